Source: an optimization exercise on an open RTL-to-GDS flow (aim: small area, a short achievable clock period and few clock cycles per item). Production flows keep margins and buffers that such runs may drop.
Where RTL was checked, it was by simulation tests only, not by an equivalence proof against the original.
The runs stand in the order in which they began. Some may have run side by side, so a run need not build on the results above it, and the first need not be the original design.
Not every run is shown, and edits may drop behaviour that the tests do not exercise.
Function not checked in runs 1, 5 to 7, 23 and 24: the RTL went through the layout flow alone.
No driver is modelled on the clock port, so clocking that relies on it looks cheaper here than on a real chip.
Power figures rest on the tool's default switching activity, not on a simulated workload.

### design.v
module ring_monitor #(
    parameter integer N    = 64,
    parameter integer IDXW = 6       
) (
    input  wire            clk,
    input  wire            rst,            
    input  wire            ev_valid,
    output wire            ev_ready,
    input  wire [3:0]      ev_code,
    input  wire            ev_party,       
    input  wire            ev_ring,        
    input  wire [7:0]      ev_index,       
    output reg             done,
    output reg             done_ok,        
    output reg  [IDXW:0]   done_count,     
    output reg             sig_rx,         
    output reg             rx_int_enable,  
    output reg             tx_kick,        
    output reg             reclaim_valid,  
    output reg  [IDXW-1:0] reclaim_idx,
    output reg  [6:0]      viol,
    output reg  [15:0]     err_cnt
);
    localparam [3:0] EV_RING_ALLOC     = 4'h0;
    localparam [3:0] EV_RING_FREE      = 4'h1;
    localparam [3:0] EV_RX_HW_COMPLETE = 4'h2;
    localparam [3:0] EV_RX_ADVANCE     = 4'h3;
    localparam [3:0] EV_TX_SUBMIT      = 4'h4;
    localparam [3:0] EV_TX_HW_COMPLETE = 4'h5;
    localparam [3:0] EV_TX_DRAIN       = 4'h6;
    localparam [3:0] EV_RX_OVERRUN     = 4'h7;
    localparam [3:0] EV_TX_UNDERRUN    = 4'h8;
    localparam [3:0] EV_ACCESS         = 4'h9;
    localparam integer V_OWNERSHIP      = 0;
    localparam integer V_HW_NOT_OWNER   = 1;
    localparam integer V_SW_NOT_OWNER   = 2;
    localparam integer V_TX_UNRECLAIMED = 3;
    localparam integer V_NOT_ALLOCATED  = 4;
    localparam integer V_DOUBLE_ALLOC   = 5;
    localparam integer V_BAD_EVENT      = 6;
    localparam OWN_SW  = 1'b0;
    localparam OWN_DMA = 1'b1;
    localparam [1:0] S_IDLE     = 2'd0;
    localparam [1:0] S_DRAIN    = 2'd1;
    localparam [1:0] S_UNDERRUN = 2'd2;
    reg  [1:0]      state;
    reg             alloc;
    reg  [N-1:0]    rx_own;
    reg  [N-1:0]    tx_own;
    reg  [IDXW-1:0] rx_cur;
    reg  [IDXW-1:0] hw_rx;
    reg  [IDXW-1:0] tx_prod;
    reg  [IDXW-1:0] tx_comp;
    reg  [IDXW-1:0] hw_tx;
    reg  [IDXW:0]   tx_out;
    reg             rx_int_en;
    reg  [IDXW:0]   drain_n;
    assign ev_ready = (state == S_IDLE);
    wire accept = ev_valid && ev_ready;
    function [IDXW-1:0] inc_idx(input [IDXW-1:0] i);
        inc_idx = (i == N - 1) ? {IDXW{1'b0}} : i + 1'b1;
    endfunction
    wire [IDXW-1:0] rx_cur_next = inc_idx(rx_cur);
    wire            index_ok    = (ev_index < N);
    always @(posedge clk) begin
        if (rst) begin
            state         <= S_IDLE;
            alloc         <= 1'b0;
            rx_int_en     <= 1'b0;
            viol          <= 7'd0;
            err_cnt       <= 16'd0;
            done          <= 1'b0;
            sig_rx        <= 1'b0;
            rx_int_enable <= 1'b0;
            tx_kick       <= 1'b0;
            reclaim_valid <= 1'b0;
        end else begin
            done          <= 1'b0;
            done_ok       <= 1'b0;
            done_count    <= {(IDXW+1){1'b0}};
            sig_rx        <= 1'b0;
            rx_int_enable <= 1'b0;
            tx_kick       <= 1'b0;
            reclaim_valid <= 1'b0;
            case (state)
            S_IDLE: if (accept) begin
                if (ev_code > EV_ACCESS) begin
                    viol[V_BAD_EVENT] <= 1'b1;
                    done <= 1'b1;
                end else if (!alloc && ev_code != EV_RING_ALLOC) begin
                    viol[V_NOT_ALLOCATED] <= 1'b1;
                    done <= 1'b1;
                end else begin
                    case (ev_code)
                    EV_RING_ALLOC: begin
                        if (alloc) begin
                            viol[V_DOUBLE_ALLOC] <= 1'b1;
                        end else begin
                            rx_own    <= {N{OWN_DMA}};
                            tx_own    <= {N{OWN_SW}};
                            rx_cur    <= {IDXW{1'b0}};
                            hw_rx     <= {IDXW{1'b0}};
                            tx_prod   <= {IDXW{1'b0}};
                            tx_comp   <= {IDXW{1'b0}};
                            hw_tx     <= {IDXW{1'b0}};
                            tx_out    <= {(IDXW+1){1'b0}};
                            rx_int_en <= 1'b1;
                            alloc     <= 1'b1;
                        end
                        done <= 1'b1;
                    end
                    EV_RING_FREE: begin
                        alloc     <= 1'b0;
                        rx_int_en <= 1'b0;
                        done      <= 1'b1;
                    end
                    EV_RX_HW_COMPLETE: begin
                        if (rx_own[hw_rx] == OWN_DMA) begin
                            rx_own[hw_rx] <= OWN_SW;
                            hw_rx         <= inc_idx(hw_rx);
                            if (rx_int_en) begin
                                rx_int_en <= 1'b0;
                                sig_rx    <= 1'b1;
                            end
                        end else begin
                            viol[V_HW_NOT_OWNER] <= 1'b1;
                        end
                        done <= 1'b1;
                    end
                    EV_RX_ADVANCE: begin
                        if (rx_own[rx_cur] == OWN_DMA) begin
                            viol[V_SW_NOT_OWNER] <= 1'b1;
                        end else begin
                            rx_own[rx_cur] <= OWN_DMA;
                            rx_cur         <= rx_cur_next;
                            if (rx_cur_next == rx_cur || rx_own[rx_cur_next] == OWN_DMA) begin
                                rx_int_en     <= 1'b1;
                                rx_int_enable <= 1'b1;
                            end else begin
                                sig_rx <= 1'b1;
                            end
                        end
                        done <= 1'b1;
                    end
                    EV_TX_SUBMIT: begin
                        if (tx_own[tx_prod] == OWN_DMA) begin
                            done_ok <= 1'b0;
                        end else if (tx_out == N) begin
                            viol[V_TX_UNRECLAIMED] <= 1'b1;
                            done_ok <= 1'b0;
                        end else begin
                            tx_own[tx_prod] <= OWN_DMA;
                            tx_prod         <= inc_idx(tx_prod);
                            tx_out          <= tx_out + 1'b1;
                            tx_kick         <= 1'b1;
                            done_ok         <= 1'b1;
                        end
                        done <= 1'b1;
                    end
                    EV_TX_HW_COMPLETE: begin
                        if (tx_own[hw_tx] == OWN_DMA) begin
                            tx_own[hw_tx] <= OWN_SW;
                            hw_tx         <= inc_idx(hw_tx);
                        end else begin
                            viol[V_HW_NOT_OWNER] <= 1'b1;
                        end
                        done <= 1'b1;
                    end
                    EV_TX_DRAIN: begin
                        drain_n <= {(IDXW+1){1'b0}};
                        state   <= S_DRAIN;
                    end
                    EV_RX_OVERRUN: begin
                        rx_own    <= {N{OWN_DMA}};
                        rx_cur    <= {IDXW{1'b0}};
                        hw_rx     <= {IDXW{1'b0}};
                        rx_int_en <= 1'b1;
                        err_cnt   <= err_cnt + 16'd1;
                        done      <= 1'b1;
                    end
                    EV_TX_UNDERRUN: begin
                        state <= S_UNDERRUN;
                    end
                    default: begin  
                        if (!index_ok)
                            viol[V_BAD_EVENT] <= 1'b1;
                        else if (ev_party != (ev_ring ? tx_own[ev_index[IDXW-1:0]]
                                                      : rx_own[ev_index[IDXW-1:0]]))
                            viol[V_OWNERSHIP] <= 1'b1;
                        done <= 1'b1;
                    end
                    endcase
                end
            end
            S_DRAIN: begin
                if (tx_out != 0 && tx_own[tx_comp] == OWN_SW) begin
                    reclaim_valid <= 1'b1;
                    reclaim_idx   <= tx_comp;
                    tx_comp       <= inc_idx(tx_comp);
                    tx_out        <= tx_out - 1'b1;
                    drain_n       <= drain_n + 1'b1;
                end else begin
                    done       <= 1'b1;
                    done_count <= drain_n;
                    state      <= S_IDLE;
                end
            end
            S_UNDERRUN: begin
                if (tx_out != 0) begin
                    reclaim_valid <= 1'b1;
                    reclaim_idx   <= tx_comp;
                    tx_comp       <= inc_idx(tx_comp);
                    tx_out        <= tx_out - 1'b1;
                end else begin
                    tx_own  <= {N{OWN_SW}};
                    tx_prod <= {IDXW{1'b0}};
                    tx_comp <= {IDXW{1'b0}};
                    hw_tx   <= {IDXW{1'b0}};
                    err_cnt <= err_cnt + 16'd1;
                    done    <= 1'b1;
                    state   <= S_IDLE;
                end
            end
            default: state <= S_IDLE;
            endcase
        end
    end
endmodule
### run.sh
#!/bin/bash
# synth_recipe.tcl (not shown) runs the flow's synth.tcl, then flattens the netlist and writes it again
# the make line also repeats each setting of config.mk as NAME=value (left out here)
make -C /OpenROAD-flow-scripts/flow DESIGN_CONFIG=/design/flow/config.mk WORK_HOME=/design/flow/orfs CLKGATE_MAP_FILE= SYNTH_SCRIPT=/design/flow/synth_recipe.tcl finish
### config.mk
export PLATFORM = sky130hd
export DESIGN_NAME = ring_monitor
export DESIGN_NICKNAME = ring_monitor
export VERILOG_FILES = /design/flow/design.v
export SDC_FILE = /design/flow/constraint.sdc
export NUM_CORES = 4
export LEC_CHECK = 0
export CAP_MARGIN = 20
export CORE_MARGIN = 2
export CORE_UTILIZATION = 40
export PLACE_DENSITY = 0.6
export SLEW_MARGIN = 20
### constraint.sdc
create_clock -name core_clock -period 8.0 [get_ports {clk}]
set_input_delay 1.6000 -clock core_clock [delete_from_list [all_inputs] [get_ports {clk}]]
set_output_delay 1.6000 -clock core_clock [all_outputs]
set_load 0.01 [all_outputs]
==> out/summary.txt, run 1 <==
post-synthesis async set-or-reset flop share -> 0
CTS clk-pin slew, worst paths -> 60 ps
RSZ-0062 raised after global routing -> false
Final Hold Violating Endpoints -> 0
multi-input logic area -> 9510 µm²
Routed WL per cell -> 26.9 µm
FP Rows -> 74
final instance area -> 18100 µm²
first-pass GRT wire length -> 89000 µm
Initial Utilization -> 0.404
Die Y -> 207 µm
Die ar. -> 42700 µm²
Syn Area/Cell -> 9.85 µm²
insertion delay to the later sink of the worst-skew pair -> 560 ps
top cells by area, synth -> edfxtp_1 34%, mux4_2 15%, a21oi_1 5.5%, o21ai_0 4.6%, dfxtp_1 3.9%
PwrDens -> 142 nW/µm²
share of the synthesized area in the top cell type -> 0.340
Synth area leader -> edfxtp_1
PostCTS Resize Cnt -> 0
crit end category -> register
Post-synth EDFFs -> 186
die width -> 207 µm
crit start category -> register
power consumption -> 2.57 mW
Placed Cells -> 2150
gr usage total -> 0.276
Area after DPL -> 17300 µm²
Final #Nets -> 1692
#FFs+latches synth -> 218
ANT cells -> 0
most common cell after layout, fill and taps aside -> edfxtp_1
DR iter-0 viols -> 2153
Clock Tree Buf Depth -> 3
type of the worst setup path -> register to register
fin crit period -> 4730 ps
Post-Syn Instances -> 1666
skew final -> 18.5 ps
Overflow after GRT -> 0
Max VDD drop -> 0.180 mV
drt first pass iters -> 5
CP Data Required Time -> 8500 ps
area grow syn2layout -> 10.6%
# fillers -> 3836
area occupied by registers -> 6230 µm²
non-filler cells, final -> 2198
max_cap viols -> 0
Min Hold Slack -> 478 ps
WHS Path Cells -> 2
Worst R2R Path Depth -> 11
Clock Sinks -> 218
vias per cell -> 6.74
DPL Wire Length -> 41700 µm
Mapped Nets -> 1712
Primary FF master, synth -> edfxtp_1
Synth Cell Area -> 16400 µm²
TritonCTS clock tree -> done
share of cells above drive strength 1 -> 0.120
number of H-tree levels -> 1
Least-Margin Pin Slew -> 1060 ps
crit path DAT -> 5230 ps
largest fanout on the critical path -> 54
clock root buffer -> clkbuf_16
routability cong. -> 1.05
most frequent cells in the layout -> 186 x edfxtp_1, 179 x a21oi_1, 151 x o21ai_0
port bufs -> 59
Yosys warning count -> 1
routed wire length -> 59100 µm
max-slew violations -> 0
DRC -> 0
final setup violation count -> 0
largest net degree at the start of global routing -> 69
Post-CTS Setup Repair Bufs -> 0
cts hold-fix bufs -> 0
via count -> 14.8k
core area -> 40600 µm²
status -> complete, no violations
FMAX -> 0.212 GHz
setup_tns -> 0 ps
Final Cycle Share -> 0.591
Routed Antenna Nets -> 0
number of global-route vias before repair -> 14.0k
sequential fraction of the synthesis area -> 0.379
antenna violations before repair -> 0
Boundary Pins -> 60
worst rel slew slack -> 0.290
Lkg Pwr -> 5.76 nW
post-synth cell types -> 79
Num CTS Buffers -> 26
hold crit path type -> register to register
[worst max-delay path, cell delays in order (launching register included)]
cell and delay [ps]:
edfxtp_1 320, buf_4 560, clkinv_1 500, ha_1 780
nand2b_1 200, o21ai_0 180, a211o_1 300, a211o_1 270
o311ai_1 90, nand4_1 420, nor4_1 810, o31a_1 210
[state kept, by name, summed over array words and instances, names as in the netlist, 7 cells and up]
register,count
rx_own,64
tx_own,64
err_cnt,16
done_count,7
drain_n,7
tx_out,7
viol,7
[cell type report]
type,instances,share of cell area
clock inverter,13,0.00676
tap,532,0.0367
sequential,218,0.343
multi-input combinational,1281,0.524
clock buffer,35,0.0394
timing repair buffer,83,0.0422
inverter,36,0.00745
[cell families after synthesis]
logic type / synth area share
mux: 0.185
fa+ha+maj: 0.0221
simple gates: 0.150
flops: 0.379
xor+xnor: 0.0278
buf+inv: 0.0439
compound gates: 0.193
[cell usage after synthesis, drive strengths merged (12+ instances only)]
| library cell | instances |
|---|---|
| a211oi | 12 |
| a21oi | 181 |
| a31oi | 23 |
| and2 | 26 |
| and3 | 16 |
| buf | 53 |
| clkbuf | 78 |
| dfxtp | 32 |
| edfxtp | 186 |
| ha | 29 |
| inv | 35 |
| mux2i | 46 |
| mux4 | 110 |
| nand2 | 148 |
| nand2b | 16 |
| nand3 | 61 |
| nand4 | 15 |
| nor2 | 124 |
| nor2b | 32 |
| nor3 | 33 |
| o211ai | 50 |
| o21ai | 156 |
| xnor2 | 29 |
| xor2 | 23 |
[per-layer routing]
layer / GRT usage / part of all wire / wire length, µm / up-vias
li1: - / - / - / 6379
met1: 0.383 / 0.40 / 23600 / 7207
met2: 0.411 / 0.43 / 25700 / 1029
met3: 0.0524 / 0.11 / 6550 / 203
met4: 0.143 / 0.057 / 3350 / 0
met5: 0 / 0 / 0 / -
[power breakdown]
group / total, mW / switching [mW] / leakage, nW / internal (mW)
Sequential: 1.24 / 0.00898 / 1.97 / 1.23
Combinational: 0.143 / 0.0869 / 3.39 / 0.0561
Clock: 1.19 / 0.499 / 0.403 / 0.691
Total: 2.57 / 0.594 / 5.76 / 1.98
[stage by stage]
stage / utilization / worst slack (ps)
global route: 0.446 / 2950
detailed placement: 0.425 / 2610
finish: 0.446 / 3270
CTS: 0.446 / 3210
floorplan: - / 1670
global placement: 0.425 / 2840
[final timing paths]
path / from / endpoint / slack [ps]
worst min-delay path: viol[4] / viol[4] / 480
worst max register to register: rx_cur[0] / rx_int_en / 3270
worst min register to register: viol[4] / viol[4] / 480
worst max-delay path: rx_cur[0] / rx_int_en / 3270
==> run 2, diff against run 1 <==
==> design.v (replaced) <==
module ring_monitor #(
    parameter integer N    = 64,
    parameter integer IDXW = 6       
) (
    input  wire            clk,
    input  wire            rst,            
    input  wire            ev_valid,
    output wire            ev_ready,
    input  wire [3:0]      ev_code,
    input  wire            ev_party,       
    input  wire            ev_ring,        
    input  wire [7:0]      ev_index,       
    output reg             done,
    output wire            done_ok,        
    output reg  [IDXW:0]   done_count,     
    output reg             sig_rx,         
    output reg             rx_int_enable,  
    output reg             tx_kick,        
    output reg             reclaim_valid,  
    output wire [IDXW-1:0] reclaim_idx,
    output reg  [6:0]      viol,
    output reg  [15:0]     err_cnt
);
    localparam [3:0] EV_RING_ALLOC     = 4'h0;
    localparam [3:0] EV_RING_FREE      = 4'h1;
    localparam [3:0] EV_RX_HW_COMPLETE = 4'h2;
    localparam [3:0] EV_RX_ADVANCE     = 4'h3;
    localparam [3:0] EV_TX_SUBMIT      = 4'h4;
    localparam [3:0] EV_TX_HW_COMPLETE = 4'h5;
    localparam [3:0] EV_TX_DRAIN       = 4'h6;
    localparam [3:0] EV_RX_OVERRUN     = 4'h7;
    localparam [3:0] EV_TX_UNDERRUN    = 4'h8;
    localparam [3:0] EV_ACCESS         = 4'h9;
    localparam integer V_OWNERSHIP      = 0;
    localparam integer V_HW_NOT_OWNER   = 1;
    localparam integer V_SW_NOT_OWNER   = 2;
    localparam integer V_TX_UNRECLAIMED = 3;
    localparam integer V_NOT_ALLOCATED  = 4;
    localparam integer V_DOUBLE_ALLOC   = 5;
    localparam integer V_BAD_EVENT      = 6;
    localparam [IDXW-1:0] CUR0 = {IDXW{1'b1}};
    reg             v1;
    reg  [3:0]      code1;
    reg             party1;
    reg             ring1;
    reg  [IDXW-1:0] idx1;       
    reg             bad1;       
    reg             alloc;
    reg             rx_int_en;
    reg  [IDXW-1:0] rx_cur;     
    reg  [IDXW-1:0] hw_rx;
    reg             rx_full;
    reg  [IDXW-1:0] tx_comp;
    reg  [IDXW-1:0] hw_tx;
    reg  [IDXW-1:0] tx_prod;
    reg             c_full;
    reg             d_full;
    reg             busy;       
    reg             umode;      
    reg             ufin;       
    assign ev_ready    = !(v1 && busy);
    assign done_ok     = tx_kick;
    assign reclaim_idx = tx_comp;
    wire go = v1 && !busy;
    wire rx_eq   = (rx_cur == hw_rx);
    wire rx_none = rx_eq && !rx_full;         
    wire rx_all  = rx_eq &&  rx_full;         
    wire c_eq    = (tx_comp == hw_tx);
    wire d_eq    = (hw_tx == tx_prod);
    wire o_eq    = (tx_comp == tx_prod);
    wire c_none  = c_eq && !c_full;
    wire d_none  = d_eq && !d_full;
    wire d_all   = d_eq &&  d_full;
    wire o_full  = o_eq && !(c_none && d_none);    
    wire [IDXW-1:0] rx_cur_inc  = rx_cur + 1'b1;
    wire [IDXW-1:0] tx_comp_inc = tx_comp + 1'b1;
    wire [IDXW-1:0] ia   = ring1 ? hw_tx   : rx_cur;
    wire [IDXW-1:0] ib   = ring1 ? tx_prod : hw_rx;
    wire            ifl  = ring1 ? d_full  : rx_full;
    wire            ge_a = (idx1 >= ia);
    wire            lt_b = (idx1 <  ib);
    wire            wrap = (ib < ia);
    wire            in_iv = (ia == ib) ? ifl : (wrap ? (ge_a | lt_b) : (ge_a & lt_b));
    wire            owner = ring1 ? in_iv : !in_iv;
    wire            under1  = (code1 == EV_TX_UNDERRUN);
    wire [IDXW-1:0] s_end   = (busy ? umode : under1) ? tx_prod : hw_tx;
    wire            s_last  = (tx_comp_inc == s_end);
    always @(posedge clk) begin
        if (rst) begin
            v1            <= 1'b0;
            busy          <= 1'b0;
            alloc         <= 1'b0;
            rx_int_en     <= 1'b0;
            viol          <= 7'd0;
            err_cnt       <= 16'd0;
            done          <= 1'b0;
            sig_rx        <= 1'b0;
            rx_int_enable <= 1'b0;
            tx_kick       <= 1'b0;
            reclaim_valid <= 1'b0;
        end else begin
            if (ev_ready) begin
                v1     <= ev_valid;
                code1  <= ev_code;
                party1 <= ev_party;
                ring1  <= ev_ring;
                idx1   <= ev_index[IDXW-1:0] - 1'b1;
                bad1   <= (ev_index[7:IDXW] != 0);
            end
            done          <= 1'b0;
            sig_rx        <= 1'b0;
            rx_int_enable <= 1'b0;
            tx_kick       <= 1'b0;
            reclaim_valid <= 1'b0;
            if (busy) begin
                if (ufin) begin
                    tx_comp <= CUR0;
                    hw_tx   <= CUR0;
                    tx_prod <= CUR0;
                    c_full  <= 1'b0;
                    d_full  <= 1'b0;
                    done    <= 1'b1;
                    busy    <= 1'b0;
                end else begin
                    reclaim_valid <= 1'b1;
                    tx_comp       <= tx_comp_inc;
                    if (s_last) begin
                        if (umode) begin
                            ufin <= 1'b1;
                        end else begin
                            done <= 1'b1;
                            busy <= 1'b0;
                        end
                    end
                end
            end else if (go) begin
                if (code1 > EV_ACCESS) begin
                    viol[V_BAD_EVENT] <= 1'b1;
                    done <= 1'b1;
                end else if (!alloc && code1 != EV_RING_ALLOC) begin
                    viol[V_NOT_ALLOCATED] <= 1'b1;
                    done_count <= {(IDXW+1){1'b0}};
                    done <= 1'b1;
                end else begin
                    case (code1)
                    EV_RING_ALLOC: begin
                        if (alloc) begin
                            viol[V_DOUBLE_ALLOC] <= 1'b1;
                        end else begin
                            rx_cur    <= CUR0;
                            hw_rx     <= CUR0;
                            rx_full   <= 1'b0;
                            tx_comp   <= CUR0;
                            hw_tx     <= CUR0;
                            tx_prod   <= CUR0;
                            c_full    <= 1'b0;
                            d_full    <= 1'b0;
                            rx_int_en <= 1'b1;
                            alloc     <= 1'b1;
                        end
                        done <= 1'b1;
                    end
                    EV_RING_FREE: begin
                        alloc     <= 1'b0;
                        rx_int_en <= 1'b0;
                        done      <= 1'b1;
                    end
                    EV_RX_HW_COMPLETE: begin
                        if (!rx_all) begin
                            hw_rx   <= hw_rx + 1'b1;
                            rx_full <= 1'b1;
                            if (rx_int_en) begin
                                rx_int_en <= 1'b0;
                                sig_rx    <= 1'b1;
                            end
                        end else begin
                            viol[V_HW_NOT_OWNER] <= 1'b1;
                        end
                        done <= 1'b1;
                    end
                    EV_RX_ADVANCE: begin
                        if (rx_none) begin
                            viol[V_SW_NOT_OWNER] <= 1'b1;
                        end else begin
                            rx_cur  <= rx_cur_inc;
                            rx_full <= 1'b0;
                            if (rx_cur_inc == hw_rx) begin
                                rx_int_en     <= 1'b1;
                                rx_int_enable <= 1'b1;
                            end else begin
                                sig_rx <= 1'b1;
                            end
                        end
                        done <= 1'b1;
                    end
                    EV_TX_SUBMIT: begin
                        if (d_all) begin
                        end else if (o_full) begin
                            viol[V_TX_UNRECLAIMED] <= 1'b1;
                        end else begin
                            tx_prod <= tx_prod + 1'b1;
                            d_full  <= 1'b1;
                            tx_kick <= 1'b1;
                        end
                        done <= 1'b1;
                    end
                    EV_TX_HW_COMPLETE: begin
                        if (!d_none) begin
                            hw_tx  <= hw_tx + 1'b1;
                            d_full <= 1'b0;
                            c_full <= 1'b1;
                        end else begin
                            viol[V_HW_NOT_OWNER] <= 1'b1;
                        end
                        done <= 1'b1;
                    end
                    EV_TX_DRAIN: begin
                        done_count <= {c_eq && c_full, hw_tx - tx_comp};
                        c_full     <= 1'b0;
                        if (c_none) begin
                            done <= 1'b1;
                        end else begin
                            reclaim_valid <= 1'b1;
                            tx_comp       <= tx_comp_inc;
                            umode         <= 1'b0;
                            ufin          <= 1'b0;
                            if (s_last) done <= 1'b1;
                            else        busy <= 1'b1;
                        end
                    end
                    EV_RX_OVERRUN: begin
                        rx_cur    <= CUR0;
                        hw_rx     <= CUR0;
                        rx_full   <= 1'b0;
                        rx_int_en <= 1'b1;
                        err_cnt   <= err_cnt + 16'd1;
                        done      <= 1'b1;
                    end
                    EV_TX_UNDERRUN: begin
                        err_cnt <= err_cnt + 16'd1;
                        if (o_eq && !o_full) begin
                            tx_comp <= CUR0;
                            hw_tx   <= CUR0;
                            tx_prod <= CUR0;
                            c_full  <= 1'b0;
                            d_full  <= 1'b0;
                            done    <= 1'b1;
                        end else begin
                            reclaim_valid <= 1'b1;
                            tx_comp       <= tx_comp_inc;
                            umode         <= 1'b1;
                            ufin          <= s_last;
                            busy          <= 1'b1;
                        end
                    end
                    default: begin  
                        if (bad1)
                            viol[V_BAD_EVENT] <= 1'b1;
                        else if (party1 != owner)
                            viol[V_OWNERSHIP] <= 1'b1;
                        done <= 1'b1;
                    end
                    endcase
                end
            end
        end
    end
endmodule
==> out/summary.txt, run 2 <==
Overflow after GRT -> 0 (unchanged)
drt first pass iters -> 5 (unchanged)
crit path DAT -> 3700 ps (was 5230 ps)
ANT cells -> 0 (unchanged)
CP Data Required Time -> 7980 ps (was 8500 ps)
setup_tns -> 0 ps (unchanged)
Routed Antenna Nets -> 0 (unchanged)
share of the synthesized area in the top cell type -> 0.305 (was 0.340)
max-slew violations -> 0 (unchanged)
Initial Utilization -> 0.408 (was 0.404)
via count -> 4310 (was 14.8k)
post-synthesis async set-or-reset flop share -> 0 (unchanged)
worst path cell trace -> clkdlybuf4s50_1, buf_4, inv_1, o21ai_0, a211oi_1, o21ai_0, nor2_1 (was buf_4, clkinv_1, ha_1, nand2b_1, o21ai_0, a211o_1, a211o_1, o311ai_1, nand4_1, nor4_1, o31a_1)
slowest CP cell -> nor2_1 (was nor4_1)
hold crit path type -> register to register (unchanged)
count leader, synth -> nand2_1 (was edfxtp_1)
Num CTS Buffers -> 9 (was 26)
Critical Path Start -> rst (was rx_cur[0])
top cells by area, synth -> edfxtp_1 31%, dfxtp_1 12%, ha_1 7.2%, xor2_1 5.7%, xnor2_1 4.9% (was edfxtp_1 34%, mux4_2 15%, a21oi_1 5.5%, o21ai_0 4.6%, dfxtp_1 3.9%)
gr usage total -> 0.190 (was 0.276)
Final #Nets -> 656 (was 1692)
share of cells above drive strength 1 -> 0.0523 (was 0.120)
final setup violation count -> 0 (unchanged)
Post-synth EDFFs -> 55 (was 186)
top cells by count, synth -> 59 x nand2_1, 55 x edfxtp_1, 49 x nor2_1 (was 186 x edfxtp_1, 180 x a21oi_1, 151 x o21ai_0)
routability cong. -> 0.880 (was 1.05)
Primary FF master, synth -> edfxtp_1 (unchanged)
crit start category -> input pin (was register)
final setup margin -> 4280 ps (was 3270 ps)
Synth Cell Area -> 5410 µm² (was 16400 µm²)
RSZ-0062 raised after global routing -> false (unchanged)
first-pass GRT wire length -> 21500 µm (was 89000 µm)
Mapped Nets -> 612 (was 1712)
DRC -> 0 (unchanged)
Min Hold Slack -> 460 ps (was 478 ps)
power consumption -> 1.01 mW (was 2.57 mW)
port bufs -> 59 (unchanged)
Syn Area/Cell -> 9.60 µm² (was 9.85 µm²)
FMAX -> 0.269 GHz (was 0.212 GHz)
Largest regs -> err_cnt x16, done_count x7, viol x7 (was rx_own x64, tx_own x64, err_cnt x16)
most frequent cells in the layout -> 59 x nand2_1, 59 x clkdlybuf4s50_1, 55 x edfxtp_1 (was 186 x edfxtp_1, 179 x a21oi_1, 151 x o21ai_0)
Clock Sinks -> 87 (was 218)
Yosys warning count -> 1 (unchanged)
number of H-tree levels -> 3 (was 1)
Synth area leader -> edfxtp_1 (unchanged)
number of global-route vias before repair -> 4257 (was 14.0k)
Boundary Pins -> 60 (unchanged)
max reg flops -> 16
post-synth cell types -> 57 (was 79)
antenna violations before repair -> 0 (unchanged)
die width -> 120 µm (was 207 µm)
sequential fraction of the synthesis area -> 0.424 (was 0.379)
vias per cell -> 5.47 (was 6.74)
fin crit period -> 3720 ps (was 4730 ps)
Final Util -> 0.487 (was 0.446)
DR iter-0 viols -> 235 (was 2153)
Top reg by flops -> err_cnt
PostCTS Resize Cnt -> 0 (unchanged)
insertion delay to the later sink of the worst-skew pair -> 350 ps (was 560 ps)
clock root buffer -> clkbuf_16 (unchanged)
type of the worst setup path -> input pin to register (was register to register)
Die Y -> 120 µm (was 207 µm)
largest net degree at the start of global routing -> 35 (was 69)
Routed WL per cell -> 16.6 µm (was 26.9 µm)
worst min-delay path startpoint -> viol[5] (was viol[4])
TritonCTS clock tree -> done (unchanged)
#FFs+latches synth -> 87 (was 218)
PwrDens -> 156 nW/µm² (was 142 nW/µm²)
Max VDD drop -> 0.0844 mV (was 0.180 mV)
area grow syn2layout -> 19.4% (was 10.6%)
Crit path largest cell delay -> 570 ps (was 810 ps)
DPL Wire Length -> 9810 µm (was 41700 µm)
worst slack at placement -> 3890 ps (was 2610 ps)
skew final -> 7.28 ps (was 18.5 ps)
Final Hold Violating Endpoints -> 0 (unchanged)
Final Cycle Share -> 0.465 (was 0.591)
crit end category -> register (unchanged)
Clock Tree Buf Depth -> 2 (was 3)
core area -> 13200 µm² (was 40600 µm²)
Post-CTS Setup Repair Bufs -> 0 (unchanged)
worst rel slew slack -> 0.338 (was 0.290)
Lkg Pwr -> 2.32 nW (was 5.76 nW)
Least-Margin Pin Slew -> 986 ps (was 1060 ps)
Crit path top cell by count -> o21ai_0 (was a211o_1)
cts hold-fix bufs -> 0 (unchanged)
routed wire length -> 13100 µm (was 59100 µm)
Post-Syn Instances -> 563 (was 1666)
FP Rows -> 42 (was 74)
largest fanout on the critical path -> 34 (was 54)
Die ar. -> 14500 µm² (was 42700 µm²)
worst r2r src -> code1[1] (was rx_cur[0])
CTS clk-pin slew, worst paths -> 60 ps (about the same)
max_cap viols -> 0 (unchanged)
status -> complete, no violations (unchanged)
run 2: changes by cell type in the layout (fill, tap and decap cells not counted), sizes merged, moves of 41 or more:
cell,previous run,this run
edfxtp,186,55
nand3,61,20
nor2,124,49
nand2,148,59
o21ai,156,17
o211ai,50,4
a21oi,181,16
mux4,110,0
run 2: area by class of cell:
| type | count | area, µm² |
|---|---|---|
| fillers | 1261 | 6790 |
| multi-input cells | 419 | 2900 |
| flip-flops and latches | 87 | 2290 |
| repair buffers | 62 | 613 |
| clock buffers | 12 | 279 |
| well taps | 176 | 220 |
| inverters | 28 | 105 |
| clock inverters | 4 | 48.8 |
run 2: cells by family after synthesis:
logic type / after synthesis / share of synthesized area
AOI/OAI and AO/OA: 82 / 0.113
adders and majority gates: 32 / 0.0754
DFF: 87 / 0.424
muxes: 16 / 0.0299
buffers and inverters: 57 / 0.0430
xor gates and xnor gates: 66 / 0.110
and+or+nand+nor: 223 / 0.205
run 2: through the flow:
stage	cell area, µm²	instances
2_1_floorplan	5410	563
3_5_place_dp	6110	772
4_1_cts	6440	788
3_3_place_gp	6110	772
5_1_grt	6450	788
6_report	6450	788
run 2: final timing paths:
kind / slack [ps] / end / cells after the start
setup / recovery: 4280 / hw_tx[1] / 7
setup reg to reg: 4590 / hw_tx[1] / 9
hold / removal: 460 / viol[5] / 2
hold reg to reg: 460 / viol[5] / 2
run 2: metal layers:
| layer | share of wire | GRT usage | vias to the layer above |
|---|---|---|---|
| li1 | - | - | 2112 |
| met1 | 0.48 | 0.259 | 2080 |
| met2 | 0.46 | 0.294 | 97 |
| met3 | 0.041 | 0.0344 | 21 |
| met4 | 0.026 | 0.0865 | 0 |
| met5 | 0 | 0 | - |
run 2: critical path: cells and delay by family:
family / cells / cell delay, ps
AOI/OAI and AO/OA: 3 / 670
and+or+nand+nor: 1 / 570
buffers and inverters: 3 / 850
run 2: power by group:
| part | internal [mW] | switching (mW) | leakage, nW |
|---|---|---|---|
| Sequential | 0.481 | 0.00916 | 0.747 |
| Clock | 0.280 | 0.179 | 0.163 |
| Combinational | 0.0284 | 0.0319 | 1.41 |
| Total | 0.789 | 0.220 | 2.32 |
Testbench counts for the RTL of run 2, summed over its fixed seeds: cycles 35,524, events 32,000.
==> run 3, diff against run 2 <==
--- a/config.mk
+++ b/config.mk
@@ -10,3 +10,4 @@
 export CORE_UTILIZATION = 40
 export PLACE_DENSITY = 0.6
+export SETUP_SLACK_MARGIN = 4.5
 export SLEW_MARGIN = 20
==> out/summary.txt, run 3 <==
routability cong. -> 0.880 (unchanged)
Syn Area/Cell -> 9.60 µm² (unchanged)
worst rel slew slack -> 0.342 (was 0.338)
met2 wire len -> 6050 µm (was 5990 µm)
Net Sw Frac -> 0.218 (about the same)
Synth Cell Area -> 5410 µm² (unchanged)
max reg flops -> 16 (unchanged)
Routed Antenna Nets -> 0 (unchanged)
setup_tns -> 0 ps (unchanged)
largest fanout on the critical path -> 34 (unchanged)
ANT cells -> 0 (unchanged)
CP Data Required Time -> 8110 ps (was 7980 ps)
WL met1 -> 6130 µm (was 6260 µm)
Boundary Pins -> 60 (unchanged)
Least-Margin Pin Slew -> 980 ps (was 986 ps)
Lkg Pwr -> 2.32 nW (about the same)
WHS Path Cells -> 2 (unchanged)
Largest regs -> err_cnt x16, done_count x7, viol x7 (unchanged)
clock root buffer -> clkbuf_16 (unchanged)
Cell Int Power -> 0.789 mW (about the same)
Max VDD drop -> 0.0836 mV (was 0.0844 mV)
count leader, synth -> nand2_1 (unchanged)
number of H-tree levels -> 3 (unchanged)
Top reg by flops -> err_cnt (unchanged)
most frequent cells in the layout -> 59 x nand2_1, 59 x clkdlybuf4s50_1, 55 x edfxtp_1 (unchanged)
post-synth cell types -> 57 (unchanged)
top cells by count, synth -> 59 x nand2_1, 55 x edfxtp_1, 49 x nor2_1 (unchanged)
Worst R2R Path Depth -> 7 (was 9)
vias per cell -> 5.48 (was 5.47)
Min Hold Slack -> 458 ps (was 460 ps)
number of global-route vias before repair -> 4260 (was 4257)
max_cap viols -> 0 (unchanged)
CTS clk-pin slew, worst paths -> 60 ps (about the same)
TritonCTS clock tree -> done (unchanged)
crit end category -> register (unchanged)
Synth area leader -> edfxtp_1 (unchanged)
sequential fraction of the synthesis area -> 0.424 (unchanged)
hold crit path type -> register to register (unchanged)
FMAX -> 0.299 GHz (was 0.269 GHz)
fin crit period -> 3340 ps (was 3720 ps)
Overflow after GRT -> 0 (unchanged)
Clock Tree Buf Depth -> 2 (unchanged)
status -> complete, no violations (unchanged)
drt first pass iters -> 4 (was 5)
type of the worst setup path -> input pin to register (unchanged)
Post-Syn Instances -> 563 (unchanged)
Routed WL per cell -> 16.7 µm (was 16.6 µm)
Final Cycle Share -> 0.418 (was 0.465)
routed length on met3 -> 619 µm (was 532 µm)
Max Used Layer -> met4 (unchanged)
top cells by area, synth -> edfxtp_1 31%, dfxtp_1 12%, ha_1 7.2%, xor2_1 5.7%, xnor2_1 4.9% (unchanged)
largest net degree at the start of global routing -> 35 (unchanged)
core area -> 13200 µm² (unchanged)
Die Y -> 120 µm (unchanged)
Mapped Nets -> 612 (unchanged)
Clock Sinks -> 87 (unchanged)
Post-synth EDFFs -> 55 (unchanged)
die width -> 120 µm (unchanged)
first-pass GRT wire length -> 21600 µm (was 21500 µm)
Initial Utilization -> 0.408 (unchanged)
Die ar. -> 14500 µm² (unchanged)
Primary FF master, synth -> edfxtp_1 (unchanged)
switching power -> 0.220 mW (about the same)
clock power share -> 0.454 (was 0.455)
DPL Wire Length -> 9810 µm (unchanged)
Comb power frac -> 0.060 (about the same)
Final Hold Violating Endpoints -> 0 (unchanged)
DR iter-0 viols -> 261 (was 235)
insertion delay to the later sink of the worst-skew pair -> 350 ps (about the same)
Final #Nets -> 657 (was 656)
antenna violations before repair -> 0 (unchanged)
post-synthesis async set-or-reset flop share -> 0 (unchanged)
skew final -> 6.29 ps (was 7.28 ps)
port bufs -> 59 (unchanged)
PwrDens -> 156 nW/µm² (about the same)
Flop pwr share -> 0.486 (about the same)
RSZ-0062 raised after global routing -> false (unchanged)
final setup violation count -> 0 (unchanged)
#FFs+latches synth -> 87 (unchanged)
share of cells above drive strength 1 -> 0.0604 (was 0.0523)
share of the synthesized area in the top cell type -> 0.305 (unchanged)
area grow syn2layout -> 19.7% (was 19.4%)
FP Rows -> 42 (unchanged)
max-slew violations -> 0 (unchanged)
gr usage total -> 0.190 (about the same)
routed wire length -> 13100 µm (about the same)
via count -> 4326 (was 4310)
crit path DAT -> 3450 ps (was 3700 ps)
crit start category -> input pin (unchanged)
Num CTS Buffers -> 9 (unchanged)
DRC -> 0 (unchanged)
Yosys warning count -> 1 (unchanged)
[run 3: cell counts after synthesis]
Identical to the previous run, type by type.
[run 3: cell families (layout without fill, tap and decap cells)]
kind of cell               Yosys count  in the layout  synth area share
AOI/OAI and AO/OA                   82             82             0.113
xor gates and xnor gates            66             66             0.110
adders and majority gates           32             32            0.0754
buffers and inverters               57            107            0.0430
DFF                                 87             87             0.424
muxes                               16             16            0.0299
and+or+nand+nor                    223            223             0.205
[run 3: worst paths after layout]
kind | startpoint | to | slack [ps]
setup / recovery | rst | hw_tx[1] | 4660
hold / removal | viol[5] | viol[5] | 460
setup reg to reg | code1[1] | done | 4770
hold reg to reg | viol[5] | viol[5] | 460
[run 3: what timing repair did]
item	CTS	global route
setup buffers	1	0
pin swaps	1	0
hold buffers	0	0
setup endpoints to repair	13	14
gates resized for setup	3	2
[run 3: worst max-delay path, cell delays in order]
cell,delay (ps)
clkdlybuf4s50_1,450
buf_4,370
clkinvlp_4,260
o21ai_0,220
a211oi_1,90
o21ai_0,210
nor2_2,50
buf_4,180
[run 3: power groups by stage]
stage	Sequential (mW)	Clock [mW]	Combinational, mW
2_1_floorplan	0.494	0	0.0425
3_3_place_gp	0.500	0	0.0585
3_5_place_dp	0.500	0	0.0599
4_1_cts	0.490	0.471	0.0605
5_1_grt	0.491	0.489	0.0671
6_report	0.490	0.459	0.0608
[run 3: area by class of cell]
cell class                 instances  area, µm²
clock buffer                      12        279
clock inverter                     4       48.8
fill                            1256       6770
inverter                          28        109
multi-input combinational        419       2900
sequential                        87       2290
tap                              176        220
timing repair buffer              63        621
[run 3: metal layers]
layer	vias to the layer above	track usage
met3	23	0.0344
li1	2108	-
met4	0	0.0865
met5	-	0
met1	2079	0.260
met2	116	0.295
[run 3: metrics by stage]
step / cell area (µm²) / power, mW / setup WS [ps] / util / std cells
after global placement: 6110 / 0.558 / 3980 / 0.462 / 772
final: 6470 / 1.01 / 4660 / 0.489 / 789
after CTS: 6460 / 1.02 / 4640 / 0.488 / 789
after detailed placement: 6110 / 0.560 / 3890 / 0.462 / 772
after global routing: 6470 / 1.05 / 4520 / 0.489 / 789
after floorplan: 5410 / 0.537 / 4570 / - / 563
==> run 4, diff against run 3 <==
--- a/config.mk
+++ b/config.mk
@@ -10,4 +10,4 @@
 export CORE_UTILIZATION = 40
 export PLACE_DENSITY = 0.6
-export SETUP_SLACK_MARGIN = 4.5
+export SETUP_SLACK_MARGIN = 5
 export SLEW_MARGIN = 20
==> out/summary.txt, run 4 <==
Area after DPL -> 6120 µm² (was 6110 µm²)
max reg flops -> 16 (unchanged)
worst path cell trace -> clkdlybuf4s50_1 (was clkdlybuf4s50_1, buf_4, clkinvlp_4, o21ai_0, a211oi_1, o21ai_0, nor2_2, buf_4)
Net Sw Frac -> 0.221 (was 0.218)
final instance area -> 6730 µm² (was 6470 µm²)
routed wire length -> 13500 µm (was 13100 µm)
Placed Cells -> 770 (was 772)
worst slack at placement -> 4110 ps (was 3890 ps)
max_cap viols -> 0 (unchanged)
Routed WL per cell -> 16.7 µm (about the same)
Die ar. -> 14500 µm² (unchanged)
core area -> 13200 µm² (unchanged)
Max Used Layer -> met4 (unchanged)
share of cells above drive strength 1 -> 0.110 (was 0.0604)
share of the synthesized area in the top cell type -> 0.305 (unchanged)
TritonCTS clock tree -> done (unchanged)
die width -> 120 µm (unchanged)
worst r2r dst -> busy (was done)
non-filler cells, final -> 813 (was 789)
FP Rows -> 42 (unchanged)
Final #Nets -> 682 (was 657)
first-pass GRT wire length -> 21600 µm (about the same)
crit path DAT -> 1340 ps (was 3450 ps)
crit start category -> register (was input pin)
Overflow after GRT -> 0 (unchanged)
Routed Antenna Nets -> 0 (unchanged)
Final Cycle Share -> 0.368 (was 0.418)
final setup violation count -> 0 (unchanged)
post-synth cell types -> 57 (unchanged)
Clock Sinks -> 87 (unchanged)
Max VDD drop -> 0.114 mV (was 0.0836 mV)
Least-Margin Pin Slew -> 962 ps (was 980 ps)
Primary FF master, synth -> edfxtp_1 (unchanged)
most common cell after layout, fill and taps aside -> nand2_1
Largest regs -> err_cnt x16, done_count x7, viol x7 (unchanged)
clock root buffer -> clkbuf_16 (unchanged)
Post-synth EDFFs -> 55 (unchanged)
DR iter-0 viols -> 333 (was 261)
post-synthesis async set-or-reset flop share -> 0 (unchanged)
CP Data Required Time -> 6400 ps (was 8110 ps)
Cell Int Power -> 0.770 mW (was 0.789 mW)
worst r2r src -> code1[2] (was code1[1])
most frequent cells in the layout -> 59 x nand2_1, 57 x clkdlybuf4s50_1, 55 x edfxtp_1 (was 59 x nand2_1, 59 x clkdlybuf4s50_1, 55 x edfxtp_1)
FMAX -> 0.340 GHz (was 0.299 GHz)
worst rel slew slack -> 0.354 (was 0.342)
routability cong. -> 0.893 (was 0.880)
final setup margin -> 5060 ps (was 4660 ps)
WL met1 -> 6420 µm (was 6130 µm)
Clock Tree Buf Depth -> 2 (unchanged)
drt first pass iters -> 6 (was 4)
Crit path largest cell delay -> 570 ps (was 450 ps)
DPL Wire Length -> 9590 µm (was 9810 µm)
Worst R2R Path Depth -> 7 (unchanged)
Syn Area/Cell -> 9.60 µm² (unchanged)
Post-Syn Instances -> 563 (unchanged)
RSZ-0062 raised after global routing -> true (was false)
status -> complete, no violations (unchanged)
number of global-route vias before repair -> 4264 (was 4260)
Num CTS Buffers -> 9 (unchanged)
Synth area leader -> edfxtp_1 (unchanged)
sequential fraction of the synthesis area -> 0.424 (unchanged)
fin crit period -> 2940 ps (was 3340 ps)
hold crit path type -> register to register (unchanged)
DRC -> 0 (unchanged)
Die Y -> 120 µm (unchanged)
Top reg by flops -> err_cnt (unchanged)
critical path depth -> 1 (was 8)
Initial Utilization -> 0.408 (unchanged)
gr usage total -> 0.191 (was 0.190)
end of the critical path -> err_cnt[2] (was hw_tx[1])
type of the worst setup path -> register to output port (was input pin to register)
Yosys warning count -> 1 (unchanged)
Reg2Reg Setup Slack -> 5060 ps (was 4770 ps)
CP top delay family -> buffers and inverters (unchanged)
# fillers -> 1269 (was 1256)
top cells by area, synth -> edfxtp_1 31%, dfxtp_1 12%, ha_1 7.2%, xor2_1 5.7%, xnor2_1 4.9% (unchanged)
Flop pwr share -> 0.491 (was 0.486)
#FFs+latches synth -> 87 (unchanged)
via count -> 4391 (was 4326)
Lkg Pwr -> 2.45 nW (was 2.32 nW)
vias per cell -> 5.40 (was 5.48)
CTS clk-pin slew, worst paths -> 70 ps (was 60 ps)
slowest CP cell -> clkdlybuf4s50_1 (unchanged)
port bufs -> 59 (unchanged)
switching power -> 0.219 mW (was 0.220 mW)
top cells by count, synth -> 59 x nand2_1, 55 x edfxtp_1, 49 x nor2_1 (unchanged)
met2 wire len -> 6210 µm (was 6050 µm)
Final Util -> 0.508 (was 0.489)
count leader, synth -> nand2_1 (unchanged)
max-slew violations -> 0 (unchanged)
Comb power frac -> 0.075 (was 0.060)
antenna violations before repair -> 0 (unchanged)
skew final -> 10.2 ps (was 6.29 ps)
Final Hold Violating Endpoints -> 0 (unchanged)
routed length on met3 -> 613 µm (was 619 µm)
Mapped Nets -> 612 (unchanged)
ANT cells -> 0 (unchanged)
setup_tns -> 0 ps (unchanged)
CP bufs+invs -> 1 (was 4)
insertion delay to the later sink of the worst-skew pair -> 350 ps (about the same)
largest net degree at the start of global routing -> 27 (was 35)
area grow syn2layout -> 24.5% (was 19.7%)
Synth Cell Area -> 5410 µm² (unchanged)
PwrDens -> 147 nW/µm² (was 156 nW/µm²)
largest fanout on the critical path -> 5 (was 34)
clock power share -> 0.434 (was 0.454)
number of H-tree levels -> 3 (unchanged)
Boundary Pins -> 60 (unchanged)
Critical Path Start -> err_cnt[2] (was rst)
crit end category -> output port (was register)
run 4: cell counts after synthesis:
No cell type changed its count.
run 4: cells by family (layout without fill, tap and decap cells):
group / Yosys count / count (layout) / share of synthesized area
fa+ha+maj: 32 / 32 / 0.0754
mux: 16 / 16 / 0.0299
compound gates: 82 / 82 / 0.113
flops: 87 / 87 / 0.424
buf+inv: 57 / 130 / 0.0430
xor+xnor: 66 / 66 / 0.110
simple gates: 223 / 224 / 0.205
run 4: power groups by stage:
stage	registers, mW	logic, mW	clock network [mW]
after floorplan	0.494	0.0431	0
after global placement	0.500	0.0584	0
after detailed placement	0.500	0.0592	0
after CTS	0.485	0.0721	0.435
after global routing	0.486	0.0823	0.455
final	0.485	0.0745	0.429
run 4: worst min-delay path by stage:
stage	start	to	slack, ps	cells past startpoint
CTS	viol[5]	viol[5]	480	2
global route	viol[5]	viol[5]	510	2
detailed placement	viol[5]	viol[5]	470	2
finish	viol[5]	viol[5]	470	2
floorplan	rx_int_en	rx_int_en	470	1
global placement	viol[5]	viol[5]	460	2
run 4: cell type report:
type	instances	area [µm²]	area share
multi-input combinational	420	2960	0.439
sequential	87	2300	0.341
timing repair buffer	87	846	0.126
clock buffer	13	293	0.0435
tap	176	220	0.0327
inverter	28	108	0.0160
clock inverter	2	10.0	0.00149
run 4: stage by stage:
step / hold WS [ps] / total power [mW]
final: 473 / 0.989
after CTS: 475 / 0.992
after detailed placement: 466 / 0.559
after global routing: 509 / 1.02
after floorplan: 472 / 0.538
after global placement: 462 / 0.558
run 4: metal layers:
metal / global-route usage / vias up
li1: - / 2157
met1: 0.268 / 2087
met2: 0.293 / 127
met3: 0.0321 / 20
met4: 0.0799 / 0
met5: 0 / -
run 4: repair_timing:
item | CTS | global route
setup buffers | 18 | 8
pin swaps | 2 | 2
hold buffers | 0 | 0
hold endpoints to repair | 0 | 0
resized for setup | 14 | 7
gates cloned | 1 | 1
setup endpoints to repair | 64 | 41
==> run 5, diff against run 4 <==
--- a/design.v
+++ b/design.v
@@ -50,13 +50,14 @@
     reg  [IDXW-1:0] rx_cur;     
     reg  [IDXW-1:0] hw_rx;
-    reg             rx_full;
+    reg             rx_wrap;    
     reg  [IDXW-1:0] tx_comp;
     reg  [IDXW-1:0] hw_tx;
     reg  [IDXW-1:0] tx_prod;
-    reg             c_full;
-    reg             d_full;
+    reg             c_wrap;     
+    reg             d_wrap;     
     reg             busy;       
     reg             umode;      
     reg             ufin;       
+    reg             rst_q;
     assign ev_ready    = !(v1 && busy);
     assign done_ok     = tx_kick;
@@ -64,12 +65,12 @@
     wire go = v1 && !busy;
     wire rx_eq   = (rx_cur == hw_rx);
-    wire rx_none = rx_eq && !rx_full;         
-    wire rx_all  = rx_eq &&  rx_full;         
+    wire rx_none = rx_eq && !rx_wrap;         
+    wire rx_all  = rx_eq &&  rx_wrap;         
     wire c_eq    = (tx_comp == hw_tx);
     wire d_eq    = (hw_tx == tx_prod);
     wire o_eq    = (tx_comp == tx_prod);
-    wire c_none  = c_eq && !c_full;
-    wire d_none  = d_eq && !d_full;
-    wire d_all   = d_eq &&  d_full;
+    wire c_none  = c_eq && !c_wrap;
+    wire d_none  = d_eq && !d_wrap;
+    wire d_all   = d_eq &&  d_wrap;
     wire o_full  = o_eq && !(c_none && d_none);    
     wire [IDXW-1:0] rx_cur_inc  = rx_cur + 1'b1;
@@ -77,9 +78,6 @@
     wire [IDXW-1:0] ia   = ring1 ? hw_tx   : rx_cur;
     wire [IDXW-1:0] ib   = ring1 ? tx_prod : hw_rx;
-    wire            ifl  = ring1 ? d_full  : rx_full;
-    wire            ge_a = (idx1 >= ia);
-    wire            lt_b = (idx1 <  ib);
-    wire            wrap = (ib < ia);
-    wire            in_iv = (ia == ib) ? ifl : (wrap ? (ge_a | lt_b) : (ge_a & lt_b));
+    wire            iw   = ring1 ? d_wrap  : rx_wrap;
+    wire            in_iv = (idx1 >= ia) ^ (idx1 >= ib) ^ iw;
     wire            owner = ring1 ? in_iv : !in_iv;
     wire            under1  = (code1 == EV_TX_UNDERRUN);
@@ -87,11 +85,14 @@
     wire            s_last  = (tx_comp_inc == s_end);
     always @(posedge clk) begin
+        rst_q <= rst;
+        if (rst_q) begin
+            alloc     <= 1'b0;
+            rx_int_en <= 1'b0;
+            viol      <= 7'd0;
+            err_cnt   <= 16'd0;
+        end
         if (rst) begin
             v1            <= 1'b0;
             busy          <= 1'b0;
-            alloc         <= 1'b0;
-            rx_int_en     <= 1'b0;
-            viol          <= 7'd0;
-            err_cnt       <= 16'd0;
             done          <= 1'b0;
             sig_rx        <= 1'b0;
@@ -118,6 +119,6 @@
                     hw_tx   <= CUR0;
                     tx_prod <= CUR0;
-                    c_full  <= 1'b0;
-                    d_full  <= 1'b0;
+                    c_wrap  <= 1'b0;
+                    d_wrap  <= 1'b0;
                     done    <= 1'b1;
                     busy    <= 1'b0;
@@ -125,4 +126,5 @@
                     reclaim_valid <= 1'b1;
                     tx_comp       <= tx_comp_inc;
+                    done_count    <= done_count + 1'b1;
                     if (s_last) begin
                         if (umode) begin
@@ -150,10 +152,10 @@
                             rx_cur    <= CUR0;
                             hw_rx     <= CUR0;
-                            rx_full   <= 1'b0;
+                            rx_wrap   <= 1'b0;
                             tx_comp   <= CUR0;
                             hw_tx     <= CUR0;
                             tx_prod   <= CUR0;
-                            c_full    <= 1'b0;
-                            d_full    <= 1'b0;
+                            c_wrap    <= 1'b0;
+                            d_wrap    <= 1'b0;
                             rx_int_en <= 1'b1;
                             alloc     <= 1'b1;
@@ -169,5 +171,5 @@
                         if (!rx_all) begin
                             hw_rx   <= hw_rx + 1'b1;
-                            rx_full <= 1'b1;
+                            if (&hw_rx) rx_wrap <= 1'b1;
                             if (rx_int_en) begin
                                 rx_int_en <= 1'b0;
@@ -184,5 +186,5 @@
                         end else begin
                             rx_cur  <= rx_cur_inc;
-                            rx_full <= 1'b0;
+                            if (&rx_cur) rx_wrap <= 1'b0;
                             if (rx_cur_inc == hw_rx) begin
                                 rx_int_en     <= 1'b1;
@@ -200,5 +202,5 @@
                         end else begin
                             tx_prod <= tx_prod + 1'b1;
-                            d_full  <= 1'b1;
+                            if (&tx_prod) d_wrap <= 1'b1;
                             tx_kick <= 1'b1;
                         end
@@ -208,6 +210,8 @@
                         if (!d_none) begin
                             hw_tx  <= hw_tx + 1'b1;
-                            d_full <= 1'b0;
-                            c_full <= 1'b1;
+                            if (&hw_tx) begin
+                                d_wrap <= 1'b0;
+                                c_wrap <= 1'b1;
+                            end
                         end else begin
                             viol[V_HW_NOT_OWNER] <= 1'b1;
@@ -216,6 +220,6 @@
                     end
                     EV_TX_DRAIN: begin
-                        done_count <= {c_eq && c_full, hw_tx - tx_comp};
-                        c_full     <= 1'b0;
+                        done_count <= {{IDXW{1'b0}}, !c_none};
+                        c_wrap     <= 1'b0;
                         if (c_none) begin
                             done <= 1'b1;
@@ -232,5 +236,5 @@
                         rx_cur    <= CUR0;
                         hw_rx     <= CUR0;
-                        rx_full   <= 1'b0;
+                        rx_wrap   <= 1'b0;
                         rx_int_en <= 1'b1;
                         err_cnt   <= err_cnt + 16'd1;
@@ -243,6 +247,6 @@
                             hw_tx   <= CUR0;
                             tx_prod <= CUR0;
-                            c_full  <= 1'b0;
-                            d_full  <= 1'b0;
+                            c_wrap  <= 1'b0;
+                            d_wrap  <= 1'b0;
                             done    <= 1'b1;
                         end else begin
==> flow/run.sh (new file) <==
#!/bin/bash
# Own layout flow: the standard layout (standard.sh), with two settings added to config.mk:
#  - port buffers of a plain buffer cell (sky130_fd_sc_hd__buf_2) instead of the delay buffer
#    the resizer picks by default; every input and output port still gets its own buffer;
#  - a larger setup slack margin for repair_timing, so that it aims at a shorter period.
# The clock period, constraints, synthesis, floorplan, power grid and tap cells are unchanged.
set -euo pipefail
cat >> config.mk <<'EOC'
export BUFFER_PORTS_ARGS = -buffer_cell sky130_fd_sc_hd__buf_2
export SETUP_SLACK_MARGIN = 5.5
EOC
bash standard.sh > standard.log 2>&1
==> standard.sh (new file) <==
#!/bin/bash
# synth_recipe.tcl (not shown) runs the flow's synth.tcl, then flattens the netlist and writes it again
# the make line also repeats each setting of config.mk as NAME=value (left out here)
make -C /OpenROAD-flow-scripts/flow DESIGN_CONFIG=/design/flow/config.mk WORK_HOME=/design/flow/orfs CLKGATE_MAP_FILE= SYNTH_SCRIPT=/design/flow/synth_recipe.tcl "${@:-finish}"
--- a/config.mk
+++ b/config.mk
@@ -10,4 +10,5 @@
 export CORE_UTILIZATION = 40
 export PLACE_DENSITY = 0.6
-export SETUP_SLACK_MARGIN = 5
 export SLEW_MARGIN = 20
+export BUFFER_PORTS_ARGS = -buffer_cell sky130_fd_sc_hd__buf_2
+export SETUP_SLACK_MARGIN = 5.5
removed: run.sh
==> out/summary.txt, run 5 <==
Cell Int Power -> 0.745 mW (was 0.770 mW)
Lkg Pwr -> 2.68 nW (was 2.45 nW)
Die ar. -> 14100 µm² (was 14500 µm²)
clock power share -> 0.407 (was 0.434)
setup_tns -> 0 ps (unchanged)
Final Cycle Share -> 0.324 (was 0.368)
worst slack at placement -> 4380 ps (was 4110 ps)
first-pass GRT wire length -> 21800 µm (was 21600 µm)
Placed Cells -> 748 (was 770)
Post-synth EDFFs -> 55 (unchanged)
Max VDD drop -> 0.0865 mV (was 0.114 mV)
worst path cell trace -> buf_12, nor3b_4, buf_6, nand2_4, nor2_4, nand2_4, or3_1, a21oi_1 (was clkdlybuf4s50_1)
Flop pwr share -> 0.505 (was 0.491)
vias per cell -> 5.34 (was 5.40)
Overflow after GRT -> 0 (unchanged)
Crit path top cell by count -> nand2_4
FMAX -> 0.386 GHz (was 0.340 GHz)
Primary FF master, synth -> edfxtp_1 (unchanged)
crit path DAT -> 2880 ps (was 1340 ps)
CP Data Required Time -> 8290 ps (was 6400 ps)
post-synth cell types -> 61 (was 57)
gr usage total -> 0.196 (was 0.191)
Yosys warning count -> 1 (unchanged)
fin crit period -> 2590 ps (was 2940 ps)
Final #Nets -> 707 (was 682)
Routed WL per cell -> 16.4 µm (was 16.7 µm)
top cells by area, synth -> edfxtp_1 31%, dfxtp_1 13%, xnor2_1 7.5%, ha_1 5.2%, nand2_1 4.2% (was edfxtp_1 31%, dfxtp_1 12%, ha_1 7.2%, xor2_1 5.7%, xnor2_1 4.9%)
TritonCTS clock tree -> done (unchanged)
number of H-tree levels -> 3 (unchanged)
Routed Antenna Nets -> 0 (unchanged)
share of cells above drive strength 1 -> 0.348 (was 0.110)
max-slew violations -> 0 (unchanged)
worst rel slew slack -> 0.461 (was 0.354)
Min Hold Slack -> 451 ps (was 473 ps)
post-synthesis async set-or-reset flop share -> 0 (unchanged)
skew final -> 9.06 ps (was 10.2 ps)
area grow syn2layout -> 32.8% (was 24.5%)
final setup violation count -> 0 (unchanged)
Synth Cell Area -> 5250 µm² (was 5410 µm²)
Final Util -> 0.548 (was 0.508)
DPL Wire Length -> 8960 µm (was 9590 µm)
Net Sw Frac -> 0.235 (was 0.221)
Syn Area/Cell -> 9.60 µm² (about the same)
cts hold-fix bufs -> 0 (unchanged)
DR iter-0 viols -> 287 (was 333)
number of global-route vias before repair -> 4322 (was 4264)
hold crit path type -> register to register (unchanged)
DRC -> 0 (unchanged)
count leader, synth -> nand2_1 (unchanged)
largest net degree at the start of global routing -> 19 (was 27)
Clock Sinks -> 88 (was 87)
largest fanout on the critical path -> 6 (was 5)
max_cap viols -> 0 (unchanged)
Top reg by flops -> err_cnt (unchanged)
port bufs -> 59 (unchanged)
PwrDens -> 140 nW/µm² (was 147 nW/µm²)
die width -> 119 µm (was 120 µm)
final setup margin -> 5410 ps (was 5060 ps)
most common cell after layout, fill and taps aside -> buf_4 (was nand2_1)
routability cong. -> 0.856 (was 0.893)
Crit path largest cell delay -> 370 ps (was 570 ps)
insertion delay to the later sink of the worst-skew pair -> 360 ps (was 350 ps)
switching power -> 0.229 mW (was 0.219 mW)
Mapped Nets -> 586 (was 612)
Post-Syn Instances -> 547 (was 563)
crit end category -> register (was output port)
max reg flops -> 16 (unchanged)
Num CTS Buffers -> 9 (unchanged)
non-filler cells, final -> 845 (was 813)
ANT cells -> 0 (unchanged)
via count -> 4515 (was 4391)
Largest regs -> err_cnt x16, done_count x7, viol x7 (unchanged)
#FFs+latches synth -> 88 (was 87)
sequential fraction of the synthesis area -> 0.440 (was 0.424)
Initial Utilization -> 0.413 (was 0.408)
clock root buffer -> clkbuf_16 (unchanged)
FP Rows -> 41 (was 42)
top cells by count, synth -> 59 x nand2_1, 55 x edfxtp_1, 45 x xnor2_1 (was 59 x nand2_1, 55 x edfxtp_1, 49 x nor2_1)
routed wire length -> 13900 µm (was 13500 µm)
Boundary Pins -> 60 (unchanged)
Die Y -> 119 µm (was 120 µm)
RSZ-0062 raised after global routing -> true (unchanged)
type of the worst setup path -> input pin to register (was register to output port)
Synth area leader -> edfxtp_1 (unchanged)
status -> complete, no violations (unchanged)
most frequent cells in the layout -> 65 x buf_4, 57 x buf_2, 55 x edfxtp_1 (was 59 x nand2_1, 57 x clkdlybuf4s50_1, 55 x edfxtp_1)
core area -> 12700 µm² (was 13200 µm²)
antenna violations before repair -> 0 (unchanged)
# fillers -> 1179 (was 1269)
Clock Tree Buf Depth -> 2 (unchanged)
Comb power frac -> 0.088 (was 0.075)
CTS clk-pin slew, worst paths -> 60 ps (was 70 ps)
slowest CP cell -> or3_1 (was clkdlybuf4s50_1)
Least-Margin Pin Slew -> 802 ps (was 962 ps)
drt first pass iters -> 5 (was 6)
crit start category -> input pin (was register)
share of the synthesized area in the top cell type -> 0.315 (was 0.305)
Final Hold Violating Endpoints -> 0 (unchanged)
run 5: stage by stage:
stage	instance area, µm²	total power, mW
2_1_floorplan	5370	0.546
3_3_place_gp	5730	0.561
3_5_place_dp	5730	0.563
4_1_cts	6590	0.973
5_1_grt	6980	1.01
6_report	6980	0.974
run 5: final cells by class:
class	count	area [µm²]	area share
Clock buffer	13	250	0.0359
Clock inverter	3	17.5	0.00251
Inverter	21	83.8	0.0120
Multi-Input combinational cell	409	3070	0.441
Sequential cell	88	2340	0.336
Tap cell	172	215	0.0309
Timing Repair Buffer	139	991	0.142
run 5: power by group through the flow:
stage | clock network [mW] | logic (mW) | registers [mW]
4_1_cts | 0.406 | 0.0743 | 0.492
3_3_place_gp | 0 | 0.0531 | 0.508
5_1_grt | 0.429 | 0.0933 | 0.492
2_1_floorplan | 0 | 0.0442 | 0.501
3_5_place_dp | 0 | 0.0546 | 0.509
6_report | 0.396 | 0.0858 | 0.491
run 5: kinds of logic after synthesis:
group           count (synthesis)  share of synthesized area
mux                            20                     0.0415
fa+ha+maj                      22                     0.0524
compound gates                102                      0.126
xor+xnor                       68                      0.113
simple gates                  196                      0.186
buf+inv                        51                     0.0410
flops                          88                      0.440
run 5: timing repair:
item,4_1_cts,5_1_grt
resized for setup,61,46
setup buffers,51,29
pin swaps,16,22
setup endpoints to repair,96,85
cloned,1,0
run 5: worst paths after layout:
path / startpoint / endpoint / slack [ps] / cells past startpoint
min reg2reg: err_cnt[14] / err_cnt[14] / 450 / 1
min: err_cnt[14] / err_cnt[14] / 450 / 1
max reg2reg: code1[0] / ufin / 5510 / 8
max: rst / err_cnt[4] / 5410 / 8
run 5: worst max-delay path, delay by kind of cell:
family	cells	cell delay, ps
buffers and inverters	2	270
AOI/OAI and AO/OA	1	120
and+or+nand+nor	5	880
run 5: metal layers:
metal	vias to the layer above	global-route usage	routed length (µm)
li1	2203	-	-
met1	2172	0.255	6270
met2	116	0.315	6650
met3	24	0.0473	660
met4	0	0.0707	279
met5	-	0	0
==> run 6, diff against run 5 <==
==> run.sh (new file) <==
#!/bin/bash
# synth_recipe.tcl (not shown) runs the flow's synth.tcl, then flattens the netlist and writes it again
# the make line also repeats each setting of config.mk as NAME=value (left out here)
make -C /OpenROAD-flow-scripts/flow DESIGN_CONFIG=/design/flow/config.mk WORK_HOME=/design/flow/orfs CLKGATE_MAP_FILE= SYNTH_SCRIPT=/design/flow/synth_recipe.tcl finish
--- a/config.mk
+++ b/config.mk
@@ -9,6 +9,6 @@
 export CORE_MARGIN = 2
 export CORE_UTILIZATION = 40
+export CTS_BUF_LIST = sky130_fd_sc_hd__clkbuf_8
 export PLACE_DENSITY = 0.6
+export SETUP_SLACK_MARGIN = 5
 export SLEW_MARGIN = 20
-export BUFFER_PORTS_ARGS = -buffer_cell sky130_fd_sc_hd__buf_2
-export SETUP_SLACK_MARGIN = 5.5
removed: flow/run.sh
removed: standard.sh
==> out/summary.txt, run 6 <==
worst path cell trace -> clkdlybuf4s15_2, nor3b_4, buf_4, nand3b_1, nor3_2 (was buf_12, nor3b_4, buf_6, nand2_4, nor2_4, nand2_4, or3_1, a21oi_1)
Syn Area/Cell -> 9.60 µm² (unchanged)
CTS clk-pin slew, worst paths -> 80 ps (was 60 ps)
routability cong. -> 0.833 (was 0.856)
area grow syn2layout -> 21.1% (was 32.8%)
max-slew violations -> 0 (unchanged)
largest net degree at the start of global routing -> 22 (was 19)
Lkg Pwr -> 2.16 nW (was 2.68 nW)
routed length on met3 -> 574 µm (was 660 µm)
CP bufs+invs -> 2 (unchanged)
Yosys warning count -> 1 (unchanged)
Initial Utilization -> 0.413 (unchanged)
final setup margin -> 4950 ps (was 5410 ps)
type of the worst setup path -> input pin to register (unchanged)
Least-Margin Pin Slew -> 1060 ps (was 802 ps)
Max Used Layer -> met4 (unchanged)
FP Rows -> 41 (unchanged)
Routed Antenna Nets -> 0 (unchanged)
CP top delay family -> simple AND/OR/NAND/NOR gates (unchanged)
final setup violation count -> 0 (unchanged)
sequential fraction of the synthesis area -> 0.440 (unchanged)
Final #Nets -> 643 (was 707)
status -> complete, no violations (unchanged)
number of H-tree levels -> 3 (unchanged)
crit path DAT -> 3060 ps (was 2880 ps)
#FFs+latches synth -> 88 (unchanged)
setup_tns -> 0 ps (unchanged)
Routed WL per cell -> 15.8 µm (was 16.4 µm)
Crit path largest cell delay -> 530 ps (was 370 ps)
DPL Wire Length -> 8930 µm (was 8960 µm)
PwrDens -> 139 nW/µm² (was 140 nW/µm²)
Final Hold Violating Endpoints -> 0 (unchanged)
antenna violations before repair -> 0 (unchanged)
Die ar. -> 14100 µm² (unchanged)
fin crit period -> 3050 ps (was 2590 ps)
most frequent cells in the layout -> 58 x nand2_1, 57 x clkdlybuf4s50_1, 55 x edfxtp_1 (was 65 x buf_4, 57 x buf_2, 55 x edfxtp_1)
number of global-route vias before repair -> 3980 (was 4322)
Synth Cell Area -> 5250 µm² (unchanged)
Overflow after GRT -> 0 (unchanged)
vias per cell -> 5.27 (was 5.34)
routed wire length -> 12300 µm (was 13900 µm)
Post-synth EDFFs -> 55 (unchanged)
Post-Syn Instances -> 547 (unchanged)
skew final -> 11.5 ps (was 9.06 ps)
non-filler cells, final -> 781 (was 845)
top cells by count, synth -> 59 x nand2_1, 55 x edfxtp_1, 45 x xnor2_1 (unchanged)
share of the synthesized area in the top cell type -> 0.315 (unchanged)
Largest regs -> err_cnt x16, done_count x7, viol x7 (unchanged)
worst slack at placement -> 3470 ps (was 4380 ps)
Clock Tree Buf Depth -> 2 (unchanged)
Die Y -> 119 µm (unchanged)
Top reg by flops -> err_cnt (unchanged)
ANT cells -> 0 (unchanged)
DR iter-0 viols -> 243 (was 287)
top cells by area, synth -> edfxtp_1 31%, dfxtp_1 13%, xnor2_1 7.5%, ha_1 5.2%, nand2_1 4.2% (unchanged)
count leader, synth -> nand2_1 (unchanged)
via count -> 4114 (was 4515)
slowest CP cell -> nor3_2 (was or3_1)
crit end category -> register (unchanged)
Boundary Pins -> 60 (unchanged)
drt first pass iters -> 5 (unchanged)
Primary FF master, synth -> edfxtp_1 (unchanged)
first-pass GRT wire length -> 20200 µm (was 21800 µm)
worst rel slew slack -> 0.290 (was 0.461)
share of cells above drive strength 1 -> 0.112 (was 0.348)
Synth area leader -> edfxtp_1 (unchanged)
TritonCTS clock tree -> done (unchanged)
Min Hold Slack -> 454 ps (was 451 ps)
most common cell after layout, fill and taps aside -> nand2_1 (was buf_4)
max_cap viols -> 0 (unchanged)
Max VDD drop -> 0.135 mV (was 0.0865 mV)
post-synthesis async set-or-reset flop share -> 0 (unchanged)
largest fanout on the critical path -> 14 (was 6)
WL met1 -> 5700 µm (was 6270 µm)
Final Cycle Share -> 0.381 (was 0.324)
clock root buffer -> clkbuf_8 (was clkbuf_16)
port bufs -> 59 (unchanged)
Num CTS Buffers -> 9 (unchanged)
post-synth cell types -> 61 (unchanged)
CP Data Required Time -> 8010 ps (was 8290 ps)
DRC -> 0 (unchanged)
Placed Cells -> 750 (was 748)
met2 wire len -> 5920 µm (was 6650 µm)
Clock Sinks -> 88 (unchanged)
crit start category -> input pin (unchanged)
hold crit path type -> register to register (unchanged)
insertion delay to the later sink of the worst-skew pair -> 380 ps (was 360 ps)
Mapped Nets -> 586 (unchanged)
core area -> 12700 µm² (unchanged)
die width -> 119 µm (unchanged)
RSZ-0062 raised after global routing -> true (unchanged)
gr usage total -> 0.180 (was 0.196)
max reg flops -> 16 (unchanged)
FMAX -> 0.328 GHz (was 0.386 GHz)
-- run 6: changes by cell type in the layout (fill, tap and decap cells not counted), sizes merged --
cell | before | now
bufinv | 0 | 1
clkdlybuf4s50 | 0 | 57
buf | 139 | 17
clkbuf | 13 | 12
clkdlybuf4s15 | 0 | 1
nand2 | 60 | 59
clkinv | 1 | 0
dlymetal6s2s | 0 | 1
inv | 23 | 24
-- run 6: metrics by stage --
| stage | util | power, mW | instance area, µm² |
|---|---|---|---|
| after floorplan | - | 0.543 | 5260 |
| after global placement | 0.467 | 0.565 | 5940 |
| after detailed placement | 0.467 | 0.566 | 5950 |
| after CTS | 0.496 | 0.893 | 6310 |
| after global routing | 0.500 | 0.920 | 6360 |
| final | 0.500 | 0.883 | 6360 |
-- run 6: final cells by class --
cell class                      instances  area, µm²
Tap cell                              172        215
Fill cell                            1222       6360
Sequential cell                        88       2330
Multi-Input combinational cell        408       2810
Clock buffer                           12        165
Timing Repair Buffer                   76        722
Inverter                               21       78.8
Clock inverter                          4       43.8
-- run 6: path summary, 6_finish.rpt --
| kind | startpoint | to | slack [ps] | depth (start not counted) |
|---|---|---|---|---|
| setup / recovery | rst | hw_rx[4] | 4950 | 5 |
| hold / removal | viol[3] | viol[3] | 450 | 2 |
| setup reg to reg | code1[0] | d_wrap | 5030 | 10 |
| hold reg to reg | viol[3] | viol[3] | 450 | 2 |
-- run 6: logic make-up after synthesis --
logic type                 share of synthesized area
AOI/OAI and AO/OA                              0.126
xor gates and xnor gates                       0.113
adders and majority gates                     0.0524
buffers and inverters                         0.0410
DFF                                            0.440
muxes                                         0.0415
and+or+nand+nor                                0.186
-- run 6: what timing repair did --
action,in CTS,in global routing
resized for setup,19,10
setup buffers,14,1
endpoints found under the setup margin,65,38
hold endpoints to repair,0,0
hold buffers,0,0
pin swaps,1,0
-- run 6: metal layers --
layer / global-route usage / vias to the layer above
met5: 0 / -
met4: 0.0454 / 0
met1: 0.237 / 1943
met2: 0.294 / 88
li1: - / 2074
met3: 0.0478 / 9
-- run 6: power by group --
group / internal, mW / leakage, nW / total [mW] / switching (mW)
Clock: 0.168 / 0.116 / 0.322 / 0.154
Sequential: 0.486 / 0.764 / 0.494 / 0.00817
Combinational: 0.0321 / 1.28 / 0.0668 / 0.0347
-- run 6: worst reg2reg max path, cell delays in order, from the launching register on --
cell and delay, ps:
edfxtp_1 460, nor4_4 360, inv_1 110, ha_1 320, inv_1 200, nand3_1 150, a21oi_1 240, nand3b_1 100
o22ai_1 260, nand2_1 170, a221oi_1 300
==> run 7, diff against run 6 <==
--- a/design.v
+++ b/design.v
@@ -86,19 +86,5 @@
     always @(posedge clk) begin
         rst_q <= rst;
-        if (rst_q) begin
-            alloc     <= 1'b0;
-            rx_int_en <= 1'b0;
-            viol      <= 7'd0;
-            err_cnt   <= 16'd0;
-        end
-        if (rst) begin
-            v1            <= 1'b0;
-            busy          <= 1'b0;
-            done          <= 1'b0;
-            sig_rx        <= 1'b0;
-            rx_int_enable <= 1'b0;
-            tx_kick       <= 1'b0;
-            reclaim_valid <= 1'b0;
-        end else begin
+        begin
             if (ev_ready) begin
                 v1     <= ev_valid;
@@ -269,4 +255,19 @@
             end
         end
+        if (rst_q) begin
+            alloc     <= 1'b0;
+            rx_int_en <= 1'b0;
+            viol      <= 7'd0;
+            err_cnt   <= 16'd0;
+        end
+        if (rst) begin
+            v1            <= 1'b0;
+            busy          <= 1'b0;
+            done          <= 1'b0;
+            sig_rx        <= 1'b0;
+            rx_int_enable <= 1'b0;
+            tx_kick       <= 1'b0;
+            reclaim_valid <= 1'b0;
+        end
     end
 endmodule
==> flow/run.sh (new file) <==
#!/bin/bash
# Own layout flow: the standard layout (standard.sh), with two settings added to config.mk:
#  - port buffers of a plain buffer cell (sky130_fd_sc_hd__buf_2) instead of the delay buffer
#    the resizer picks by default; every input and output port still gets its own buffer;
#  - a larger setup slack margin for repair_timing, so that it aims at a shorter period.
# The clock period, constraints, synthesis, floorplan, power grid and tap cells are unchanged.
set -euo pipefail
cat >> config.mk <<'EOC'
export BUFFER_PORTS_ARGS = -buffer_cell sky130_fd_sc_hd__buf_2
export SETUP_SLACK_MARGIN = 5.5
EOC
bash standard.sh > standard.log 2>&1
==> standard.sh (new file) <==
#!/bin/bash
# synth_recipe.tcl (not shown) runs the flow's synth.tcl, then flattens the netlist and writes it again
# the make line also repeats each setting of config.mk as NAME=value (left out here)
make -C /OpenROAD-flow-scripts/flow DESIGN_CONFIG=/design/flow/config.mk WORK_HOME=/design/flow/orfs CLKGATE_MAP_FILE= SYNTH_SCRIPT=/design/flow/synth_recipe.tcl "${@:-finish}"
--- a/config.mk
+++ b/config.mk
@@ -9,6 +9,6 @@
 export CORE_MARGIN = 2
 export CORE_UTILIZATION = 40
-export CTS_BUF_LIST = sky130_fd_sc_hd__clkbuf_8
 export PLACE_DENSITY = 0.6
-export SETUP_SLACK_MARGIN = 5
 export SLEW_MARGIN = 20
+export BUFFER_PORTS_ARGS = -buffer_cell sky130_fd_sc_hd__buf_2
+export SETUP_SLACK_MARGIN = 5.5
removed: run.sh
==> out/summary.txt, run 7 <==
cts hold-fix bufs -> 0 (unchanged)
DRC -> 0 (unchanged)
fin crit period -> 2640 ps (was 3050 ps)
number of global-route vias before repair -> 4186 (was 3980)
Placed Cells -> 725 (was 750)
crit end category -> output port (was register)
Routed Antenna Nets -> 0 (unchanged)
largest fanout on the critical path -> 3 (was 14)
#FFs+latches synth -> 88 (unchanged)
clock root buffer -> clkbuf_16 (was clkbuf_8)
skew final -> 8.29 ps (was 11.5 ps)
largest net degree at the start of global routing -> 27 (was 22)
count leader, synth -> edfxtp_1 (was nand2_1)
Post-Syn Instances -> 527 (was 547)
Initial Utilization -> 0.408 (was 0.413)
worst rel slew slack -> 0.300 (was 0.290)
Die Y -> 117 µm (was 119 µm)
Compound-Gate Fraction of Synth Area -> 0.0979 (was 0.126)
Routed WL per cell -> 16.1 µm (was 15.8 µm)
area grow syn2layout -> 28.7% (was 21.1%)
drt first pass iters -> 4 (was 5)
insertion delay to the later sink of the worst-skew pair -> 340 ps (was 380 ps)
Least-Margin Pin Slew -> 1040 ps (was 1060 ps)
Final Cycle Share -> 0.330 (was 0.381)
Clock Tree Buf Depth -> 2 (unchanged)
most common cell after layout, fill and taps aside -> buf_4 (was nand2_1)
core area -> 12600 µm² (was 12700 µm²)
sequential fraction of the synthesis area -> 0.449 (was 0.440)
number of H-tree levels -> 3 (unchanged)
antenna violations before repair -> 0 (unchanged)
share of cells above drive strength 1 -> 0.304 (was 0.112)
post-synthesis async set-or-reset flop share -> 0 (unchanged)
worst min-delay path startpoint -> viol[1] (was viol[3])
non-filler cells, final -> 807 (was 781)
final setup violation count -> 0 (unchanged)
FMAX -> 0.379 GHz (was 0.328 GHz)
worst r2r src -> hw_tx[0] (was code1[0])
Max VDD drop -> 0.104 mV (was 0.135 mV)
hold crit path type -> register to register (unchanged)
simple-gate share of the synthesized area -> 0.195 (was 0.186)
xor-xnor portion of the synthesized cell area -> 0.130 (was 0.113)
DR iter-0 viols -> 266 (was 243)
crit path DAT -> 1040 ps (was 3060 ps)
Overflow after GRT -> 0 (unchanged)
Reg2Reg Setup Slack -> 5490 ps (was 5030 ps)
post-synth cell types -> 61 (unchanged)
share of the synthesized area in the top cell type -> 0.321 (was 0.315)
Num CTS Buffers -> 9 (unchanged)
TritonCTS clock tree -> done (unchanged)
type of the worst setup path -> register to output port (was input pin to register)
PwrDens -> 150 nW/µm² (was 139 nW/µm²)
gr usage total -> 0.189 (was 0.180)
Clock Sinks -> 88 (unchanged)
Syn Area/Cell -> 9.78 µm² (was 9.60 µm²)
Worst R2R Path Depth -> 8 (was 10)
main combinational cell family by area after synthesis -> simple AND/OR/NAND/NOR gates (unchanged)
adder-cell share of the synthesized area -> 0.0534 (was 0.0524)
vias per cell -> 5.28 (was 5.27)
via count -> 4262 (was 4114)
Yosys warning count -> 1 (unchanged)
Top reg by flops -> err_cnt (unchanged)
top cells by area, synth -> edfxtp_1 32%, dfxtp_1 13%, xor2_1 6.5%, xnor2_1 6.1%, ha_1 5.3% (was edfxtp_1 31%, dfxtp_1 13%, xnor2_1 7.5%, ha_1 5.2%, nand2_1 4.2%)
max reg flops -> 16 (unchanged)
Post-synth EDFFs -> 55 (unchanged)
post-synthesis mux area share -> 0.0357 (was 0.0415)
port bufs -> 59 (unchanged)
Largest regs -> err_cnt x16, done_count x7, viol x7 (unchanged)
ANT cells -> 0 (unchanged)
Final Hold Violating Endpoints -> 0 (unchanged)
CP Data Required Time -> 6400 ps (was 8010 ps)
Primary FF master, synth -> edfxtp_1 (unchanged)
DPL Wire Length -> 8930 µm (about the same)
Mapped Nets -> 566 (was 586)
status -> complete, no violations (unchanged)
first-pass GRT wire length -> 20900 µm (was 20200 µm)
max_cap viols -> 0 (unchanged)
RSZ-0062 raised after global routing -> true (unchanged)
die width -> 117 µm (was 119 µm)
crit start category -> register (was input pin)
routed wire length -> 13000 µm (was 12300 µm)
Synth Cell Area -> 5150 µm² (was 5250 µm²)
FP Rows -> 41 (unchanged)
Lkg Pwr -> 2.61 nW (was 2.16 nW)
CTS clk-pin slew, worst paths -> 60 ps (was 80 ps)
Synth area leader -> edfxtp_1 (unchanged)
worst r2r dst -> tx_prod[3] (was d_wrap)
most frequent cells in the layout -> 57 x buf_4, 55 x edfxtp_1, 55 x buf_2 (was 58 x nand2_1, 57 x clkdlybuf4s50_1, 55 x edfxtp_1)
Final #Nets -> 669 (was 643)
Die ar. -> 13800 µm² (was 14100 µm²)
max-slew violations -> 0 (unchanged)
Final Util -> 0.526 (was 0.500)
WHS Path Cells -> 2 (unchanged)
top cells by count, synth -> 55 x edfxtp_1, 52 x nand2_1, 49 x nor2_1 (was 59 x nand2_1, 55 x edfxtp_1, 45 x xnor2_1)
routability cong. -> 0.882 (was 0.833)
setup_tns -> 0 ps (unchanged)
hold path endpoint -> viol[1] (was viol[3])
Boundary Pins -> 60 (unchanged)
## run 7: changes by cell type in the layout (fill, tap and decap cells not counted), moves of 7 or more
| cell | change |
|---|---|
| clkdlybuf4s50_1 | -57 |
| buf_2 | +55 |
| buf_4 | +40 |
| nor2_1 | +15 |
| xor2_1 | +15 |
| buf_6 | +13 |
| clkbuf_8 | -12 |
| clkbuf_16 | +10 |
| xnor2_1 | -10 |
| inv_1 | -8 |
| nor3_1 | -8 |
| a21oi_1 | -7 |
| nand2_1 | -7 |
| nand2b_1 | -7 |
## run 7: kinds of logic after synthesis
family          after synthesis
compound gates               76
xor+xnor                     75
fa+ha+maj                    22
buf+inv                      50
flops                        88
mux                          18
simple gates                198
## run 7: metal layers
layer / wire [µm] / share of wire / global-route usage
met5: 0 / 0 / 0
met4: 238 / 0.018 / 0.0738
met3: 502 / 0.039 / 0.0281
met2: 6210 / 0.48 / 0.308
met1: 6060 / 0.47 / 0.253
## run 7: power by group
group          internal (mW)  switching, mW
sequential             0.486        0.00792
clock                  0.260          0.171
combinational         0.0342         0.0385
total                  0.779          0.217
## run 7: critical path, cell delays in order (launching register included)
cell	delay [ps]
edfxtp_1	440
buf_6	150
buf_6	110
## run 7: worst max path at each step
stage	depth (start not counted)	slack [ps]	from	to
floorplan	13	5300	code1[3]	err_cnt[9]
global placement	9	5000	ring1	viol[0]
detailed placement	9	4960	ring1	viol[0]
CTS	2	5360	tx_comp[1]	reclaim_idx[1]
global route	2	5320	tx_comp[0]	reclaim_idx[0]
finish	2	5360	tx_comp[0]	reclaim_idx[0]
## run 7: what timing repair did
item / 4_1_cts / 5_1_grt
resized for setup: 32 / 30
setup endpoints to repair: 75 / 60
pin swaps: 14 / 19
setup buffers: 41 / 25
## run 7: final cells by class
type | count | area, µm²
fillers | 1165 | 5990
multi-input cells | 389 | 2850
flip-flops and latches | 88 | 2340
repair buffers | 125 | 850
clock buffers | 11 | 254
well taps | 172 | 215
inverters | 17 | 66.3
clock inverters | 5 | 52.6
## run 7: stage by stage
| step | total power, mW | area (µm²) | setup WS (ps) | hold WS (ps) |
|---|---|---|---|---|
| floorplan | 0.545 | 5240 | 5300 | 493 |
| global placement | 0.560 | 5580 | 5000 | 458 |
| detailed placement | 0.562 | 5580 | 4960 | 465 |
| CTS | 0.996 | 6310 | 5360 | 479 |
| global route | 1.03 | 6630 | 5320 | 513 |
| finish | 0.997 | 6630 | 5360 | 479 |
==> run 8, diff against run 7 <==
--- a/design.v
+++ b/design.v
@@ -56,12 +56,12 @@
     reg             c_wrap;     
     reg             d_wrap;     
-    reg             busy;       
+    reg             idle;       
     reg             umode;      
     reg             ufin;       
     reg             rst_q;
-    assign ev_ready    = !(v1 && busy);
+    assign ev_ready    = idle;
     assign done_ok     = tx_kick;
     assign reclaim_idx = tx_comp;
-    wire go = v1 && !busy;
+    wire go = v1 && idle;
     wire rx_eq   = (rx_cur == hw_rx);
     wire rx_none = rx_eq && !rx_wrap;         
@@ -82,5 +82,5 @@
     wire            owner = ring1 ? in_iv : !in_iv;
     wire            under1  = (code1 == EV_TX_UNDERRUN);
-    wire [IDXW-1:0] s_end   = (busy ? umode : under1) ? tx_prod : hw_tx;
+    wire [IDXW-1:0] s_end   = (!idle ? umode : under1) ? tx_prod : hw_tx;
     wire            s_last  = (tx_comp_inc == s_end);
     always @(posedge clk) begin
@@ -100,5 +100,5 @@
             tx_kick       <= 1'b0;
             reclaim_valid <= 1'b0;
-            if (busy) begin
+            if (!idle) begin
                 if (ufin) begin
                     tx_comp <= CUR0;
@@ -108,5 +108,5 @@
                     d_wrap  <= 1'b0;
                     done    <= 1'b1;
-                    busy    <= 1'b0;
+                    idle    <= 1'b1;
                 end else begin
                     reclaim_valid <= 1'b1;
@@ -118,5 +118,5 @@
                         end else begin
                             done <= 1'b1;
-                            busy <= 1'b0;
+                            idle <= 1'b1;
                         end
                     end
@@ -216,5 +216,5 @@
                             ufin          <= 1'b0;
                             if (s_last) done <= 1'b1;
-                            else        busy <= 1'b1;
+                            else        idle <= 1'b0;
                         end
                     end
@@ -241,5 +241,5 @@
                             umode         <= 1'b1;
                             ufin          <= s_last;
-                            busy          <= 1'b1;
+                            idle          <= 1'b0;
                         end
                     end
@@ -263,5 +263,5 @@
         if (rst) begin
             v1            <= 1'b0;
-            busy          <= 1'b0;
+            idle          <= 1'b1;
             done          <= 1'b0;
             sig_rx        <= 1'b0;
--- a/flow/run.sh
+++ b/flow/run.sh
@@ -8,5 +8,5 @@
 cat >> config.mk <<'EOC'
 export BUFFER_PORTS_ARGS = -buffer_cell sky130_fd_sc_hd__buf_2
-export SETUP_SLACK_MARGIN = 5.5
+export SETUP_SLACK_MARGIN = 5.7
 EOC
 bash standard.sh > standard.log 2>&1
--- a/config.mk
+++ b/config.mk
@@ -12,3 +12,3 @@
 export SLEW_MARGIN = 20
 export BUFFER_PORTS_ARGS = -buffer_cell sky130_fd_sc_hd__buf_2
-export SETUP_SLACK_MARGIN = 5.5
+export SETUP_SLACK_MARGIN = 5.7
==> out/summary.txt, run 8 <==
post-synthesis async set-or-reset flop share -> 0 (unchanged)
most frequent cells in the layout -> 73 x buf_4, 57 x nand2_1, 55 x edfxtp_1 (was 57 x buf_4, 55 x edfxtp_1, 55 x buf_2)
share of cells above drive strength 1 -> 0.354 (was 0.304)
Yosys warning count -> 1 (unchanged)
Lkg Pwr -> 2.78 nW (was 2.61 nW)
CTS clk-pin slew, worst paths -> 70 ps (was 60 ps)
ANT cells -> 0 (unchanged)
gr usage total -> 0.197 (was 0.189)
routed wire length -> 14100 µm (was 13000 µm)
FMAX -> 0.391 GHz (was 0.379 GHz)
die width -> 119 µm (was 117 µm)
Top reg by flops -> err_cnt (unchanged)
crit start category -> register (unchanged)
setup_tns -> 0 ps (unchanged)
DPL Wire Length -> 9020 µm (was 8930 µm)
final instance area -> 7110 µm² (was 6630 µm²)
PwrDens -> 139 nW/µm² (was 150 nW/µm²)
port bufs -> 59 (unchanged)
largest net degree at the start of global routing -> 27 (unchanged)
crit path DAT -> 950 ps (was 1040 ps)
share of the synthesized area in the top cell type -> 0.313 (was 0.321)
worst rel slew slack -> 0.337 (was 0.300)
post-synth cell types -> 58 (was 61)
max reg flops -> 16 (unchanged)
Reg2Reg Setup Slack -> 5650 ps (was 5490 ps)
Overflow after GRT -> 0 (unchanged)
top cells by area, synth -> edfxtp_1 31%, dfxtp_1 13%, xor2_1 6.1%, xnor2_1 5.5%, ha_1 5.2% (was edfxtp_1 32%, dfxtp_1 13%, xor2_1 6.5%, xnor2_1 6.1%, ha_1 5.3%)
DR iter-0 viols -> 293 (was 266)
vias per cell -> 5.32 (was 5.28)
count leader, synth -> nand2_1 (was edfxtp_1)
#FFs+latches synth -> 88 (unchanged)
Boundary Pins -> 60 (unchanged)
Critical Path Start -> idle (was tx_comp[0])
max-slew violations -> 0 (unchanged)
Crit path largest cell delay -> 360 ps (was 440 ps)
final setup margin -> 5450 ps (was 5360 ps)
Initial Utilization -> 0.415 (was 0.408)
antenna violations before repair -> 0 (unchanged)
power consumption -> 0.991 mW (was 0.997 mW)
hold crit path type -> register to register (unchanged)
insertion delay to the later sink of the worst-skew pair -> 360 ps (was 340 ps)
TritonCTS clock tree -> done (unchanged)
type of the worst setup path -> register to output port (unchanged)
worst path cell trace -> buf_12, buf_6 (was buf_6, buf_6)
Clock Tree Buf Depth -> 2 (unchanged)
drt first pass iters -> 5 (was 4)
Final #Nets -> 706 (was 669)
DRC -> 0 (unchanged)
Largest regs -> err_cnt x16, done_count x7, viol x7 (unchanged)
number of H-tree levels -> 3 (unchanged)
Max VDD drop -> 0.0993 mV (was 0.104 mV)
via count -> 4493 (was 4262)
largest fanout on the critical path -> 2 (was 3)
area grow syn2layout -> 34.8% (was 28.7%)
worst min-delay path startpoint -> rx_int_en (was viol[1])
CP Data Required Time -> 6400 ps (about the same)
status -> complete, no violations (unchanged)
top cells by count, synth -> 57 x nand2_1, 55 x edfxtp_1, 48 x nor2_1 (was 55 x edfxtp_1, 52 x nand2_1, 49 x nor2_1)
most common cell after layout, fill and taps aside -> buf_4 (unchanged)
routability cong. -> 0.827 (was 0.882)
final setup violation count -> 0 (unchanged)
sequential fraction of the synthesis area -> 0.438 (was 0.449)
core area -> 12700 µm² (was 12600 µm²)
Synth Cell Area -> 5270 µm² (was 5150 µm²)
FP Rows -> 41 (unchanged)
Primary FF master, synth -> edfxtp_1 (unchanged)
Clock Sinks -> 88 (unchanged)
slowest CP cell -> dfxtp_4 (was edfxtp_1)
Die ar. -> 14100 µm² (was 13800 µm²)
crit end category -> output port (unchanged)
RSZ-0062 raised after global routing -> true (unchanged)
Routed WL per cell -> 16.8 µm (was 16.1 µm)
number of global-route vias before repair -> 4435 (was 4186)
Area after DPL -> 5700 µm² (was 5580 µm²)
Final Cycle Share -> 0.319 (was 0.330)
skew final -> 10.5 ps (was 8.29 ps)
fin crit period -> 2550 ps (was 2640 ps)
Syn Area/Cell -> 9.59 µm² (was 9.78 µm²)
Routed Antenna Nets -> 0 (unchanged)
first-pass GRT wire length -> 22100 µm (was 20900 µm)
Least-Margin Pin Slew -> 985 ps (was 1040 ps)
Mapped Nets -> 589 (was 566)
Synth area leader -> edfxtp_1 (unchanged)
worst slack at placement -> 5230 ps (was 4960 ps)
Final Hold Violating Endpoints -> 0 (unchanged)
worst r2r src -> code1[2] (was hw_tx[0])
clock root buffer -> clkbuf_16 (unchanged)
Die Y -> 119 µm (was 117 µm)
Post-Syn Instances -> 550 (was 527)
max_cap viols -> 0 (unchanged)
Post-synth EDFFs -> 55 (unchanged)
Num CTS Buffers -> 9 (unchanged)
## run 8: cell count changes after synthesis, sizes merged, moves of 4 or more
cell    change
nor2b       +8
a211oi      +5
a21oi       +5
nand2       +5
and2        +4
nand3b      +4
or3         -4
## run 8: layout make-up
| cell class | instances | area (µm²) |
|---|---|---|
| fillers | 1134 | 5610 |
| multi-input cells | 409 | 3030 |
| flip-flops and latches | 88 | 2360 |
| repair buffers | 140 | 1140 |
| clock buffers | 11 | 255 |
| well taps | 172 | 215 |
| inverters | 19 | 73.8 |
| clock inverters | 5 | 35.0 |
## run 8: power by group
group          internal (mW)  switching [mW]  total, mW
combinational         0.0362          0.0442     0.0803
sequential             0.485         0.00665      0.492
clock                  0.233           0.186      0.419
total                  0.754           0.237      0.991
## run 8: worst max-delay path, delay by kind of cell, from the launching register on
family,cells,cell delay (ps)
buf+inv,2,240
flops,1,360
## run 8: kinds of logic (layout without fill, tap and decap cells)
logic type,count (synthesis),in the layout,synth area share
flops,88,88,0.438
buf+inv,54,175,0.0427
simple gates,213,214,0.204
fa+ha+maj,22,22,0.0522
compound gates,83,83,0.103
mux,19,19,0.0389
xor+xnor,71,71,0.121
## run 8: per-layer routing
layer | part of all wire | GRT usage
met1 | 0.46 | 0.265
met2 | 0.48 | 0.314
met3 | 0.045 | 0.0417
met4 | 0.017 | 0.0707
met5 | 0 | 0
## run 8: final timing paths
kind           endpoint  cells past startpoint
max            ev_ready                      2
max reg2reg  tx_prod[3]                      8
min reg2reg   rx_int_en                      2
min           rx_int_en                      2
## run 8: stage by stage
step / hold slack [ps] / util / instances
2_1_floorplan: 434 / - / 550
3_3_place_gp: 451 / 0.448 / 748
3_5_place_dp: 456 / 0.448 / 748
4_1_cts: 467 / 0.527 / 820
5_1_grt: 488 / 0.559 / 844
6_report: 460 / 0.559 / 844
## run 8: what timing repair did
item                                    in CTS  in global routing
resized for setup                           72                 46
endpoints found under the setup margin     111                102
gates cloned                                 1                  1
setup buffers                               55                 23
hold buffers                                 0                  0
pin swaps                                    3                 14
Testbench counts for the RTL of run 8, summed over its fixed seeds: cycles 35,524, events 32,000.
==> run 9, diff against run 8 <==
--- a/flow/run.sh
+++ b/flow/run.sh
@@ -8,5 +8,5 @@
 cat >> config.mk <<'EOC'
 export BUFFER_PORTS_ARGS = -buffer_cell sky130_fd_sc_hd__buf_2
-export SETUP_SLACK_MARGIN = 5.7
+export SETUP_SLACK_MARGIN = 5.1
 EOC
 bash standard.sh > standard.log 2>&1
--- a/config.mk
+++ b/config.mk
@@ -12,3 +12,3 @@
 export SLEW_MARGIN = 20
 export BUFFER_PORTS_ARGS = -buffer_cell sky130_fd_sc_hd__buf_2
-export SETUP_SLACK_MARGIN = 5.7
+export SETUP_SLACK_MARGIN = 5.1
==> out/summary.txt, run 9 <==
status -> complete, no violations (unchanged)
Final #Nets -> 639 (was 706)
most frequent cells in the layout -> 59 x buf_2, 57 x nand2_1, 55 x edfxtp_1 (was 73 x buf_4, 57 x nand2_1, 55 x edfxtp_1)
top cells by count, synth -> 57 x nand2_1, 55 x edfxtp_1, 48 x nor2_1 (unchanged)
Die ar. -> 14100 µm² (unchanged)
insertion delay to the later sink of the worst-skew pair -> 350 ps (was 360 ps)
FP Rows -> 41 (unchanged)
max_cap viols -> 0 (unchanged)
number of H-tree levels -> 3 (unchanged)
met2 usage -> 0.273 (was 0.314)
worst min-delay path startpoint -> rx_int_en (unchanged)
core area -> 12700 µm² (unchanged)
max reg flops -> 16 (unchanged)
CTS clk-pin slew, worst paths -> 70 ps (about the same)
slowest CP cell -> dfxtp_2 (was dfxtp_4)
vias per cell -> 5.36 (was 5.32)
number of global-route vias before repair -> 3870 (was 4435)
type of the worst setup path -> register to output port (unchanged)
top cells by area, synth -> edfxtp_1 31%, dfxtp_1 13%, xor2_1 6.1%, xnor2_1 5.5%, ha_1 5.2% (unchanged)
TritonCTS clock tree -> done (unchanged)
skew final -> 6.48 ps (was 10.5 ps)
worst path cell trace -> buf_12, buf_2 (was buf_12, buf_6)
antenna violations before repair -> 0 (unchanged)
Clock Tree Buf Depth -> 2 (unchanged)
Routed WL per cell -> 16.0 µm (was 16.8 µm)
largest fanout on the critical path -> 34 (was 2)
Clock Sinks -> 88 (unchanged)
hold crit path type -> register to register (unchanged)
Post-synth EDFFs -> 55 (unchanged)
Mapped Nets -> 589 (unchanged)
Least-Margin Pin Slew -> 1030 ps (was 985 ps)
FMAX -> 0.360 GHz (was 0.391 GHz)
Die Y -> 119 µm (unchanged)
ANT cells -> 0 (unchanged)
share of cells above drive strength 1 -> 0.172 (was 0.354)
first-pass GRT wire length -> 19900 µm (was 22100 µm)
GR peak layer -> met2 (unchanged)
port bufs -> 59 (unchanged)
Largest regs -> err_cnt x16, done_count x7, viol x7 (unchanged)
PwrDens -> 161 nW/µm² (was 139 nW/µm²)
clock root buffer -> clkbuf_16 (unchanged)
Top reg by flops -> err_cnt (unchanged)
Final Cycle Share -> 0.348 (was 0.319)
post-synth cell types -> 58 (unchanged)
DRC -> 0 (unchanged)
CP Data Required Time -> 6400 ps (about the same)
Synth area leader -> edfxtp_1 (unchanged)
Initial Utilization -> 0.415 (unchanged)
max-slew violations -> 0 (unchanged)
multi-input logic area -> 2770 µm² (was 3030 µm²)
Yosys warning count -> 1 (unchanged)
Final Hold Violating Endpoints -> 0 (unchanged)
routability cong. -> 0.888 (was 0.827)
hold path endpoint -> rx_int_en (unchanged)
fin crit period -> 2780 ps (was 2550 ps)
die width -> 119 µm (unchanged)
Synth Cell Area -> 5270 µm² (unchanged)
DR iter-0 viols -> 305 (was 293)
crit path DAT -> 1180 ps (was 950 ps)
met3 Resource Use GR -> 0.0369 (was 0.0417)
CP bufs+invs -> 2 (unchanged)
Overflow after GRT -> 0 (unchanged)
via count -> 4167 (was 4493)
GR met1 Demand/Resource -> 0.253 (was 0.265)
setup_tns -> 0 ps (unchanged)
count leader, synth -> nand2_1 (unchanged)
routed wire length -> 12500 µm (was 14100 µm)
RSZ-0062 raised after global routing -> false (was true)
#FFs+latches synth -> 88 (unchanged)
DPL Wire Length -> 9070 µm (was 9020 µm)
gr usage total -> 0.179 (was 0.197)
Crit path largest cell delay -> 420 ps (was 360 ps)
final setup margin -> 5220 ps (was 5450 ps)
area grow syn2layout -> 15.3% (was 34.8%)
Syn Area/Cell -> 9.59 µm² (unchanged)
Num CTS Buffers -> 9 (unchanged)
worst r2r src -> code1[3] (was code1[2])
CP top delay family -> flip-flops (unchanged)
Worst R2R Path Depth -> 7 (was 8)
share of the synthesized area in the top cell type -> 0.313 (unchanged)
worst rel slew slack -> 0.306 (was 0.337)
Primary FF master, synth -> edfxtp_1 (unchanged)
Reg2Reg Setup Slack -> 5270 ps (was 5650 ps)
Max VDD drop -> 0.0926 mV (was 0.0993 mV)
Routed Antenna Nets -> 0 (unchanged)
post-synthesis async set-or-reset flop share -> 0 (unchanged)
Boundary Pins -> 60 (unchanged)
worst slack at placement -> 4860 ps (was 5230 ps)
crit start category -> register (unchanged)
crit end category -> output port (unchanged)
largest net degree at the start of global routing -> 35 (was 27)
sequential fraction of the synthesis area -> 0.438 (unchanged)
worst r2r dst -> tx_prod[3] (unchanged)
most common cell after layout, fill and taps aside -> buf_2 (was buf_4)
WHS Path Cells -> 2 (unchanged)
area occupied by registers -> 2310 µm² (was 2360 µm²)
Post-Syn Instances -> 550 (unchanged)
final setup violation count -> 0 (unchanged)
Lkg Pwr -> 2.32 nW (was 2.78 nW)
drt first pass iters -> 4 (was 5)
# fillers -> 1250 (was 1134)
[run 9: changes by cell type in the layout (fill, tap and decap cells not counted), moves of 4 or more]
cell	change
nor3_1	+5
o21ai_0	+4
buf_2	+28
buf_6	-34
buf_4	-60
a21oi_1	+5
a21oi_2	-5
dfxtp_1	+27
dfxtp_2	-21
dfxtp_4	-6
[run 9: tightest hold or removal path: stages (launching register included)]
cell and delay [ps]:
dfxtp_1 320, inv_1 50, a211oi_1 60
[run 9: cell families (layout without fill, tap and decap cells)]
kind of cell | count (synthesis) | after routing | synth area share
XOR/XNOR | 71 | 71 | 0.121
multiplexers | 19 | 19 | 0.0389
AO/OA/AOI/OAI | 83 | 83 | 0.103
buffers and inverters | 54 | 109 | 0.0427
AND/OR/NAND/NOR | 213 | 213 | 0.204
flip-flops | 88 | 88 | 0.438
adder cells (fa/ha/maj) | 22 | 22 | 0.0522
[run 9: routing by layer]
metal / routed length (µm) / vias up
li1: - / 2037
met1: 6070 / 2015
met2: 5640 / 102
met3: 547 / 13
met4: 201 / 0
met5: 0 / -
[run 9: how the worst max path moves through the flow]
stage                   from         end  slack, ps  cells past startpoint
global placement    code1[1]  tx_prod[4]       5020                      7
global route        code1[1]  tx_prod[3]       5130                      7
floorplan           code1[3]  tx_prod[0]       5260                      9
CTS                 code1[1]  tx_prod[3]       5100                      7
detailed placement  code1[1]  tx_prod[5]       4860                      7
finish                  idle    ev_ready       5220                      2
[run 9: final cells by class]
cell class | count | area share
Multi-Input combinational cell | 408 | 0.455
Sequential cell | 88 | 0.381
Clock buffer | 13 | 0.0447
Clock inverter | 3 | 0.00350
Tap cell | 172 | 0.0354
Timing Repair Buffer | 74 | 0.0692
Inverter | 19 | 0.0117
[run 9: per-stage QoR]
| step | util | area, µm² | hold WS (ps) | cells | total power, mW |
|---|---|---|---|---|---|
| CTS | 0.468 | 5960 | 479 | 764 | 0.981 |
| global route | 0.478 | 6080 | 496 | 777 | 1.01 |
| floorplan | - | 5270 | 434 | 550 | 0.546 |
| finish | 0.478 | 6080 | 475 | 777 | 0.980 |
| global placement | 0.444 | 5650 | 453 | 748 | 0.563 |
| detailed placement | 0.444 | 5650 | 470 | 748 | 0.564 |
[run 9: repair_timing]
| item | CTS | global route |
|---|---|---|
| pin swaps | 0 | 2 |
| setup endpoints to repair | 13 | 39 |
| hold buffers | 0 | 0 |
| gates resized for setup | 5 | 5 |
| setup buffers | 0 | 13 |
[run 9: where the power goes]
group | switching, mW | internal (mW) | leakage, nW
combinational | 0.0363 | 0.0283 | 1.39
sequential | 0.00907 | 0.487 | 0.786
clock | 0.180 | 0.239 | 0.146
==> run 10, diff against run 9 <==
--- a/flow/run.sh
+++ b/flow/run.sh
@@ -8,5 +8,5 @@
 cat >> config.mk <<'EOC'
 export BUFFER_PORTS_ARGS = -buffer_cell sky130_fd_sc_hd__buf_2
-export SETUP_SLACK_MARGIN = 5.1
+export SETUP_SLACK_MARGIN = 5.2
 EOC
 bash standard.sh > standard.log 2>&1
--- a/config.mk
+++ b/config.mk
@@ -12,3 +12,3 @@
 export SLEW_MARGIN = 20
 export BUFFER_PORTS_ARGS = -buffer_cell sky130_fd_sc_hd__buf_2
-export SETUP_SLACK_MARGIN = 5.1
+export SETUP_SLACK_MARGIN = 5.2
==> out/summary.txt, run 10 <==
status -> complete, no violations (unchanged)
routability cong. -> 0.888 (unchanged)
DRC -> 0 (unchanged)
# fillers -> 1246 (was 1250)
Area after DPL -> 5650 µm² (unchanged)
via count -> 4211 (was 4167)
share of the synthesized area in the top cell type -> 0.313 (unchanged)
crit end category -> register (was output port)
skew final -> 6.28 ps (was 6.48 ps)
TritonCTS clock tree -> done (unchanged)
routed wire length -> 12800 µm (was 12500 µm)
Max VDD drop -> 0.0898 mV (was 0.0926 mV)
vias per cell -> 5.40 (was 5.36)
CP top delay family -> multiplexers (was flip-flops)
drt first pass iters -> 4 (unchanged)
final setup violation count -> 0 (unchanged)
crit path DAT -> 2790 ps (was 1180 ps)
type of the worst setup path -> register to register (was register to output port)
RSZ-0062 raised after global routing -> false (unchanged)
count leader, synth -> nand2_1 (unchanged)
DPL Wire Length -> 9070 µm (unchanged)
insertion delay to the later sink of the worst-skew pair -> 350 ps (about the same)
worst rel slew slack -> 0.304 (was 0.306)
sequential fraction of the synthesis area -> 0.438 (unchanged)
PwrDens -> 160 nW/µm² (was 161 nW/µm²)
Syn Area/Cell -> 9.59 µm² (unchanged)
setup_tns -> 0 ps (unchanged)
Routed WL per cell -> 16.4 µm (was 16.0 µm)
Mapped Nets -> 589 (unchanged)
Final #Nets -> 642 (was 639)
Primary FF master, synth -> edfxtp_1 (unchanged)
Clock Sinks -> 88 (unchanged)
largest net degree at the start of global routing -> 35 (unchanged)
Overflow after GRT -> 0 (unchanged)
area grow syn2layout -> 16.1% (was 15.3%)
Final Cycle Share -> 0.339 (was 0.348)
FP Rows -> 41 (unchanged)
Min Hold Slack -> 477 ps (was 475 ps)
end of the critical path -> ufin (was ev_ready)
crit start category -> register (unchanged)
die width -> 119 µm (unchanged)
Synth area leader -> edfxtp_1 (unchanged)
max reg flops -> 16 (unchanged)
share of cells above drive strength 1 -> 0.178 (was 0.172)
most common cell after layout, fill and taps aside -> buf_2 (unchanged)
worst r2r dst -> ufin (was tx_prod[3])
CP bufs+invs -> 2 (unchanged)
Post-Syn Instances -> 550 (unchanged)
first-pass GRT wire length -> 20100 µm (was 19900 µm)
top cells by count, synth -> 57 x nand2_1, 55 x edfxtp_1, 48 x nor2_1 (unchanged)
top cells by area, synth -> edfxtp_1 31%, dfxtp_1 13%, xor2_1 6.1%, xnor2_1 5.5%, ha_1 5.2% (unchanged)
Boundary Pins -> 60 (unchanged)
Least-Margin Pin Slew -> 1030 ps (about the same)
cts hold-fix bufs -> 0 (unchanged)
worst r2r src -> code1[3] (unchanged)
Top reg by flops -> err_cnt (unchanged)
Crit path largest cell delay -> 630 ps (was 420 ps)
Lkg Pwr -> 2.34 nW (was 2.32 nW)
core area -> 12700 µm² (unchanged)
Yosys warning count -> 1 (unchanged)
Initial Utilization -> 0.415 (unchanged)
hold crit path type -> register to register (unchanged)
Routed Antenna Nets -> 0 (unchanged)
largest fanout on the critical path -> 7 (was 34)
ANT cells -> 0 (unchanged)
Clock Tree Buf Depth -> 2 (unchanged)
#FFs+latches synth -> 88 (unchanged)
gr usage total -> 0.181 (was 0.179)
CTS clk-pin slew, worst paths -> 70 ps (about the same)
port bufs -> 59 (unchanged)
Final Hold Violating Endpoints -> 0 (unchanged)
Worst R2R Path Depth -> 7 (unchanged)
Synth Cell Area -> 5270 µm² (unchanged)
power consumption -> 0.980 mW (about the same)
post-synth cell types -> 58 (unchanged)
FMAX -> 0.369 GHz (was 0.360 GHz)
slowest CP cell -> mux4_2 (was dfxtp_2)
most frequent cells in the layout -> 60 x buf_2, 57 x nand2_1, 55 x edfxtp_1 (was 59 x buf_2, 57 x nand2_1, 55 x edfxtp_1)
number of global-route vias before repair -> 3902 (was 3870)
max_cap viols -> 0 (unchanged)
Reg2Reg Setup Slack -> 5290 ps (was 5270 ps)
Die ar. -> 14100 µm² (unchanged)
max-slew violations -> 0 (unchanged)
post-synthesis async set-or-reset flop share -> 0 (unchanged)
fin crit period -> 2710 ps (was 2780 ps)
CP Data Required Time -> 8080 ps (was 6400 ps)
final instance area -> 6120 µm² (was 6080 µm²)
Die Y -> 119 µm (unchanged)
Largest regs -> err_cnt x16, done_count x7, viol x7 (unchanged)
antenna violations before repair -> 0 (unchanged)
Critical Path Start -> code1[3] (was idle)
Num CTS Buffers -> 9 (unchanged)
DR iter-0 viols -> 328 (was 305)
number of H-tree levels -> 3 (unchanged)
clock root buffer -> clkbuf_16 (unchanged)
Final Util -> 0.481 (was 0.478)
critical path depth -> 7 (was 2)
worst path cell trace -> buf_4, or4b_4, inv_1, mux2i_1, mux4_2, nand4_1, o21bai_1 (was buf_12, buf_2)
Post-synth EDFFs -> 55 (unchanged)
[run 10: how the worst min path moves through the flow]
stage	from	end	cells past startpoint
floorplan	rx_int_en	rx_int_en	2
global placement	viol[1]	viol[1]	2
detailed placement	rx_int_en	rx_int_en	2
CTS	rx_int_en	rx_int_en	2
global route	rx_int_en	rx_int_en	2
finish	rx_int_en	rx_int_en	2
[run 10: cells by family (layout without fill, tap and decap cells)]
group	Yosys count	count (layout)	share of synthesized area
and+or+nand+nor	213	213	0.204
DFF	88	88	0.438
AOI/OAI and AO/OA	83	83	0.103
xor gates and xnor gates	71	71	0.121
buffers and inverters	54	112	0.0427
adders and majority gates	22	22	0.0522
muxes	19	19	0.0389
[run 10: metal layers]
layer,share of wire,global-route usage
met5,0,0
met4,0.017,0.0603
met3,0.051,0.0388
met2,0.45,0.277
met1,0.48,0.253
[run 10: tightest hold or removal path, cell delays in order (launching register included)]
cell and delay [ps]:
dfxtp_1 320, inv_1 50, a211oi_1 60
[run 10: layout make-up]
class / count / area (µm²) / area share
Timing Repair Buffer: 77 / 458 / 0.0748
Clock inverter: 3 / 21.3 / 0.00347
Sequential cell: 88 / 2320 / 0.378
Clock buffer: 13 / 272 / 0.0443
Multi-Input combinational cell: 408 / 2770 / 0.453
Tap cell: 172 / 215 / 0.0351
Inverter: 19 / 71.3 / 0.0116
[run 10: repair_timing]
action | 4_1_cts | 5_1_grt
gates resized for setup | 8 | 4
pin swaps | 1 | 2
setup buffers | 3 | 12
endpoints found under the setup margin | 22 | 31
cloned | 0 | 1
[run 10: power breakdown]
part	internal, mW	switching [mW]	total, mW
clock	0.239	0.179	0.419
combinational	0.0290	0.0376	0.0665
sequential	0.487	0.00850	0.495
[run 10: through the flow]
stage                     setup WS (ps)  cells
after CTS                          5210    767
after global routing               5200    780
after global placement             5020    748
final                              5290    780
after floorplan                    5260    550
after detailed placement           4860    748
==> run 11, diff against run 10 <==
--- a/flow/run.sh
+++ b/flow/run.sh
@@ -8,5 +8,5 @@
 cat >> config.mk <<'EOC'
 export BUFFER_PORTS_ARGS = -buffer_cell sky130_fd_sc_hd__buf_2
-export SETUP_SLACK_MARGIN = 5.2
+export SETUP_SLACK_MARGIN = 5.3
 EOC
 bash standard.sh > standard.log 2>&1
--- a/config.mk
+++ b/config.mk
@@ -12,3 +12,3 @@
 export SLEW_MARGIN = 20
 export BUFFER_PORTS_ARGS = -buffer_cell sky130_fd_sc_hd__buf_2
-export SETUP_SLACK_MARGIN = 5.2
+export SETUP_SLACK_MARGIN = 5.3
==> out/summary.txt, run 11 <==
status -> complete, no violations (unchanged)
Least-Margin Pin Slew -> 960 ps (was 1030 ps)
max-slew violations -> 0 (unchanged)
FMAX -> 0.375 GHz (was 0.369 GHz)
FP Rows -> 41 (unchanged)
via count -> 4251 (was 4211)
Net Sw Frac -> 0.217 (was 0.230)
final setup margin -> 5330 ps (was 5290 ps)
RSZ-0062 raised after global routing -> false (unchanged)
#FFs+latches synth -> 88 (unchanged)
Initial Utilization -> 0.415 (unchanged)
Crit path largest cell delay -> 520 ps (was 630 ps)
Clock Sinks -> 88 (unchanged)
Max VDD drop -> 0.0981 mV (was 0.0898 mV)
Final Cycle Share -> 0.333 (was 0.339)
PwrDens -> 164 nW/µm² (was 160 nW/µm²)
Mapped Nets -> 589 (unchanged)
worst slack at placement -> 5090 ps (was 4860 ps)
share of cells above drive strength 1 -> 0.196 (was 0.178)
Post-Syn Instances -> 550 (unchanged)
Syn Area/Cell -> 9.59 µm² (unchanged)
top cells by area, synth -> edfxtp_1 31%, dfxtp_1 13%, xor2_1 6.1%, xnor2_1 5.5%, ha_1 5.2% (unchanged)
routed wire length -> 12900 µm (was 12800 µm)
clock root buffer -> clkbuf_16 (unchanged)
clock power share -> 0.450 (was 0.427)
antenna violations before repair -> 0 (unchanged)
largest fanout on the critical path -> 6 (was 7)
crit start category -> register (unchanged)
first-pass GRT wire length -> 20500 µm (was 20100 µm)
Comb power frac -> 0.067 (was 0.068)
slowest CP cell -> edfxtp_1 (was mux4_2)
Routed Antenna Nets -> 0 (unchanged)
port bufs -> 59 (unchanged)
number of H-tree levels -> 3 (unchanged)
Lkg Pwr -> 2.40 nW (was 2.34 nW)
Clock Tree Buf Depth -> 2 (unchanged)
Flop pwr share -> 0.484 (was 0.505)
CTS clk-pin slew, worst paths -> 60 ps (was 70 ps)
max_cap viols -> 0 (unchanged)
Final Util -> 0.490 (was 0.481)
largest net degree at the start of global routing -> 35 (unchanged)
most frequent cells in the layout -> 60 x buf_2, 57 x nand2_1, 55 x edfxtp_1 (unchanged)
CP bufs+invs -> 1 (was 2)
Cell Int Power -> 0.800 mW (was 0.755 mW)
share of the synthesized area in the top cell type -> 0.313 (unchanged)
DR iter-0 viols -> 305 (was 328)
gr usage total -> 0.182 (was 0.181)
Worst R2R Path Depth -> 7 (unchanged)
WHS Path Cells -> 2 (unchanged)
CP top delay family -> flip-flops (was multiplexers)
number of global-route vias before repair -> 3998 (was 3902)
CP Data Required Time -> 6400 ps (was 8080 ps)
area grow syn2layout -> 18.3% (was 16.1%)
drt first pass iters -> 5 (was 4)
post-synth cell types -> 58 (unchanged)
sequential fraction of the synthesis area -> 0.438 (unchanged)
Yosys warning count -> 1 (unchanged)
Overflow after GRT -> 0 (unchanged)
Top reg by flops -> err_cnt (unchanged)
DRC -> 0 (unchanged)
Largest regs -> err_cnt x16, done_count x7, viol x7 (unchanged)
insertion delay to the later sink of the worst-skew pair -> 350 ps (about the same)
Routed WL per cell -> 16.3 µm (was 16.4 µm)
type of the worst setup path -> register to output port (was register to register)
Die Y -> 119 µm (unchanged)
routability cong. -> 0.875 (was 0.888)
Reg2Reg Setup Slack -> 5420 ps (was 5290 ps)
setup_tns -> 0 ps (unchanged)
Final Hold Violating Endpoints -> 0 (unchanged)
switching power -> 0.221 mW (was 0.225 mW)
crit end category -> output port (was register)
Post-synth EDFFs -> 55 (unchanged)
worst rel slew slack -> 0.353 (was 0.304)
Synth area leader -> edfxtp_1 (unchanged)
final setup violation count -> 0 (unchanged)
Boundary Pins -> 60 (unchanged)
top cells by count, synth -> 57 x nand2_1, 55 x edfxtp_1, 48 x nor2_1 (unchanged)
hold crit path type -> register to register (unchanged)
count leader, synth -> nand2_1 (unchanged)
ANT cells -> 0 (unchanged)
DPL Wire Length -> 9160 µm (was 9070 µm)
TritonCTS clock tree -> done (unchanged)
cts hold-fix bufs -> 0 (unchanged)
critical path depth -> 1 (was 7)
worst path cell trace -> buf_2 (was buf_4, or4b_4, inv_1, mux2i_1, mux4_2, nand4_1, o21bai_1)
vias per cell -> 5.39 (was 5.40)
max reg flops -> 16 (unchanged)
skew final -> 6.78 ps (was 6.28 ps)
die width -> 119 µm (unchanged)
Primary FF master, synth -> edfxtp_1 (unchanged)
Synth Cell Area -> 5270 µm² (unchanged)
post-synthesis async set-or-reset flop share -> 0 (unchanged)
fin crit period -> 2670 ps (was 2710 ps)
crit path DAT -> 1070 ps (was 2790 ps)
Final #Nets -> 650 (was 642)
Die ar. -> 14100 µm² (unchanged)
most common cell after layout, fill and taps aside -> buf_2 (unchanged)
core area -> 12700 µm² (unchanged)
Num CTS Buffers -> 9 (unchanged)
[run 11: logic make-up after synthesis]
kind of cell | synth area share
simple gates | 0.204
fa+ha+maj | 0.0522
compound gates | 0.103
flops | 0.438
buf+inv | 0.0427
mux | 0.0389
xor+xnor | 0.121
[run 11: worst paths after layout]
| check | start | end |
|---|---|---|
| setup / recovery | tx_comp[2] | reclaim_idx[2] |
| hold / removal | rx_int_en | rx_int_en |
| setup reg to reg | code1[2] | err_cnt[11] |
| hold reg to reg | rx_int_en | rx_int_en |
[run 11: through the flow]
stage / total power [mW] / cells / hold slack (ps) / instance area [µm²]
floorplan: 0.546 / 550 / 434 / 5280
global placement: 0.563 / 748 / 455 / 5650
detailed placement: 0.564 / 748 / 463 / 5650
CTS: 1.02 / 767 / 471 / 6040
global route: 1.05 / 788 / 501 / 6240
finish: 1.02 / 788 / 471 / 6240
[run 11: timing repair]
item | in CTS | in global routing
endpoints found under the setup margin | 35 | 38
resized for setup | 7 | 7
setup buffers | 3 | 20
pin swaps | 1 | 2
gates cloned | 0 | 1
[run 11: power groups by stage]
stage	combinational (mW)	clock, mW	sequential [mW]
6_report	0.0682	0.459	0.494
4_1_cts	0.0577	0.468	0.498
5_1_grt	0.0758	0.484	0.495
3_3_place_gp	0.0550	0	0.508
3_5_place_dp	0.0560	0	0.508
2_1_floorplan	0.0441	0	0.502
[run 11: per-layer routing]
metal	wire length [µm]	track usage	vias to the layer above
li1	-	-	2062
met2	5910	0.278	114
met1	6130	0.257	2061
met4	170	0.0580	0
met3	648	0.0417	14
met5	0	0	-
[run 11: layout make-up]
cell class	instances	area, µm²
clock inverters	2	12.5
clock buffers	14	328
fillers	1237	6480
multi-input cells	408	2780
flip-flops and latches	88	2320
well taps	172	215
inverters	19	71.3
repair buffers	85	515
[run 11: worst min-delay path: cells and delay by family (launching register included)]
family                 cells  cell delay, ps
flip-flops                 1             310
AO/OA/AOI/OAI              1              60
buffers and inverters      1              50
==> run 12, diff against run 11 <==
--- a/flow/run.sh
+++ b/flow/run.sh
@@ -9,4 +9,5 @@
 export BUFFER_PORTS_ARGS = -buffer_cell sky130_fd_sc_hd__buf_2
 export SETUP_SLACK_MARGIN = 5.3
+export CTS_ARGS = -sink_clustering_enable -repair_clock_nets -dont_use_dummy_load
 EOC
 bash standard.sh > standard.log 2>&1
--- a/config.mk
+++ b/config.mk
@@ -13,2 +13,3 @@
 export BUFFER_PORTS_ARGS = -buffer_cell sky130_fd_sc_hd__buf_2
 export SETUP_SLACK_MARGIN = 5.3
+export CTS_ARGS = -sink_clustering_enable -repair_clock_nets -dont_use_dummy_load
==> out/summary.txt, run 12 <==
setup_tns -> 0 ps (unchanged)
hold crit path type -> register to register (unchanged)
Boundary Pins -> 60 (unchanged)
Routed Antenna Nets -> 0 (unchanged)
vias per cell -> 5.46 (was 5.39)
number of global-route vias before repair -> 3998 (unchanged)
final setup violation count -> 0 (unchanged)
CP top delay family -> flip-flops (unchanged)
Lkg Pwr -> 2.35 nW (was 2.40 nW)
PwrDens -> 149 nW/µm² (was 164 nW/µm²)
Yosys warning count -> 1 (unchanged)
sequential fraction of the synthesis area -> 0.438 (unchanged)
slowest CP cell -> edfxtp_1 (unchanged)
post-synthesis async set-or-reset flop share -> 0 (unchanged)
Crit path largest cell delay -> 520 ps (about the same)
Synth Cell Area -> 5270 µm² (unchanged)
Largest regs -> err_cnt x16, done_count x7, viol x7 (unchanged)
die width -> 119 µm (unchanged)
area grow syn2layout -> 16.4% (was 18.3%)
most frequent cells in the layout -> 60 x buf_2, 57 x nand2_1, 55 x edfxtp_1 (unchanged)
Top reg by flops -> err_cnt (unchanged)
max-slew violations -> 0 (unchanged)
type of the worst setup path -> register to output port (unchanged)
share of the synthesized area in the top cell type -> 0.313 (unchanged)
first-pass GRT wire length -> 20400 µm (was 20500 µm)
Clock Tree Buf Depth -> 2 (unchanged)
worst path cell trace -> buf_2 (unchanged)
CP Data Required Time -> 6400 ps (about the same)
CTS clk-pin slew, worst paths -> 60 ps (about the same)
number of H-tree levels -> 3 (unchanged)
non-filler cells, final -> 781 (was 788)
insertion delay to the later sink of the worst-skew pair -> 350 ps (about the same)
Final #Nets -> 650 (unchanged)
crit start category -> register (unchanged)
max_cap viols -> 0 (unchanged)
Syn Area/Cell -> 9.59 µm² (unchanged)
drt first pass iters -> 5 (unchanged)
clock root buffer -> clkbuf_16 (unchanged)
Mapped Nets -> 589 (unchanged)
Synth area leader -> edfxtp_1 (unchanged)
top cells by count, synth -> 57 x nand2_1, 55 x edfxtp_1, 48 x nor2_1 (unchanged)
top cells by area, synth -> edfxtp_1 31%, dfxtp_1 13%, xor2_1 6.1%, xnor2_1 5.5%, ha_1 5.2% (unchanged)
DPL Wire Length -> 9160 µm (unchanged)
cts hold-fix bufs -> 0 (unchanged)
Post-synth EDFFs -> 55 (unchanged)
count leader, synth -> nand2_1 (unchanged)
largest fanout on the critical path -> 6 (unchanged)
Least-Margin Pin Slew -> 974 ps (was 960 ps)
crit path DAT -> 1070 ps (about the same)
crit end category -> output port (unchanged)
CP bufs+invs -> 1 (unchanged)
Die Y -> 119 µm (unchanged)
#FFs+latches synth -> 88 (unchanged)
core area -> 12700 µm² (unchanged)
antenna violations before repair -> 0 (unchanged)
status -> complete, no violations (unchanged)
routed wire length -> 12800 µm (was 12900 µm)
RSZ-0062 raised after global routing -> false (unchanged)
share of cells above drive strength 1 -> 0.189 (was 0.196)
max reg flops -> 16 (unchanged)
# fillers -> 1256 (was 1237)
FP Rows -> 41 (unchanged)
post-synth cell types -> 58 (unchanged)
Routed WL per cell -> 16.4 µm (was 16.3 µm)
Placed Cells -> 748 (unchanged)
Num CTS Buffers -> 9 (unchanged)
Primary FF master, synth -> edfxtp_1 (unchanged)
TritonCTS clock tree -> done (unchanged)
Initial Utilization -> 0.415 (unchanged)
Die ar. -> 14100 µm² (unchanged)
worst rel slew slack -> 0.344 (was 0.353)
Overflow after GRT -> 0 (unchanged)
FMAX -> 0.375 GHz (about the same)
Max VDD drop -> 0.0797 mV (was 0.0981 mV)
DR iter-0 viols -> 305 (unchanged)
most common cell after layout, fill and taps aside -> buf_2 (unchanged)
power consumption -> 0.917 mW (was 1.02 mW)
ANT cells -> 0 (unchanged)
via count -> 4261 (was 4251)
largest net degree at the start of global routing -> 35 (unchanged)
Final Hold Violating Endpoints -> 0 (unchanged)
Clock Sinks -> 88 (unchanged)
fin crit period -> 2670 ps (about the same)
gr usage total -> 0.183 (was 0.182)
routability cong. -> 0.875 (unchanged)
skew final -> 12.6 ps (was 6.78 ps)
port bufs -> 59 (unchanged)
DRC -> 0 (unchanged)
Final Cycle Share -> 0.334 (was 0.333)
Post-Syn Instances -> 550 (unchanged)
run 12: cell count changes in the layout (fill, tap and decap cells not counted):
cell and change:
clkbuf_16 -3, clkinv_4 -1, nor2_4 +1, nor2_2 -1, clkinv_1 -1, nand4_4 +1, clkbuf_8 -2, nand4_2 -1
run 12: metrics by stage:
step                      worst slack, ps  hold slack (ps)  instance area [µm²]   util
after global routing                 5290              501                 6140  0.482
after CTS                            5110              471                 5920  0.465
after detailed placement             5090              463                 5650  0.444
after floorplan                      5460              434                 5280      -
final                                5330              473                 6140  0.482
after global placement               5240              455                 5650  0.444
run 12: path summary, 6_finish.rpt:
kind / from / slack, ps / depth (start not counted) / to
min: rx_int_en / 470 / 2 / rx_int_en
max reg2reg: hw_tx[5] / 5430 / 6 / tx_prod[5]
max: tx_comp[2] / 5330 / 1 / reclaim_idx[2]
min reg2reg: rx_int_en / 470 / 2 / rx_int_en
run 12: report_power, final:
| part | internal [mW] | total, mW | switching, mW | leakage, nW |
|---|---|---|---|---|
| Clock | 0.198 | 0.354 | 0.156 | 0.111 |
| Combinational | 0.0297 | 0.0683 | 0.0386 | 1.45 |
| Sequential | 0.487 | 0.495 | 0.00749 | 0.787 |
run 12: repair_timing:
item                                   CTS  global route
pin swaps                                1             2
setup endpoints to repair               35            38
endpoints found under the hold margin    0             0
setup buffers                            3            20
resized for setup                        7             9
gates cloned                             0             1
run 12: kinds of logic after synthesis:
logic type               after synthesis  synth area share
multiplexers                          19            0.0389
AND/OR/NAND/NOR                      213             0.204
flip-flops                            88             0.438
buffers and inverters                 54            0.0427
adder cells (fa/ha/maj)               22            0.0522
XOR/XNOR                              71             0.121
AO/OA/AOI/OAI                         83             0.103
run 12: worst reg2reg max path, delay by kind of cell (launching register included):
| family | cells | cell delay [ps] |
|---|---|---|
| and+or+nand+nor | 3 | 820 |
| AOI/OAI and AO/OA | 2 | 630 |
| DFF | 1 | 540 |
| xor gates and xnor gates | 1 | 220 |
run 12: routing by layer:
layer,GRT usage,part of all wire,up-vias
met4,0.0714,0.018,0
met1,0.254,0.48,2083
met5,0,0,-
met3,0.0330,0.042,18
li1,-,-,2054
met2,0.282,0.46,106
run 12: layout make-up:
class | count | area (µm²) | area share
inverters | 19 | 71.3 | 0.0116
multi-input cells | 408 | 2800 | 0.455
repair buffers | 85 | 515 | 0.0840
well taps | 172 | 215 | 0.0351
flip-flops and latches | 88 | 2320 | 0.377
clock buffers | 9 | 225 | 0.0367
==> run 13, diff against run 12 <==
--- a/flow/run.sh
+++ b/flow/run.sh
@@ -9,5 +9,5 @@
 export BUFFER_PORTS_ARGS = -buffer_cell sky130_fd_sc_hd__buf_2
 export SETUP_SLACK_MARGIN = 5.3
-export CTS_ARGS = -sink_clustering_enable -repair_clock_nets -dont_use_dummy_load
+export CTS_ARGS = -sink_clustering_enable -repair_clock_nets -dont_use_dummy_load -buf_list sky130_fd_sc_hd__clkbuf_8
 EOC
 bash standard.sh > standard.log 2>&1
--- a/config.mk
+++ b/config.mk
@@ -13,3 +13,3 @@
 export BUFFER_PORTS_ARGS = -buffer_cell sky130_fd_sc_hd__buf_2
 export SETUP_SLACK_MARGIN = 5.3
-export CTS_ARGS = -sink_clustering_enable -repair_clock_nets -dont_use_dummy_load
+export CTS_ARGS = -sink_clustering_enable -repair_clock_nets -dont_use_dummy_load -buf_list sky130_fd_sc_hd__clkbuf_8
==> out/summary.txt, run 13 <==
status -> complete, no violations (unchanged)
final setup violation count -> 0 (unchanged)
Synth area leader -> edfxtp_1 (unchanged)
max-slew violations -> 0 (unchanged)
hold crit path type -> register to register (unchanged)
Crit path largest cell delay -> 490 ps (was 520 ps)
Primary FF master, synth -> edfxtp_1 (unchanged)
ANT cells -> 0 (unchanged)
FMAX -> 0.377 GHz (was 0.375 GHz)
die width -> 119 µm (unchanged)
routability cong. -> 0.875 (unchanged)
Die Y -> 119 µm (unchanged)
final instance area -> 6080 µm² (was 6140 µm²)
Overflow after GRT -> 0 (unchanged)
area grow syn2layout -> 15.3% (was 16.4%)
sequential fraction of the synthesis area -> 0.438 (unchanged)
Mapped Nets -> 589 (unchanged)
Max VDD drop -> 0.0703 mV (was 0.0797 mV)
share of the synthesized area in the top cell type -> 0.313 (unchanged)
FP Rows -> 41 (unchanged)
core area -> 12700 µm² (unchanged)
skew final -> 22.5 ps (was 12.6 ps)
slowest CP cell -> edfxtp_1 (unchanged)
largest net degree at the start of global routing -> 35 (unchanged)
Placed Cells -> 748 (unchanged)
vias per cell -> 5.40 (was 5.46)
port bufs -> 59 (unchanged)
crit path DAT -> 1050 ps (was 1070 ps)
CTS clk-pin slew, worst paths -> 90 ps (was 60 ps)
Routed Antenna Nets -> 0 (unchanged)
Final #Nets -> 657 (was 650)
CP top delay family -> flip-flops (unchanged)
DRC -> 0 (unchanged)
Routed WL per cell -> 16.5 µm (was 16.4 µm)
most frequent cells in the layout -> 60 x buf_2, 57 x nand2_1, 55 x edfxtp_1 (unchanged)
# fillers -> 1278 (was 1256)
Final Cycle Share -> 0.332 (was 0.334)
Post-Syn Instances -> 550 (unchanged)
count leader, synth -> nand2_1 (unchanged)
crit start category -> register (unchanged)
via count -> 4255 (was 4261)
DR iter-0 viols -> 238 (was 305)
Post-synth EDFFs -> 55 (unchanged)
post-synth cell types -> 58 (unchanged)
Num CTS Buffers -> 9 (unchanged)
routed wire length -> 13000 µm (was 12800 µm)
TritonCTS clock tree -> done (unchanged)
multi-input logic area -> 2790 µm² (was 2800 µm²)
number of H-tree levels -> 3 (unchanged)
share of cells above drive strength 1 -> 0.198 (was 0.189)
clock root buffer -> clkbuf_8 (was clkbuf_16)
top cells by area, synth -> edfxtp_1 31%, dfxtp_1 13%, xor2_1 6.1%, xnor2_1 5.5%, ha_1 5.2% (unchanged)
Boundary Pins -> 60 (unchanged)
PwrDens -> 133 nW/µm² (was 149 nW/µm²)
gr usage total -> 0.187 (was 0.183)
non-filler cells, final -> 788 (was 781)
Initial Utilization -> 0.415 (unchanged)
top cells by count, synth -> 57 x nand2_1, 55 x edfxtp_1, 48 x nor2_1 (unchanged)
most common cell after layout, fill and taps aside -> buf_2 (unchanged)
Die ar. -> 14100 µm² (unchanged)
worst path cell trace -> buf_2 (unchanged)
setup_tns -> 0 ps (unchanged)
Clock Sinks -> 88 (unchanged)
#FFs+latches synth -> 88 (unchanged)
RSZ-0062 raised after global routing -> false (unchanged)
drt first pass iters -> 6 (was 5)
post-synthesis async set-or-reset flop share -> 0 (unchanged)
max reg flops -> 16 (unchanged)
first-pass GRT wire length -> 20800 µm (was 20400 µm)
max_cap viols -> 0 (unchanged)
crit end category -> output port (unchanged)
worst rel slew slack -> 0.315 (was 0.344)
antenna violations before repair -> 0 (unchanged)
type of the worst setup path -> register to output port (unchanged)
largest fanout on the critical path -> 4 (was 6)
Clock Tree Buf Depth -> 2 (unchanged)
Lkg Pwr -> 2.33 nW (was 2.35 nW)
insertion delay to the later sink of the worst-skew pair -> 380 ps (was 350 ps)
CP bufs+invs -> 1 (unchanged)
Syn Area/Cell -> 9.59 µm² (unchanged)
Final Hold Violating Endpoints -> 0 (unchanged)
Area after DPL -> 5650 µm² (unchanged)
number of global-route vias before repair -> 4070 (was 3998)
area occupied by registers -> 2320 µm² (unchanged)
fin crit period -> 2650 ps (was 2670 ps)
Least-Margin Pin Slew -> 1020 ps (was 974 ps)
Yosys warning count -> 1 (unchanged)
Synth Cell Area -> 5270 µm² (unchanged)
Largest regs -> err_cnt x16, done_count x7, viol x7 (unchanged)
DPL Wire Length -> 9160 µm (unchanged)
CP Data Required Time -> 6400 ps (about the same)
Top reg by flops -> err_cnt (unchanged)
==> run 13: cell counts after synthesis <==
No cell type changed its count.
==> run 13: metrics by stage <==
stage	hold slack [ps]	setup WS (ps)	total power [mW]	utilization
global placement	455	5240	0.563	0.444
CTS	474	5070	0.810	0.463
global route	505	5300	0.839	0.478
finish	472	5350	0.808	0.478
detailed placement	463	5090	0.564	0.444
floorplan	434	5460	0.546	-
==> run 13: area by class of cell <==
| class | count | area share |
|---|---|---|
| clock buffers | 9 | 0.0204 |
| inverters | 19 | 0.0117 |
| multi-input cells | 408 | 0.458 |
| flip-flops and latches | 88 | 0.381 |
| well taps | 172 | 0.0354 |
| repair buffers | 92 | 0.0934 |
==> run 13: report_power, final <==
group          switching [mW]  total (mW)  leakage [nW]  internal, mW
registers             0.00679       0.493         0.787         0.486
clock network           0.144       0.245        0.0647         0.101
logic                  0.0397      0.0697          1.48        0.0300
==> run 13: final timing paths <==
kind,slack [ps],start,cells after the start,end
worst max-delay path,5350,tx_comp[0],1,reclaim_idx[0]
worst min-delay path,470,rx_int_en,2,rx_int_en
worst max register to register,5430,hw_tx[5],6,tx_prod[5]
worst min register to register,470,rx_int_en,2,rx_int_en
==> run 13: kinds of logic after synthesis <==
kind of cell             share of synthesized area
flip-flops                                   0.438
multiplexers                                0.0389
adder cells (fa/ha/maj)                     0.0522
buffers and inverters                       0.0427
XOR/XNOR                                     0.121
AND/OR/NAND/NOR                              0.204
AO/OA/AOI/OAI                                0.103
==> run 13: timing repair <==
action | CTS | global route
pin swaps | 1 | 2
hold buffers | 0 | 0
hold endpoints to repair | 0 | 0
setup buffers | 13 | 17
gates resized for setup | 6 | 8
endpoints found under the setup margin | 39 | 35
cloned | 0 | 1
==> run 13: per-layer routing <==
| metal | routed length (µm) | GRT usage | up-vias |
|---|---|---|---|
| met1 | 6240 | 0.263 | 2054 |
| li1 | - | - | 2065 |
| met2 | 5900 | 0.282 | 117 |
| met5 | 0 | 0 | - |
| met4 | 224 | 0.0699 | 0 |
| met3 | 623 | 0.0398 | 19 |
==> run 14, diff against run 13 <==
--- a/flow/run.sh
+++ b/flow/run.sh
@@ -9,5 +9,5 @@
 export BUFFER_PORTS_ARGS = -buffer_cell sky130_fd_sc_hd__buf_2
 export SETUP_SLACK_MARGIN = 5.3
-export CTS_ARGS = -sink_clustering_enable -repair_clock_nets -dont_use_dummy_load -buf_list sky130_fd_sc_hd__clkbuf_8
+export CTS_ARGS = -sink_clustering_enable -repair_clock_nets -dont_use_dummy_load -buf_list sky130_fd_sc_hd__clkbuf_8 -sink_clustering_size 50 -sink_clustering_max_diameter 200
 EOC
 bash standard.sh > standard.log 2>&1
--- a/config.mk
+++ b/config.mk
@@ -13,3 +13,3 @@
 export BUFFER_PORTS_ARGS = -buffer_cell sky130_fd_sc_hd__buf_2
 export SETUP_SLACK_MARGIN = 5.3
-export CTS_ARGS = -sink_clustering_enable -repair_clock_nets -dont_use_dummy_load -buf_list sky130_fd_sc_hd__clkbuf_8
+export CTS_ARGS = -sink_clustering_enable -repair_clock_nets -dont_use_dummy_load -buf_list sky130_fd_sc_hd__clkbuf_8 -sink_clustering_size 50 -sink_clustering_max_diameter 200
==> out/summary.txt, run 14 <==
status -> complete, no violations (unchanged)
#FFs+latches synth -> 88 (unchanged)
Compound-Gate Fraction of Synth Area -> 0.103 (unchanged)
Clock Sinks -> 88 (unchanged)
crit path DAT -> 1050 ps (about the same)
# fillers -> 1278 (unchanged)
Final Cycle Share -> 0.332 (unchanged)
CP Data Required Time -> 6400 ps (about the same)
vias per cell -> 5.40 (unchanged)
worst min-delay path startpoint -> rx_int_en (unchanged)
Worst R2R Path Depth -> 6 (unchanged)
crit start category -> register (unchanged)
count leader, synth -> nand2_1 (unchanged)
area grow syn2layout -> 15.3% (unchanged)
insertion delay to the later sink of the worst-skew pair -> 380 ps (about the same)
WHS Path Cells -> 2 (unchanged)
clock root buffer -> clkbuf_8 (unchanged)
Reg2Reg Setup Slack -> 5430 ps (about the same)
Yosys warning count -> 1 (unchanged)
routed wire length -> 13000 µm (unchanged)
Initial Utilization -> 0.415 (unchanged)
Die Y -> 119 µm (unchanged)
CP top delay family -> flip-flops (unchanged)
Max VDD drop -> 0.0703 mV (unchanged)
drt first pass iters -> 6 (unchanged)
number of global-route vias before repair -> 4070 (unchanged)
Routed WL per cell -> 16.5 µm (unchanged)
max reg flops -> 16 (unchanged)
worst r2r dst -> tx_prod[5] (unchanged)
Primary FF master, synth -> edfxtp_1 (unchanged)
largest net degree at the start of global routing -> 35 (unchanged)
Lkg Pwr -> 2.33 nW (unchanged)
hold path endpoint -> rx_int_en (unchanged)
PwrDens -> 133 nW/µm² (unchanged)
Boundary Pins -> 60 (unchanged)
Clock Tree Buf Depth -> 2 (unchanged)
Syn Area/Cell -> 9.59 µm² (unchanged)
top cells by count, synth -> 57 x nand2_1, 55 x edfxtp_1, 48 x nor2_1 (unchanged)
adder-cell share of the synthesized area -> 0.0522 (unchanged)
RSZ-0062 raised after global routing -> false (unchanged)
Routed Antenna Nets -> 0 (unchanged)
hold crit path type -> register to register (unchanged)
worst rel slew slack -> 0.315 (unchanged)
type of the worst setup path -> register to output port (unchanged)
core area -> 12700 µm² (unchanged)
final setup violation count -> 0 (unchanged)
Least-Margin Pin Slew -> 1020 ps (unchanged)
max-slew violations -> 0 (unchanged)
Post-Syn Instances -> 550 (unchanged)
DR iter-0 viols -> 238 (unchanged)
gr usage total -> 0.187 (unchanged)
port bufs -> 59 (unchanged)
xor-xnor portion of the synthesized cell area -> 0.121 (unchanged)
sequential fraction of the synthesis area -> 0.438 (unchanged)
Num CTS Buffers -> 9 (unchanged)
Mapped Nets -> 589 (unchanged)
Post-synth EDFFs -> 55 (unchanged)
number of H-tree levels -> 3 (unchanged)
max_cap viols -> 0 (unchanged)
DPL Wire Length -> 9160 µm (unchanged)
via count -> 4255 (unchanged)
skew final -> 22.5 ps (unchanged)
CTS clk-pin slew, worst paths -> 90 ps (about the same)
Critical Path Start -> tx_comp[0] (unchanged)
Largest regs -> err_cnt x16, done_count x7, viol x7 (unchanged)
Synth Cell Area -> 5270 µm² (unchanged)
first-pass GRT wire length -> 20800 µm (unchanged)
setup_tns -> 0 ps (unchanged)
post-synth cell types -> 58 (unchanged)
most frequent cells in the layout -> 60 x buf_2, 57 x nand2_1, 55 x edfxtp_1 (unchanged)
Die ar. -> 14100 µm² (unchanged)
worst r2r src -> hw_tx[5] (unchanged)
top cells by area, synth -> edfxtp_1 31%, dfxtp_1 13%, xor2_1 6.1%, xnor2_1 5.5%, ha_1 5.2% (unchanged)
Final Util -> 0.478 (unchanged)
CP bufs+invs -> 1 (unchanged)
FMAX -> 0.377 GHz (unchanged)
most common cell after layout, fill and taps aside -> buf_2 (unchanged)
FP Rows -> 41 (unchanged)
TritonCTS clock tree -> done (unchanged)
share of the synthesized area in the top cell type -> 0.313 (unchanged)
Min Hold Slack -> 472 ps (unchanged)
Overflow after GRT -> 0 (unchanged)
slowest CP cell -> edfxtp_1 (unchanged)
antenna violations before repair -> 0 (unchanged)
Synth area leader -> edfxtp_1 (unchanged)
routability cong. -> 0.875 (unchanged)
die width -> 119 µm (unchanged)
crit end category -> output port (unchanged)
largest fanout on the critical path -> 4 (unchanged)
DRC -> 0 (unchanged)
cts hold-fix bufs -> 0 (unchanged)
Top reg by flops -> err_cnt (unchanged)
simple-gate share of the synthesized area -> 0.204 (unchanged)
Crit path largest cell delay -> 490 ps (about the same)
fin crit period -> 2650 ps (unchanged)
main combinational cell family by area after synthesis -> simple AND/OR/NAND/NOR gates (unchanged)
ANT cells -> 0 (unchanged)
Final #Nets -> 657 (unchanged)
post-synthesis mux area share -> 0.0389 (unchanged)
worst path cell trace -> buf_2 (unchanged)
Final Hold Violating Endpoints -> 0 (unchanged)
post-synthesis async set-or-reset flop share -> 0 (unchanged)
share of cells above drive strength 1 -> 0.198 (unchanged)
## run 14: cell counts after synthesis
Identical to the previous run, type by type.
## run 14: how the worst max path moves through the flow
stage,endpoint,slack [ps],cells after the start
detailed placement,tx_comp[5],5090,6
floorplan,tx_prod[0],5460,9
finish,reclaim_idx[0],5350,1
CTS,ev_ready,5070,2
global placement,err_cnt[11],5240,7
global route,tx_prod[5],5300,6
## run 14: area by class of cell
class | instances | area [µm²] | share of cell area
multi-input combinational | 408 | 2790 | 0.458
sequential | 88 | 2320 | 0.381
timing repair buffer | 92 | 568 | 0.0934
tap | 172 | 215 | 0.0354
clock buffer | 9 | 124 | 0.0204
inverter | 19 | 71.3 | 0.0117
## run 14: per-layer routing
layer | global-route usage | wire length, µm | vias to the layer above
li1 | - | - | 2065
met5 | 0 | 0 | -
met3 | 0.0398 | 623 | 19
met4 | 0.0699 | 224 | 0
met1 | 0.263 | 6240 | 2054
met2 | 0.282 | 5900 | 117
## run 14: metrics by stage
step / area (µm²) / worst slack [ps] / power, mW / instances
after detailed placement: 5650 / 5090 / 0.564 / 748
after floorplan: 5280 / 5460 / 0.546 / 550
after global placement: 5650 / 5240 / 0.563 / 748
final: 6080 / 5350 / 0.808 / 788
after CTS: 5890 / 5070 / 0.810 / 770
after global routing: 6080 / 5300 / 0.839 / 788
## run 14: worst min-delay path, cell delays in order (launching register included)
cell      delay [ps]
dfxtp_1          320
inv_1             50
a211oi_1          60
## run 14: logic make-up (layout without fill, tap and decap cells)
family	after synthesis	in the layout
flip-flops	88	88
AND/OR/NAND/NOR	213	213
buffers and inverters	54	120
adder cells (fa/ha/maj)	22	22
XOR/XNOR	71	71
AO/OA/AOI/OAI	83	83
multiplexers	19	19
## run 14: report_power, final
part	internal (mW)	leakage, nW	switching, mW	total, mW
clock	0.101	0.0647	0.144	0.245
sequential	0.486	0.787	0.00679	0.493
combinational	0.0300	1.48	0.0397	0.0697
## run 14: what timing repair did
item / 4_1_cts / 5_1_grt
gates resized for setup: 6 / 8
setup endpoints to repair: 39 / 35
pin swaps: 1 / 2
gates cloned: 0 / 1
setup buffers: 13 / 17
endpoints found under the hold margin: 0 / 0
==> run 15, diff against run 14 <==
--- a/flow/run.sh
+++ b/flow/run.sh
@@ -7,7 +7,7 @@
 set -euo pipefail
 cat >> config.mk <<'EOC'
-export BUFFER_PORTS_ARGS = -buffer_cell sky130_fd_sc_hd__buf_2
+export BUFFER_PORTS_ARGS = -buffer_cell sky130_fd_sc_hd__buf_1
 export SETUP_SLACK_MARGIN = 5.3
-export CTS_ARGS = -sink_clustering_enable -repair_clock_nets -dont_use_dummy_load -buf_list sky130_fd_sc_hd__clkbuf_8 -sink_clustering_size 50 -sink_clustering_max_diameter 200
+export CTS_ARGS = -sink_clustering_enable -repair_clock_nets -dont_use_dummy_load -buf_list sky130_fd_sc_hd__clkbuf_8
 EOC
 bash standard.sh > standard.log 2>&1
--- a/config.mk
+++ b/config.mk
@@ -11,5 +11,5 @@
 export PLACE_DENSITY = 0.6
 export SLEW_MARGIN = 20
-export BUFFER_PORTS_ARGS = -buffer_cell sky130_fd_sc_hd__buf_2
+export BUFFER_PORTS_ARGS = -buffer_cell sky130_fd_sc_hd__buf_1
 export SETUP_SLACK_MARGIN = 5.3
-export CTS_ARGS = -sink_clustering_enable -repair_clock_nets -dont_use_dummy_load -buf_list sky130_fd_sc_hd__clkbuf_8 -sink_clustering_size 50 -sink_clustering_max_diameter 200
+export CTS_ARGS = -sink_clustering_enable -repair_clock_nets -dont_use_dummy_load -buf_list sky130_fd_sc_hd__clkbuf_8
==> out/summary.txt, run 15 <==
Crit path largest cell delay -> 520 ps (was 490 ps)
Routed WL per cell -> 16.2 µm (was 16.5 µm)
setup_tns -> 0 ps (unchanged)
CP bufs+invs -> 1 (unchanged)
final setup violation count -> 0 (unchanged)
DR iter-0 viols -> 290 (was 238)
slowest CP cell -> edfxtp_1 (unchanged)
TritonCTS clock tree -> done (unchanged)
largest fanout on the critical path -> 6 (was 4)
number of H-tree levels -> 3 (unchanged)
Final #Nets -> 650 (was 657)
share of the synthesized area in the top cell type -> 0.313 (unchanged)
FP Rows -> 41 (unchanged)
#FFs+latches synth -> 88 (unchanged)
insertion delay to the later sink of the worst-skew pair -> 370 ps (was 380 ps)
first-pass GRT wire length -> 20300 µm (was 20800 µm)
type of the worst setup path -> register to output port (unchanged)
clock root buffer -> clkbuf_8 (unchanged)
crit path DAT -> 1070 ps (was 1050 ps)
die width -> 119 µm (unchanged)
port bufs -> 59 (unchanged)
share of cells above drive strength 1 -> 0.0887 (was 0.198)
vias per cell -> 5.39 (was 5.40)
Boundary Pins -> 60 (unchanged)
met3 Resource Use GR -> 0.0335 (was 0.0398)
Least-Margin Pin Slew -> 981 ps (was 1020 ps)
Lkg Pwr -> 2.09 nW (was 2.33 nW)
GR met1 Demand/Resource -> 0.247 (was 0.263)
CP top delay family -> flip-flops (unchanged)
ANT cells -> 0 (unchanged)
PwrDens -> 135 nW/µm² (was 133 nW/µm²)
Yosys warning count -> 1 (unchanged)
fin crit period -> 2670 ps (was 2650 ps)
max reg flops -> 16 (unchanged)
Post-synth EDFFs -> 55 (unchanged)
Routed Antenna Nets -> 0 (unchanged)
post-synthesis async set-or-reset flop share -> 0 (unchanged)
most common cell after layout, fill and taps aside -> buf_1 (was buf_2)
via count -> 4209 (was 4255)
worst rel slew slack -> 0.341 (was 0.315)
count leader, synth -> nand2_1 (unchanged)
gr usage total -> 0.181 (was 0.187)
crit end category -> output port (unchanged)
worst path cell trace -> buf_1 (was buf_2)
GR peak layer -> met2 (unchanged)
Max VDD drop -> 0.0953 mV (was 0.0703 mV)
Clock Sinks -> 88 (unchanged)
RSZ-0062 raised after global routing -> true (was false)
routed wire length -> 12600 µm (was 13000 µm)
Clock Tree Buf Depth -> 2 (unchanged)
core area -> 12700 µm² (unchanged)
top cells by count, synth -> 57 x nand2_1, 55 x edfxtp_1, 48 x nor2_1 (unchanged)
status -> complete, no violations (unchanged)
Top reg by flops -> err_cnt (unchanged)
Die Y -> 119 µm (unchanged)
skew final -> 21.4 ps (was 22.5 ps)
Largest regs -> err_cnt x16, done_count x7, viol x7 (unchanged)
Num CTS Buffers -> 9 (unchanged)
DPL Wire Length -> 9070 µm (was 9160 µm)
largest net degree at the start of global routing -> 35 (unchanged)
Synth Cell Area -> 5270 µm² (unchanged)
Synth area leader -> edfxtp_1 (unchanged)
Syn Area/Cell -> 9.59 µm² (unchanged)
hold crit path type -> register to register (unchanged)
Min Hold Slack -> 469 ps (was 472 ps)
most frequent cells in the layout -> 59 x buf_1, 57 x nand2_1, 55 x edfxtp_1 (was 60 x buf_2, 57 x nand2_1, 55 x edfxtp_1)
Initial Utilization -> 0.415 (unchanged)
met2 usage -> 0.284 (was 0.282)
antenna violations before repair -> 0 (unchanged)
area grow syn2layout -> 12.9% (was 15.3%)
Die ar. -> 14100 µm² (unchanged)
DRC -> 0 (unchanged)
power consumption -> 0.806 mW (was 0.808 mW)
Final Cycle Share -> 0.334 (was 0.332)
FMAX -> 0.374 GHz (was 0.377 GHz)
Post-Syn Instances -> 550 (unchanged)
max_cap viols -> 0 (unchanged)
CP Data Required Time -> 6400 ps (about the same)
sequential fraction of the synthesis area -> 0.438 (unchanged)
Final Hold Violating Endpoints -> 0 (unchanged)
number of global-route vias before repair -> 3990 (was 4070)
drt first pass iters -> 5 (was 6)
post-synth cell types -> 58 (unchanged)
routability cong. -> 0.875 (about the same)
max-slew violations -> 0 (unchanged)
CTS clk-pin slew, worst paths -> 80 ps (was 90 ps)
crit start category -> register (unchanged)
Mapped Nets -> 589 (unchanged)
Primary FF master, synth -> edfxtp_1 (unchanged)
Overflow after GRT -> 0 (unchanged)
top cells by area, synth -> edfxtp_1 31%, dfxtp_1 13%, xor2_1 6.1%, xnor2_1 5.5%, ha_1 5.2% (unchanged)
[run 15: cell counts after synthesis]
Identical to the previous run, type by type.
[run 15: final cells by class]
cell class / count / area (µm²)
repair buffers: 85 / 457
fillers: 1262 / 6770
inverters: 19 / 71.3
multi-input cells: 408 / 2770
well taps: 172 / 215
clock buffers: 9 / 124
flip-flops and latches: 88 / 2320
[run 15: report_power, final]
| part | internal (mW) | leakage, nW | switching, mW |
|---|---|---|---|
| Combinational | 0.0287 | 1.24 | 0.0391 |
| Sequential | 0.486 | 0.787 | 0.00656 |
| Clock | 0.101 | 0.0647 | 0.145 |
| Total | 0.616 | 2.09 | 0.190 |
[run 15: logic make-up after synthesis]
kind of cell               Yosys count  synth area share
DFF                                 88             0.438
and+or+nand+nor                    213             0.204
buffers and inverters               54            0.0427
muxes                               19            0.0389
AOI/OAI and AO/OA                   83             0.103
adders and majority gates           22            0.0522
xor gates and xnor gates            71             0.121
[run 15: routing by layer]
layer  routed length [µm]  share of wire
met5                    0              0
met4                  268          0.021
met3                  630          0.050
met2                 5760           0.46
met1                 5980           0.47
[run 15: what timing repair did]
action                                  4_1_cts  5_1_grt
setup buffers                                11       12
cloned                                        0        1
endpoints found under the setup margin       28       35
gates resized for setup                       7        5
hold buffers                                  0        0
endpoints found under the hold margin         0        0
pin swaps                                     0        2
[run 15: worst paths after layout]
| check | from | to | slack [ps] | cells past startpoint |
|---|---|---|---|---|
| min | rx_int_en | rx_int_en | 470 | 2 |
| max reg2reg | code1[0] | err_cnt[6] | 5440 | 8 |
| max | tx_comp[0] | reclaim_idx[0] | 5330 | 1 |
| min reg2reg | rx_int_en | rx_int_en | 470 | 2 |
[run 15: per-stage QoR]
stage / worst slack, ps / area [µm²] / utilization / instances
global route: 5290 / 5960 / 0.468 / 781
floorplan: 5460 / 5280 / - / 550
finish: 5330 / 5960 / 0.468 / 781
global placement: 5240 / 5580 / 0.438 / 748
CTS: 5160 / 5800 / 0.456 / 768
detailed placement: 5100 / 5580 / 0.438 / 748
==> run 16, diff against run 15 <==
--- a/flow/run.sh
+++ b/flow/run.sh
@@ -9,5 +9,5 @@
 export BUFFER_PORTS_ARGS = -buffer_cell sky130_fd_sc_hd__buf_1
 export SETUP_SLACK_MARGIN = 5.3
-export CTS_ARGS = -sink_clustering_enable -repair_clock_nets -dont_use_dummy_load -buf_list sky130_fd_sc_hd__clkbuf_8
+export CTS_ARGS = -repair_clock_nets -dont_use_dummy_load -buf_list sky130_fd_sc_hd__clkbuf_16
 EOC
 bash standard.sh > standard.log 2>&1
--- a/config.mk
+++ b/config.mk
@@ -13,3 +13,3 @@
 export BUFFER_PORTS_ARGS = -buffer_cell sky130_fd_sc_hd__buf_1
 export SETUP_SLACK_MARGIN = 5.3
-export CTS_ARGS = -sink_clustering_enable -repair_clock_nets -dont_use_dummy_load -buf_list sky130_fd_sc_hd__clkbuf_8
+export CTS_ARGS = -repair_clock_nets -dont_use_dummy_load -buf_list sky130_fd_sc_hd__clkbuf_16
==> out/summary.txt, run 16 <==
CP Data Required Time -> 6400 ps (about the same)
top cells by area, synth -> edfxtp_1 31%, dfxtp_1 13%, xor2_1 6.1%, xnor2_1 5.5%, ha_1 5.2% (unchanged)
share of cells above drive strength 1 -> 0.0905 (was 0.0887)
Reg2Reg Setup Slack -> 5370 ps (was 5440 ps)
top cells by count, synth -> 57 x nand2_1, 55 x edfxtp_1, 48 x nor2_1 (unchanged)
Final Cycle Share -> 0.331 (was 0.334)
core area -> 12700 µm² (unchanged)
Syn Area/Cell -> 9.59 µm² (unchanged)
final setup violation count -> 0 (unchanged)
port bufs -> 59 (unchanged)
antenna violations before repair -> 0 (unchanged)
insertion delay to the later sink of the worst-skew pair -> 340 ps (was 370 ps)
Final Hold Violating Endpoints -> 0 (unchanged)
most frequent cells in the layout -> 59 x buf_1, 57 x nand2_1, 55 x edfxtp_1 (unchanged)
routability cong. -> 0.875 (unchanged)
CTS clk-pin slew, worst paths -> 60 ps (was 80 ps)
ANT cells -> 0 (unchanged)
max reg flops -> 16 (unchanged)
Least-Margin Pin Slew -> 1000 ps (was 981 ps)
most common cell after layout, fill and taps aside -> buf_1 (unchanged)
WHS Path Cells -> 2 (unchanged)
die width -> 119 µm (unchanged)
Overflow after GRT -> 0 (unchanged)
crit path DAT -> 1040 ps (was 1070 ps)
final setup margin -> 5360 ps (was 5330 ps)
final instance area -> 6050 µm² (was 5960 µm²)
RSZ-0062 raised after global routing -> false (was true)
DR iter-0 viols -> 229 (was 290)
largest fanout on the critical path -> 5 (was 6)
Yosys warning count -> 1 (unchanged)
crit end category -> output port (unchanged)
fin crit period -> 2640 ps (was 2670 ps)
Crit path largest cell delay -> 520 ps (about the same)
count leader, synth -> nand2_1 (unchanged)
Boundary Pins -> 60 (unchanged)
type of the worst setup path -> register to output port (unchanged)
worst r2r dst -> tx_prod[5] (was err_cnt[6])
slowest CP cell -> edfxtp_1 (unchanged)
hold crit path type -> register to register (unchanged)
routed wire length -> 12500 µm (was 12600 µm)
Die ar. -> 14100 µm² (unchanged)
post-synthesis async set-or-reset flop share -> 0 (unchanged)
Primary FF master, synth -> edfxtp_1 (unchanged)
clock root buffer -> clkbuf_16 (was clkbuf_8)
worst path cell trace -> buf_1 (unchanged)
setup_tns -> 0 ps (unchanged)
CP bufs+invs -> 1 (unchanged)
FP Rows -> 41 (unchanged)
Final #Nets -> 649 (was 650)
cts hold-fix bufs -> 0 (unchanged)
Clock Tree Buf Depth -> 2 (unchanged)
Die Y -> 119 µm (unchanged)
post-synth cell types -> 58 (unchanged)
number of H-tree levels -> 3 (unchanged)
number of global-route vias before repair -> 4011 (was 3990)
Clock Sinks -> 88 (unchanged)
largest net degree at the start of global routing -> 35 (unchanged)
hold path endpoint -> rx_int_en (unchanged)
Post-Syn Instances -> 550 (unchanged)
max_cap viols -> 0 (unchanged)
#FFs+latches synth -> 88 (unchanged)
Synth Cell Area -> 5270 µm² (unchanged)
worst r2r src -> tx_comp[0] (was code1[0])
sequential fraction of the synthesis area -> 0.438 (unchanged)
status -> complete, no violations (unchanged)
worst rel slew slack -> 0.328 (was 0.341)
first-pass GRT wire length -> 20300 µm (about the same)
worst slack at placement -> 5100 ps (unchanged)
Synth area leader -> edfxtp_1 (unchanged)
max-slew violations -> 0 (unchanged)
Lkg Pwr -> 2.13 nW (was 2.09 nW)
PwrDens -> 151 nW/µm² (was 135 nW/µm²)
Largest regs -> err_cnt x16, done_count x7, viol x7 (unchanged)
CP top delay family -> flip-flops (unchanged)
Initial Utilization -> 0.415 (unchanged)
Routed WL per cell -> 16.0 µm (was 16.2 µm)
Num CTS Buffers -> 9 (unchanged)
share of the synthesized area in the top cell type -> 0.313 (unchanged)
area grow syn2layout -> 14.7% (was 12.9%)
Worst R2R Path Depth -> 6 (was 8)
gr usage total -> 0.180 (was 0.181)
worst min-delay path startpoint -> rx_int_en (unchanged)
Mapped Nets -> 589 (unchanged)
Max VDD drop -> 0.0893 mV (was 0.0953 mV)
FMAX -> 0.378 GHz (was 0.374 GHz)
Min Hold Slack -> 469 ps (about the same)
DRC -> 0 (unchanged)
Routed Antenna Nets -> 0 (unchanged)
via count -> 4198 (was 4209)
Top reg by flops -> err_cnt (unchanged)
# fillers -> 1237 (was 1262)
Area after DPL -> 5580 µm² (unchanged)
Post-synth EDFFs -> 55 (unchanged)
vias per cell -> 5.38 (was 5.39)
skew final -> 15.3 ps (was 21.4 ps)
DPL Wire Length -> 9070 µm (unchanged)
crit start category -> register (unchanged)
TritonCTS clock tree -> done (unchanged)
drt first pass iters -> 5 (unchanged)
run 16: worst max path at each step:
stage                           to        from  slack (ps)  cells past startpoint
global route            err_cnt[5]    code1[1]        5300                      8
global placement        tx_comp[0]    code1[1]        5240                      6
floorplan               tx_prod[0]    code1[3]        5460                      9
detailed placement      tx_comp[5]    code1[1]        5100                      6
CTS                       ev_ready        idle        5100                      2
finish              reclaim_idx[4]  tx_comp[4]        5360                      1
run 16: cell families (layout without fill, tap and decap cells):
family | Yosys count | after routing | synth area share
AO/OA/AOI/OAI | 83 | 83 | 0.103
XOR/XNOR | 71 | 71 | 0.121
adder cells (fa/ha/maj) | 22 | 22 | 0.0522
buffers and inverters | 54 | 112 | 0.0427
flip-flops | 88 | 88 | 0.438
multiplexers | 19 | 19 | 0.0389
AND/OR/NAND/NOR | 213 | 213 | 0.204
run 16: area by class of cell:
cell class	instances	area (µm²)	area share
flip-flops and latches	88	2320	0.383
clock buffers	9	225	0.0372
multi-input cells	408	2780	0.460
well taps	172	215	0.0356
inverters	19	71.3	0.0118
repair buffers	84	437	0.0722
run 16: per-stage QoR:
step	total power, mW	utilization	std cells
6_report	0.913	0.475	780
5_1_grt	0.946	0.475	780
4_1_cts	0.919	0.462	765
3_5_place_dp	0.563	0.438	748
3_3_place_gp	0.561	0.438	748
2_1_floorplan	0.546	-	550
run 16: repair_timing:
item	4_1_cts	5_1_grt
endpoints found under the setup margin	26	42
pin swaps	1	1
cloned	0	1
gates resized for setup	4	10
setup buffers	8	14
endpoints found under the hold margin	0	0
run 16: layer usage:
metal	track usage	share of wire	up-vias
met5	0	0	-
met4	0.0766	0.019	0
met3	0.0383	0.048	15
met2	0.281	0.46	118
met1	0.242	0.47	2009
li1	-	-	2056
run 16: power breakdown:
group | internal [mW] | switching, mW
registers | 0.487 | 0.00675
clock network | 0.198 | 0.155
logic | 0.0284 | 0.0385
==> run 17, diff against run 16 <==
--- a/flow/run.sh
+++ b/flow/run.sh
@@ -9,5 +9,5 @@
 export BUFFER_PORTS_ARGS = -buffer_cell sky130_fd_sc_hd__buf_1
 export SETUP_SLACK_MARGIN = 5.3
-export CTS_ARGS = -repair_clock_nets -dont_use_dummy_load -buf_list sky130_fd_sc_hd__clkbuf_16
+export CTS_ARGS = -repair_clock_nets -dont_use_dummy_load -buf_list sky130_fd_sc_hd__clkbuf_16 -sink_clustering_enable -sink_clustering_size 100 -sink_clustering_max_diameter 1000
 EOC
 bash standard.sh > standard.log 2>&1
--- a/config.mk
+++ b/config.mk
@@ -13,3 +13,3 @@
 export BUFFER_PORTS_ARGS = -buffer_cell sky130_fd_sc_hd__buf_1
 export SETUP_SLACK_MARGIN = 5.3
-export CTS_ARGS = -repair_clock_nets -dont_use_dummy_load -buf_list sky130_fd_sc_hd__clkbuf_16
+export CTS_ARGS = -repair_clock_nets -dont_use_dummy_load -buf_list sky130_fd_sc_hd__clkbuf_16 -sink_clustering_enable -sink_clustering_size 100 -sink_clustering_max_diameter 1000
==> out/summary.txt, run 17 <==
# fillers -> 1237 (unchanged)
routed wire length -> 12500 µm (unchanged)
FP Rows -> 41 (unchanged)
worst r2r src -> tx_comp[0] (unchanged)
skew final -> 15.3 ps (unchanged)
gr usage total -> 0.180 (unchanged)
Synth Cell Area -> 5270 µm² (unchanged)
Area after DPL -> 5580 µm² (unchanged)
RSZ-0062 raised after global routing -> false (unchanged)
cts hold-fix bufs -> 0 (unchanged)
FMAX -> 0.378 GHz (unchanged)
status -> complete, no violations (unchanged)
ANT cells -> 0 (unchanged)
final setup margin -> 5360 ps (unchanged)
#FFs+latches synth -> 88 (unchanged)
DR iter-0 viols -> 229 (unchanged)
Post-synth EDFFs -> 55 (unchanged)
top cells by area, synth -> edfxtp_1 31%, dfxtp_1 13%, xor2_1 6.1%, xnor2_1 5.5%, ha_1 5.2% (unchanged)
worst path cell trace -> buf_1 (unchanged)
Largest regs -> err_cnt x16, done_count x7, viol x7 (unchanged)
fin crit period -> 2640 ps (unchanged)
final setup violation count -> 0 (unchanged)
first-pass GRT wire length -> 20300 µm (unchanged)
port bufs -> 59 (unchanged)
PwrDens -> 151 nW/µm² (unchanged)
largest fanout on the critical path -> 5 (unchanged)
crit end category -> output port (unchanged)
via count -> 4198 (unchanged)
clock root buffer -> clkbuf_16 (unchanged)
most common cell after layout, fill and taps aside -> buf_1 (unchanged)
max_cap viols -> 0 (unchanged)
crit start category -> register (unchanged)
Routed Antenna Nets -> 0 (unchanged)
setup_tns -> 0 ps (unchanged)
CP Data Required Time -> 6400 ps (about the same)
antenna violations before repair -> 0 (unchanged)
Primary FF master, synth -> edfxtp_1 (unchanged)
die width -> 119 µm (unchanged)
share of the synthesized area in the top cell type -> 0.313 (unchanged)
Max VDD drop -> 0.0893 mV (unchanged)
Final Hold Violating Endpoints -> 0 (unchanged)
largest net degree at the start of global routing -> 35 (unchanged)
worst rel slew slack -> 0.328 (unchanged)
Routed WL per cell -> 16.0 µm (unchanged)
slowest CP cell -> edfxtp_1 (unchanged)
Post-Syn Instances -> 550 (unchanged)
Final Cycle Share -> 0.331 (unchanged)
Final Util -> 0.475 (unchanged)
type of the worst setup path -> register to output port (unchanged)
count leader, synth -> nand2_1 (unchanged)
final instance area -> 6050 µm² (unchanged)
CP top delay family -> flip-flops (unchanged)
Syn Area/Cell -> 9.59 µm² (unchanged)
Final #Nets -> 649 (unchanged)
Initial Utilization -> 0.415 (unchanged)
vias per cell -> 5.38 (unchanged)
Clock Tree Buf Depth -> 2 (unchanged)
DRC -> 0 (unchanged)
CP bufs+invs -> 1 (unchanged)
worst r2r dst -> tx_prod[5] (unchanged)
Die ar. -> 14100 µm² (unchanged)
Boundary Pins -> 60 (unchanged)
hold crit path type -> register to register (unchanged)
routability cong. -> 0.875 (unchanged)
Worst R2R Path Depth -> 6 (unchanged)
Crit path largest cell delay -> 520 ps (about the same)
max-slew violations -> 0 (unchanged)
drt first pass iters -> 5 (unchanged)
area grow syn2layout -> 14.7% (unchanged)
Yosys warning count -> 1 (unchanged)
WHS Path Cells -> 2 (unchanged)
Min Hold Slack -> 469 ps (unchanged)
worst slack at placement -> 5100 ps (unchanged)
top cells by count, synth -> 57 x nand2_1, 55 x edfxtp_1, 48 x nor2_1 (unchanged)
Mapped Nets -> 589 (unchanged)
most frequent cells in the layout -> 59 x buf_1, 57 x nand2_1, 55 x edfxtp_1 (unchanged)
number of H-tree levels -> 3 (unchanged)
core area -> 12700 µm² (unchanged)
Top reg by flops -> err_cnt (unchanged)
share of cells above drive strength 1 -> 0.0905 (unchanged)
Synth area leader -> edfxtp_1 (unchanged)
Num CTS Buffers -> 9 (unchanged)
number of global-route vias before repair -> 4011 (unchanged)
Reg2Reg Setup Slack -> 5370 ps (about the same)
insertion delay to the later sink of the worst-skew pair -> 340 ps (about the same)
worst min-delay path startpoint -> rx_int_en (unchanged)
DPL Wire Length -> 9070 µm (unchanged)
TritonCTS clock tree -> done (unchanged)
Die Y -> 119 µm (unchanged)
crit path DAT -> 1040 ps (about the same)
Overflow after GRT -> 0 (unchanged)
hold path endpoint -> rx_int_en (unchanged)
post-synthesis async set-or-reset flop share -> 0 (unchanged)
Clock Sinks -> 88 (unchanged)
Least-Margin Pin Slew -> 1000 ps (unchanged)
post-synth cell types -> 58 (unchanged)
max reg flops -> 16 (unchanged)
Lkg Pwr -> 2.13 nW (unchanged)
CTS clk-pin slew, worst paths -> 60 ps (about the same)
sequential fraction of the synthesis area -> 0.438 (unchanged)
## run 17: cell counts after synthesis
Identical to the previous run, type by type.
## run 17: cell families after synthesis
logic type | after synthesis | share of synthesized area
buf+inv | 54 | 0.0427
simple gates | 213 | 0.204
mux | 19 | 0.0389
fa+ha+maj | 22 | 0.0522
compound gates | 83 | 0.103
xor+xnor | 71 | 0.121
flops | 88 | 0.438
## run 17: routing by layer
metal  wire length, µm  track usage  up-vias
li1                  -            -     2056
met1              5940        0.242     2009
met2              5730        0.281      118
met3               601       0.0383       15
met4               239       0.0766        0
met5                 0            0        -
## run 17: timing repair
action                                  CTS  global route
endpoints found under the setup margin   26            42
pin swaps                                 1             1
resized for setup                         4            10
setup buffers                             8            14
gates cloned                              0             1
## run 17: per-stage QoR
stage / std cells / power (mW)
finish: 780 / 0.913
global route: 780 / 0.946
CTS: 765 / 0.919
detailed placement: 748 / 0.563
global placement: 748 / 0.561
floorplan: 550 / 0.546
## run 17: how the worst max path moves through the flow
stage | startpoint | to | slack, ps | cells past startpoint
2_1_floorplan | code1[3] | tx_prod[0] | 5460 | 9
3_3_place_gp | code1[1] | tx_comp[0] | 5240 | 6
3_5_place_dp | code1[1] | tx_comp[5] | 5100 | 6
4_1_cts | idle | ev_ready | 5100 | 2
5_1_grt | code1[1] | err_cnt[5] | 5300 | 8
6_report | tx_comp[4] | reclaim_idx[4] | 5360 | 1
## run 17: power by group
group          switching, mW  total, mW  internal, mW
registers            0.00675      0.494         0.487
logic                 0.0385     0.0669        0.0284
clock network          0.155      0.353         0.198
total                  0.200      0.913         0.713
## run 17: layout make-up
type	count	area, µm²	share of cell area
multi-input combinational	408	2780	0.460
timing repair buffer	84	437	0.0722
inverter	19	71.3	0.0118
clock buffer	9	225	0.0372
sequential	88	2320	0.383
tap	172	215	0.0356
==> run 18, diff against run 17 <==
--- a/design.v
+++ b/design.v
@@ -79,5 +79,5 @@
     wire [IDXW-1:0] ib   = ring1 ? tx_prod : hw_rx;
     wire            iw   = ring1 ? d_wrap  : rx_wrap;
-    wire            in_iv = (idx1 >= ia) ^ (idx1 >= ib) ^ iw;
+    wire            in_iv = (idx1 > ia) ^ (idx1 > ib) ^ iw;
     wire            owner = ring1 ? in_iv : !in_iv;
     wire            under1  = (code1 == EV_TX_UNDERRUN);
@@ -92,5 +92,5 @@
                 party1 <= ev_party;
                 ring1  <= ev_ring;
-                idx1   <= ev_index[IDXW-1:0] - 1'b1;
+                idx1   <= ev_index[IDXW-1:0];
                 bad1   <= (ev_index[7:IDXW] != 0);
             end
--- a/flow/run.sh
+++ b/flow/run.sh
@@ -9,5 +9,5 @@
 export BUFFER_PORTS_ARGS = -buffer_cell sky130_fd_sc_hd__buf_1
 export SETUP_SLACK_MARGIN = 5.3
-export CTS_ARGS = -repair_clock_nets -dont_use_dummy_load -buf_list sky130_fd_sc_hd__clkbuf_16 -sink_clustering_enable -sink_clustering_size 100 -sink_clustering_max_diameter 1000
+export CTS_ARGS = -sink_clustering_enable -repair_clock_nets -dont_use_dummy_load -buf_list sky130_fd_sc_hd__clkbuf_8
 EOC
 bash standard.sh > standard.log 2>&1
--- a/config.mk
+++ b/config.mk
@@ -13,3 +13,3 @@
 export BUFFER_PORTS_ARGS = -buffer_cell sky130_fd_sc_hd__buf_1
 export SETUP_SLACK_MARGIN = 5.3
-export CTS_ARGS = -repair_clock_nets -dont_use_dummy_load -buf_list sky130_fd_sc_hd__clkbuf_16 -sink_clustering_enable -sink_clustering_size 100 -sink_clustering_max_diameter 1000
+export CTS_ARGS = -sink_clustering_enable -repair_clock_nets -dont_use_dummy_load -buf_list sky130_fd_sc_hd__clkbuf_8
==> out/summary.txt, run 18 <==
DRC -> 0 (unchanged)
crit start category -> register (unchanged)
area grow syn2layout -> 14.6% (was 14.7%)
Synth Cell Area -> 5260 µm² (was 5270 µm²)
max reg flops -> 16 (unchanged)
top cells by count, synth -> 55 x edfxtp_1, 53 x nand2_1, 50 x xor2_1 (was 57 x nand2_1, 55 x edfxtp_1, 48 x nor2_1)
antenna violations before repair -> 0 (unchanged)
main combinational cell family by area after synthesis -> simple AND/OR/NAND/NOR gates (unchanged)
first-pass GRT wire length -> 20700 µm (was 20300 µm)
Initial Utilization -> 0.413 (was 0.415)
most frequent cells in the layout -> 58 x buf_1, 55 x edfxtp_1, 53 x nand2_1 (was 59 x buf_1, 57 x nand2_1, 55 x edfxtp_1)
worst r2r dst -> rx_cur[5] (was tx_prod[5])
Die Y -> 119 µm (about the same)
type of the worst setup path -> register to output port (unchanged)
largest net degree at the start of global routing -> 27 (was 35)
via count -> 4177 (was 4198)
ANT cells -> 0 (unchanged)
max_cap viols -> 0 (unchanged)
Overflow after GRT -> 0 (unchanged)
sequential fraction of the synthesis area -> 0.440 (was 0.438)
Final #Nets -> 635 (was 649)
Max VDD drop -> 0.107 mV (was 0.0893 mV)
Routed Antenna Nets -> 0 (unchanged)
largest fanout on the critical path -> 12 (was 5)
worst r2r src -> code1[1] (was tx_comp[0])
TritonCTS clock tree -> done (unchanged)
Reg2Reg Setup Slack -> 5460 ps (was 5370 ps)
Clock Sinks -> 88 (unchanged)
cts hold-fix bufs -> 0 (unchanged)
fin crit period -> 2640 ps (about the same)
crit end category -> output port (unchanged)
gr usage total -> 0.184 (was 0.180)
DR iter-0 viols -> 192 (was 229)
post-synthesis async set-or-reset flop share -> 0 (unchanged)
number of H-tree levels -> 3 (unchanged)
Mapped Nets -> 566 (was 589)
vias per cell -> 5.45 (was 5.38)
Routed WL per cell -> 16.6 µm (was 16.0 µm)
post-synth cell types -> 63 (was 58)
xor-xnor portion of the synthesized cell area -> 0.137 (was 0.121)
adder-cell share of the synthesized area -> 0.0500 (was 0.0522)
Post-Syn Instances -> 528 (was 550)
final setup violation count -> 0 (unchanged)
RSZ-0062 raised after global routing -> false (unchanged)
Area after DPL -> 5570 µm² (was 5580 µm²)
routability cong. -> 0.962 (was 0.875)
Die ar. -> 14100 µm² (about the same)
worst min-delay path startpoint -> viol[3] (was rx_int_en)
hold path endpoint -> viol[3] (was rx_int_en)
core area -> 12700 µm² (unchanged)
Synth area leader -> edfxtp_1 (unchanged)
max-slew violations -> 0 (unchanged)
drt first pass iters -> 5 (unchanged)
skew final -> 19.5 ps (was 15.3 ps)
crit path DAT -> 1040 ps (about the same)
number of global-route vias before repair -> 4014 (was 4011)
#FFs+latches synth -> 88 (unchanged)
worst rel slew slack -> 0.286 (was 0.328)
Boundary Pins -> 60 (unchanged)
Post-synth EDFFs -> 55 (unchanged)
Primary FF master, synth -> edfxtp_1 (unchanged)
Largest regs -> err_cnt x16, done_count x7, viol x7 (unchanged)
die width -> 119 µm (about the same)
Worst R2R Path Depth -> 5 (was 6)
simple-gate share of the synthesized area -> 0.203 (was 0.204)
DPL Wire Length -> 8900 µm (was 9070 µm)
share of cells above drive strength 1 -> 0.113 (was 0.0905)
share of the synthesized area in the top cell type -> 0.314 (was 0.313)
Compound-Gate Fraction of Synth Area -> 0.0999 (was 0.103)
FMAX -> 0.378 GHz (about the same)
Least-Margin Pin Slew -> 1060 ps (was 1000 ps)
top cells by area, synth -> edfxtp_1 31%, dfxtp_1 13%, xor2_1 8.3%, ha_1 5.0%, nand2_1 3.8% (was edfxtp_1 31%, dfxtp_1 13%, xor2_1 6.1%, xnor2_1 5.5%, ha_1 5.2%)
Final Cycle Share -> 0.331 (about the same)
Num CTS Buffers -> 9 (unchanged)
WHS Path Cells -> 2 (unchanged)
Yosys warning count -> 1 (unchanged)
most common cell after layout, fill and taps aside -> buf_1 (unchanged)
Clock Tree Buf Depth -> 2 (unchanged)
status -> complete, no violations (unchanged)
port bufs -> 59 (unchanged)
Lkg Pwr -> 2.20 nW (was 2.13 nW)
Syn Area/Cell -> 9.96 µm² (was 9.59 µm²)
count leader, synth -> edfxtp_1 (was nand2_1)
PwrDens -> 131 nW/µm² (was 151 nW/µm²)
Top reg by flops -> err_cnt (unchanged)
insertion delay to the later sink of the worst-skew pair -> 380 ps (was 340 ps)
setup_tns -> 0 ps (unchanged)
CTS clk-pin slew, worst paths -> 80 ps (was 60 ps)
FP Rows -> 41 (unchanged)
post-synthesis mux area share -> 0.0309 (was 0.0389)
Final Hold Violating Endpoints -> 0 (unchanged)
routed wire length -> 12800 µm (was 12500 µm)
hold crit path type -> register to register (unchanged)
clock root buffer -> clkbuf_8 (was clkbuf_16)
final instance area -> 6030 µm² (was 6050 µm²)
CP Data Required Time -> 6400 ps (about the same)
-- run 18: worst max-delay path, stage by stage (launching register included) --
cell,delay [ps]
dfxtp_4,400
buf_12,150
buf_2,130
-- run 18: what timing repair did --
action / 4_1_cts / 5_1_grt
endpoints found under the hold margin: 0 / 0
pin swaps: 1 / 2
gates resized for setup: 10 / 6
setup buffers: 13 / 17
gates cloned: 1 / 1
endpoints found under the setup margin: 42 / 44
-- run 18: how the worst max path moves through the flow --
stage | from | endpoint | slack (ps) | depth (start not counted)
detailed placement | tx_prod[3] | tx_prod[1] | 5030 | 6
CTS | idle | ev_ready | 5310 | 2
global placement | tx_prod[3] | tx_prod[0] | 5100 | 6
global route | code1[2] | err_cnt[8] | 5290 | 8
floorplan | tx_prod[3] | tx_prod[0] | 5480 | 7
finish | idle | ev_ready | 5360 | 2
-- run 18: layout make-up --
cell class                      instances  area [µm²]
Fill cell                            1273        6700
Multi-Input combinational cell        389        2780
Sequential cell                        88        2320
Timing Repair Buffer                   92         523
Tap cell                              172         215
Clock buffer                            9         124
Inverter                               17        63.8
-- run 18: where the power goes --
group | leakage (nW) | total [mW] | internal (mW) | switching, mW
logic | 1.35 | 0.0545 | 0.0249 | 0.0296
registers | 0.787 | 0.494 | 0.485 | 0.00962
clock network | 0.0647 | 0.244 | 0.101 | 0.143
-- run 18: through the flow --
stage	setup slack (ps)	std cells	hold WS (ps)	total power, mW	util
floorplan	5480	528	470	0.537	-
global placement	5100	726	440	0.551	0.438
detailed placement	5030	726	447	0.553	0.438
CTS	5310	749	460	0.796	0.461
global route	5290	767	478	0.826	0.474
finish	5360	767	455	0.792	0.474
-- run 18: logic make-up after synthesis --
family	Yosys count
xor+xnor	76
compound gates	75
simple gates	201
buf+inv	51
flops	88
fa+ha+maj	21
mux	16
-- run 18: metal layers --
metal	up-vias	wire length, µm	track usage
li1	2022	-	-
met1	2011	6010	0.255
met2	123	5850	0.282
met3	21	630	0.0381
met4	0	276	0.0722
met5	-	0	0
Testbench counts for the RTL of run 18, summed over its fixed seeds: cycles 35,524, events 32,000.
==> run 19, diff against run 18 <==
--- a/flow/run.sh
+++ b/flow/run.sh
@@ -8,5 +8,5 @@
 cat >> config.mk <<'EOC'
 export BUFFER_PORTS_ARGS = -buffer_cell sky130_fd_sc_hd__buf_1
-export SETUP_SLACK_MARGIN = 5.3
+export SETUP_SLACK_MARGIN = 5.4
 export CTS_ARGS = -sink_clustering_enable -repair_clock_nets -dont_use_dummy_load -buf_list sky130_fd_sc_hd__clkbuf_8
 EOC
--- a/config.mk
+++ b/config.mk
@@ -12,4 +12,4 @@
 export SLEW_MARGIN = 20
 export BUFFER_PORTS_ARGS = -buffer_cell sky130_fd_sc_hd__buf_1
-export SETUP_SLACK_MARGIN = 5.3
+export SETUP_SLACK_MARGIN = 5.4
 export CTS_ARGS = -sink_clustering_enable -repair_clock_nets -dont_use_dummy_load -buf_list sky130_fd_sc_hd__clkbuf_8
==> out/summary.txt, run 19 <==
share of cells above drive strength 1 -> 0.138 (was 0.113)
Post-Syn Instances -> 528 (unchanged)
Clock Tree Buf Depth -> 2 (unchanged)
Final Cycle Share -> 0.322 (was 0.331)
FP Rows -> 41 (unchanged)
TritonCTS clock tree -> done (unchanged)
DPL Wire Length -> 8900 µm (unchanged)
max reg flops -> 16 (unchanged)
number of global-route vias before repair -> 4038 (was 4014)
Top reg by flops -> err_cnt (unchanged)
Post-synth EDFFs -> 55 (unchanged)
# fillers -> 1259 (was 1273)
Die Y -> 119 µm (unchanged)
type of the worst setup path -> register to output port (unchanged)
port bufs -> 59 (unchanged)
Syn Area/Cell -> 9.96 µm² (unchanged)
vias per cell -> 5.39 (was 5.45)
switching power -> 0.184 mW (was 0.182 mW)
skew final -> 20.6 ps (was 19.5 ps)
non-filler cells, final -> 779 (was 767)
max_cap viols -> 0 (unchanged)
core area -> 12700 µm² (unchanged)
hold crit path type -> register to register (unchanged)
Flop pwr share -> 0.618 (was 0.624)
number of H-tree levels -> 3 (unchanged)
DR iter-0 viols -> 195 (was 192)
Primary FF master, synth -> edfxtp_1 (unchanged)
top cells by count, synth -> 55 x edfxtp_1, 53 x nand2_1, 50 x xor2_1 (unchanged)
RSZ-0062 raised after global routing -> true (was false)
post-synthesis async set-or-reset flop share -> 0 (unchanged)
post-synth cell types -> 63 (unchanged)
Num CTS Buffers -> 9 (unchanged)
area grow syn2layout -> 17.2% (was 14.6%)
Final Hold Violating Endpoints -> 0 (unchanged)
Placed Cells -> 726 (unchanged)
final setup margin -> 5420 ps (was 5360 ps)
clock root buffer -> clkbuf_8 (unchanged)
CP bufs+invs -> 1 (was 2)
Routed WL per cell -> 16.5 µm (was 16.6 µm)
insertion delay to the later sink of the worst-skew pair -> 380 ps (about the same)
largest fanout on the critical path -> 4 (was 12)
PwrDens -> 129 nW/µm² (was 131 nW/µm²)
via count -> 4196 (was 4177)
Routed Antenna Nets -> 0 (unchanged)
Clock Sinks -> 88 (unchanged)
#FFs+latches synth -> 88 (unchanged)
top cells by area, synth -> edfxtp_1 31%, dfxtp_1 13%, xor2_1 8.3%, ha_1 5.0%, nand2_1 3.8% (unchanged)
most common cell after layout, fill and taps aside -> buf_1 (unchanged)
Initial Utilization -> 0.413 (unchanged)
share of the synthesized area in the top cell type -> 0.314 (unchanged)
Lkg Pwr -> 2.28 nW (was 2.20 nW)
die width -> 119 µm (unchanged)
fin crit period -> 2580 ps (was 2640 ps)
routed wire length -> 12900 µm (was 12800 µm)
Crit path largest cell delay -> 440 ps (was 400 ps)
CP Data Required Time -> 6400 ps (about the same)
ANT cells -> 0 (unchanged)
final instance area -> 6160 µm² (was 6030 µm²)
max-slew violations -> 0 (unchanged)
Least-Margin Pin Slew -> 950 ps (was 1060 ps)
worst path cell trace -> clkbuf_2 (was buf_12, buf_2)
Largest regs -> err_cnt x16, done_count x7, viol x7 (unchanged)
Synth Cell Area -> 5260 µm² (unchanged)
CP top delay family -> flip-flops (unchanged)
slowest CP cell -> edfxtp_1 (was dfxtp_4)
worst rel slew slack -> 0.366 (was 0.286)
antenna violations before repair -> 0 (unchanged)
Yosys warning count -> 1 (unchanged)
crit end category -> output port (unchanged)
largest net degree at the start of global routing -> 27 (unchanged)
count leader, synth -> edfxtp_1 (unchanged)
routability cong. -> 0.962 (unchanged)
FMAX -> 0.388 GHz (was 0.378 GHz)
clock power share -> 0.307 (was 0.308)
crit start category -> register (unchanged)
most frequent cells in the layout -> 57 x buf_1, 55 x edfxtp_1, 53 x nand2_1 (was 58 x buf_1, 55 x edfxtp_1, 53 x nand2_1)
Comb power frac -> 0.075 (was 0.069)
Overflow after GRT -> 0 (unchanged)
setup_tns -> 0 ps (unchanged)
Final #Nets -> 647 (was 635)
gr usage total -> 0.185 (was 0.184)
Die ar. -> 14100 µm² (unchanged)
Cell Int Power -> 0.613 mW (was 0.610 mW)
DRC -> 0 (unchanged)
status -> complete, no violations (unchanged)
Mapped Nets -> 566 (unchanged)
crit path DAT -> 980 ps (was 1040 ps)
Net Sw Frac -> 0.231 (was 0.230)
drt first pass iters -> 5 (unchanged)
CTS clk-pin slew, worst paths -> 80 ps (about the same)
sequential fraction of the synthesis area -> 0.440 (unchanged)
cts hold-fix bufs -> 0 (unchanged)
Area after DPL -> 5570 µm² (unchanged)
worst slack at placement -> 5030 ps (unchanged)
Max VDD drop -> 0.108 mV (was 0.107 mV)
Synth area leader -> edfxtp_1 (unchanged)
final setup violation count -> 0 (unchanged)
first-pass GRT wire length -> 20800 µm (was 20700 µm)
Boundary Pins -> 60 (unchanged)
-- run 19: cell type report --
cell class                      instances  area (µm²)  share of cell area
Timing Repair Buffer                  104         641               0.104
Clock buffer                            9         124              0.0201
Multi-Input combinational cell        389        2790               0.453
Inverter                               17        67.6              0.0110
Tap cell                              172         215              0.0349
Sequential cell                        88        2320               0.377
-- run 19: path summary, 6_finish.rpt --
| path | startpoint | end | slack, ps | cells after the start |
|---|---|---|---|---|
| setup reg to reg | tx_comp[3] | tx_prod[5] | 5520 | 8 |
| setup / recovery | done_count[0] | done_count[0] | 5420 | 1 |
| hold / removal | viol[3] | viol[3] | 460 | 2 |
| hold reg to reg | viol[3] | viol[3] | 460 | 2 |
-- run 19: kinds of logic after synthesis --
family                     share of synthesized area
and+or+nand+nor                                0.203
DFF                                            0.440
xor gates and xnor gates                       0.137
AOI/OAI and AO/OA                             0.0999
buffers and inverters                         0.0395
adders and majority gates                     0.0500
muxes                                         0.0309
-- run 19: metrics by stage --
stage	total power, mW	util	hold WS, ps
2_1_floorplan	0.537	-	470
3_3_place_gp	0.551	0.438	440
5_1_grt	0.829	0.484	478
3_5_place_dp	0.553	0.438	447
4_1_cts	0.796	0.465	460
6_report	0.797	0.484	455
-- run 19: power groups by stage --
stage | Combinational, mW | Sequential [mW] | Clock [mW]
2_1_floorplan | 0.0377 | 0.499 | 0
3_3_place_gp | 0.0439 | 0.507 | 0
3_5_place_dp | 0.0456 | 0.507 | 0
4_1_cts | 0.0500 | 0.495 | 0.251
5_1_grt | 0.0660 | 0.493 | 0.270
6_report | 0.0597 | 0.492 | 0.245
-- run 19: timing repair --
item                                    CTS  global route
hold endpoints to repair                  0             0
pin swaps                                 2             4
gates resized for setup                  15            10
gates cloned                              2             0
setup buffers                            14            28
endpoints found under the setup margin   53            53
-- run 19: metal layers --
layer / part of all wire / global-route usage
met3: 0.043 / 0.0381
met1: 0.47 / 0.253
met5: 0 / 0
met4: 0.024 / 0.0729
met2: 0.46 / 0.286
==> run 20, diff against run 19 <==
--- a/config.mk
+++ b/config.mk
@@ -8,6 +8,6 @@
 export CAP_MARGIN = 20
 export CORE_MARGIN = 2
-export CORE_UTILIZATION = 40
-export PLACE_DENSITY = 0.6
+export CORE_UTILIZATION = 65
+export PLACE_DENSITY = 0.8
 export SLEW_MARGIN = 20
 export BUFFER_PORTS_ARGS = -buffer_cell sky130_fd_sc_hd__buf_1
==> out/summary.txt, run 20 <==
Mapped Nets -> 566 (unchanged)
Reg2Reg Setup Slack -> 5400 ps (was 5520 ps)
die width -> 93.9 µm (was 119 µm)
Synth Cell Area -> 5260 µm² (unchanged)
antenna violations before repair -> 0 (unchanged)
core area -> 7770 µm² (was 12700 µm²)
Worst R2R Path Depth -> 8 (unchanged)
worst path cell trace -> buf_4, or4b_4, clkinvlp_4, a211oi_1, o21a_1, nor4b_4, nand2_1, o311ai_1 (was clkbuf_2)
Die Y -> 93.9 µm (was 119 µm)
port bufs -> 59 (unchanged)
FP Rows -> 32 (was 41)
sequential fraction of the synthesis area -> 0.440 (unchanged)
crit start category -> register (unchanged)
vias per cell -> 6.06 (was 5.39)
#FFs+latches synth -> 88 (unchanged)
Primary FF master, synth -> edfxtp_1 (unchanged)
Compound-Gate Fraction of Synth Area -> 0.0999 (unchanged)
PwrDens -> 132 nW/µm² (was 129 nW/µm²)
DR iter-0 viols -> 357 (was 195)
adder-cell share of the synthesized area -> 0.0500 (unchanged)
Crit path largest cell delay -> 550 ps (was 440 ps)
crit end category -> register (was output port)
most common cell after layout, fill and taps aside -> buf_1 (unchanged)
clock root buffer -> clkbuf_8 (unchanged)
simple-gate share of the synthesized area -> 0.203 (unchanged)
most frequent cells in the layout -> 59 x buf_1, 55 x edfxtp_1, 53 x nand2_1 (was 57 x buf_1, 55 x edfxtp_1, 53 x nand2_1)
TritonCTS clock tree -> done (unchanged)
insertion delay to the later sink of the worst-skew pair -> 370 ps (was 380 ps)
Critical Path Start -> code1[2] (was done_count[0])
worst rel slew slack -> 0.367 (was 0.366)
Syn Area/Cell -> 9.96 µm² (unchanged)
Routed Antenna Nets -> 0 (unchanged)
Largest regs -> err_cnt x16, done_count x7, viol x7 (unchanged)
gr usage total -> 0.284 (was 0.185)
worst min-delay path startpoint -> viol[0] (was viol[3])
fin crit period -> 2600 ps (was 2580 ps)
drt first pass iters -> 6 (was 5)
max_cap viols -> 0 (unchanged)
Lkg Pwr -> 2.21 nW (was 2.28 nW)
xor-xnor portion of the synthesized cell area -> 0.137 (unchanged)
Boundary Pins -> 60 (unchanged)
post-synthesis async set-or-reset flop share -> 0 (unchanged)
share of cells above drive strength 1 -> 0.132 (was 0.138)
number of global-route vias before repair -> 3962 (was 4038)
count leader, synth -> edfxtp_1 (unchanged)
Final Cycle Share -> 0.325 (was 0.322)
FMAX -> 0.385 GHz (was 0.388 GHz)
status -> complete, no violations (unchanged)
crit path DAT -> 2830 ps (was 980 ps)
ANT cells -> 0 (unchanged)
Synth area leader -> edfxtp_1 (unchanged)
Routed WL per cell -> 17.7 µm (was 16.5 µm)
skew final -> 30.9 ps (was 20.6 ps)
post-synth cell types -> 63 (unchanged)
routability cong. -> 0.945 (was 0.962)
type of the worst setup path -> register to register (was register to output port)
Overflow after GRT -> 0 (unchanged)
area grow syn2layout -> 13.6% (was 17.2%)
Final #Nets -> 645 (was 647)
worst r2r dst -> idle (was tx_prod[5])
hold crit path type -> register to register (unchanged)
via count -> 4282 (was 4196)
final setup violation count -> 0 (unchanged)
largest net degree at the start of global routing -> 30 (was 27)
cts hold-fix bufs -> 0 (unchanged)
Initial Utilization -> 0.677 (was 0.413)
DPL Wire Length -> 8610 µm (was 8900 µm)
top cells by count, synth -> 55 x edfxtp_1, 53 x nand2_1, 50 x xor2_1 (unchanged)
max-slew violations -> 0 (unchanged)
Final Hold Violating Endpoints -> 0 (unchanged)
RSZ-0062 raised after global routing -> true (unchanged)
Die ar. -> 8830 µm² (was 14100 µm²)
top cells by area, synth -> edfxtp_1 31%, dfxtp_1 13%, xor2_1 8.3%, ha_1 5.0%, nand2_1 3.8% (unchanged)
largest fanout on the critical path -> 8 (was 4)
Top reg by flops -> err_cnt (unchanged)
Post-Syn Instances -> 528 (unchanged)
share of the synthesized area in the top cell type -> 0.314 (unchanged)
setup_tns -> 0 ps (unchanged)
Num CTS Buffers -> 9 (unchanged)
Clock Sinks -> 88 (unchanged)
WHS Path Cells -> 2 (unchanged)
hold path endpoint -> viol[0] (was viol[3])
Max VDD drop -> 0.119 mV (was 0.108 mV)
routed wire length -> 12500 µm (was 12900 µm)
first-pass GRT wire length -> 19400 µm (was 20800 µm)
worst r2r src -> code1[2] (was tx_comp[3])
CP Data Required Time -> 8240 ps (was 6400 ps)
post-synthesis mux area share -> 0.0309 (unchanged)
power consumption -> 0.787 mW (was 0.797 mW)
slowest CP cell -> or4b_4 (was edfxtp_1)
number of H-tree levels -> 3 (unchanged)
max reg flops -> 16 (unchanged)
Post-synth EDFFs -> 55 (unchanged)
Yosys warning count -> 1 (unchanged)
CTS clk-pin slew, worst paths -> 100 ps (was 80 ps)
main combinational cell family by area after synthesis -> simple AND/OR/NAND/NOR gates (unchanged)
Clock Tree Buf Depth -> 2 (unchanged)
DRC -> 0 (unchanged)
Least-Margin Pin Slew -> 948 ps (was 950 ps)
## run 20: through the flow
stage | hold slack, ps | instances | cell area [µm²] | utilization | setup WS [ps]
finish | 486 | 707 | 5980 | 0.769 | 5400
global route | 503 | 707 | 5980 | 0.769 | 5340
CTS | 487 | 679 | 5740 | 0.739 | 5270
detailed placement | 474 | 657 | 5480 | 0.706 | 5120
global placement | 460 | 657 | 5480 | 0.706 | 5250
floorplan | 470 | 528 | 5260 | - | 5480
## run 20: critical path: cells and delay by family (launching register included)
family          cells  cell delay [ps]
flops               1              430
compound gates      3              730
simple gates        3              960
buf+inv             2              360
## run 20: routing by layer
metal | GRT usage | vias to the layer above | wire length [µm]
met5 | 0 | - | 0
met4 | 0.109 | 0 | 280
met3 | 0.0345 | 23 | 824
met2 | 0.457 | 188 | 5990
met1 | 0.395 | 2035 | 5450
li1 | - | 2036 | -
## run 20: cell families after synthesis
group	after synthesis
XOR/XNOR	76
flip-flops	88
AO/OA/AOI/OAI	75
buffers and inverters	51
adder cells (fa/ha/maj)	21
multiplexers	16
AND/OR/NAND/NOR	201
## run 20: worst max-delay path by stage
stage	endpoint	slack, ps	cells past startpoint
after floorplan	tx_prod[0]	5480	7
after global placement	tx_prod[0]	5250	6
after detailed placement	tx_prod[0]	5120	6
after CTS	ev_ready	5270	1
after global routing	idle	5340	8
final	idle	5400	8
## run 20: repair_timing
item                                   4_1_cts  5_1_grt
pin swaps                                    2        4
setup endpoints to repair                   48       41
endpoints found under the hold margin        0        0
resized for setup                            8       11
setup buffers                               13       28
## run 20: cell type report
type	count	area [µm²]
Multi-Input combinational cell	389	2800
Inverter	17	67.6
Fill cell	550	1790
Tap cell	102	128
Clock buffer	9	124
Timing Repair Buffer	102	544
Sequential cell	88	2320
## run 20: power by group
part / total [mW] / switching (mW) / internal (mW)
combinational: 0.0548 / 0.0298 / 0.0250
sequential: 0.493 / 0.00884 / 0.485
clock: 0.239 / 0.138 / 0.101
total: 0.787 / 0.177 / 0.610
==> run 21, diff against run 20 <==
--- a/config.mk
+++ b/config.mk
@@ -6,8 +6,9 @@
 export NUM_CORES = 4
 export LEC_CHECK = 0
+export ABC_AREA = 1
 export CAP_MARGIN = 20
 export CORE_MARGIN = 2
-export CORE_UTILIZATION = 65
-export PLACE_DENSITY = 0.8
+export CORE_UTILIZATION = 40
+export PLACE_DENSITY = 0.6
 export SLEW_MARGIN = 20
 export BUFFER_PORTS_ARGS = -buffer_cell sky130_fd_sc_hd__buf_1
==> out/summary.txt, run 21 <==
status -> complete, no violations (unchanged)
crit end category -> output port (was register)
post-synth cell types -> 43 (was 63)
Post-synth EDFFs -> 55 (unchanged)
Synth area leader -> edfxtp_1 (unchanged)
via count -> 4722 (was 4282)
skew final -> 25.3 ps (was 30.9 ps)
core area -> 13100 µm² (was 7770 µm²)
max_cap viols -> 0 (unchanged)
number of global-route vias before repair -> 4392 (was 3962)
Final Cycle Share -> 0.326 (was 0.325)
PwrDens -> 128 nW/µm² (was 132 nW/µm²)
gr usage total -> 0.194 (was 0.284)
TritonCTS clock tree -> done (unchanged)
sequential fraction of the synthesis area -> 0.434 (was 0.440)
met2 wire len -> 6460 µm (was 5990 µm)
FMAX -> 0.384 GHz (was 0.385 GHz)
Lkg Pwr -> 2.61 nW (was 2.21 nW)
Synth Cell Area -> 5330 µm² (was 5260 µm²)
routability cong. -> 0.882 (was 0.945)
antenna violations before repair -> 0 (unchanged)
fin crit period -> 2600 ps (about the same)
top cells by area, synth -> edfxtp_1 31%, dfxtp_1 12%, nand2_1 10%, inv_1 5.7%, nor2_1 5.1% (was edfxtp_1 31%, dfxtp_1 13%, xor2_1 8.3%, ha_1 5.0%, nand2_1 3.8%)
most common cell after layout, fill and taps aside -> nand2_1 (was buf_1)
Die Y -> 119 µm (was 93.9 µm)
count leader, synth -> nand2_1 (was edfxtp_1)
vias per cell -> 5.06 (was 6.06)
crit path DAT -> 1000 ps (was 2830 ps)
Num CTS Buffers -> 9 (unchanged)
ANT cells -> 0 (unchanged)
DPL Wire Length -> 9710 µm (was 8610 µm)
largest fanout on the critical path -> 5 (was 8)
share of the synthesized area in the top cell type -> 0.310 (was 0.314)
Largest regs -> err_cnt x16, done_count x7, viol x7 (unchanged)
max-slew violations -> 0 (unchanged)
Clock Sinks -> 88 (unchanged)
power consumption -> 0.801 mW (was 0.787 mW)
Clock Tree Buf Depth -> 2 (unchanged)
max reg flops -> 16 (unchanged)
top cells by count, synth -> 145 x nand2_1, 81 x inv_1, 73 x nor2_1 (was 55 x edfxtp_1, 53 x nand2_1, 50 x xor2_1)
number of H-tree levels -> 3 (unchanged)
post-synthesis async set-or-reset flop share -> 0 (unchanged)
Final #Nets -> 798 (was 645)
CP Data Required Time -> 6400 ps (was 8240 ps)
first-pass GRT wire length -> 21800 µm (was 19400 µm)
Overflow after GRT -> 0 (unchanged)
share of cells above drive strength 1 -> 0.140 (was 0.132)
port bufs -> 59 (unchanged)
WL met1 -> 6310 µm (was 5450 µm)
Post-Syn Instances -> 666 (was 528)
worst slack at placement -> 5030 ps (was 5120 ps)
die width -> 119 µm (was 93.9 µm)
#FFs+latches synth -> 88 (unchanged)
Final Util -> 0.476 (was 0.769)
Final Hold Violating Endpoints -> 0 (unchanged)
hold crit path type -> register to register (unchanged)
drt first pass iters -> 6 (unchanged)
DR iter-0 viols -> 261 (was 357)
Mapped Nets -> 704 (was 566)
DRC -> 0 (unchanged)
RSZ-0062 raised after global routing -> true (unchanged)
routed length on met3 -> 662 µm (was 824 µm)
insertion delay to the later sink of the worst-skew pair -> 380 ps (was 370 ps)
final setup margin -> 5400 ps (about the same)
WHS Path Cells -> 2 (unchanged)
Initial Utilization -> 0.406 (was 0.677)
Routed Antenna Nets -> 0 (unchanged)
area occupied by registers -> 2330 µm² (was 2320 µm²)
final setup violation count -> 0 (unchanged)
CTS clk-pin slew, worst paths -> 90 ps (was 100 ps)
cts hold-fix bufs -> 0 (unchanged)
Max Used Layer -> met4 (unchanged)
Die ar. -> 14300 µm² (was 8830 µm²)
Min Hold Slack -> 463 ps (was 486 ps)
Primary FF master, synth -> edfxtp_1 (unchanged)
Routed WL per cell -> 14.7 µm (was 17.7 µm)
FP Rows -> 42 (was 32)
routed wire length -> 13700 µm (was 12500 µm)
largest net degree at the start of global routing -> 26 (was 30)
area grow syn2layout -> 17.4% (was 13.6%)
multi-input logic area -> 2660 µm² (was 2800 µm²)
Yosys warning count -> 1 (unchanged)
setup_tns -> 0 ps (unchanged)
Worst R2R Path Depth -> 17 (was 8)
clock root buffer -> clkbuf_8 (unchanged)
# fillers -> 1315 (was 550)
Max VDD drop -> 0.0640 mV (was 0.119 mV)
Boundary Pins -> 60 (unchanged)
crit start category -> register (unchanged)
worst rel slew slack -> 0.516 (was 0.367)
Syn Area/Cell -> 8.00 µm² (was 9.96 µm²)
Top reg by flops -> err_cnt (unchanged)
Least-Margin Pin Slew -> 726 ps (was 948 ps)
type of the worst setup path -> register to output port (was register to register)
most frequent cells in the layout -> 144 x nand2_1, 81 x inv_1, 70 x nor2_1 (was 59 x buf_1, 55 x edfxtp_1, 53 x nand2_1)
-- run 21: worst paths after layout --
check / end / slack [ps] / from
hold / removal: viol[0] / 460 / viol[0]
setup reg to reg: err_cnt[6] / 5600 / code1[1]
setup / recovery: ev_ready / 5400 / idle
hold reg to reg: viol[0] / 460 / viol[0]
-- run 21: layer usage --
metal  vias up  GRT usage
li1       2380          -
met1      2181      0.264
met2       135      0.311
met3        26     0.0297
met4         0     0.0765
met5         -          0
-- run 21: critical path, cell delays in order (launching register included) --
cell     delay [ps]
dfxtp_4         370
buf_12          130
buf_6           110
-- run 21: cell families (layout without fill, tap and decap cells) --
| kind of cell | after synthesis | count (layout) | synth area share |
|---|---|---|---|
| adder cells (fa/ha/maj) | 21 | 21 | 0.0493 |
| buffers and inverters | 105 | 197 | 0.0789 |
| flip-flops | 88 | 88 | 0.434 |
| XOR/XNOR | 35 | 35 | 0.0575 |
| AO/OA/AOI/OAI | 94 | 94 | 0.0955 |
| AND/OR/NAND/NOR | 322 | 322 | 0.283 |
| multiplexers | 1 | 1 | 0.00211 |
-- run 21: report_power, final --
group,internal [mW],total (mW),switching [mW],leakage [nW]
Sequential,0.484,0.489,0.00519,0.791
Clock,0.101,0.250,0.149,0.0647
Combinational,0.0227,0.0613,0.0386,1.75
-- run 21: metrics by stage --
stage	cell area, µm²	instances
after global routing	6260	934
after global placement	5700	887
after floorplan	5340	666
after detailed placement	5700	887
final	6260	934
after CTS	6020	912
-- run 21: final cells by class --
class,instances,share of cell area
multi-input combinational,473,0.425
sequential,88,0.372
timing repair buffer,98,0.0946
inverter,90,0.0540
tap,176,0.0352
clock buffer,9,0.0198
-- run 21: what timing repair did --
| item | CTS | global route |
|---|---|---|
| pin swaps | 2 | 6 |
| resized for setup | 11 | 18 |
| setup buffers | 15 | 21 |
| setup endpoints to repair | 30 | 30 |
| cloned | 1 | 1 |
==> run 22, diff against run 21 <==
--- a/config.mk
+++ b/config.mk
@@ -6,5 +6,5 @@
 export NUM_CORES = 4
 export LEC_CHECK = 0
-export ABC_AREA = 1
+export ABC_CLOCK_PERIOD_IN_PS = 2600
 export CAP_MARGIN = 20
 export CORE_MARGIN = 2
==> out/summary.txt, run 22 <==
insertion delay to the later sink of the worst-skew pair -> 380 ps (about the same)
final setup violation count -> 0 (unchanged)
#FFs+latches synth -> 88 (unchanged)
PwrDens -> 129 nW/µm² (was 128 nW/µm²)
cts hold-fix bufs -> 0 (unchanged)
Post-Syn Instances -> 528 (was 666)
share of cells above drive strength 1 -> 0.138 (was 0.140)
max_cap viols -> 0 (unchanged)
sequential fraction of the synthesis area -> 0.440 (was 0.434)
max-slew violations -> 0 (unchanged)
Clock Tree Buf Depth -> 2 (unchanged)
# fillers -> 1259 (was 1315)
Max VDD drop -> 0.108 mV (was 0.0640 mV)
CP bufs+invs -> 1 (was 2)
Synth area leader -> edfxtp_1 (unchanged)
Num CTS Buffers -> 9 (unchanged)
drt first pass iters -> 5 (was 6)
type of the worst setup path -> register to output port (unchanged)
Synth Cell Area -> 5260 µm² (was 5330 µm²)
ANT cells -> 0 (unchanged)
Routed WL per cell -> 16.5 µm (was 14.7 µm)
first-pass GRT wire length -> 20800 µm (was 21800 µm)
die width -> 119 µm (about the same)
TritonCTS clock tree -> done (unchanged)
FP Rows -> 41 (was 42)
most frequent cells in the layout -> 57 x buf_1, 55 x edfxtp_1, 53 x nand2_1 (was 144 x nand2_1, 81 x inv_1, 70 x nor2_1)
crit end category -> output port (unchanged)
non-filler cells, final -> 779 (was 934)
Lkg Pwr -> 2.28 nW (was 2.61 nW)
hold crit path type -> register to register (unchanged)
Final Cycle Share -> 0.322 (was 0.326)
antenna violations before repair -> 0 (unchanged)
RSZ-0062 raised after global routing -> true (unchanged)
Overflow after GRT -> 0 (unchanged)
area grow syn2layout -> 17.2% (was 17.4%)
Post-synth EDFFs -> 55 (unchanged)
count leader, synth -> edfxtp_1 (was nand2_1)
gr usage total -> 0.185 (was 0.194)
clock root buffer -> clkbuf_8 (unchanged)
Min Hold Slack -> 455 ps (was 463 ps)
crit path DAT -> 980 ps (was 1000 ps)
DR iter-0 viols -> 195 (was 261)
routability cong. -> 0.962 (was 0.882)
vias per cell -> 5.39 (was 5.06)
Die Y -> 119 µm (about the same)
DPL Wire Length -> 8900 µm (was 9710 µm)
number of H-tree levels -> 3 (unchanged)
worst path cell trace -> clkbuf_2 (was buf_12, buf_6)
top cells by area, synth -> edfxtp_1 31%, dfxtp_1 13%, xor2_1 8.3%, ha_1 5.0%, nand2_1 3.8% (was edfxtp_1 31%, dfxtp_1 12%, nand2_1 10%, inv_1 5.7%, nor2_1 5.1%)
skew final -> 20.6 ps (was 25.3 ps)
DRC -> 0 (unchanged)
routed wire length -> 12900 µm (was 13700 µm)
Die ar. -> 14100 µm² (was 14300 µm²)
CP top delay family -> flip-flops (unchanged)
setup_tns -> 0 ps (unchanged)
CP Data Required Time -> 6400 ps (about the same)
largest fanout on the critical path -> 4 (was 5)
Mapped Nets -> 566 (was 704)
Boundary Pins -> 60 (unchanged)
post-synth cell types -> 63 (was 43)
Routed Antenna Nets -> 0 (unchanged)
slowest CP cell -> edfxtp_1 (was dfxtp_4)
Final #Nets -> 647 (was 798)
Final Hold Violating Endpoints -> 0 (unchanged)
Primary FF master, synth -> edfxtp_1 (unchanged)
top cells by count, synth -> 55 x edfxtp_1, 53 x nand2_1, 50 x xor2_1 (was 145 x nand2_1, 81 x inv_1, 73 x nor2_1)
CTS clk-pin slew, worst paths -> 80 ps (was 90 ps)
Initial Utilization -> 0.413 (was 0.406)
core area -> 12700 µm² (was 13100 µm²)
port bufs -> 59 (unchanged)
most common cell after layout, fill and taps aside -> buf_1 (was nand2_1)
status -> complete, no violations (unchanged)
worst rel slew slack -> 0.366 (was 0.516)
Placed Cells -> 726 (was 887)
largest net degree at the start of global routing -> 27 (was 26)
Syn Area/Cell -> 9.96 µm² (was 8.00 µm²)
Yosys warning count -> 1 (unchanged)
Crit path largest cell delay -> 440 ps (was 370 ps)
via count -> 4196 (was 4722)
share of the synthesized area in the top cell type -> 0.314 (was 0.310)
Top reg by flops -> err_cnt (unchanged)
number of global-route vias before repair -> 4038 (was 4392)
Clock Sinks -> 88 (unchanged)
Least-Margin Pin Slew -> 950 ps (was 726 ps)
Largest regs -> err_cnt x16, done_count x7, viol x7 (unchanged)
crit start category -> register (unchanged)
post-synthesis async set-or-reset flop share -> 0 (unchanged)
FMAX -> 0.388 GHz (was 0.384 GHz)
fin crit period -> 2580 ps (was 2600 ps)
max reg flops -> 16 (unchanged)
run 22: cell count changes after synthesis, moves of 8 or more:
cell,previous run,this run
a21oi_1,40,13
nor2_1,73,40
and3_1,0,12
inv_1,81,16
xor2_1,25,50
clkbuf_1,6,26
nand3_1,40,27
nor2_2,8,0
inv_2,8,0
nor2b_1,0,8
o21ai_0,36,17
nand2_1,145,53
mux2i_1,0,14
xnor2_1,10,22
run 22: what timing repair did:
| action | 4_1_cts | 5_1_grt |
|---|---|---|
| pin swaps | 2 | 4 |
| setup buffers | 14 | 28 |
| cloned | 2 | 0 |
| endpoints found under the setup margin | 53 | 53 |
| resized for setup | 15 | 10 |
run 22: where the power goes:
part	switching (mW)	total, mW	internal, mW
clock network	0.144	0.245	0.101
registers	0.00818	0.492	0.484
logic	0.0320	0.0597	0.0277
total	0.184	0.797	0.613
run 22: per-stage QoR:
step	setup slack [ps]	total power [mW]	utilization	area [µm²]
final	5420	0.797	0.484	6160
after global routing	5380	0.829	0.484	6160
after CTS	5400	0.796	0.465	5920
after detailed placement	5030	0.553	0.438	5570
after global placement	5100	0.551	0.438	5570
after floorplan	5480	0.537	-	5260
run 22: worst paths after layout:
check                     start       endpoint  slack [ps]  cells after the start
hold reg to reg         viol[3]        viol[3]         460                      2
setup reg to reg     tx_comp[3]     tx_prod[5]        5520                      8
setup / recovery  done_count[0]  done_count[0]        5420                      1
hold / removal          viol[3]        viol[3]         460                      2
run 22: layer usage:
layer / vias to the layer above / wire [µm] / global-route usage
li1: 2042 / - / -
met1: 2027 / 6060 / 0.253
met2: 107 / 5950 / 0.286
met3: 20 / 555 / 0.0381
met4: 0 / 311 / 0.0729
met5: - / 0 / 0
run 22: area by class of cell:
| class | count | area, µm² | area share |
|---|---|---|---|
| Tap cell | 172 | 215 | 0.0349 |
| Multi-Input combinational cell | 389 | 2790 | 0.453 |
| Inverter | 17 | 67.6 | 0.0110 |
| Sequential cell | 88 | 2320 | 0.377 |
| Clock buffer | 9 | 124 | 0.0201 |
| Timing Repair Buffer | 104 | 641 | 0.104 |
run 22: cell families (layout without fill, tap and decap cells):
| kind of cell | Yosys count | in the layout | share of synthesized area |
|---|---|---|---|
| AOI/OAI and AO/OA | 75 | 75 | 0.0999 |
| and+or+nand+nor | 201 | 201 | 0.203 |
| DFF | 88 | 88 | 0.440 |
| muxes | 16 | 16 | 0.0309 |
| buffers and inverters | 51 | 130 | 0.0395 |
| xor gates and xnor gates | 76 | 76 | 0.137 |
| adders and majority gates | 21 | 21 | 0.0500 |
==> run 23, diff against run 22 <==
--- a/design.v
+++ b/design.v
@@ -41,5 +41,5 @@
     localparam [IDXW-1:0] CUR0 = {IDXW{1'b1}};
     reg             v1;
-    reg  [3:0]      code1;
+    reg  [10:0]     ev1;        
     reg             party1;
     reg             ring1;
@@ -81,5 +81,5 @@
     wire            in_iv = (idx1 > ia) ^ (idx1 > ib) ^ iw;
     wire            owner = ring1 ? in_iv : !in_iv;
-    wire            under1  = (code1 == EV_TX_UNDERRUN);
+    wire            under1  = ev1[EV_TX_UNDERRUN];
     wire [IDXW-1:0] s_end   = (!idle ? umode : under1) ? tx_prod : hw_tx;
     wire            s_last  = (tx_comp_inc == s_end);
@@ -89,5 +89,5 @@
             if (ev_ready) begin
                 v1     <= ev_valid;
-                code1  <= ev_code;
+                ev1    <= (ev_code > EV_ACCESS) ? 11'h400 : (11'h1 << ev_code);
                 party1 <= ev_party;
                 ring1  <= ev_ring;
@@ -123,14 +123,14 @@
                 end
             end else if (go) begin
-                if (code1 > EV_ACCESS) begin
+                if (ev1[10]) begin
                     viol[V_BAD_EVENT] <= 1'b1;
                     done <= 1'b1;
-                end else if (!alloc && code1 != EV_RING_ALLOC) begin
+                end else if (!alloc && !ev1[EV_RING_ALLOC]) begin
                     viol[V_NOT_ALLOCATED] <= 1'b1;
                     done_count <= {(IDXW+1){1'b0}};
                     done <= 1'b1;
                 end else begin
-                    case (code1)
-                    EV_RING_ALLOC: begin
+                    case (1'b1)
+                    ev1[EV_RING_ALLOC]: begin
                         if (alloc) begin
                             viol[V_DOUBLE_ALLOC] <= 1'b1;
@@ -149,10 +149,10 @@
                         done <= 1'b1;
                     end
-                    EV_RING_FREE: begin
+                    ev1[EV_RING_FREE]: begin
                         alloc     <= 1'b0;
                         rx_int_en <= 1'b0;
                         done      <= 1'b1;
                     end
-                    EV_RX_HW_COMPLETE: begin
+                    ev1[EV_RX_HW_COMPLETE]: begin
                         if (!rx_all) begin
                             hw_rx   <= hw_rx + 1'b1;
@@ -167,5 +167,5 @@
                         done <= 1'b1;
                     end
-                    EV_RX_ADVANCE: begin
+                    ev1[EV_RX_ADVANCE]: begin
                         if (rx_none) begin
                             viol[V_SW_NOT_OWNER] <= 1'b1;
@@ -182,5 +182,5 @@
                         done <= 1'b1;
                     end
-                    EV_TX_SUBMIT: begin
+                    ev1[EV_TX_SUBMIT]: begin
                         if (d_all) begin
                         end else if (o_full) begin
@@ -193,5 +193,5 @@
                         done <= 1'b1;
                     end
-                    EV_TX_HW_COMPLETE: begin
+                    ev1[EV_TX_HW_COMPLETE]: begin
                         if (!d_none) begin
                             hw_tx  <= hw_tx + 1'b1;
@@ -205,5 +205,5 @@
                         done <= 1'b1;
                     end
-                    EV_TX_DRAIN: begin
+                    ev1[EV_TX_DRAIN]: begin
                         done_count <= {{IDXW{1'b0}}, !c_none};
                         c_wrap     <= 1'b0;
@@ -219,5 +219,5 @@
                         end
                     end
-                    EV_RX_OVERRUN: begin
+                    ev1[EV_RX_OVERRUN]: begin
                         rx_cur    <= CUR0;
                         hw_rx     <= CUR0;
@@ -227,5 +227,5 @@
                         done      <= 1'b1;
                     end
-                    EV_TX_UNDERRUN: begin
+                    ev1[EV_TX_UNDERRUN]: begin
                         err_cnt <= err_cnt + 16'd1;
                         if (o_eq && !o_full) begin
--- a/flow/run.sh
+++ b/flow/run.sh
@@ -8,5 +8,5 @@
 cat >> config.mk <<'EOC'
 export BUFFER_PORTS_ARGS = -buffer_cell sky130_fd_sc_hd__buf_1
-export SETUP_SLACK_MARGIN = 5.4
+export SETUP_SLACK_MARGIN = 5.55
 export CTS_ARGS = -sink_clustering_enable -repair_clock_nets -dont_use_dummy_load -buf_list sky130_fd_sc_hd__clkbuf_8
 EOC
--- a/config.mk
+++ b/config.mk
@@ -6,5 +6,4 @@
 export NUM_CORES = 4
 export LEC_CHECK = 0
-export ABC_CLOCK_PERIOD_IN_PS = 2600
 export CAP_MARGIN = 20
 export CORE_MARGIN = 2
@@ -13,4 +12,4 @@
 export SLEW_MARGIN = 20
 export BUFFER_PORTS_ARGS = -buffer_cell sky130_fd_sc_hd__buf_1
-export SETUP_SLACK_MARGIN = 5.4
+export SETUP_SLACK_MARGIN = 5.55
 export CTS_ARGS = -sink_clustering_enable -repair_clock_nets -dont_use_dummy_load -buf_list sky130_fd_sc_hd__clkbuf_8
==> out/summary.txt, run 23 <==
status -> complete, no violations (unchanged)
number of H-tree levels -> 3 (unchanged)
cts hold-fix bufs -> 0 (unchanged)
via count -> 4554 (was 4196)
TritonCTS clock tree -> done (unchanged)
ANT cells -> 0 (unchanged)
max_cap viols -> 0 (unchanged)
gr usage total -> 0.201 (was 0.185)
hold crit path type -> register to register (unchanged)
skew final -> 25.3 ps (was 20.6 ps)
largest fanout on the critical path -> 2 (was 4)
Synth area leader -> edfxtp_1 (unchanged)
fin crit period -> 2570 ps (was 2580 ps)
Post-synth EDFFs -> 61 (was 55)
Final #Nets -> 704 (was 647)
max-slew violations -> 0 (unchanged)
Placed Cells -> 755 (was 726)
FP Rows -> 42 (was 41)
Synth Cell Area -> 5500 µm² (was 5260 µm²)
slowest CP cell -> dfxtp_4 (was edfxtp_1)
sequential fraction of the synthesis area -> 0.453 (was 0.440)
most common cell after layout, fill and taps aside -> buf_4 (was buf_1)
post-synth cell types -> 62 (was 63)
vias per cell -> 5.41 (was 5.39)
Syn Area/Cell -> 9.95 µm² (was 9.96 µm²)
routability cong. -> 0.886 (was 0.962)
max reg flops -> 16 (unchanged)
Primary FF master, synth -> edfxtp_1 (unchanged)
DR iter-0 viols -> 281 (was 195)
core area -> 13300 µm² (was 12700 µm²)
share of cells above drive strength 1 -> 0.284 (was 0.138)
insertion delay to the later sink of the worst-skew pair -> 380 ps (about the same)
non-filler cells, final -> 842 (was 779)
Clock Tree Buf Depth -> 2 (unchanged)
clock root buffer -> clkbuf_8 (unchanged)
number of global-route vias before repair -> 4450 (was 4038)
first-pass GRT wire length -> 22800 µm (was 20800 µm)
DRC -> 0 (unchanged)
crit start category -> register (unchanged)
Final Cycle Share -> 0.321 (was 0.322)
routed wire length -> 14700 µm (was 12900 µm)
Final Hold Violating Endpoints -> 0 (unchanged)
antenna violations before repair -> 0 (unchanged)
Die Y -> 121 µm (was 119 µm)
Yosys warning count -> 1 (unchanged)
worst r2r dst -> ufin (was tx_prod[5])
top cells by area, synth -> edfxtp_1 33%, dfxtp_1 12%, xor2_1 6.0%, xnor2_1 4.9%, ha_1 4.3% (was edfxtp_1 31%, dfxtp_1 13%, xor2_1 8.3%, ha_1 5.0%, nand2_1 3.8%)
crit path DAT -> 970 ps (was 980 ps)
Max VDD drop -> 0.0695 mV (was 0.108 mV)
Boundary Pins -> 60 (unchanged)
Largest regs -> err_cnt x16, ev1 x10 (was err_cnt x16, done_count x7, viol x7)
CP Data Required Time -> 6400 ps (about the same)
hold path endpoint -> viol[4] (was viol[3])
Worst R2R Path Depth -> 11 (was 8)
worst path cell trace -> buf_12, buf_6 (was clkbuf_2)
Initial Utilization -> 0.412 (was 0.413)
Routed WL per cell -> 17.4 µm (was 16.5 µm)
PwrDens -> 123 nW/µm² (was 129 nW/µm²)
Die ar. -> 14700 µm² (was 14100 µm²)
type of the worst setup path -> register to output port (unchanged)
Post-Syn Instances -> 553 (was 528)
area grow syn2layout -> 26.0% (was 17.2%)
most frequent cells in the layout -> 74 x buf_4, 61 x edfxtp_1, 54 x nor2_1 (was 57 x buf_1, 55 x edfxtp_1, 53 x nand2_1)
port bufs -> 59 (unchanged)
FMAX -> 0.389 GHz (was 0.388 GHz)
power consumption -> 0.850 mW (was 0.797 mW)
RSZ-0062 raised after global routing -> true (unchanged)
Top reg by flops -> err_cnt (unchanged)
setup_tns -> 0 ps (unchanged)
Overflow after GRT -> 0 (unchanged)
count leader, synth -> edfxtp_1 (unchanged)
post-synthesis async set-or-reset flop share -> 0 (unchanged)
DPL Wire Length -> 9610 µm (was 8900 µm)
Least-Margin Pin Slew -> 944 ps (was 950 ps)
worst r2r src -> idle (was tx_comp[3])
share of the synthesized area in the top cell type -> 0.333 (was 0.314)
final setup violation count -> 0 (unchanged)
drt first pass iters -> 4 (was 5)
crit end category -> output port (unchanged)
largest net degree at the start of global routing -> 27 (unchanged)
worst rel slew slack -> 0.370 (was 0.366)
Mapped Nets -> 589 (was 566)
Routed Antenna Nets -> 0 (unchanged)
top cells by count, synth -> 61 x edfxtp_1, 55 x nor2_1, 51 x nand2_1 (was 55 x edfxtp_1, 53 x nand2_1, 50 x xor2_1)
CTS clk-pin slew, worst paths -> 90 ps (was 80 ps)
Clock Sinks -> 94 (was 88)
Num CTS Buffers -> 9 (unchanged)
Crit path largest cell delay -> 360 ps (was 440 ps)
Lkg Pwr -> 2.66 nW (was 2.28 nW)
#FFs+latches synth -> 94 (was 88)
die width -> 121 µm (was 119 µm)
WHS Path Cells -> 2 (unchanged)
worst min-delay path startpoint -> viol[4] (was viol[3])
Reg2Reg Setup Slack -> 5580 ps (was 5520 ps)
[run 23: cell count changes after synthesis, moves of 5 or more]
cell      change
nor2_1       +15
xor2_1       -12
a21oi_1      +10
xnor2_1       +9
clkbuf_1      -8
inv_1         -8
nand2b_1      +8
nor3_1        +8
edfxtp_1      +6
buf_2         +5
[run 23: worst max-delay path, delay by kind of cell, from the launching register on]
kind,cells,cell delay (ps)
flip-flops,1,360
buffers and inverters,2,240
[run 23: power breakdown]
part,leakage [nW],switching (mW),internal (mW)
combinational,1.72,0.0357,0.0288
sequential,0.879,0.0102,0.519
clock,0.0647,0.156,0.101
[run 23: through the flow]
step / hold WS (ps) / instance area (µm²) / setup WS [ps] / util
3_5_place_dp: 461 / 5790 / 5140 / 0.434
4_1_cts: 482 / 6540 / 5400 / 0.490
2_1_floorplan: 493 / 5500 / 5560 / -
3_3_place_gp: 461 / 5790 / 5210 / 0.434
5_1_grt: 497 / 6940 / 5390 / 0.520
6_report: 481 / 6940 / 5430 / 0.520
[run 23: worst max path at each step]
stage / cells past startpoint / from / end
2_1_floorplan: 10 / ring1 / viol[0]
3_3_place_gp: 8 / ring1 / viol[0]
5_1_grt: 2 / idle / ev_ready
3_5_place_dp: 8 / ring1 / viol[0]
6_report: 2 / idle / ev_ready
4_1_cts: 2 / idle / ev_ready
[run 23: layout make-up]
cell class                 count  area (µm²)
timing repair buffer         138        1080
clock buffer                   9         124
sequential                    94        2540
inverter                      10        41.3
multi-input combinational    415        2940
fill                        1218        6410
tap                          176         220
[run 23: kinds of logic (layout without fill, tap and decap cells)]
family                   Yosys count  in the layout  synth area share
AO/OA/AOI/OAI                     81             81            0.0937
flip-flops                        94             94             0.453
AND/OR/NAND/NOR                  224            224             0.217
XOR/XNOR                          71             71             0.118
adder cells (fa/ha/maj)           19             19            0.0432
buffers and inverters             44            157            0.0366
multiplexers                      20             20            0.0391
[run 23: repair_timing]
| item | CTS | global route |
|---|---|---|
| pin swaps | 1 | 12 |
| resized for setup | 85 | 40 |
| setup endpoints to repair | 85 | 88 |
| setup buffers | 45 | 32 |
| gates cloned | 1 | 0 |
[run 23: layer usage]
metal | track usage | part of all wire | vias up | wire (µm)
met5 | 0 | 0 | - | 0
li1 | - | - | 2205 | -
met4 | 0.103 | 0.035 | 0 | 520
met2 | 0.324 | 0.48 | 131 | 7070
met1 | 0.256 | 0.43 | 2190 | 6340
met3 | 0.0409 | 0.050 | 28 | 737
==> run 24, diff against run 23 <==
--- a/flow/run.sh
+++ b/flow/run.sh
@@ -8,5 +8,5 @@
 cat >> config.mk <<'EOC'
 export BUFFER_PORTS_ARGS = -buffer_cell sky130_fd_sc_hd__buf_1
-export SETUP_SLACK_MARGIN = 5.55
+export SETUP_SLACK_MARGIN = 5.4
 export CTS_ARGS = -sink_clustering_enable -repair_clock_nets -dont_use_dummy_load -buf_list sky130_fd_sc_hd__clkbuf_8
 EOC
--- a/config.mk
+++ b/config.mk
@@ -12,4 +12,4 @@
 export SLEW_MARGIN = 20
 export BUFFER_PORTS_ARGS = -buffer_cell sky130_fd_sc_hd__buf_1
-export SETUP_SLACK_MARGIN = 5.55
+export SETUP_SLACK_MARGIN = 5.4
 export CTS_ARGS = -sink_clustering_enable -repair_clock_nets -dont_use_dummy_load -buf_list sky130_fd_sc_hd__clkbuf_8
==> out/summary.txt, run 24 <==
DPL Wire Length -> 9610 µm (unchanged)
Mapped Nets -> 589 (unchanged)
sequential fraction of the synthesis area -> 0.453 (unchanged)
CTS clk-pin slew, worst paths -> 90 ps (about the same)
Clock Tree Buf Depth -> 2 (unchanged)
Primary FF master, synth -> edfxtp_1 (unchanged)
critical path depth -> 2 (unchanged)
Overflow after GRT -> 0 (unchanged)
crit start category -> register (unchanged)
insertion delay to the later sink of the worst-skew pair -> 390 ps (was 380 ps)
hold crit path type -> register to register (unchanged)
type of the worst setup path -> register to output port (unchanged)
drt first pass iters -> 4 (unchanged)
CP Data Required Time -> 6400 ps (about the same)
Initial Utilization -> 0.412 (unchanged)
Crit path largest cell delay -> 380 ps (was 360 ps)
Least-Margin Pin Slew -> 975 ps (was 944 ps)
met2 usage -> 0.302 (was 0.324)
clock root buffer -> clkbuf_8 (unchanged)
worst path cell trace -> buf_12, clkbuf_2 (was buf_12, buf_6)
count leader, synth -> edfxtp_1 (unchanged)
Final Util -> 0.468 (was 0.520)
number of global-route vias before repair -> 4254 (was 4450)
Final #Nets -> 659 (was 704)
share of cells above drive strength 1 -> 0.121 (was 0.284)
Clock Sinks -> 94 (unchanged)
Final Hold Violating Endpoints -> 0 (unchanged)
GR peak layer -> met2 (unchanged)
#FFs+latches synth -> 94 (unchanged)
top cells by area, synth -> edfxtp_1 33%, dfxtp_1 12%, xor2_1 6.0%, xnor2_1 4.9%, ha_1 4.3% (unchanged)
largest net degree at the start of global routing -> 27 (unchanged)
Die Y -> 121 µm (unchanged)
Placed Cells -> 755 (unchanged)
skew final -> 26.7 ps (was 25.3 ps)
crit end category -> output port (unchanged)
share of the synthesized area in the top cell type -> 0.333 (unchanged)
worst r2r dst -> viol[0] (was ufin)
gr usage total -> 0.192 (was 0.201)
most frequent cells in the layout -> 61 x edfxtp_1, 56 x buf_1, 54 x nor2_1 (was 74 x buf_4, 61 x edfxtp_1, 54 x nor2_1)
largest fanout on the critical path -> 9 (was 2)
area grow syn2layout -> 13.5% (was 26.0%)
core area -> 13300 µm² (unchanged)
most common cell after layout, fill and taps aside -> edfxtp_1 (was buf_4)
fin crit period -> 2620 ps (was 2570 ps)
DR iter-0 viols -> 234 (was 281)
Top reg by flops -> err_cnt (unchanged)
PwrDens -> 135 nW/µm² (was 123 nW/µm²)
Max VDD drop -> 0.0711 mV (was 0.0695 mV)
max_cap viols -> 0 (unchanged)
GR met1 Demand/Resource -> 0.256 (about the same)
FMAX -> 0.382 GHz (was 0.389 GHz)
RSZ-0062 raised after global routing -> true (unchanged)
Final Cycle Share -> 0.328 (was 0.321)
top cells by count, synth -> 61 x edfxtp_1, 55 x nor2_1, 51 x nand2_1 (unchanged)
crit path DAT -> 1020 ps (was 970 ps)
Post-Syn Instances -> 553 (unchanged)
DRC -> 0 (unchanged)
worst r2r src -> hw_tx[2] (was idle)
port bufs -> 59 (unchanged)
Reg2Reg Setup Slack -> 5480 ps (was 5580 ps)
Lkg Pwr -> 2.21 nW (was 2.66 nW)
post-synth cell types -> 62 (unchanged)
routability cong. -> 0.886 (unchanged)
status -> complete, no violations (unchanged)
Die ar. -> 14700 µm² (unchanged)
Num CTS Buffers -> 9 (unchanged)
CP bufs+invs -> 2 (unchanged)
max reg flops -> 16 (unchanged)
vias per cell -> 5.42 (was 5.41)
met3 Resource Use GR -> 0.0357 (was 0.0409)
routed wire length -> 13600 µm (was 14700 µm)
Syn Area/Cell -> 9.95 µm² (unchanged)
end of the critical path -> ev_ready (unchanged)
Post-synth EDFFs -> 61 (unchanged)
Synth area leader -> edfxtp_1 (unchanged)
first-pass GRT wire length -> 21800 µm (was 22800 µm)
Critical Path Start -> idle (unchanged)
final setup margin -> 5380 ps (was 5430 ps)
max-slew violations -> 0 (unchanged)
Synth Cell Area -> 5500 µm² (unchanged)
Largest regs -> err_cnt x16, ev1 x10 (unchanged)
antenna violations before repair -> 0 (unchanged)
setup_tns -> 0 ps (unchanged)
Boundary Pins -> 60 (unchanged)
worst min-delay path startpoint -> viol[4] (unchanged)
number of H-tree levels -> 3 (unchanged)
CP top delay family -> flip-flops (unchanged)
Routed Antenna Nets -> 0 (unchanged)
slowest CP cell -> dfxtp_4 (unchanged)
Worst R2R Path Depth -> 8 (was 11)
ANT cells -> 0 (unchanged)
TritonCTS clock tree -> done (unchanged)
worst rel slew slack -> 0.349 (was 0.370)
Routed WL per cell -> 17.0 µm (was 17.4 µm)
worst slack at placement -> 5140 ps (unchanged)
Yosys warning count -> 1 (unchanged)
die width -> 121 µm (unchanged)
via count -> 4317 (was 4554)
non-filler cells, final -> 797 (was 842)
final setup violation count -> 0 (unchanged)
post-synthesis async set-or-reset flop share -> 0 (unchanged)
FP Rows -> 42 (unchanged)
==> run 24: layout make-up <==
cell class	count	area [µm²]
fill	1286	7100
sequential	94	2510
clock buffer	9	124
timing repair buffer	93	531
inverter	10	37.5
multi-input combinational	415	2830
tap	176	220
==> run 24: report_power, final <==
part	switching [mW]	internal, mW
registers	0.0101	0.520
clock network	0.155	0.101
logic	0.0335	0.0251
==> run 24: worst min path at each step <==
stage               to  slack [ps]  depth (start not counted)
2_1_floorplan  viol[0]         490                          2
6_report       viol[4]         470                          2
3_3_place_gp   viol[5]         460                          2
5_1_grt        viol[5]         500                          2
4_1_cts        viol[4]         480                          2
3_5_place_dp   viol[4]         460                          2
==> run 24: stage by stage <==
step	instance area [µm²]	power, mW	hold WS [ps]
floorplan	5500	0.576	493
global placement	5790	0.593	461
detailed placement	5790	0.595	461
CTS	6140	0.850	482
global route	6250	0.878	498
finish	6250	0.844	473
==> run 24: worst register-to-register path, stage by stage, from the launching register on <==
cell and delay (ps):
edfxtp_1 550, mux2i_1 310, ha_1 280, and4_1 200, and3_1 170, a31oi_1 230, xnor2_1 130, xnor2_1 350
o22ai_1 140
==> run 24: cell families (layout without fill, tap and decap cells) <==
| group | Yosys count | count (layout) | synth area share |
|---|---|---|---|
| simple gates | 224 | 224 | 0.217 |
| buf+inv | 44 | 112 | 0.0366 |
| compound gates | 81 | 81 | 0.0937 |
| fa+ha+maj | 19 | 19 | 0.0432 |
| flops | 94 | 94 | 0.453 |
| mux | 20 | 20 | 0.0391 |
| xor+xnor | 71 | 71 | 0.118 |
==> run 24: metal layers <==
| layer | part of all wire | wire, µm | up-vias |
|---|---|---|---|
| met5 | 0 | 0 | - |
| met4 | 0.027 | 367 | 0 |
| met3 | 0.045 | 617 | 24 |
| met2 | 0.47 | 6430 | 100 |
| met1 | 0.45 | 6150 | 2078 |
| li1 | - | - | 2115 |
==> run 24: timing repair <==
item	CTS	global route
gates cloned	1	0
endpoints found under the setup margin	29	35
gates resized for setup	7	12
hold buffers	0	0
setup buffers	21	11
pin swaps	0	1
==> run 25, diff against run 24 <==
==> design.v: back to that of run 18 <==
==> flow/run.sh (replaced) <==
#!/bin/bash
# Own layout flow: the standard layout (standard.sh), with settings added to config.mk:
#  - port buffers of a plain buffer cell (sky130_fd_sc_hd__buf_1) instead of the delay buffer
#    the resizer picks by default; every input and output port still gets its own buffer;
#  - a larger setup slack margin for repair_timing, so that it aims at a shorter period;
#  - clock tree buffers of sky130_fd_sc_hd__clkbuf_8 and no dummy loads (ORFS's default
#    clock_tree_synthesis arguments otherwise).
# The clock period, constraints, synthesis, floorplan, power grid and tap cells are unchanged.
# Tool output: standard.log here, and each ORFS step's log under orfs/logs/.
set -euo pipefail
cat >> config.mk <<'EOC'
export BUFFER_PORTS_ARGS = -buffer_cell sky130_fd_sc_hd__buf_1
export SETUP_SLACK_MARGIN = 5.5
export CTS_ARGS = -sink_clustering_enable -repair_clock_nets -dont_use_dummy_load -buf_list sky130_fd_sc_hd__clkbuf_8
EOC
bash standard.sh > standard.log 2>&1
--- a/config.mk
+++ b/config.mk
@@ -11,5 +11,6 @@
 export PLACE_DENSITY = 0.6
 export SLEW_MARGIN = 20
+export TNS_END_PERCENT = 5
 export BUFFER_PORTS_ARGS = -buffer_cell sky130_fd_sc_hd__buf_1
-export SETUP_SLACK_MARGIN = 5.4
+export SETUP_SLACK_MARGIN = 5.5
 export CTS_ARGS = -sink_clustering_enable -repair_clock_nets -dont_use_dummy_load -buf_list sky130_fd_sc_hd__clkbuf_8
==> out/summary.txt, run 25 <==
final instance area -> 6310 µm² (was 6250 µm²)
drt first pass iters -> 5 (was 4)
Flop pwr share -> 0.616 (was 0.627)
Max Used Layer -> met4 (unchanged)
Largest regs -> err_cnt x16, done_count x7, viol x7 (was err_cnt x16, ev1 x10)
Synth Cell Area -> 5260 µm² (was 5500 µm²)
area occupied by registers -> 2320 µm² (was 2510 µm²)
crit path DAT -> 990 ps (was 1020 ps)
Top reg by flops -> err_cnt (unchanged)
multi-input logic area -> 2830 µm² (about the same)
CP Data Required Time -> 6400 ps (about the same)
critical path depth -> 1 (was 2)
Final Hold Violating Endpoints -> 0 (unchanged)
Routed WL per cell -> 16.6 µm (was 17.0 µm)
final setup violation count -> 0 (unchanged)
DR iter-0 viols -> 270 (was 234)
max_cap viols -> 0 (unchanged)
Crit path largest cell delay -> 450 ps (was 380 ps)
number of global-route vias before repair -> 4156 (was 4254)
share of the synthesized area in the top cell type -> 0.314 (was 0.333)
CP bufs+invs -> 1 (was 2)
skew final -> 24.4 ps (was 26.7 ps)
slowest CP cell -> edfxtp_1 (was dfxtp_4)
Initial Utilization -> 0.413 (was 0.412)
top cells by count, synth -> 55 x edfxtp_1, 53 x nand2_1, 50 x xor2_1 (was 61 x edfxtp_1, 55 x nor2_1, 51 x nand2_1)
most common cell after layout, fill and taps aside -> buf_1 (was edfxtp_1)
core area -> 12700 µm² (was 13300 µm²)
worst r2r src -> tx_comp[0] (was hw_tx[2])
setup_tns -> 0 ps (unchanged)
PwrDens -> 126 nW/µm² (was 135 nW/µm²)
WHS Path Cells -> 2 (unchanged)
crit end category -> output port (unchanged)
Post-Syn Instances -> 528 (was 553)
Die Y -> 119 µm (was 121 µm)
worst min-delay path startpoint -> viol[3] (was viol[4])
vias per cell -> 5.37 (was 5.42)
share of cells above drive strength 1 -> 0.169 (was 0.121)
Worst R2R Path Depth -> 8 (unchanged)
largest net degree at the start of global routing -> 27 (unchanged)
count leader, synth -> edfxtp_1 (unchanged)
Max VDD drop -> 0.0994 mV (was 0.0711 mV)
sequential fraction of the synthesis area -> 0.440 (was 0.453)
worst path cell trace -> buf_2 (was buf_12, clkbuf_2)
hold crit path type -> register to register (unchanged)
#FFs+latches synth -> 88 (was 94)
via count -> 4267 (was 4317)
routed length on met3 -> 598 µm (was 617 µm)
Final #Nets -> 662 (was 659)
die width -> 119 µm (was 121 µm)
FMAX -> 0.386 GHz (was 0.382 GHz)
TritonCTS clock tree -> done (unchanged)
Clock Sinks -> 88 (was 94)
Synth area leader -> edfxtp_1 (unchanged)
met2 wire len -> 6080 µm (was 6430 µm)
Mapped Nets -> 566 (was 589)
DPL Wire Length -> 8950 µm (was 9610 µm)
Primary FF master, synth -> edfxtp_1 (unchanged)
Cell Int Power -> 0.613 mW (was 0.646 mW)
largest fanout on the critical path -> 3 (was 9)
type of the worst setup path -> register to output port (unchanged)
Overflow after GRT -> 0 (unchanged)
DRC -> 0 (unchanged)
routability cong. -> 0.933 (was 0.886)
CTS clk-pin slew, worst paths -> 90 ps (about the same)
max-slew violations -> 0 (unchanged)
Critical Path Start -> tx_comp[0] (was idle)
Yosys warning count -> 1 (unchanged)
routed wire length -> 13200 µm (was 13600 µm)
ANT cells -> 0 (unchanged)
Die ar. -> 14100 µm² (was 14700 µm²)
post-synthesis async set-or-reset flop share -> 0 (unchanged)
Area after DPL -> 5590 µm² (was 5790 µm²)
worst rel slew slack -> 0.463 (was 0.349)
WL met1 -> 6170 µm (was 6150 µm)
gr usage total -> 0.189 (was 0.192)
Num CTS Buffers -> 9 (unchanged)
Final Cycle Share -> 0.324 (was 0.328)
post-synth cell types -> 63 (was 62)
Post-synth EDFFs -> 55 (was 61)
clock power share -> 0.308 (was 0.303)
# fillers -> 1235 (was 1286)
antenna violations before repair -> 0 (unchanged)
crit start category -> register (unchanged)
FP Rows -> 41 (was 42)
most frequent cells in the layout -> 57 x buf_1, 55 x edfxtp_1, 54 x buf_4 (was 61 x edfxtp_1, 56 x buf_1, 54 x nor2_1)
Least-Margin Pin Slew -> 804 ps (was 975 ps)
status -> complete, no violations (unchanged)
top cells by area, synth -> edfxtp_1 31%, dfxtp_1 13%, xor2_1 8.3%, ha_1 5.0%, nand2_1 3.8% (was edfxtp_1 33%, dfxtp_1 12%, xor2_1 6.0%, xnor2_1 4.9%, ha_1 4.3%)
Boundary Pins -> 60 (unchanged)
first-pass GRT wire length -> 21100 µm (was 21800 µm)
insertion delay to the later sink of the worst-skew pair -> 370 ps (was 390 ps)
Routed Antenna Nets -> 0 (unchanged)
Comb power frac -> 0.077 (was 0.069)
max reg flops -> 16 (unchanged)
port bufs -> 59 (unchanged)
Lkg Pwr -> 2.37 nW (was 2.21 nW)
switching power -> 0.185 mW (was 0.199 mW)
fin crit period -> 2590 ps (was 2620 ps)
CP top delay family -> flip-flops (unchanged)
Syn Area/Cell -> 9.96 µm² (was 9.95 µm²)
RSZ-0062 raised after global routing -> true (unchanged)
area grow syn2layout -> 20.0% (was 13.5%)
Net Sw Frac -> 0.232 (was 0.235)
==> run 25: cell count changes in the layout (fill, tap and decap cells not counted), sizes merged, moves of 5 or more <==
cell and delta:
xnor2 -9, nor3 -9, inv +8, buf +26, edfxtp -6, xor2 +12, a21oi -10, or3 -5
nand2b -8, nor2 -15
==> run 25: path summary, 6_finish.rpt <==
check | slack (ps) | endpoint
max | 5410 | reclaim_idx[0]
min | 470 | viol[3]
max reg2reg | 5490 | viol[3]
min reg2reg | 470 | viol[3]
==> run 25: cells by family after synthesis <==
group,after synthesis,synth area share
AND/OR/NAND/NOR,201,0.203
XOR/XNOR,76,0.137
multiplexers,16,0.0309
adder cells (fa/ha/maj),21,0.0500
buffers and inverters,51,0.0395
AO/OA/AOI/OAI,75,0.0999
flip-flops,88,0.440
==> run 25: power by group through the flow <==
stage / clock (mW) / sequential (mW) / combinational [mW]
after detailed placement: 0 / 0.505 / 0.0480
after CTS: 0.253 / 0.492 / 0.0546
after floorplan: 0 / 0.499 / 0.0377
after global routing: 0.268 / 0.492 / 0.0680
after global placement: 0 / 0.505 / 0.0463
final: 0.246 / 0.491 / 0.0611
==> run 25: area by class of cell <==
class,count,area share
clock buffers,9,0.0196
repair buffers,119,0.119
flip-flops and latches,88,0.368
multi-input cells,389,0.449
well taps,172,0.0341
inverters,17,0.0107
==> run 25: layer usage <==
layer | up-vias | global-route usage
met1 | 2062 | 0.253
met4 | 0 | 0.0714
met2 | 105 | 0.296
met3 | 20 | 0.0439
li1 | 2080 | -
met5 | - | 0
==> run 25: timing repair <==
item / CTS / global route
gates resized for setup: 19 / 16
cloned: 2 / 0
endpoints found under the hold margin: 0 / 0
setup endpoints to repair: 88 / 93
pin swaps: 2 / 8
setup buffers: 23 / 33
hold buffers: 0 / 0
==> run 25: through the flow <==
stage	setup WS [ps]	utilization	total power, mW	cells	hold slack (ps)
final	5410	0.496	0.798	794	469
after CTS	5400	0.472	0.799	761	476
after global placement	5260	0.439	0.551	727	450
after floorplan	5520	-	0.537	528	470
after detailed placement	5140	0.439	0.553	727	461
after global routing	5300	0.496	0.829	794	497
Testbench counts for the RTL of run 25, summed over its fixed seeds: cycles 35,524, events 32,000.
==> run 26, diff against run 25 <==
--- a/flow/run.sh
+++ b/flow/run.sh
@@ -11,5 +11,5 @@
 cat >> config.mk <<'EOC'
 export BUFFER_PORTS_ARGS = -buffer_cell sky130_fd_sc_hd__buf_1
-export SETUP_SLACK_MARGIN = 5.5
+export SETUP_SLACK_MARGIN = 5.4
 export CTS_ARGS = -sink_clustering_enable -repair_clock_nets -dont_use_dummy_load -buf_list sky130_fd_sc_hd__clkbuf_8
 EOC
--- a/config.mk
+++ b/config.mk
@@ -13,4 +13,4 @@
 export TNS_END_PERCENT = 5
 export BUFFER_PORTS_ARGS = -buffer_cell sky130_fd_sc_hd__buf_1
-export SETUP_SLACK_MARGIN = 5.5
+export SETUP_SLACK_MARGIN = 5.4
 export CTS_ARGS = -sink_clustering_enable -repair_clock_nets -dont_use_dummy_load -buf_list sky130_fd_sc_hd__clkbuf_8
==> out/summary.txt, run 26 <==
DRC -> 0 (unchanged)
Synth area leader -> edfxtp_1 (unchanged)
routed wire length -> 12600 µm (was 13200 µm)
first-pass GRT wire length -> 20300 µm (was 21100 µm)
fin crit period -> 2690 ps (was 2590 ps)
area grow syn2layout -> 13.0% (was 20.0%)
Final Cycle Share -> 0.337 (was 0.324)
die width -> 119 µm (unchanged)
PwrDens -> 133 nW/µm² (was 126 nW/µm²)
CP Data Required Time -> 6400 ps (about the same)
Routed Antenna Nets -> 0 (unchanged)
insertion delay to the later sink of the worst-skew pair -> 380 ps (was 370 ps)
simple-gate share of the synthesized area -> 0.203 (unchanged)
worst slack at placement -> 5030 ps (was 5140 ps)
top cells by area, synth -> edfxtp_1 31%, dfxtp_1 13%, xor2_1 8.3%, ha_1 5.0%, nand2_1 3.8% (unchanged)
sequential fraction of the synthesis area -> 0.440 (unchanged)
drt first pass iters -> 5 (unchanged)
RSZ-0062 raised after global routing -> true (unchanged)
max_cap viols -> 0 (unchanged)
Mapped Nets -> 566 (unchanged)
vias per cell -> 5.43 (was 5.37)
crit path DAT -> 1090 ps (was 990 ps)
most frequent cells in the layout -> 58 x buf_1, 55 x edfxtp_1, 53 x nand2_1 (was 57 x buf_1, 55 x edfxtp_1, 54 x buf_4)
core area -> 12700 µm² (unchanged)
FP Rows -> 41 (unchanged)
CP bufs+invs -> 1 (unchanged)
main combinational cell family by area after synthesis -> simple AND/OR/NAND/NOR gates (unchanged)
Initial Utilization -> 0.413 (unchanged)
worst path cell trace -> buf_1 (was buf_2)
post-synthesis async set-or-reset flop share -> 0 (unchanged)
area occupied by registers -> 2320 µm² (about the same)
Lkg Pwr -> 2.14 nW (was 2.37 nW)
hold crit path type -> register to register (unchanged)
share of the synthesized area in the top cell type -> 0.314 (unchanged)
via count -> 4113 (was 4267)
Top reg by flops -> err_cnt (unchanged)
Least-Margin Pin Slew -> 1050 ps (was 804 ps)
largest fanout on the critical path -> 6 (was 3)
Final #Nets -> 626 (was 662)
adder-cell share of the synthesized area -> 0.0500 (unchanged)
power consumption -> 0.793 mW (was 0.798 mW)
Compound-Gate Fraction of Synth Area -> 0.0999 (unchanged)
count leader, synth -> edfxtp_1 (unchanged)
Primary FF master, synth -> edfxtp_1 (unchanged)
Clock Sinks -> 88 (unchanged)
status -> complete, no violations (unchanged)
number of global-route vias before repair -> 3965 (was 4156)
max reg flops -> 16 (unchanged)
crit start category -> register (unchanged)
top cells by count, synth -> 55 x edfxtp_1, 53 x nand2_1, 50 x xor2_1 (unchanged)
#FFs+latches synth -> 88 (unchanged)
share of cells above drive strength 1 -> 0.0990 (was 0.169)
most common cell after layout, fill and taps aside -> buf_1 (unchanged)
Post-synth EDFFs -> 55 (unchanged)
xor-xnor portion of the synthesized cell area -> 0.137 (unchanged)
Crit path largest cell delay -> 540 ps (was 450 ps)
port bufs -> 59 (unchanged)
routability cong. -> 0.962 (was 0.933)
DPL Wire Length -> 8900 µm (was 8950 µm)
Syn Area/Cell -> 9.96 µm² (unchanged)
CP top delay family -> flip-flops (unchanged)
Synth Cell Area -> 5260 µm² (unchanged)
largest net degree at the start of global routing -> 48 (was 27)
Max VDD drop -> 0.107 mV (was 0.0994 mV)
FMAX -> 0.371 GHz (was 0.386 GHz)
cts hold-fix bufs -> 0 (unchanged)
setup_tns -> 0 ps (unchanged)
worst rel slew slack -> 0.299 (was 0.463)
gr usage total -> 0.180 (was 0.189)
CTS clk-pin slew, worst paths -> 80 ps (was 90 ps)
crit end category -> output port (unchanged)
Num CTS Buffers -> 9 (unchanged)
final setup margin -> 5310 ps (was 5410 ps)
multi-input logic area -> 2790 µm² (was 2830 µm²)
Post-Syn Instances -> 528 (unchanged)
Largest regs -> err_cnt x16, done_count x7, viol x7 (unchanged)
skew final -> 19.5 ps (was 24.4 ps)
slowest CP cell -> edfxtp_1 (unchanged)
TritonCTS clock tree -> done (unchanged)
Die Y -> 119 µm (unchanged)
DR iter-0 viols -> 230 (was 270)
antenna violations before repair -> 0 (unchanged)
Routed WL per cell -> 16.7 µm (was 16.6 µm)
Die ar. -> 14100 µm² (unchanged)
# fillers -> 1278 (was 1235)
max-slew violations -> 0 (unchanged)
ANT cells -> 0 (unchanged)
final setup violation count -> 0 (unchanged)
Boundary Pins -> 60 (unchanged)
post-synth cell types -> 63 (unchanged)
Yosys warning count -> 1 (unchanged)
type of the worst setup path -> register to output port (unchanged)
Overflow after GRT -> 0 (unchanged)
Final Hold Violating Endpoints -> 0 (unchanged)
post-synthesis mux area share -> 0.0309 (unchanged)
==> run 26: cell count changes in the layout (fill, tap and decap cells not counted), moves of 2 or more <==
| cell | before | now |
|---|---|---|
| o21ai_1 | 4 | 1 |
| a211oi_2 | 2 | 0 |
| o21ai_0 | 13 | 16 |
| and4_1 | 6 | 4 |
| dfxtp_1 | 29 | 31 |
| a21boi_1 | 2 | 0 |
| buf_4 | 54 | 21 |
| bufbuf_16 | 2 | 0 |
| buf_6 | 2 | 0 |
| a211oi_1 | 2 | 4 |
| a21boi_0 | 2 | 4 |
==> run 26: where the power goes <==
| part | total (mW) | switching, mW | internal (mW) |
|---|---|---|---|
| Combinational | 0.0544 | 0.0295 | 0.0249 |
| Sequential | 0.494 | 0.00986 | 0.485 |
| Clock | 0.244 | 0.143 | 0.101 |
==> run 26: final cells by class <==
cell class | count | share of cell area
inverter | 17 | 0.0107
tap | 172 | 0.0362
timing repair buffer | 83 | 0.0725
clock buffer | 9 | 0.0209
multi-input combinational | 389 | 0.470
sequential | 88 | 0.390
==> run 26: per-layer routing <==
metal  vias up  part of all wire  global-route usage
met2       111              0.46               0.276
met3        21             0.045              0.0357
met4         0             0.021              0.0670
li1       2000                 -                   -
met5         -                 0                   0
met1      1981              0.48               0.250
==> run 26: final timing paths <==
kind | start | to | slack (ps) | cells past startpoint
worst max-delay path | tx_comp[3] | reclaim_idx[3] | 5310 | 1
worst min-delay path | viol[3] | viol[3] | 450 | 2
worst max register to register | tx_prod[3] | hw_tx[1] | 5380 | 6
worst min register to register | viol[3] | viol[3] | 450 | 2
==> run 26: through the flow <==
| step | util | hold WS [ps] | cells | instance area (µm²) |
|---|---|---|---|---|
| 6_report | 0.467 | 455 | 758 | 5940 |
| 3_5_place_dp | 0.438 | 447 | 726 | 5570 |
| 5_1_grt | 0.467 | 478 | 758 | 5940 |
| 2_1_floorplan | - | 470 | 528 | 5260 |
| 4_1_cts | 0.455 | 460 | 741 | 5780 |
| 3_3_place_gp | 0.438 | 440 | 726 | 5570 |
==> run 26: logic make-up (layout without fill, tap and decap cells) <==
kind of cell,count (synthesis),after routing
and+or+nand+nor,201,201
DFF,88,88
xor gates and xnor gates,76,76
AOI/OAI and AO/OA,75,75
buffers and inverters,51,109
adders and majority gates,21,21
muxes,16,16
==> run 26: timing repair <==
action | in CTS | in global routing
pin swaps | 2 | 1
cloned | 0 | 1
gates resized for setup | 10 | 7
endpoints found under the setup margin | 53 | 58
endpoints found under the hold margin | 0 | 0
setup buffers | 6 | 16
==> run 27, diff against run 26 <==
--- a/config.mk
+++ b/config.mk
@@ -11,5 +11,4 @@
 export PLACE_DENSITY = 0.6
 export SLEW_MARGIN = 20
-export TNS_END_PERCENT = 5
 export BUFFER_PORTS_ARGS = -buffer_cell sky130_fd_sc_hd__buf_1
 export SETUP_SLACK_MARGIN = 5.4
==> out/summary.txt, run 27 <==
status -> complete, no violations (unchanged)
DPL Wire Length -> 8900 µm (unchanged)
Routed Antenna Nets -> 0 (unchanged)
Clock Sinks -> 88 (unchanged)
antenna violations before repair -> 0 (unchanged)
Mapped Nets -> 566 (unchanged)
share of the synthesized area in the top cell type -> 0.314 (unchanged)
met2 usage -> 0.286 (was 0.276)
Synth Cell Area -> 5260 µm² (unchanged)
ANT cells -> 0 (unchanged)
fin crit period -> 2580 ps (was 2690 ps)
clock power share -> 0.307 (was 0.308)
final setup violation count -> 0 (unchanged)
Post-synth EDFFs -> 55 (unchanged)
drt first pass iters -> 5 (unchanged)
most frequent cells in the layout -> 57 x buf_1, 55 x edfxtp_1, 53 x nand2_1 (was 58 x buf_1, 55 x edfxtp_1, 53 x nand2_1)
Final #Nets -> 647 (was 626)
Initial Utilization -> 0.413 (unchanged)
max-slew violations -> 0 (unchanged)
first-pass GRT wire length -> 20800 µm (was 20300 µm)
number of global-route vias before repair -> 4038 (was 3965)
crit path DAT -> 980 ps (was 1090 ps)
gr usage total -> 0.185 (was 0.180)
port bufs -> 59 (unchanged)
count leader, synth -> edfxtp_1 (unchanged)
Post-Syn Instances -> 528 (unchanged)
Overflow after GRT -> 0 (unchanged)
routed wire length -> 12900 µm (was 12600 µm)
Largest regs -> err_cnt x16, done_count x7, viol x7 (unchanged)
Final Util -> 0.484 (was 0.467)
RSZ-0062 raised after global routing -> true (unchanged)
sequential fraction of the synthesis area -> 0.440 (unchanged)
share of cells above drive strength 1 -> 0.138 (was 0.0990)
switching power -> 0.184 mW (was 0.183 mW)
post-synth cell types -> 63 (unchanged)
CP bufs+invs -> 1 (unchanged)
crit start category -> register (unchanged)
# fillers -> 1259 (was 1278)
Net Sw Frac -> 0.231 (was 0.230)
Yosys warning count -> 1 (unchanged)
top cells by area, synth -> edfxtp_1 31%, dfxtp_1 13%, xor2_1 8.3%, ha_1 5.0%, nand2_1 3.8% (unchanged)
setup_tns -> 0 ps (unchanged)
Syn Area/Cell -> 9.96 µm² (unchanged)
worst min-delay path startpoint -> viol[3] (unchanged)
vias per cell -> 5.39 (was 5.43)
type of the worst setup path -> register to output port (unchanged)
DRC -> 0 (unchanged)
#FFs+latches synth -> 88 (unchanged)
worst path cell trace -> clkbuf_2 (was buf_1)
max reg flops -> 16 (unchanged)
top cells by count, synth -> 55 x edfxtp_1, 53 x nand2_1, 50 x xor2_1 (unchanged)
worst rel slew slack -> 0.366 (was 0.299)
cts hold-fix bufs -> 0 (unchanged)
insertion delay to the later sink of the worst-skew pair -> 380 ps (about the same)
core area -> 12700 µm² (unchanged)
Critical Path Start -> done_count[0] (was tx_comp[3])
Num CTS Buffers -> 9 (unchanged)
slowest CP cell -> edfxtp_1 (unchanged)
PwrDens -> 129 nW/µm² (was 133 nW/µm²)
Primary FF master, synth -> edfxtp_1 (unchanged)
CP top delay family -> flip-flops (unchanged)
Max VDD drop -> 0.108 mV (was 0.107 mV)
GR met1 Demand/Resource -> 0.253 (was 0.250)
Comb power frac -> 0.075 (was 0.069)
Top reg by flops -> err_cnt (unchanged)
FP Rows -> 41 (unchanged)
Crit path largest cell delay -> 440 ps (was 540 ps)
area grow syn2layout -> 17.2% (was 13.0%)
routability cong. -> 0.962 (unchanged)
via count -> 4196 (was 4113)
CTS clk-pin slew, worst paths -> 80 ps (about the same)
GR peak layer -> met2 (unchanged)
Lkg Pwr -> 2.28 nW (was 2.14 nW)
Least-Margin Pin Slew -> 950 ps (was 1050 ps)
post-synthesis async set-or-reset flop share -> 0 (unchanged)
Die ar. -> 14100 µm² (unchanged)
Flop pwr share -> 0.618 (was 0.624)
Synth area leader -> edfxtp_1 (unchanged)
worst r2r src -> tx_comp[3] (was tx_prod[3])
die width -> 119 µm (unchanged)
crit end category -> output port (unchanged)
most common cell after layout, fill and taps aside -> buf_1 (unchanged)
largest fanout on the critical path -> 4 (was 6)
Cell Int Power -> 0.613 mW (was 0.610 mW)
FMAX -> 0.388 GHz (was 0.371 GHz)
Final Hold Violating Endpoints -> 0 (unchanged)
TritonCTS clock tree -> done (unchanged)
CP Data Required Time -> 6400 ps (about the same)
DR iter-0 viols -> 195 (was 230)
hold crit path type -> register to register (unchanged)
Final Cycle Share -> 0.322 (was 0.337)
largest net degree at the start of global routing -> 27 (was 48)
met3 Resource Use GR -> 0.0381 (was 0.0357)
Routed WL per cell -> 16.5 µm (was 16.7 µm)
Die Y -> 119 µm (unchanged)
skew final -> 20.6 ps (was 19.5 ps)
Boundary Pins -> 60 (unchanged)
max_cap viols -> 0 (unchanged)
[run 27: area by class of cell]
type / instances / area (µm²) / share of cell area
clock buffer: 9 / 124 / 0.0201
inverter: 17 / 67.6 / 0.0110
multi-input combinational: 389 / 2790 / 0.453
sequential: 88 / 2320 / 0.377
tap: 172 / 215 / 0.0349
timing repair buffer: 104 / 641 / 0.104
[run 27: metrics by stage]
stage | setup WS (ps) | total power [mW] | instances | hold WS (ps) | cell area (µm²)
finish | 5420 | 0.797 | 779 | 455 | 6160
global route | 5380 | 0.829 | 779 | 478 | 6160
CTS | 5400 | 0.796 | 751 | 460 | 5920
detailed placement | 5030 | 0.553 | 726 | 447 | 5570
global placement | 5100 | 0.551 | 726 | 440 | 5570
floorplan | 5480 | 0.537 | 528 | 470 | 5260
[run 27: cell families (layout without fill, tap and decap cells)]
kind of cell             Yosys count  in the layout  share of synthesized area
flip-flops                        88             88                      0.440
AO/OA/AOI/OAI                     75             75                     0.0999
XOR/XNOR                          76             76                      0.137
AND/OR/NAND/NOR                  201            201                      0.203
buffers and inverters             51            130                     0.0395
multiplexers                      16             16                     0.0309
adder cells (fa/ha/maj)           21             21                     0.0500
[run 27: what timing repair did]
item | CTS | global route
setup endpoints to repair | 53 | 53
setup buffers | 14 | 28
cloned | 2 | 0
resized for setup | 15 | 10
pin swaps | 2 | 4
[run 27: path summary, 6_finish.rpt]
path / end / slack (ps) / cells past startpoint
min reg2reg: viol[3] / 460 / 2
max reg2reg: tx_prod[5] / 5520 / 8
min: viol[3] / 460 / 2
max: done_count[0] / 5420 / 1
[run 27: routing by layer]
metal | part of all wire | vias to the layer above
met3 | 0.043 | 20
met2 | 0.46 | 107
met5 | 0 | -
met4 | 0.024 | 0
met1 | 0.47 | 2027
li1 | - | 2042
[run 27: power by group through the flow]
stage          clock network [mW]  logic [mW]  registers (mW)
2_1_floorplan                   0      0.0377           0.499
3_3_place_gp                    0      0.0439           0.507
3_5_place_dp                    0      0.0456           0.507
4_1_cts                     0.251      0.0500           0.495
5_1_grt                     0.270      0.0660           0.493
6_report                    0.245      0.0597           0.492
==> run 28, diff against run 27 <==
==> run.sh (new file) <==
#!/bin/bash
# synth_recipe.tcl (not shown) runs the flow's synth.tcl, then flattens the netlist and writes it again
# the make line also repeats each setting of config.mk as NAME=value (left out here)
make -C /OpenROAD-flow-scripts/flow DESIGN_CONFIG=/design/flow/config.mk WORK_HOME=/design/flow/orfs CLKGATE_MAP_FILE= SYNTH_SCRIPT=/design/flow/synth_recipe.tcl finish
==> config.mk (replaced) <==
export PLATFORM = sky130hd
export DESIGN_NAME = ring_monitor
export DESIGN_NICKNAME = ring_monitor
export VERILOG_FILES = /design/flow/design.v
export SDC_FILE = /design/flow/constraint.sdc
export NUM_CORES = 4
export LEC_CHECK = 0
export CAP_MARGIN = 20
export CORE_MARGIN = 2
export CORE_UTILIZATION = 40
export CTS_BUF_LIST = sky130_fd_sc_hd__clkbuf_8
export PLACE_DENSITY = 0.6
export SETUP_SLACK_MARGIN = 5
export SLEW_MARGIN = 20
removed: flow/run.sh
removed: standard.sh
==> out/summary.txt, run 28 <==
status -> complete, no violations (unchanged)
most common cell after layout, fill and taps aside -> clkdlybuf4s50_1 (was buf_1)
Final Cycle Share -> 0.370 (was 0.322)
Worst R2R Path Depth -> 6 (was 8)
DR iter-0 viols -> 326 (was 195)
DPL Wire Length -> 9070 µm (was 8900 µm)
Mapped Nets -> 566 (unchanged)
cts hold-fix bufs -> 0 (unchanged)
Initial Utilization -> 0.413 (unchanged)
Largest regs -> err_cnt x16, done_count x7, viol x7 (unchanged)
hold path endpoint -> viol[3] (unchanged)
PwrDens -> 133 nW/µm² (was 129 nW/µm²)
DRC -> 0 (unchanged)
worst r2r dst -> c_wrap (was tx_prod[5])
gr usage total -> 0.183 (was 0.185)
drt first pass iters -> 5 (unchanged)
number of H-tree levels -> 3
antenna violations before repair -> 1 (was 0)
Lkg Pwr -> 2.27 nW (was 2.28 nW)
via count -> 4083 (was 4196)
critical path depth -> 1 (unchanged)
Reg2Reg Setup Slack -> 5130 ps (was 5520 ps)
ANT cells -> 0 (unchanged)
worst r2r src -> tx_prod[3] (was tx_comp[3])
FMAX -> 0.338 GHz (was 0.388 GHz)
top cells by area, synth -> edfxtp_1 31%, dfxtp_1 13%, xor2_1 8.3%, ha_1 5.0%, nand2_1 3.8% (unchanged)
skew final -> 15.2 ps (was 20.6 ps)
Synth Cell Area -> 5260 µm² (unchanged)
worst path cell trace -> clkdlybuf4s50_1 (was clkbuf_2)
share of the synthesized area in the top cell type -> 0.314 (unchanged)
most frequent cells in the layout -> 58 x clkdlybuf4s50_1, 55 x edfxtp_1, 53 x nand2_1 (was 57 x buf_1, 55 x edfxtp_1, 53 x nand2_1)
Yosys warning count -> 1 (unchanged)
sequential fraction of the synthesis area -> 0.440 (unchanged)
Crit path largest cell delay -> 560 ps (was 440 ps)
TritonCTS clock tree -> done (unchanged)
max_cap viols -> 0 (unchanged)
top cells by count, synth -> 55 x edfxtp_1, 53 x nand2_1, 50 x xor2_1 (unchanged)
type of the worst setup path -> register to output port (unchanged)
worst rel slew slack -> 0.355 (was 0.366)
# fillers -> 1241 (was 1259)
insertion delay to the later sink of the worst-skew pair -> 380 ps (about the same)
Die Y -> 119 µm (unchanged)
CP Data Required Time -> 6400 ps (about the same)
share of cells above drive strength 1 -> 0.0792 (was 0.138)
core area -> 12700 µm² (unchanged)
Synth area leader -> edfxtp_1 (unchanged)
Post-synth EDFFs -> 55 (unchanged)
crit start category -> register (unchanged)
WHS Path Cells -> 2 (unchanged)
die width -> 119 µm (unchanged)
Primary FF master, synth -> edfxtp_1 (unchanged)
post-synth cell types -> 63 (unchanged)
area grow syn2layout -> 19.0% (was 17.2%)
max-slew violations -> 0 (unchanged)
Routed Antenna Nets -> 0 (unchanged)
largest fanout on the critical path -> 4 (unchanged)
CP top delay family -> buffers and inverters (was flip-flops)
routed wire length -> 12800 µm (was 12900 µm)
Max VDD drop -> 0.0889 mV (was 0.108 mV)
Final Hold Violating Endpoints -> 0 (unchanged)
Clock Sinks -> 88 (unchanged)
Min Hold Slack -> 462 ps (was 455 ps)
slowest CP cell -> clkdlybuf4s50_1 (was edfxtp_1)
Die ar. -> 14100 µm² (unchanged)
number of global-route vias before repair -> 4027 (was 4038)
setup_tns -> 0 ps (unchanged)
Final #Nets -> 614 (was 647)
#FFs+latches synth -> 88 (unchanged)
Overflow after GRT -> 0 (unchanged)
fin crit period -> 2960 ps (was 2580 ps)
routability cong. -> 0.893 (was 0.962)
CP bufs+invs -> 1 (unchanged)
power consumption -> 0.835 mW (was 0.797 mW)
port bufs -> 59 (unchanged)
first-pass GRT wire length -> 20500 µm (was 20800 µm)
max reg flops -> 16 (unchanged)
Num CTS Buffers -> 9 (unchanged)
worst min-delay path startpoint -> viol[3] (unchanged)
CTS clk-pin slew, worst paths -> 80 ps (about the same)
clock root buffer -> clkbuf_8
Top reg by flops -> err_cnt (unchanged)
Post-Syn Instances -> 528 (unchanged)
Boundary Pins -> 60 (unchanged)
crit end category -> output port (unchanged)
vias per cell -> 5.42 (was 5.39)
Least-Margin Pin Slew -> 961 ps (was 950 ps)
FP Rows -> 41 (unchanged)
final setup violation count -> 0 (unchanged)
Clock Tree Buf Depth -> 2
post-synthesis async set-or-reset flop share -> 0 (unchanged)
crit path DAT -> 1360 ps (was 980 ps)
hold crit path type -> register to register (unchanged)
Syn Area/Cell -> 9.96 µm² (unchanged)
Routed WL per cell -> 17.0 µm (was 16.5 µm)
count leader, synth -> edfxtp_1 (unchanged)
largest net degree at the start of global routing -> 27 (unchanged)
RSZ-0062 raised after global routing -> false (was true)
## run 28: changes by cell type in the layout (fill, tap and decap cells not counted), moves of 2 or more
cell and change:
nor2_1 +2, inv_4 +2, clkbuf_2 -2, buf_4 -30, buf_1 -57, clkbuf_8 +2, clkdlybuf4s50_1 +58, inv_1 +3
## run 28: worst max-delay path by stage
stage,startpoint,to
2_1_floorplan,tx_prod[3],tx_prod[0]
3_3_place_gp,tx_prod[3],tx_prod[4]
3_5_place_dp,tx_prod[3],tx_prod[5]
4_1_cts,idle,ev_ready
5_1_grt,done_count[5],done_count[5]
6_report,done_count[3],done_count[3]
## run 28: timing repair
item,4_1_cts,5_1_grt
gates cloned,1,0
setup buffers,6,4
resized for setup,6,6
endpoints found under the setup margin,14,26
pin swaps,0,1
## run 28: final cells by class
| cell class | count | area, µm² | share of cell area |
|---|---|---|---|
| clock buffer | 11 | 151 | 0.0242 |
| clock inverter | 5 | 23.8 | 0.00380 |
| inverter | 17 | 63.8 | 0.0102 |
| multi-input combinational | 389 | 2760 | 0.442 |
| sequential | 88 | 2320 | 0.371 |
| tap | 172 | 215 | 0.0344 |
| timing repair buffer | 71 | 721 | 0.115 |
## run 28: logic make-up after synthesis
family | Yosys count | synth area share
AND/OR/NAND/NOR | 201 | 0.203
flip-flops | 88 | 0.440
multiplexers | 16 | 0.0309
XOR/XNOR | 76 | 0.137
AO/OA/AOI/OAI | 75 | 0.0999
buffers and inverters | 51 | 0.0395
adder cells (fa/ha/maj) | 21 | 0.0500
## run 28: per-stage QoR
stage / util / instance area [µm²] / cells / setup WS, ps
5_1_grt: 0.492 / 6260 / 753 / 5000
2_1_floorplan: - / 5260 / 528 / 5240
4_1_cts: 0.488 / 6210 / 749 / 4880
6_report: 0.492 / 6260 / 753 / 5040
3_5_place_dp: 0.467 / 5940 / 726 / 4670
3_3_place_gp: 0.467 / 5940 / 726 / 4870
## run 28: where the power goes
group	switching [mW]	total, mW	internal, mW
logic	0.0267	0.0551	0.0284
registers	0.0112	0.496	0.484
clock network	0.157	0.284	0.127
## run 28: metal layers
| metal | up-vias | global-route usage | wire [µm] | share of wire |
|---|---|---|---|---|
| li1 | 1979 | - | - | - |
| met1 | 1967 | 0.252 | 6110 | 0.48 |
| met2 | 110 | 0.281 | 5780 | 0.45 |
| met3 | 25 | 0.0434 | 590 | 0.046 |
| met4 | 2 | 0.0670 | 296 | 0.023 |
| met5 | - | 0 | 13 | 0.0010 |

separate check: timing with driven ports:
The results above use ideal ports. As a check the final layouts listed here were re-extracted and re-timed, cells and wires unchanged.
Step 1 assumes that a clkbuf_16 drives the clock port and a buf_2 every other input.
Step 2 adds t to the input delays and takes it off the output delays; t is the mean of the earliest and latest rising clock arrival at the registers after step 1. Input paths then give back, and output paths get back, about the clock's delay inside the block.
Three values: ideal ports, drivers, drivers and shift; two values: the first two.
run | t, ns | setup slack, ns | latest minus earliest clock arrival (ns)
run 1 | 0.605 | 3.273 / 3.273 / 2.742 | 0.019 / 0.019
run 2 | 0.389 | 4.279 / 4.297 / 3.908 | 0.008 / 0.007
run 3 | 0.390 | 4.660 / 4.675 / 4.285 | 0.006 / 0.006
run 4 | 0.385 | 5.056 / 5.016 / 4.754 | 0.011 / 0.011
run 5 | 0.391 | 5.410 / 5.396 / 5.005 | 0.009 / 0.009
run 6 | 0.406 | 4.955 / 4.961 / 4.555 | 0.012 / 0.012
run 7 | 0.376 | 5.360 / 5.322 / 5.285 | 0.009 / 0.008
run 8 | 0.387 | 5.446 / 5.409 / 5.519 | 0.010 / 0.010
run 9 | 0.388 | 5.220 / 5.180 / 5.266 | 0.006 / 0.007
run 10 | 0.388 | 5.288 / 5.255 / 5.288 | 0.006 / 0.007
run 11 | 0.388 | 5.335 / 5.292 / 5.371 | 0.007 / 0.007
run 12 | 0.384 | 5.330 / 5.287 / 5.370 | 0.012 / 0.013
run 13 | 0.404 | 5.346 / 5.309 / 5.371 | 0.023 / 0.023
run 14 | 0.404 | 5.346 / 5.309 / 5.371 | 0.023 / 0.023
run 15 | 0.398 | 5.327 / 5.290 / 5.397 | 0.030 / 0.030
run 16 | 0.381 | 5.355 / 5.311 / 5.373 | 0.020 / 0.020
run 17 | 0.381 | 5.355 / 5.311 / 5.373 | 0.020 / 0.020
run 18 | 0.402 | 5.356 / 5.320 / 5.362 | 0.020 / 0.020
run 19 | 0.402 | 5.424 / 5.388 / 5.316 | 0.020 / 0.020
run 20 | 0.390 | 5.402 / 5.387 / 5.367 | 0.031 / 0.030
run 21 | 0.404 | 5.396 / 5.360 / 5.517 | 0.025 / 0.025
run 22 | 0.402 | 5.424 / 5.388 / 5.316 | 0.020 / 0.020
run 23 | 0.406 | 5.428 / 5.392 / 5.409 | 0.025 / 0.026
run 24 | 0.409 | 5.379 / 5.343 / 5.393 | 0.026 / 0.026
run 25 | 0.398 | 5.411 / 5.376 / 5.303 | 0.028 / 0.028
run 26 | 0.402 | 5.306 / 5.270 / 5.365 | 0.020 / 0.020
run 27 | 0.402 | 5.424 / 5.388 / 5.316 | 0.020 / 0.020
run 28 | 0.404 | 5.043 / 5.009 / 4.997 | 0.016 / 0.016
After both steps setup and hold are still met in every run listed. For run 1, which loses most, drivers alone change the setup slack by 0.000 ns; drivers and shift together by -0.531 ns.
